From an optimization exercise on the open Yosys and OpenROAD flow, aimed at a short achievable clock period and few clock cycles; shortcuts taken in it are not production practice.
At most, simulation tests tie the RTL to the original design; equivalence was not proved.
The runs stand in the order in which they began. Some may have run side by side, so a run need not build on the results above it, and the first need not be the original design.
The series may have gaps, and a smaller design here may also do less where the tests do not look.
For runs 2 to 4, only the layout was checked, not whether the RTL still works.
Power figures rest on the tool's default switching activity, not on a simulated workload.

<file path="run.sh">
#!/bin/bash
# synth_recipe.tcl (not shown) runs the flow's synth.tcl, then flattens the netlist and writes it again
# the make line also repeats each setting of config.mk as NAME=value (left out here)
make -C /OpenROAD-flow-scripts/flow DESIGN_CONFIG=/design/flow/config.mk WORK_HOME=/design/flow/orfs CLKGATE_MAP_FILE= SYNTH_SCRIPT=/design/flow/synth_recipe.tcl finish
</file>
<file path="config.mk">
export PLATFORM = sky130hd
export DESIGN_NAME = dsrb_bridge
export DESIGN_NICKNAME = dsrb_bridge
export VERILOG_FILES = /design/flow/design.v
export SDC_FILE = /design/flow/constraint.sdc
export NUM_CORES = 4
export LEC_CHECK = 0
export CAP_MARGIN = 20
export CORE_MARGIN = 2
export CORE_UTILIZATION = 40
export PLACE_DENSITY = 0.6
export SLEW_MARGIN = 20
</file>
<file path="constraint.sdc">
create_clock -name core_clock -period 9.0 [get_ports {clk}]
set_input_delay 1.8000 -clock core_clock [delete_from_list [all_inputs] [get_ports {clk}]]
set_output_delay 1.8000 -clock core_clock [all_outputs]
set_load 0.01 [all_outputs]
</file>
<file path="design.v">
module dsrb_bridge (
    input  wire        clk,
    input  wire        rst,           
    input  wire        in_valid,
    output wire        in_ready,
    input  wire [15:0] in_data,
    input  wire        in_last,
    output wire        out_valid,
    input  wire        out_ready,
    output wire [15:0] out_data,
    output wire        out_last,
    output wire [1:0]  out_evt,       
    output wire        led_rx,
    output wire        led_tx,
    output wire        reset_line,
    output wire        clk_frozen,
    output wire        uart_en
);
    localparam [5:0] MASK        = 6'd63;    
    localparam [7:0] THRESH      = 8'd24;
    localparam [7:0] EP_IN_SIZE  = 8'd32;
    localparam [7:0] EP_OUT_SIZE = 8'd48;
    localparam [7:0] FLUSH_TICKS = 8'd4;
    localparam [7:0] PULSE_TICKS = 8'd10;
    localparam [2:0] ST_UNATT = 3'd0, ST_POWERED = 3'd1, ST_SUSP = 3'd2,
                     ST_DEFAULT = 3'd3, ST_ADDR = 3'd4, ST_CONF = 3'd5;
    localparam [3:0] RS_OK = 4'h0, RS_NO = 4'h1, RS_PEND = 4'h2, RS_IGN = 4'h3, RS_FAULT = 4'hF;
    localparam [2:0] F_IDLE = 3'd0, F_PAY = 3'd1, F_EXEC = 3'd2, F_RESP = 3'd3, F_RPAY = 3'd4;
    reg [7:0]  rxbuf [0:63];
    reg [7:0]  txbuf [0:63];
    reg [5:0]  rxw, rxr, txw, txr;
    reg [2:0]  dstate, prev;
    reg [7:0]  config_r;
    reg        ien_susp, ien_wake;
    reg        bridge, flush_pend, rx_ovr;
    reg [7:0]  flush_cnt, pulse_rx, pulse_tx;
    reg [31:0] lc_baud;
    reg [7:0]  lc_fmt, lc_par, lc_bits;
    reg [15:0] cls;
    reg [3:0]  fault_code;
    reg        fault_multi;
    reg [7:0]  fault_cmd;
    reg [2:0]  fsm;
    reg [15:0] cmd;
    reg [7:0]  pcnt;                  
    reg [7:0]  pb [0:6];              
    reg [15:0] resp_word;
    reg [1:0]  resp_evt;
    reg [7:0]  resp_left;             
    reg        resp_lc;               
    reg [5:0]  rd_ptr;                
    reg [2:0]  lc_idx;
    wire [2:0] port = cmd[15:13];
    wire [4:0] op   = cmd[12:8];
    wire [7:0] d8   = cmd[7:0];
    wire [5:0] occ_rx  = rxw - rxr;
    wire [5:0] occ_tx  = txw - txr;
    wire [5:0] free_tx = MASK - occ_tx;
    assign led_rx     = (pulse_rx != 8'd0);
    assign led_tx     = (pulse_tx != 8'd0);
    assign reset_line = cls[0];
    assign clk_frozen = (dstate == ST_SUSP);
    assign uart_en    = (lc_baud != 32'd0);
    assign in_ready  = (fsm == F_IDLE) || (fsm == F_PAY);
    wire [5:0] rx_raddr = (fsm == F_RPAY) ? rd_ptr : rxr;
    wire [7:0] rx_rdata = rxbuf[rx_raddr];
    wire [7:0] tx_rdata = txbuf[txr];
    reg  [7:0] lc_byte;
    always @(*) begin
        case (lc_idx)
            3'd0: lc_byte = lc_baud[7:0];
            3'd1: lc_byte = lc_baud[15:8];
            3'd2: lc_byte = lc_baud[23:16];
            3'd3: lc_byte = lc_baud[31:24];
            3'd4: lc_byte = lc_fmt;
            3'd5: lc_byte = lc_par;
            default: lc_byte = lc_bits;
        endcase
    end
    assign out_valid = (fsm == F_RESP) || (fsm == F_RPAY);
    assign out_data  = (fsm == F_RESP) ? resp_word : {8'h00, resp_lc ? lc_byte : rx_rdata};
    assign out_last  = (fsm == F_RESP) ? (resp_left == 8'd0) : (resp_left == 8'd1);
    assign out_evt   = (fsm == F_RESP) ? resp_evt : 2'b00;
    reg [7:0] csr;
    always @(*) begin
        case (d8)
            8'h00: csr = {2'b00, rxw};
            8'h01: csr = {2'b00, rxr};
            8'h02: csr = {2'b00, txw};
            8'h03: csr = {2'b00, txr};
            8'h04: csr = {1'b0, prev, 1'b0, dstate};
            8'h05: csr = {4'b0000, 1'b1, ien_wake, ien_susp, 1'b1};
            8'h06: csr = config_r;
            8'h07: csr = {5'b00000, rx_ovr, flush_pend, bridge};
            8'h08: csr = flush_cnt;
            8'h09: csr = pulse_rx;
            8'h0A: csr = pulse_tx;
            8'h0B: csr = {3'b000, uart_en, clk_frozen, reset_line, led_tx, led_rx};
            8'h0C: csr = {fault_multi, 3'b000, fault_code};
            8'h0D: csr = fault_cmd;
            8'h10: csr = lc_baud[7:0];
            8'h11: csr = lc_baud[15:8];
            8'h12: csr = lc_baud[23:16];
            8'h13: csr = lc_baud[31:24];
            8'h14: csr = lc_fmt;
            8'h15: csr = lc_par;
            8'h16: csr = lc_bits;
            8'h18: csr = cls[7:0];
            8'h19: csr = cls[15:8];
            8'h20: csr = {2'b00, MASK};
            8'h21: csr = {2'b00, MASK};
            8'h22: csr = THRESH;
            8'h23: csr = EP_IN_SIZE;
            8'h24: csr = EP_OUT_SIZE;
            8'h25: csr = FLUSH_TICKS;
            8'h26: csr = PULSE_TICKS;
            default: csr = 8'h00;
        endcase
    end
    reg       illegal, owner_ok;
    reg [7:0] resv;
    reg [7:0] plen;
    always @(*) begin
        illegal  = (port == 3'd7) || (op >= 5'h0B && op <= 5'h0E) || op == 5'h16 || op == 5'h17;
        case (op)
            5'h00:                         owner_ok = 1'b1;
            5'h01:                         owner_ok = (port == 3'd0);
            5'h05:                         owner_ok = (port == 3'd1);
            5'h02, 5'h03, 5'h04, 5'h06,
            5'h08, 5'h09:                  owner_ok = (port == 3'd2);
            5'h07, 5'h10, 5'h11, 5'h12,
            5'h13, 5'h14, 5'h15:           owner_ok = (port == 3'd3);
            5'h0A:                         owner_ok = (port == 3'd5);
            5'h0F:                         owner_ok = (port == 3'd6);
            default:                       owner_ok = (port == 3'd4);    
        endcase
        case (op)
            5'h07:                                         resv = 8'hFC;
            5'h08, 5'h10:                                  resv = 8'hFE;
            5'h01, 5'h04, 5'h09, 5'h0F, 5'h15,
            5'h1C, 5'h1D, 5'h1E, 5'h1F:                    resv = 8'h00;
            default:                                       resv = 8'hFF;
        endcase
        case (op)
            5'h19:                          plen = 8'd7;
            5'h1A, 5'h1B:                   plen = 8'd2;
            5'h09, 5'h1C, 5'h1D, 5'h1E, 5'h1F: plen = d8;
            default:                        plen = 8'd0;
        endcase
    end
    reg [3:0] fcode;
    always @(*) begin
        if (illegal)                             fcode = 4'd1;
        else if (!owner_ok)                      fcode = 4'd2;
        else if ((d8 & resv) != 8'd0)            fcode = 4'd3;
        else if (pcnt != plen)                   fcode = 4'd4;
        else if (op == 5'h09 && d8 > EP_OUT_SIZE) fcode = 4'd5;
        else                                     fcode = 4'd0;
    end
    reg [5:0]  nx_rxw, nx_rxr, nx_txw, nx_txr;
    reg [2:0]  nx_dstate, nx_prev;
    reg [7:0]  nx_config;
    reg        nx_ien_susp, nx_ien_wake;
    reg        nx_bridge, nx_flush_pend, nx_rx_ovr;
    reg [7:0]  nx_flush_cnt, nx_pulse_rx, nx_pulse_tx;
    reg [31:0] nx_lc_baud;
    reg [7:0]  nx_lc_fmt, nx_lc_par, nx_lc_bits;
    reg [15:0] nx_cls;
    reg [3:0]  nx_fault_code;
    reg        nx_fault_multi;
    reg [7:0]  nx_fault_cmd;
    reg        rx_we, tx_we;
    reg [3:0]  r_status;
    reg        r_v;
    reg [7:0]  r_data;
    reg [7:0]  r_plen;
    reg        r_lc;
    reg [1:0]  r_evt;
    reg        gate;
    reg [5:0]  k;
    wire ctl_state = (dstate == ST_DEFAULT) || (dstate == ST_ADDR) || (dstate == ST_CONF);
    wire lc_valid  = (pb[4] == 8'd0 || pb[4] == 8'd2) && (pb[5] <= 8'd2) &&
                     (pb[6] >= 8'd5 && pb[6] <= 8'd8);
    always @(*) begin
        nx_rxw = rxw; nx_rxr = rxr; nx_txw = txw; nx_txr = txr;
        nx_dstate = dstate; nx_prev = prev; nx_config = config_r;
        nx_ien_susp = ien_susp; nx_ien_wake = ien_wake;
        nx_bridge = bridge; nx_flush_pend = flush_pend; nx_rx_ovr = rx_ovr;
        nx_flush_cnt = flush_cnt; nx_pulse_rx = pulse_rx; nx_pulse_tx = pulse_tx;
        nx_lc_baud = lc_baud; nx_lc_fmt = lc_fmt; nx_lc_par = lc_par; nx_lc_bits = lc_bits;
        nx_cls = cls;
        nx_fault_code = fault_code; nx_fault_multi = fault_multi; nx_fault_cmd = fault_cmd;
        rx_we = 1'b0; tx_we = 1'b0;
        r_status = RS_OK; r_v = 1'b0; r_data = 8'd0; r_plen = 8'd0; r_lc = 1'b0; r_evt = 2'b00;
        gate = 1'b0;
        k = (occ_rx > EP_IN_SIZE[5:0]) ? EP_IN_SIZE[5:0] : occ_rx;
        if (fcode != 4'd0) begin
            if (fault_code == 4'd0) begin
                nx_fault_code = fcode;
                nx_fault_cmd  = cmd[15:8];
            end else begin
                nx_fault_multi = 1'b1;
            end
            r_status = RS_FAULT; r_v = 1'b1; r_data = {4'd0, fcode};
        end else begin
            case (op)
                5'h01: begin  
                    if (!bridge) r_status = RS_NO;
                    else if (occ_rx == MASK) begin
                        nx_rx_ovr = 1'b1;
                        r_status = RS_NO;
                    end else begin
                        rx_we = 1'b1;
                        nx_rxw = rxw + 6'd1;
                    end
                end
                5'h02: begin  
                    if (rxw == rxr) r_status = RS_NO;
                    else begin
                        nx_rxr = rxr + 6'd1;
                        nx_pulse_rx = PULSE_TICKS;
                        r_v = 1'b1; r_data = rx_rdata;
                    end
                end
                5'h03: begin  
                    r_v = 1'b1; r_data = {2'b00, occ_rx};
                end
                5'h04: begin  
                    if (!bridge || occ_tx == MASK) r_status = RS_NO;
                    else begin
                        tx_we = 1'b1;
                        nx_txw = txw + 6'd1;
                        nx_pulse_tx = PULSE_TICKS;
                    end
                end
                5'h05: begin  
                    if (txw == txr) r_status = RS_NO;
                    else begin
                        nx_txr = txr + 6'd1;
                        r_v = 1'b1; r_data = tx_rdata;
                    end
                end
                5'h06: begin  
                    r_v = 1'b1; r_data = {2'b00, occ_tx};
                end
                5'h07: begin  
                    if (d8[0]) begin nx_rxw = 6'd0; nx_rxr = 6'd0; end
                    if (d8[1]) begin nx_txw = 6'd0; nx_txr = 6'd0; end
                end
                5'h08: begin  
                    if (!bridge || !d8[0]) r_status = RS_NO;
                    else if ({2'b00, occ_rx} >= THRESH || (flush_pend && occ_rx != 6'd0)) begin
                        nx_rxr = rxr + k;
                        nx_flush_pend = 1'b0;
                        nx_pulse_rx = PULSE_TICKS;
                        r_v = 1'b1; r_data = {2'b00, k}; r_plen = {2'b00, k};
                    end else r_status = RS_NO;
                end
                5'h09: begin  
                    if (!bridge) r_status = RS_NO;
                    else if ({2'b00, free_tx} >= d8) begin
                        nx_txw = txw + d8[5:0];
                        if (d8 != 8'd0) nx_pulse_tx = PULSE_TICKS;
                        r_v = 1'b1; r_data = d8;
                    end else begin
                        r_status = RS_PEND; r_v = 1'b1; r_data = {2'b00, free_tx};
                    end
                end
                5'h0A: begin  
                    if (bridge) begin
                        if (flush_cnt + 8'd1 == FLUSH_TICKS) begin
                            nx_flush_cnt = 8'd0;
                            nx_flush_pend = 1'b1;
                        end else nx_flush_cnt = flush_cnt + 8'd1;
                    end
                    if (pulse_rx != 8'd0) nx_pulse_rx = pulse_rx - 8'd1;
                    if (pulse_tx != 8'd0) nx_pulse_tx = pulse_tx - 8'd1;
                end
                5'h0F: begin  
                    r_v = 1'b1; r_data = csr;
                end
                5'h10: begin  
                    if (d8[0]) begin
                        if (dstate == ST_UNATT) nx_dstate = ST_POWERED;
                        else r_status = RS_IGN;
                    end else begin
                        if (dstate == ST_UNATT) r_status = RS_IGN;
                        else begin
                            nx_dstate = ST_UNATT; nx_prev = 3'd0; nx_config = 8'd0;
                            nx_ien_susp = 1'b1; nx_ien_wake = 1'b0;
                            nx_cls = 16'd0;
                            nx_rxw = 6'd0; nx_rxr = 6'd0; nx_txw = 6'd0; nx_txr = 6'd0;
                        end
                    end
                end
                5'h11: begin  
                    if (ien_susp && (dstate == ST_POWERED || dstate == ST_DEFAULT ||
                                     dstate == ST_ADDR || dstate == ST_CONF)) begin
                        nx_prev = dstate; nx_dstate = ST_SUSP;
                        nx_ien_susp = 1'b0; nx_ien_wake = 1'b1;
                    end else r_status = RS_IGN;
                end
                5'h12: begin  
                    if (ien_wake && dstate == ST_SUSP) begin
                        nx_dstate = (prev == ST_ADDR || prev == ST_CONF) ? prev : ST_POWERED;
                        nx_prev = 3'd0;
                        nx_ien_susp = 1'b1; nx_ien_wake = 1'b0;
                    end else r_status = RS_IGN;
                end
                5'h13: begin  
                    nx_dstate = ST_DEFAULT; nx_prev = 3'd0; nx_config = 8'd0;
                    nx_ien_susp = 1'b1; nx_ien_wake = 1'b0;
                    nx_cls = 16'd0;
                    r_evt = 2'b10;
                end
                5'h14: begin  
                    if (dstate == ST_DEFAULT) nx_dstate = ST_ADDR;
                    else r_status = RS_IGN;
                end
                5'h15: begin  
                    if (dstate == ST_ADDR || dstate == ST_CONF) begin
                        if (d8 != 8'd0) begin
                            nx_dstate = ST_CONF; nx_config = d8;
                            nx_rxw = 6'd0; nx_rxr = 6'd0; nx_txw = 6'd0; nx_txr = 6'd0;
                            nx_flush_cnt = 8'd0; nx_flush_pend = 1'b0;
                        end else begin
                            nx_dstate = ST_ADDR; nx_config = 8'd0;
                        end
                    end else r_status = RS_IGN;
                end
                5'h18: begin  
                    if (!ctl_state) r_status = RS_IGN;
                    else begin
                        r_v = 1'b1; r_data = 8'd7; r_plen = 8'd7; r_lc = 1'b1;
                    end
                end
                5'h19: begin  
                    if (!ctl_state || !lc_valid) r_status = RS_IGN;
                    else begin
                        nx_lc_baud = {pb[3], pb[2], pb[1], pb[0]};
                        nx_lc_fmt = pb[4]; nx_lc_par = pb[5]; nx_lc_bits = pb[6];
                        nx_txw = 6'd0; nx_txr = 6'd0;
                        r_evt = 2'b01;
                    end
                end
                5'h1A: begin  
                    if (!ctl_state) r_status = RS_IGN;
                    else nx_cls = {pb[1], pb[0]};
                end
                5'h1B: begin  
                    if (!ctl_state) r_status = RS_IGN;
                end
                5'h1C, 5'h1D, 5'h1E, 5'h1F: begin  
                    r_status = RS_IGN;
                end
                default: ;  
            endcase
            gate = (nx_dstate == ST_CONF) && (nx_lc_baud != 32'd0);
            if (bridge && !gate) begin
                nx_rxw = 6'd0; nx_rxr = 6'd0; nx_txw = 6'd0; nx_txr = 6'd0;
                nx_pulse_rx = 8'd0; nx_pulse_tx = 8'd0;
                nx_flush_cnt = 8'd0; nx_flush_pend = 1'b0;
                nx_bridge = 1'b0;
            end else if (!bridge && gate) begin
                nx_bridge = 1'b1;
            end
        end
    end
    wire       pay_beat = in_valid && (fsm == F_PAY);
    wire [5:0] spec_addr = txw + pcnt[5:0];
    always @(posedge clk) begin
        if (!rst && fsm == F_EXEC && rx_we)
            rxbuf[rxw] <= d8;
        if (!rst && fsm == F_EXEC && tx_we)
            txbuf[txw] <= d8;
        else if (!rst && pay_beat && op == 5'h09 && pcnt < {2'b00, free_tx})
            txbuf[spec_addr] <= in_data[7:0];    
    end
    always @(posedge clk) begin
        if (pay_beat && pcnt < 8'd7)
            pb[pcnt[2:0]] <= in_data[7:0];
    end
    always @(posedge clk) begin
        if (rst) begin
            fsm <= F_IDLE;
            cmd <= 16'd0;
            pcnt <= 8'd0;
            resp_word <= 16'd0;
            resp_evt <= 2'b00;
            resp_left <= 8'd0;
            resp_lc <= 1'b0;
            rd_ptr <= 6'd0;
            lc_idx <= 3'd0;
            rxw <= 6'd0; rxr <= 6'd0; txw <= 6'd0; txr <= 6'd0;
            dstate <= ST_UNATT; prev <= 3'd0; config_r <= 8'd0;
            ien_susp <= 1'b1; ien_wake <= 1'b0;
            bridge <= 1'b0; flush_pend <= 1'b0; rx_ovr <= 1'b0;
            flush_cnt <= 8'd0; pulse_rx <= 8'd0; pulse_tx <= 8'd0;
            lc_baud <= 32'd0; lc_fmt <= 8'd0; lc_par <= 8'd0; lc_bits <= 8'd0;
            cls <= 16'd0;
            fault_code <= 4'd0; fault_multi <= 1'b0; fault_cmd <= 8'd0;
        end else begin
            case (fsm)
                F_IDLE: if (in_valid) begin
                    cmd  <= in_data;
                    pcnt <= 8'd0;
                    fsm  <= in_last ? F_EXEC : F_PAY;
                end
                F_PAY: if (in_valid) begin
                    pcnt <= pcnt + 8'd1;
                    if (in_last) fsm <= F_EXEC;
                end
                F_EXEC: begin
                    rxw <= nx_rxw; rxr <= nx_rxr; txw <= nx_txw; txr <= nx_txr;
                    dstate <= nx_dstate; prev <= nx_prev; config_r <= nx_config;
                    ien_susp <= nx_ien_susp; ien_wake <= nx_ien_wake;
                    bridge <= nx_bridge; flush_pend <= nx_flush_pend; rx_ovr <= nx_rx_ovr;
                    flush_cnt <= nx_flush_cnt; pulse_rx <= nx_pulse_rx; pulse_tx <= nx_pulse_tx;
                    lc_baud <= nx_lc_baud; lc_fmt <= nx_lc_fmt; lc_par <= nx_lc_par;
                    lc_bits <= nx_lc_bits;
                    cls <= nx_cls;
                    fault_code <= nx_fault_code; fault_multi <= nx_fault_multi;
                    fault_cmd <= nx_fault_cmd;
                    resp_word <= {r_status, 3'b000, r_v, r_data};
                    resp_evt  <= r_evt;
                    resp_left <= r_plen;
                    resp_lc   <= r_lc;
                    rd_ptr    <= rxr;
                    lc_idx    <= 3'd0;
                    fsm <= F_RESP;
                end
                F_RESP: if (out_ready) begin
                    fsm <= (resp_left != 8'd0) ? F_RPAY : F_IDLE;
                end
                F_RPAY: if (out_ready) begin
                    resp_left <= resp_left - 8'd1;
                    rd_ptr <= rd_ptr + 6'd1;
                    lc_idx <= lc_idx + 3'd1;
                    if (resp_left == 8'd1) fsm <= F_IDLE;
                end
                default: fsm <= F_IDLE;
            endcase
        end
    end
endmodule
</file>
==> impl_metrics.py, run 1 <==
metrics = {
    "min_path": {
        "holdCritPathClass": "register to register",
        "holdPathStages": 2,
    },
    "pwr": {
        "leakagePower_nw": 20.9,
        "switching_share_pct": 24.0,
        "ir_worst_vdd_uv": 151,
        "intPower_mw": 9.95,
        "switching_power_mw": 3.14,
        "seq_power_share_pct": 50.9,
        "clockPowerShare_pct": 43.3,
        "p_per_area_nw_per_um2": 204,
        "combPwrFrac_pct": 5.8,
    },
    "timing": {
        "setup_viol": 0,
        "max_freq_mhz": 120,
        "period_needed_ns": 8.35,
        "layout_worst_path_cycle_share_pct": 92.8,
        "tns_ns": 0,
        "finClkSkew_ns": 0.0543,
        "rsz0062_at_grt": "no",
        "slew_headroom_pct": 16.5,
        "slew_viol_final": 0,
        "hold_viol": 0,
        "worst_slew_pin_slew_ns": 1.24,
    },
    "clock_network": {
        "cts_made_buffers": 140,
        "root_buffer": "clkbuf_16",
        "cts_tree": "done",
        "post_cts_buffers": 0,
        "post_cts_resized": 0,
        "path_clk_slew_ns": 0.06,
        "clock_path_buffers": 3,
        "cts_sinks": 1299,
        "postCtsHoldBufs": 0,
        "worst_skew_pair.late_latency_ns": 0.81,
        "htree_levels": 4,
    },
    "flow_run": {
        "drv_cap": 0,
    },
    "floorplan": {
        "die_area_sq_um": 145000,
        "num_io_pins": 47,
        "die-width_microns": 381,
        "row_count": 138,
        "fp.dieH_microns": 381,
        "initial_utilization_pct": 40.2,
        "core_sq_um": 141000,
    },
    "global_route": {
        "grt_pass1_wl_microns": 256000,
        "grt_pass1_vias": 36800,
        "grt_remaining_overflow": 0,
        "grt_max_degree": 111,
        "grt.total_usage_pct": 23.6,
        "antenna_found_initial": 1,
    },
    "critical_path": {
        "cp.arrival_ns": 6.55,
        "worstPathRequired_ns": 7.20,
        "path_class": "register to primary output",
        "end_kind": "primary output",
        "r2r_cells": 14,
        "cp_max_fo": 27,
        "critPathLaunchType": "register",
    },
    "drt": {
        "wl_per_cell_microns": 27.1,
        "firstDrtPassIters": 6,
        "antenna_left": 0,
        "drc": 0,
        "wirelength_microns": 175000,
        "vias_per_cell": 6.03,
        "vias": 39100,
        "drtIter0Drc": 5064,
    },
    "final_layout": {
        "final_util_pct": 45.3,
        "final_common_cell": "edfxtp_1",
        "fillers": 12600,
        "drive_gt1_share_pct": 11.6,
        "area_growth_pct": 12.6,
        "multi_input_area_sq_um": 18900,
        "register_area_sq_um": 36900,
        "layout.nets": 4558,
        "final_cell_mix": "edfxtp_1 (1,080), nand2_1 (722), nor2_1 (318), nand3_1 (247), a21oi_1 (228)",
    },
    "yosys": {
        "yosys.area.top_type": "edfxtp_1",
        "synth_edf_count": 1080,
        "syn_area_per_cell_sq_um": 12.7,
        "synthTopCellsByArea": "edfxtp_1 (57%), dfxtp_1 (7.7%), mux4_2 (5.8%)",
        "synthDistinctLibCells": 99,
        "synth-seq-cells": 1299,
        "ys_seq_area_share_pct": 64.7,
        "synth_area_sq_um": 56900,
        "async_flop_share_pct": 0,
        "yosysWarnings": 1,
        "syn_inst": 4476,
        "synth_flop_cell": "edfxtp_1",
        "synth_top_area_share_pct": 57.0,
    },
    "placement": {
        "io_buffers": 43,
        "place.gp.congestion": 0.980,
        "hpwl_microns": 113000,
    },
    "run_status": {
        "status": "timing/DRC/antenna clean",
    },
}
[layout make-up]
class | instances | area share (%)
sequential | 1299 | 57.5
clock inverter | 79 | 1.30
inverter | 69 | 0.404
tap | 1890 | 3.69
clock buffer | 174 | 5.79
multi-input combinational | 2830 | 29.5
antenna | 2 | 0.00781
timing repair buffer | 138 | 1.83
[path summary, 6_finish.rpt]
check	to	slack [ns]	start
setup / recovery	out_data[2]	0.65	fsm[0]$_SDFFE_PP0P_
hold / removal	resp_evt[0]$_SDFFE_PP0P_	0.45	resp_evt[0]$_SDFFE_PP0P_
setup reg to reg	txbuf[9][3]$_DFFE_PP_	3.21	txr[1]$_SDFFE_PP0P_
hold reg to reg	resp_evt[0]$_SDFFE_PP0P_	0.45	resp_evt[0]$_SDFFE_PP0P_
[Yosys cell counts, types with 17 or more instances]
cell type / instances
a22oi_1: 39
nand2b_1: 39
clkbuf_1: 193
mux2_2: 21
buf_2: 59
xnor2_1: 17
and2_1: 20
buf_1: 19
a32oi_1: 24
and3_1: 44
o21ai_0: 122
nor2_1: 320
a21oi_1: 230
mux4_2: 147
edfxtp_1: 1080
nand2_1: 722
ha_1: 54
inv_1: 65
nor2b_1: 35
dfxtp_1: 219
nand3_1: 247
o22ai_1: 23
a21o_1: 23
o211ai_1: 25
nor3_1: 76
a31oi_1: 69
a211oi_1: 21
a221oi_1: 21
o31ai_1: 25
nand4_1: 44
nor4_1: 37
mux2i_1: 132
[flip-flops by register name, summed over array words and instances, names as in the netlist, 6 cells and up, named ones only]
signal     flops
lc_bits        8
pb            56
pcnt           8
rxbuf        512
cls           16
lc_baud       32
fault_cmd      8
pulse_rx       8
rxw            6
flush_cnt      8
cmd           16
lc_par         8
lc_fmt         8
rxr            6
txbuf        512
txr            6
txw            6
resp_left      8
rd_ptr         6
config_r       8
pulse_tx       8
resp_word     12
[worst max-delay path, stage by stage (launching register included)]
cell and delay, ns:
dfxtp_1 0.69, or3b_2 0.65, mux2i_1 0.78, nand2_1 0.64
a21oi_1 0.30, nor4_1 0.08, a32o_1 0.31, a311oi_1 0.85
o21ai_0 0.14, o21ai_0 0.67, clkdlybuf4s50_1 0.68
[layer usage]
layer | up-vias | GRT usage [%] | share of wire, %
li1 | 17000 | - | -
met1 | 19700 | 34.2 | 42
met2 | 1995 | 35.2 | 44
met3 | 379 | 4.42 | 9.1
met4 | 0 | 9.35 | 4.2
met5 | - | 0 | 0
[power by group through the flow]
stage | combinational [mW] | sequential (mW) | clock (mW)
after global routing | 0.800 | 6.66 | 5.99
after global placement | 0.732 | 6.79 | 0
final | 0.760 | 6.66 | 5.67
after detailed placement | 0.737 | 6.79 | 0
after floorplan | 0.424 | 6.77 | 0
after CTS | 0.739 | 6.66 | 5.76
[stage by stage]
step	instances	hold WS (ns)	cell area, sq um	total power, mW	setup WS, ns
detailed placement	6226	0.444	59500	7.52	1.55
global placement	6225	0.440	59500	7.52	1.73
floorplan	4478	0.429	56900	7.19	2.76
global route	6479	0.484	64100	13.5	0.533
CTS	6479	0.452	64100	13.2	0.717
finish	6481	0.453	64100	13.1	0.652
[cells by family (layout without fill, tap and decap cells)]
family	Yosys count	count (layout)	synth area share [%]
adder cells (fa/ha/maj)	59	59	1.36
AND/OR/NAND/NOR	1663	1663	13.3
flip-flops	1299	1299	64.7
AO/OA/AOI/OAI	776	776	9.11
XOR/XNOR	29	29	0.446
other	1	5	0.00659
buffers and inverters	349	460	2.50
multiplexers	300	300	8.56
Testbench counts, summed over its fixed seeds: cycles 74,213.
==> run 2: changes to the inputs <==
==> design.v (replaced) <==
module dsrb_bridge (
    input  wire        clk,
    input  wire        rst,           
    input  wire        in_valid,
    output wire        in_ready,
    input  wire [15:0] in_data,
    input  wire        in_last,
    output wire        out_valid,
    input  wire        out_ready,
    output wire [15:0] out_data,
    output wire        out_last,
    output wire [1:0]  out_evt,       
    output wire        led_rx,
    output wire        led_tx,
    output wire        reset_line,
    output wire        clk_frozen,
    output wire        uart_en
);
    localparam [5:0] MASK        = 6'd63;    
    localparam [7:0] THRESH      = 8'd24;
    localparam [7:0] EP_IN_SIZE  = 8'd32;
    localparam [7:0] EP_OUT_SIZE = 8'd48;
    localparam [7:0] FLUSH_TICKS = 8'd4;
    localparam [7:0] PULSE_TICKS = 8'd10;
    localparam [2:0] ST_UNATT = 3'd0, ST_POWERED = 3'd1, ST_SUSP = 3'd2,
                     ST_DEFAULT = 3'd3, ST_ADDR = 3'd4, ST_CONF = 3'd5;
    localparam [3:0] RS_OK = 4'h0, RS_NO = 4'h1, RS_PEND = 4'h2, RS_IGN = 4'h3, RS_FAULT = 4'hF;
    localparam [7:0] WMAX   = 8'd54;
    localparam       QDEPTH = 32;            
    reg [7:0]  rxbuf [0:63];
    reg [7:0]  txbuf [0:63];
    reg [5:0]  rxw, rxr, txw, txr;
    reg [5:0]  occ_rx, occ_tx;
    reg [2:0]  dstate, prev;
    reg [7:0]  config_r;
    reg        ien_susp, ien_wake;
    reg        bridge, flush_pend, rx_ovr;
    reg [1:0]  flush_cnt;
    reg [3:0]  pulse_rx, pulse_tx;
    reg [31:0] lc_baud;
    reg        baud_nz;
    reg [7:0]  lc_fmt, lc_par, lc_bits;
    reg [15:0] cls;
    reg [3:0]  fault_code;
    reg        fault_multi;
    reg [7:0]  fault_cmd;
    reg [7:0]  pb [0:5];               
    reg [63:0] rx_pend;
    reg [15:0] iq_data [0:3];
    reg        iq_last [0:3];
    reg        iq_word [0:3];
    reg [5:0]  iq_inc  [0:3];
    reg [1:0]  iq_wp, iq_rp;
    reg [2:0]  iq_cnt;
    reg        in_ready_r;
    reg        exp_word;                 
    reg [7:0]  wown;                     
    reg [5:0]  lastinc;                  
    reg [3:0]  npush;                    
    reg [5:0]  ncmd;                     
    assign in_ready = in_ready_r;
    wire acc   = in_valid & in_ready_r;
    wire acc_w = acc & exp_word;
    wire in_is_instep = (in_data[12:8] == 5'h08) & in_data[0];
    wire in_is_getlc  = (in_data[12:8] == 5'h18);
    wire in_is_push   = (in_data[12:8] == 5'h01);
    wire [6:0] occ_ub  = {1'b0, occ_rx} + {3'b000, npush};
    wire [5:0] pred_i  = (occ_ub >= 7'd32) ? 6'd33 : (occ_ub[5:0] + 6'd1);
    wire [5:0] pred_n  = (occ_ub >= 7'd31) ? 6'd33 : ((occ_ub[5:0] < 6'd6) ? 6'd8 : (occ_ub[5:0] + 6'd2));
    wire [5:0] inc_now = in_is_instep ? pred_i : (in_is_getlc ? 6'd8 : 6'd1);
    wire [8:0] wbase = {1'b0, wown} + {3'b000, lastinc} + {3'b000, pred_n};
    wire c_0 = (wbase                         <= {1'b0, WMAX});
    wire c_1 = (wbase + 9'd1                  <= {1'b0, WMAX});
    wire c_8 = (wbase + 9'd8                  <= {1'b0, WMAX});
    wire c_i = (wbase + {3'b000, pred_i}      <= {1'b0, WMAX});
    wire w_ok = !acc_w ? c_0 : (in_is_instep ? c_i : (in_is_getlc ? c_8 : c_1));
    wire iq_ok  = ({1'b0, iq_cnt} + {3'b000, acc}) <= 4'd3;
    wire cmd_ok = ({1'b0, ncmd} + {6'd0, acc_w}) <= (QDEPTH - 2);
    wire exp_word_nx = acc ? in_last : exp_word;
    reg        d_valid, d_word, d_last, d_ok;
    reg [15:0] d_cmd;
    reg [7:0]  d_byte;
    reg [2:0]  d_pidx;                   
    reg [5:0]  d_inc;
    reg [3:0]  d_fcode;
    reg [15:0] cur_cmd;
    reg [5:0]  cur_inc;
    reg [7:0]  pcnt;
    wire [15:0] h_data = iq_data[iq_rp];
    wire        h_last = iq_last[iq_rp];
    wire        h_word = iq_word[iq_rp];
    wire [5:0]  h_inc  = iq_inc[iq_rp];
    wire        iq_ne  = (iq_cnt != 3'd0);
    wire [15:0] dc_cmd  = h_word ? h_data : cur_cmd;
    wire [7:0]  dc_cnt  = h_word ? 8'd0 : (pcnt + 8'd1);    
    wire [2:0]  dc_port = dc_cmd[15:13];
    wire [4:0]  dc_op   = dc_cmd[12:8];
    wire [7:0]  dc_d8   = dc_cmd[7:0];
    reg       illegal, owner_ok;
    reg [7:0] resv;
    reg [7:0] plen;
    reg [3:0] fcode;
    always @(*) begin
        illegal  = (dc_port == 3'd7) || (dc_op >= 5'h0B && dc_op <= 5'h0E) || dc_op == 5'h16 || dc_op == 5'h17;
        case (dc_op)
            5'h00:                         owner_ok = 1'b1;
            5'h01:                         owner_ok = (dc_port == 3'd0);
            5'h05:                         owner_ok = (dc_port == 3'd1);
            5'h02, 5'h03, 5'h04, 5'h06,
            5'h08, 5'h09:                  owner_ok = (dc_port == 3'd2);
            5'h07, 5'h10, 5'h11, 5'h12,
            5'h13, 5'h14, 5'h15:           owner_ok = (dc_port == 3'd3);
            5'h0A:                         owner_ok = (dc_port == 3'd5);
            5'h0F:                         owner_ok = (dc_port == 3'd6);
            default:                       owner_ok = (dc_port == 3'd4);    
        endcase
        case (dc_op)
            5'h07:                                         resv = 8'hFC;
            5'h08, 5'h10:                                  resv = 8'hFE;
            5'h01, 5'h04, 5'h09, 5'h0F, 5'h15,
            5'h1C, 5'h1D, 5'h1E, 5'h1F:                    resv = 8'h00;
            default:                                       resv = 8'hFF;
        endcase
        case (dc_op)
            5'h19:                          plen = 8'd7;
            5'h1A, 5'h1B:                   plen = 8'd2;
            5'h09, 5'h1C, 5'h1D, 5'h1E, 5'h1F: plen = dc_d8;
            default:                        plen = 8'd0;
        endcase
        if (illegal)                                  fcode = 4'd1;
        else if (!owner_ok)                           fcode = 4'd2;
        else if ((dc_d8 & resv) != 8'd0)              fcode = 4'd3;
        else if (dc_cnt != plen)                      fcode = 4'd4;
        else if (dc_op == 5'h09 && dc_d8 > EP_OUT_SIZE) fcode = 4'd5;
        else                                          fcode = 4'd0;
    end
    wire [4:0] op = d_cmd[12:8];
    wire [7:0] d8 = d_cmd[7:0];
    wire [5:0] free_tx = ~occ_tx;
    reg        p_valid;
    reg [3:0]  p_status;
    reg        p_v;
    reg [7:0]  p_imm;
    reg [1:0]  p_sel;                    
    reg [5:0]  p_ptr;
    reg [5:0]  p_plen;
    reg        p_lc;
    reg [1:0]  p_evt;
    reg [7:0]  p_idx;
    reg        o_valid;
    reg [5:0]  o_left;
    reg        o_lc;
    wire       q_empty;
    wire       lc_busy = p_valid | !q_empty | (o_left != 6'd0);
    wire st_push = d_last & (op == 5'h01) & d_ok & rx_pend[rxw];
    wire st_lc   = d_last & (op == 5'h19) & lc_busy;
    wire e_go    = d_valid & !(st_push | st_lc);
    wire ex      = e_go & d_last;
    reg [5:0] sp_addr;
    reg [5:0] sp_room;
    reg [5:0]  nx_rxw, nx_rxr, nx_txw, nx_txr, nx_occ_rx, nx_occ_tx;
    reg [2:0]  nx_dstate, nx_prev;
    reg [7:0]  nx_config;
    reg        nx_ien_susp, nx_ien_wake;
    reg        nx_bridge, nx_flush_pend, nx_rx_ovr;
    reg [1:0]  nx_flush_cnt;
    reg [3:0]  nx_pulse_rx, nx_pulse_tx;
    reg        nx_lc_we, nx_cls_clr, nx_cls_we;
    reg [3:0]  nx_fault_code;
    reg        nx_fault_multi;
    reg [7:0]  nx_fault_cmd;
    reg        rx_we, tx_we, drain;
    reg [3:0]  r_status;
    reg        r_v;
    reg [7:0]  r_imm;
    reg [1:0]  r_sel;
    reg [5:0]  r_ptr;
    reg [5:0]  r_plen;
    reg        r_lc;
    reg [1:0]  r_evt;
    reg        gate;
    reg        nx_baud_nz;
    wire ctl_state = (dstate == ST_DEFAULT) || (dstate == ST_ADDR) || (dstate == ST_CONF);
    wire lc_valid  = (pb[4] == 8'd0 || pb[4] == 8'd2) && (pb[5] <= 8'd2) &&
                     (d_byte >= 8'd5 && d_byte <= 8'd8);
    wire pb_baud_nz = (pb[0] != 8'd0) || (pb[1] != 8'd0) || (pb[2] != 8'd0) || (pb[3] != 8'd0);
    wire rx_full  = (occ_rx == MASK);
    wire rx_empty = (occ_rx == 6'd0);
    wire tx_full  = (occ_tx == MASK);
    wire tx_empty = (occ_tx == 6'd0);
    wire [5:0] k  = occ_rx[5] ? 6'd32 : occ_rx;
    always @(*) begin
        nx_rxw = rxw; nx_rxr = rxr; nx_txw = txw; nx_txr = txr;
        nx_occ_rx = occ_rx; nx_occ_tx = occ_tx;
        nx_dstate = dstate; nx_prev = prev; nx_config = config_r;
        nx_ien_susp = ien_susp; nx_ien_wake = ien_wake;
        nx_bridge = bridge; nx_flush_pend = flush_pend; nx_rx_ovr = rx_ovr;
        nx_flush_cnt = flush_cnt; nx_pulse_rx = pulse_rx; nx_pulse_tx = pulse_tx;
        nx_lc_we = 1'b0; nx_cls_clr = 1'b0; nx_cls_we = 1'b0;
        nx_baud_nz = baud_nz;
        nx_fault_code = fault_code; nx_fault_multi = fault_multi; nx_fault_cmd = fault_cmd;
        rx_we = 1'b0; tx_we = 1'b0; drain = 1'b0;
        r_status = RS_OK; r_v = 1'b0; r_imm = 8'd0; r_sel = 2'd0; r_ptr = rxr;
        r_plen = 6'd0; r_lc = 1'b0; r_evt = 2'b00;
        gate = 1'b0;
        if (!d_ok) begin
            if (fault_code == 4'd0) begin
                nx_fault_code = d_fcode;
                nx_fault_cmd  = d_cmd[15:8];
            end else begin
                nx_fault_multi = 1'b1;
            end
            r_status = RS_FAULT; r_v = 1'b1; r_imm = {4'd0, d_fcode};
        end else begin
            case (op)
                5'h01: begin  
                    if (!bridge) r_status = RS_NO;
                    else if (rx_full) begin
                        nx_rx_ovr = 1'b1;
                        r_status = RS_NO;
                    end else begin
                        rx_we = 1'b1;
                        nx_rxw = rxw + 6'd1;
                        nx_occ_rx = occ_rx + 6'd1;
                    end
                end
                5'h02: begin  
                    if (rx_empty) r_status = RS_NO;
                    else begin
                        nx_rxr = rxr + 6'd1;
                        nx_occ_rx = occ_rx - 6'd1;
                        nx_pulse_rx = PULSE_TICKS[3:0];
                        r_v = 1'b1; r_sel = 2'd1; r_ptr = rxr;
                    end
                end
                5'h03: begin  
                    r_v = 1'b1; r_imm = {2'b00, occ_rx};
                end
                5'h04: begin  
                    if (!bridge || tx_full) r_status = RS_NO;
                    else begin
                        tx_we = 1'b1;
                        nx_txw = txw + 6'd1;
                        nx_occ_tx = occ_tx + 6'd1;
                        nx_pulse_tx = PULSE_TICKS[3:0];
                    end
                end
                5'h05: begin  
                    if (tx_empty) r_status = RS_NO;
                    else begin
                        nx_txr = txr + 6'd1;
                        nx_occ_tx = occ_tx - 6'd1;
                        r_v = 1'b1; r_sel = 2'd2; r_ptr = txr;
                    end
                end
                5'h06: begin  
                    r_v = 1'b1; r_imm = {2'b00, occ_tx};
                end
                5'h07: begin  
                    if (d8[0]) begin nx_rxw = 6'd0; nx_rxr = 6'd0; nx_occ_rx = 6'd0; end
                    if (d8[1]) begin nx_txw = 6'd0; nx_txr = 6'd0; nx_occ_tx = 6'd0; end
                end
                5'h08: begin  
                    if (!bridge || !d8[0]) r_status = RS_NO;
                    else if (occ_rx[5] || (occ_rx[4] && occ_rx[3]) || (flush_pend && !rx_empty)) begin
                        drain = 1'b1;
                        nx_rxr = occ_rx[5] ? {~rxr[5], rxr[4:0]} : rxw;
                        nx_occ_rx = occ_rx[5] ? {1'b0, occ_rx[4:0]} : 6'd0;
                        nx_flush_pend = 1'b0;
                        nx_pulse_rx = PULSE_TICKS[3:0];
                        r_v = 1'b1; r_imm = {2'b00, k}; r_plen = k; r_ptr = rxr;
                    end else r_status = RS_NO;
                end
                5'h09: begin  
                    if (!bridge) r_status = RS_NO;
                    else if ({2'b00, free_tx} >= d8) begin
                        nx_txw = txw + d8[5:0];
                        nx_occ_tx = occ_tx + d8[5:0];
                        if (d8 != 8'd0) nx_pulse_tx = PULSE_TICKS[3:0];
                        r_v = 1'b1; r_imm = d8;
                    end else begin
                        r_status = RS_PEND; r_v = 1'b1; r_imm = {2'b00, free_tx};
                    end
                end
                5'h0A: begin  
                    if (bridge) begin
                        if (flush_cnt == 2'd3) nx_flush_pend = 1'b1;
                        nx_flush_cnt = flush_cnt + 2'd1;
                    end
                    if (pulse_rx != 4'd0) nx_pulse_rx = pulse_rx - 4'd1;
                    if (pulse_tx != 4'd0) nx_pulse_tx = pulse_tx - 4'd1;
                end
                5'h0F: begin  
                    r_v = 1'b1; r_sel = 2'd3;
                end
                5'h10: begin  
                    if (d8[0]) begin
                        if (dstate == ST_UNATT) nx_dstate = ST_POWERED;
                        else r_status = RS_IGN;
                    end else begin
                        if (dstate == ST_UNATT) r_status = RS_IGN;
                        else begin
                            nx_dstate = ST_UNATT; nx_prev = 3'd0; nx_config = 8'd0;
                            nx_ien_susp = 1'b1; nx_ien_wake = 1'b0;
                            nx_cls_clr = 1'b1;
                            nx_rxw = 6'd0; nx_rxr = 6'd0; nx_txw = 6'd0; nx_txr = 6'd0;
                            nx_occ_rx = 6'd0; nx_occ_tx = 6'd0;
                        end
                    end
                end
                5'h11: begin  
                    if (ien_susp && (dstate == ST_POWERED || dstate == ST_DEFAULT ||
                                     dstate == ST_ADDR || dstate == ST_CONF)) begin
                        nx_prev = dstate; nx_dstate = ST_SUSP;
                        nx_ien_susp = 1'b0; nx_ien_wake = 1'b1;
                    end else r_status = RS_IGN;
                end
                5'h12: begin  
                    if (ien_wake && dstate == ST_SUSP) begin
                        nx_dstate = (prev == ST_ADDR || prev == ST_CONF) ? prev : ST_POWERED;
                        nx_prev = 3'd0;
                        nx_ien_susp = 1'b1; nx_ien_wake = 1'b0;
                    end else r_status = RS_IGN;
                end
                5'h13: begin  
                    nx_dstate = ST_DEFAULT; nx_prev = 3'd0; nx_config = 8'd0;
                    nx_ien_susp = 1'b1; nx_ien_wake = 1'b0;
                    nx_cls_clr = 1'b1;
                    r_evt = 2'b10;
                end
                5'h14: begin  
                    if (dstate == ST_DEFAULT) nx_dstate = ST_ADDR;
                    else r_status = RS_IGN;
                end
                5'h15: begin  
                    if (dstate == ST_ADDR || dstate == ST_CONF) begin
                        if (d8 != 8'd0) begin
                            nx_dstate = ST_CONF; nx_config = d8;
                            nx_rxw = 6'd0; nx_rxr = 6'd0; nx_txw = 6'd0; nx_txr = 6'd0;
                            nx_occ_rx = 6'd0; nx_occ_tx = 6'd0;
                            nx_flush_cnt = 2'd0; nx_flush_pend = 1'b0;
                        end else begin
                            nx_dstate = ST_ADDR; nx_config = 8'd0;
                        end
                    end else r_status = RS_IGN;
                end
                5'h18: begin  
                    if (!ctl_state) r_status = RS_IGN;
                    else begin
                        r_v = 1'b1; r_imm = 8'd7; r_plen = 6'd7; r_lc = 1'b1;
                    end
                end
                5'h19: begin  
                    if (!ctl_state || !lc_valid) r_status = RS_IGN;
                    else begin
                        nx_lc_we = 1'b1;
                        nx_baud_nz = pb_baud_nz;
                        nx_txw = 6'd0; nx_txr = 6'd0; nx_occ_tx = 6'd0;
                        r_evt = 2'b01;
                    end
                end
                5'h1A: begin  
                    if (!ctl_state) r_status = RS_IGN;
                    else nx_cls_we = 1'b1;
                end
                5'h1B: begin  
                    if (!ctl_state) r_status = RS_IGN;
                end
                5'h1C, 5'h1D, 5'h1E, 5'h1F: begin  
                    r_status = RS_IGN;
                end
                default: ;  
            endcase
            gate = (nx_dstate == ST_CONF) && nx_baud_nz;
            if (bridge && !gate) begin
                nx_rxw = 6'd0; nx_rxr = 6'd0; nx_txw = 6'd0; nx_txr = 6'd0;
                nx_occ_rx = 6'd0; nx_occ_tx = 6'd0;
                nx_pulse_rx = 4'd0; nx_pulse_tx = 4'd0;
                nx_flush_cnt = 2'd0; nx_flush_pend = 1'b0;
                nx_bridge = 1'b0;
            end else if (!bridge && gate) begin
                nx_bridge = 1'b1;
            end
        end
    end
    wire [63:0] drain_mask;
    genvar gi;
    generate
        for (gi = 0; gi < 64; gi = gi + 1) begin : g_dm
            localparam [5:0] IDX = gi;
            wire [5:0] off = IDX - rxr;
            assign drain_mask[gi] = occ_rx[5] ? !off[5] : (off < occ_rx);
        end
    endgenerate
    reg [7:0] csr;
    always @(*) begin
        case (p_idx)
            8'h00: csr = {2'b00, rxw};
            8'h01: csr = {2'b00, rxr};
            8'h02: csr = {2'b00, txw};
            8'h03: csr = {2'b00, txr};
            8'h04: csr = {1'b0, prev, 1'b0, dstate};
            8'h05: csr = {4'b0000, 1'b1, ien_wake, ien_susp, 1'b1};
            8'h06: csr = config_r;
            8'h07: csr = {5'b00000, rx_ovr, flush_pend, bridge};
            8'h08: csr = {6'd0, flush_cnt};
            8'h09: csr = {4'd0, pulse_rx};
            8'h0A: csr = {4'd0, pulse_tx};
            8'h0B: csr = {3'b000, baud_nz, (dstate == ST_SUSP), cls[0],
                          (pulse_tx != 4'd0), (pulse_rx != 4'd0)};
            8'h0C: csr = {fault_multi, 3'b000, fault_code};
            8'h0D: csr = fault_cmd;
            8'h10: csr = lc_baud[7:0];
            8'h11: csr = lc_baud[15:8];
            8'h12: csr = lc_baud[23:16];
            8'h13: csr = lc_baud[31:24];
            8'h14: csr = lc_fmt;
            8'h15: csr = lc_par;
            8'h16: csr = lc_bits;
            8'h18: csr = cls[7:0];
            8'h19: csr = cls[15:8];
            8'h20: csr = {2'b00, MASK};
            8'h21: csr = {2'b00, MASK};
            8'h22: csr = THRESH;
            8'h23: csr = EP_IN_SIZE;
            8'h24: csr = EP_OUT_SIZE;
            8'h25: csr = FLUSH_TICKS;
            8'h26: csr = PULSE_TICKS;
            default: csr = 8'h00;
        endcase
    end
    reg [7:0] p_data;
    always @(*) begin
        case (p_sel)
            2'd0: p_data = p_imm;
            2'd1: p_data = rxbuf[p_ptr];
            2'd2: p_data = txbuf[p_ptr];
            default: p_data = csr;
        endcase
    end
    wire [4:0] p_lvl = {baud_nz, (dstate == ST_SUSP), cls[0], (pulse_tx != 4'd0), (pulse_rx != 4'd0)};
    localparam QW = 33;
    reg [QW-1:0] q_mem [0:QDEPTH-1];
    reg [4:0]    q_wp, q_rp;
    reg [5:0]    q_cnt;
    assign q_empty = (q_cnt == 6'd0);
    wire [QW-1:0] q_in = {p_status, p_v, p_data, p_evt, p_lvl, p_plen, p_lc, p_ptr};
    wire [QW-1:0] q_hd = q_mem[q_rp];
    wire [3:0] qh_status = q_hd[32:29];
    wire       qh_v      = q_hd[28];
    wire [7:0] qh_data   = q_hd[27:20];
    wire [1:0] qh_evt    = q_hd[19:18];
    wire [4:0] qh_lvl    = q_hd[17:13];
    wire [5:0] qh_plen   = q_hd[12:7];
    wire       qh_lc     = q_hd[6];
    wire [5:0] qh_ptr    = q_hd[5:0];
    reg [15:0] o_data;
    reg        o_last;
    reg [1:0]  o_evt;
    reg [4:0]  o_lvl;
    reg [5:0]  o_ptr;
    reg [2:0]  o_lci;
    assign out_valid  = o_valid;
    assign out_data   = o_data;
    assign out_last   = o_last;
    assign out_evt    = o_evt;
    assign led_rx     = o_lvl[0];
    assign led_tx     = o_lvl[1];
    assign reset_line = o_lvl[2];
    assign clk_frozen = o_lvl[3];
    assign uart_en    = o_lvl[4];
    reg [7:0] lc_byte;
    always @(*) begin
        case (o_lci)
            3'd0: lc_byte = lc_baud[7:0];
            3'd1: lc_byte = lc_baud[15:8];
            3'd2: lc_byte = lc_baud[23:16];
            3'd3: lc_byte = lc_baud[31:24];
            3'd4: lc_byte = lc_fmt;
            3'd5: lc_byte = lc_par;
            default: lc_byte = lc_bits;
        endcase
    end
    wire [7:0] pay_byte = o_lc ? lc_byte : rxbuf[o_ptr];
    wire o_adv   = !o_valid | out_ready;
    wire o_moved = o_valid & out_ready;
    wire o_pay   = o_adv & (o_left != 6'd0);
    wire q_pop   = o_adv & (o_left == 6'd0) & !q_empty;
    integer i;
    always @(posedge clk) begin
        if (!rst && ex && d_ok && rx_we)
            rxbuf[rxw] <= d8;
        if (!rst && ex && d_ok && tx_we)
            txbuf[txw] <= d8;
        else if (!rst && e_go && !d_word && (op == 5'h09) && (sp_room != 6'd0))
            txbuf[sp_addr] <= d_byte;
        if (e_go && !d_word && d_pidx < 3'd6)
            pb[d_pidx] <= d_byte;
    end
    always @(posedge clk) begin
        if (rst) begin
            in_ready_r <= 1'b0;
            exp_word <= 1'b1;
            iq_wp <= 2'd0; iq_rp <= 2'd0; iq_cnt <= 3'd0;
            wown <= 8'd0; lastinc <= 6'd0; npush <= 4'd0; ncmd <= 6'd0;
            d_valid <= 1'b0;
            cur_cmd <= 16'd0; cur_inc <= 6'd0; pcnt <= 8'd0;
            sp_addr <= 6'd0; sp_room <= 6'd0;
            p_valid <= 1'b0;
            q_wp <= 5'd0; q_rp <= 5'd0; q_cnt <= 6'd0;
            o_valid <= 1'b0; o_left <= 6'd0; o_lc <= 1'b0; o_ptr <= 6'd0; o_lci <= 3'd0;
            o_data <= 16'd0; o_last <= 1'b0; o_evt <= 2'b00; o_lvl <= 5'd0;
            rx_pend <= 64'd0;
            rxw <= 6'd0; rxr <= 6'd0; txw <= 6'd0; txr <= 6'd0;
            occ_rx <= 6'd0; occ_tx <= 6'd0;
            dstate <= ST_UNATT; prev <= 3'd0; config_r <= 8'd0;
            ien_susp <= 1'b1; ien_wake <= 1'b0;
            bridge <= 1'b0; flush_pend <= 1'b0; rx_ovr <= 1'b0;
            flush_cnt <= 2'd0; pulse_rx <= 4'd0; pulse_tx <= 4'd0;
            lc_baud <= 32'd0; baud_nz <= 1'b0; lc_fmt <= 8'd0; lc_par <= 8'd0; lc_bits <= 8'd0;
            cls <= 16'd0;
            fault_code <= 4'd0; fault_multi <= 1'b0; fault_cmd <= 8'd0;
        end else begin
            if (acc) begin
                iq_data[iq_wp] <= in_data;
                iq_last[iq_wp] <= in_last;
                iq_word[iq_wp] <= exp_word;
                iq_inc[iq_wp]  <= inc_now;
                iq_wp <= iq_wp + 2'd1;
            end
            exp_word <= exp_word_nx;
            in_ready_r <= iq_ok && cmd_ok && (!exp_word_nx || w_ok);
            lastinc <= acc_w ? inc_now : 6'd0;
            wown <= wown + {2'b00, lastinc}
                         - (ex ? ({2'b00, d_inc} - {2'b00, r_plen} - 8'd1) : 8'd0)
                         - {7'd0, o_moved};
            npush <= npush + {3'd0, acc_w & in_is_push} - {3'd0, ex & (op == 5'h01)};
            ncmd <= ncmd + {5'd0, acc_w} - {5'd0, q_pop};
            if (iq_ne && (!d_valid || e_go)) begin
                iq_rp <= iq_rp + 2'd1;
                d_valid <= 1'b1;
                d_word  <= h_word;
                d_last  <= h_last;
                d_cmd   <= dc_cmd;
                d_byte  <= h_data[7:0];
                d_pidx  <= (pcnt > 8'd6) ? 3'd7 : pcnt[2:0];
                d_inc   <= h_word ? h_inc : cur_inc;
                d_fcode <= fcode;
                d_ok    <= (fcode == 4'd0);
                if (h_word) begin
                    cur_cmd <= h_data;
                    cur_inc <= h_inc;
                    pcnt <= 8'd0;
                end else begin
                    pcnt <= pcnt + 8'd1;
                end
            end else if (e_go) begin
                d_valid <= 1'b0;
            end
            iq_cnt <= iq_cnt + {2'd0, acc} - {2'd0, iq_ne && (!d_valid || e_go)};
            if (e_go && d_word && !d_last) begin
                sp_addr <= txw;
                sp_room <= free_tx;
            end else if (e_go && !d_word) begin
                sp_addr <= sp_addr + 6'd1;
                if (sp_room != 6'd0) sp_room <= sp_room - 6'd1;
            end
            rx_pend <= (rx_pend & ~((o_pay && !o_lc) ? (64'd1 << o_ptr) : 64'd0))
                     | ((ex && d_ok && drain) ? drain_mask : 64'd0);
            if (ex) begin
                rxw <= nx_rxw; rxr <= nx_rxr; txw <= nx_txw; txr <= nx_txr;
                occ_rx <= nx_occ_rx; occ_tx <= nx_occ_tx;
                dstate <= nx_dstate; prev <= nx_prev; config_r <= nx_config;
                ien_susp <= nx_ien_susp; ien_wake <= nx_ien_wake;
                bridge <= nx_bridge; flush_pend <= nx_flush_pend; rx_ovr <= nx_rx_ovr;
                flush_cnt <= nx_flush_cnt; pulse_rx <= nx_pulse_rx; pulse_tx <= nx_pulse_tx;
                if (d_ok && nx_lc_we) begin
                    lc_baud <= {pb[3], pb[2], pb[1], pb[0]};
                    lc_fmt <= pb[4]; lc_par <= pb[5]; lc_bits <= d_byte;
                end
                baud_nz <= nx_baud_nz;
                if (d_ok && nx_cls_we) cls <= {d_byte, pb[0]};
                else if (d_ok && nx_cls_clr) cls <= 16'd0;
                fault_code <= nx_fault_code; fault_multi <= nx_fault_multi;
                fault_cmd <= nx_fault_cmd;
            end
            p_valid <= ex;
            if (ex) begin
                p_status <= r_status;
                p_v      <= r_v;
                p_imm    <= r_imm;
                p_sel    <= r_sel;
                p_ptr    <= r_ptr;
                p_plen   <= r_plen;
                p_lc     <= r_lc;
                p_evt    <= r_evt;
                p_idx    <= d8;
            end
            if (p_valid) begin
                q_mem[q_wp] <= q_in;
                q_wp <= q_wp + 5'd1;
            end
            q_cnt <= q_cnt + {5'd0, p_valid} - {5'd0, q_pop};
            if (q_pop) q_rp <= q_rp + 5'd1;
            if (o_pay) begin
                o_valid <= 1'b1;
                o_data  <= {8'h00, pay_byte};
                o_last  <= (o_left == 6'd1);
                o_evt   <= 2'b00;
                o_left  <= o_left - 6'd1;
                o_ptr   <= o_ptr + 6'd1;
                o_lci   <= o_lci + 3'd1;
            end else if (q_pop) begin
                o_valid <= 1'b1;
                o_data  <= {qh_status, 3'b000, qh_v, qh_data};
                o_last  <= (qh_plen == 6'd0);
                o_evt   <= qh_evt;
                o_lvl   <= qh_lvl;
                o_left  <= qh_plen;
                o_lc    <= qh_lc;
                o_ptr   <= qh_ptr;
                o_lci   <= 3'd0;
            end else if (o_adv) begin
                o_valid <= 1'b0;
            end
        end
    end
endmodule
==> impl_metrics.py, run 2 <==
metrics = {
    "global_route": {
        "grt_pass1_vias": 67400,
        "grt_max_degree": 115,
        "antenna_found_initial": 16,
        "grt_remaining_overflow": 0,
        "grt.total_usage_pct": 21.2,
        "grt_pass1_wl_microns": 471000,
    },
    "pwr": {
        "power_mw": 33.9,
        "ir_worst_vdd_uv": 245,
        "clockPowerShare_pct": 34.5,
        "p_per_area_nw_per_um2": 256,
        "leakagePower_nw": 41.8,
        "intPower_mw": 23.9,
        "switching_power_mw": 10.0,
        "switching_share_pct": 29.5,
        "seq_power_share_pct": 44.1,
        "combPwrFrac_pct": 21.4,
    },
    "clock_network": {
        "post_cts_buffers": 0,
        "path_clk_slew_ns": 0.06,
        "htree_levels": 5,
        "root_buffer": "clkbuf_16",
        "clock_path_buffers": 4,
        "post_cts_resized": 0,
        "cts_tree": "done",
        "cts_sinks": 2631,
        "cts_made_buffers": 288,
        "worst_skew_pair.late_latency_ns": 0.92,
        "postCtsHoldBufs": 0,
    },
    "placement": {
        "io_buffers": 43,
        "place.gp.congestion": 0.933,
        "post-place-ws_ns": 2.74,
        "hpwl_microns": 202000,
    },
    "floorplan": {
        "die-width_microns": 545,
        "die_area_sq_um": 297000,
        "core_sq_um": 291000,
        "num_io_pins": 47,
        "fp.dieH_microns": 545,
        "row_count": 198,
        "initial_utilization_pct": 40.2,
    },
    "timing": {
        "layout_worst_path_cycle_share_pct": 70.5,
        "slew_headroom_pct": 25.9,
        "worst_slew_pin_slew_ns": 1.11,
        "setup_viol": 0,
        "max_freq_mhz": 158,
        "fin_ws_ns": 2.65,
        "period_needed_ns": 6.35,
        "hold_viol": 0,
        "finClkSkew_ns": 0.0864,
        "hold_ws_ns": 0.473,
        "tns_ns": 0,
        "slew_viol_final": 0,
        "rsz0062_at_grt": "no",
    },
    "critical_path": {
        "end_kind": "register",
        "path_class": "register to register",
        "critPathLaunchType": "register",
        "max_stage_delay_ns": 0.95,
        "cp.arrival_ns": 7.16,
        "cp_top_family": "compound AO/OA/AOI/OAI gates",
        "cp_max_fo": 27,
        "slowest_stage": "a211oi_1",
        "worstPathRequired_ns": 9.81,
        "crit_chain": "nor2_1, a21oi_1, a31o_2, nand4b_1, nand2_1, and3_1, nand3_1, ha_1, clkinv_1, o21ai_0, nor2_1, a211oi_1, nand2_1, o31ai_1",
        "worst-path-buf-inv": 1,
    },
    "flow_run": {
        "drv_cap": 0,
    },
    "yosys": {
        "synthDistinctLibCells": 90,
        "syn_area_per_cell_sq_um": 16.3,
        "yosys.area.top_type": "edfxtp_1",
        "yosysMostFrequentCell": "edfxtp_1",
        "synth_area_sq_um": 117000,
        "ys_seq_area_share_pct": 64.3,
        "synth-seq-cells": 2631,
        "synth_top_area_share_pct": 58.1,
        "synth_flop_cell": "edfxtp_1",
        "syn_inst": 7194,
        "synthTopCellsByArea": "edfxtp_1 (58%), mux4_2 (16%), dfxtp_1 (6.2%)",
        "synth_common_cells": "edfxtp_1 (2,268), mux4_2 (857), nor2_1 (457), nand2_1 (375), dfxtp_1 (363)",
        "yosysWarnings": 1,
        "synth_edf_count": 2268,
        "async_flop_share_pct": 0,
    },
    "drt": {
        "vias": 67500,
        "drc": 0,
        "drtIter0Drc": 7689,
        "wl_per_cell_microns": 28.3,
        "vias_per_cell": 5.92,
        "firstDrtPassIters": 8,
        "antenna_left": 0,
        "wirelength_microns": 323000,
    },
    "final_layout": {
        "final_common_cell": "edfxtp_1",
        "largest_reg_flops": 1024,
        "fillers": 25200,
        "drive_gt1_share_pct": 21.4,
        "area_growth_pct": 12.7,
        "final_cell_mix": "edfxtp_1 (2,268), mux4_2 (857), nor2_1 (422), nand2_1 (374), dfxtp_1 (348)",
        "layout.nets": 7589,
        "top_register": "q_mem",
        "reg.largest.list": "q_mem x1024, rxbuf x512, txbuf x512",
    },
    "run_status": {
        "status": "timing/DRC/antenna clean",
    },
    "min_path": {
        "holdCritPathClass": "register to register",
    },
}
==> run 2: changes by cell type after synthesis, sizes merged, moves of 144 or more <==
cell	change
dfxtp	+144
edfxtp	+1188
ha	+216
inv	+184
mux4	+710
nand2	-347
==> run 2: per-layer routing <==
layer	vias to the layer above	track usage [%]	share of wire [%]
met5	-	0	0.032
met4	12	6.55	3.2
met3	502	2.92	7.1
met2	2789	34.4	48
met1	35400	29.8	42
li1	28900	-	-
==> run 2: cells by family after synthesis <==
logic type	count (synthesis)	synth area share, %
xor+xnor	142	1.06
simple gates	1437	5.76
fa+ha+maj	294	3.29
buf+inv	691	2.30
other cells	1	0.00320
mux	989	17.7
flops	2631	64.3
compound gates	1009	5.62
==> run 2: per-stage QoR <==
| step | area [sq um] | instances | util, % |
|---|---|---|---|
| 5_1_grt | 132000 | 11400 | 45.3 |
| 3_3_place_gp | 123000 | 10900 | 42.0 |
| 6_report | 132000 | 11400 | 45.3 |
| 4_1_cts | 132000 | 11400 | 45.2 |
| 3_5_place_dp | 123000 | 10900 | 42.1 |
| 2_1_floorplan | 117000 | 7198 | - |
==> run 2: power groups by stage <==
| stage | clock network [mW] | logic, mW | registers (mW) |
|---|---|---|---|
| after global placement | 0 | 7.15 | 15.2 |
| final | 11.7 | 7.26 | 14.9 |
| after CTS | 11.9 | 7.27 | 15.0 |
| after detailed placement | 0 | 7.24 | 15.2 |
| after floorplan | 0 | 4.89 | 14.9 |
| after global routing | 12.3 | 7.84 | 15.0 |
==> run 2: worst min-delay path: stages, from the launching register on <==
cell and delay [ns]:
dfxtp_1 0.32, nand2_1 0.06, a21oi_1 0.05
==> run 2: final timing paths <==
| kind | from | end | slack [ns] | depth (start not counted) |
|---|---|---|---|---|
| setup / recovery | d_cmd[8]$_DFFE_PP_ | txr[0]$_SDFFE_PP0P_ | 2.65 | 14 |
| hold / removal | lc_baud[11]$_SDFFE_PP0P_ | lc_baud[11]$_SDFFE_PP0P_ | 0.47 | 2 |
| setup reg to reg | d_cmd[8]$_DFFE_PP_ | txr[0]$_SDFFE_PP0P_ | 2.65 | 14 |
| hold reg to reg | lc_baud[11]$_SDFFE_PP0P_ | lc_baud[11]$_SDFFE_PP0P_ | 0.47 | 2 |
==> run 2: final cells by class <==
class	count	area (sq um)	share of cell area (%)
Antenna cell	3	7.51	0.00569
Tap cell	3900	4880	3.70
Inverter	256	963	0.730
Clock inverter	162	1690	1.28
Clock buffer	357	7590	5.75
Sequential cell	2631	75400	57.1
Timing Repair Buffer	221	1980	1.50
Multi-Input combinational cell	3876	39500	29.9
==> run 3: changes to the inputs <==
==> design.v (replaced) <==
module dsrb_bridge (
    input  wire        clk,
    input  wire        rst,           
    input  wire        in_valid,
    output wire        in_ready,
    input  wire [15:0] in_data,
    input  wire        in_last,
    output wire        out_valid,
    input  wire        out_ready,
    output wire [15:0] out_data,
    output wire        out_last,
    output wire [1:0]  out_evt,       
    output wire        led_rx,
    output wire        led_tx,
    output wire        reset_line,
    output wire        clk_frozen,
    output wire        uart_en
);
    localparam [5:0] MASK        = 6'd63;    
    localparam [7:0] THRESH      = 8'd24;
    localparam [7:0] EP_IN_SIZE  = 8'd32;
    localparam [7:0] EP_OUT_SIZE = 8'd48;
    localparam [7:0] FLUSH_TICKS = 8'd4;
    localparam [7:0] PULSE_TICKS = 8'd10;
    localparam [2:0] ST_UNATT = 3'd0, ST_POWERED = 3'd1, ST_SUSP = 3'd2,
                     ST_DEFAULT = 3'd3, ST_ADDR = 3'd4, ST_CONF = 3'd5;
    localparam [3:0] RS_OK = 4'h0, RS_NO = 4'h1, RS_PEND = 4'h2, RS_IGN = 4'h3, RS_FAULT = 4'hF;
    localparam [7:0] WMAX   = 8'd54;
    localparam       QDEPTH = 32;            
    reg [7:0]  rxbuf [0:63];
    reg [7:0]  txbuf [0:63];
    reg [5:0]  rxw, rxr, txw, txr;
    reg [5:0]  occ_rx, occ_tx;
    reg [2:0]  dstate, prev;
    reg [7:0]  config_r;
    reg        ien_susp, ien_wake;
    reg        bridge, flush_pend, rx_ovr;
    reg [1:0]  flush_cnt;
    reg [3:0]  pulse_rx, pulse_tx;
    reg [31:0] lc_baud;
    reg        baud_nz;                  
    reg [7:0]  lc_fmt, lc_par, lc_bits;
    reg [15:0] cls;
    reg [3:0]  fault_code;
    reg        fault_multi;
    reg [7:0]  fault_cmd;
    reg [7:0]  pb [0:5];                 
    reg [63:0] rx_pend;
    reg [15:0] iq_data [0:3];
    reg        iq_last [0:3];
    reg        iq_word [0:3];
    reg [5:0]  iq_inc  [0:3];
    reg [1:0]  iq_wp, iq_rp;
    reg [2:0]  iq_cnt;
    reg        in_ready_r;
    reg        exp_word;                 
    reg [7:0]  wown;                     
    reg [5:0]  lastinc;                  
    reg [3:0]  npush;                    
    reg [5:0]  ncmd;                     
    reg [5:0]  pred_i;                   
    reg [5:0]  pred_m;                   
    assign in_ready = in_ready_r;
    wire acc   = in_valid & in_ready_r;
    wire acc_w = acc & exp_word;
    wire in_is_instep = (in_data[12:8] == 5'h08) & in_data[0];
    wire in_is_getlc  = (in_data[12:8] == 5'h18);
    wire in_is_push   = (in_data[12:8] == 5'h01);
    wire [5:0] inc_now = in_is_instep ? pred_i : (in_is_getlc ? 6'd8 : 6'd1);
    wire [6:0] sum_now = {1'b0, occ_rx} + {3'b000, npush};
    wire [5:0] pred_i_nx = (sum_now >= 7'd31) ? 6'd33 : (sum_now[5:0] + 6'd2);
    wire [5:0] pred_m_nx = (sum_now >= 7'd30) ? 6'd33 :
                           ((sum_now < 7'd5) ? 6'd8 : (sum_now[5:0] + 6'd3));
    wire [8:0] wbase = {1'b0, wown} + {3'b000, lastinc} + {3'b000, pred_m};
    wire c_0 = (wbase                    <= {1'b0, WMAX});
    wire c_1 = (wbase                    <= {1'b0, WMAX} - 9'd1);
    wire c_8 = (wbase                    <= {1'b0, WMAX} - 9'd8);
    wire c_i = (wbase + {3'b000, pred_i} <= {1'b0, WMAX});
    wire w_ok = !acc_w ? c_0 : (in_is_instep ? c_i : (in_is_getlc ? c_8 : c_1));
    wire iq_ok  = ({1'b0, iq_cnt} + {3'b000, acc}) <= 4'd3;
    wire cmd_ok = ({1'b0, ncmd} + {6'd0, acc_w}) <= (QDEPTH - 2);
    wire exp_word_nx = acc ? in_last : exp_word;
    reg        d_valid, d_word, d_last, d_ok;
    reg [15:0] d_cmd;
    reg [7:0]  d_byte;
    reg [2:0]  d_pidx;                   
    reg [5:0]  d_inc;
    reg [3:0]  d_fcode;
    reg        d_op01, d_op09, d_op19;   
    reg        f_rxpush, f_rxpop, f_rxocc, f_txpush, f_txpop, f_txocc, f_ringrst,
               f_instep, f_outstep, f_tick, f_csrrd, f_vbus, f_susp, f_wake,
               f_eorst, f_addr, f_setcfg, f_getlc, f_setlc, f_setcls, f_sendbrk,
               f_unsup, f_dev;
    reg [15:0] cur_cmd;
    reg [5:0]  cur_inc;
    reg [7:0]  pcnt;
    wire [15:0] h_data = iq_data[iq_rp];
    wire        h_last = iq_last[iq_rp];
    wire        h_word = iq_word[iq_rp];
    wire [5:0]  h_inc  = iq_inc[iq_rp];
    wire        iq_ne  = (iq_cnt != 3'd0);
    wire [15:0] dc_cmd  = h_word ? h_data : cur_cmd;
    wire [7:0]  dc_cnt  = h_word ? 8'd0 : (pcnt + 8'd1);    
    wire [2:0]  dc_port = dc_cmd[15:13];
    wire [4:0]  dc_op   = dc_cmd[12:8];
    wire [7:0]  dc_d8   = dc_cmd[7:0];
    reg       illegal, owner_ok;
    reg [7:0] resv;
    reg [7:0] plen;
    reg [3:0] fcode;
    always @(*) begin
        illegal  = (dc_port == 3'd7) || (dc_op >= 5'h0B && dc_op <= 5'h0E) || dc_op == 5'h16 || dc_op == 5'h17;
        case (dc_op)
            5'h00:                         owner_ok = 1'b1;
            5'h01:                         owner_ok = (dc_port == 3'd0);
            5'h05:                         owner_ok = (dc_port == 3'd1);
            5'h02, 5'h03, 5'h04, 5'h06,
            5'h08, 5'h09:                  owner_ok = (dc_port == 3'd2);
            5'h07, 5'h10, 5'h11, 5'h12,
            5'h13, 5'h14, 5'h15:           owner_ok = (dc_port == 3'd3);
            5'h0A:                         owner_ok = (dc_port == 3'd5);
            5'h0F:                         owner_ok = (dc_port == 3'd6);
            default:                       owner_ok = (dc_port == 3'd4);    
        endcase
        case (dc_op)
            5'h07:                                         resv = 8'hFC;
            5'h08, 5'h10:                                  resv = 8'hFE;
            5'h01, 5'h04, 5'h09, 5'h0F, 5'h15,
            5'h1C, 5'h1D, 5'h1E, 5'h1F:                    resv = 8'h00;
            default:                                       resv = 8'hFF;
        endcase
        case (dc_op)
            5'h19:                          plen = 8'd7;
            5'h1A, 5'h1B:                   plen = 8'd2;
            5'h09, 5'h1C, 5'h1D, 5'h1E, 5'h1F: plen = dc_d8;
            default:                        plen = 8'd0;
        endcase
        if (illegal)                                  fcode = 4'd1;
        else if (!owner_ok)                           fcode = 4'd2;
        else if ((dc_d8 & resv) != 8'd0)              fcode = 4'd3;
        else if (dc_cnt != plen)                      fcode = 4'd4;
        else if (dc_op == 5'h09 && dc_d8 > EP_OUT_SIZE) fcode = 4'd5;
        else                                          fcode = 4'd0;
    end
    wire dc_ok = (fcode == 4'd0);
    wire [7:0] d8 = d_cmd[7:0];
    wire [5:0] free_tx = ~occ_tx;
    reg        p_valid;
    reg [3:0]  p_status;
    reg        p_v;
    reg [7:0]  p_imm;
    reg [1:0]  p_sel;                    
    reg [5:0]  p_ptr;
    reg [5:0]  p_plen;
    reg        p_lc;
    reg [1:0]  p_evt;
    reg [7:0]  p_idx;
    reg [5:0]  p_inc;
    reg        o_valid;
    reg [5:0]  o_left;
    reg        o_lc;
    wire       q_empty;
    reg        lc_busy;                  
    wire st_push = f_rxpush & rx_pend[rxw];
    wire st_lc   = f_setlc & lc_busy;
    wire go_raw  = d_valid & !st_lc;             
    wire e_go    = go_raw & !st_push;
    wire ex_raw  = go_raw & d_last;
    wire ex      = e_go & d_last;
    reg [5:0] sp_addr;
    reg [5:0] sp_room;
    wire ctl_state = (dstate == ST_DEFAULT) || (dstate == ST_ADDR) || (dstate == ST_CONF);
    wire lc_valid  = (pb[4] == 8'd0 || pb[4] == 8'd2) && (pb[5] <= 8'd2) &&
                     (d_byte >= 8'd5 && d_byte <= 8'd8);
    wire pb_baud_nz = (pb[0] != 8'd0) || (pb[1] != 8'd0) || (pb[2] != 8'd0) || (pb[3] != 8'd0);
    wire rx_full  = (occ_rx == MASK);
    wire rx_empty = (occ_rx == 6'd0);
    wire tx_full  = (occ_tx == MASK);
    wire tx_empty = (occ_tx == 6'd0);
    wire [5:0] k  = occ_rx[5] ? 6'd32 : occ_rx;
    wire do_rxpush = f_rxpush & bridge & !rx_full;
    wire do_rxpop  = f_rxpop & !rx_empty;
    wire do_drain  = f_instep & bridge & d8[0] &
                     (occ_rx[5] | (occ_rx[4] & occ_rx[3]) | (flush_pend & !rx_empty));
    wire do_txpush = f_txpush & bridge & !tx_full;
    wire do_txpop  = f_txpop & !tx_empty;
    wire os_fit    = ({2'b00, free_tx} >= d8);
    wire do_outstep = f_outstep & bridge & os_fit;
    reg  [2:0] dv_dstate, dv_prev;
    reg  [7:0] dv_config;
    reg        dv_ien_susp, dv_ien_wake;
    reg        dv_cls_clr, dv_rings_clr, dv_tx_clr, dv_flush_clr, dv_lc_we, dv_baud_nz;
    reg  [3:0] dv_status;
    always @(*) begin
        dv_dstate = dstate; dv_prev = prev; dv_config = config_r;
        dv_ien_susp = ien_susp; dv_ien_wake = ien_wake;
        dv_cls_clr = 1'b0; dv_rings_clr = 1'b0; dv_tx_clr = 1'b0; dv_flush_clr = 1'b0;
        dv_lc_we = 1'b0; dv_baud_nz = baud_nz;
        dv_status = RS_OK;
        if (f_vbus) begin
            if (d8[0]) begin
                if (dstate == ST_UNATT) dv_dstate = ST_POWERED;
                else dv_status = RS_IGN;
            end else begin
                if (dstate == ST_UNATT) dv_status = RS_IGN;
                else begin
                    dv_dstate = ST_UNATT; dv_prev = 3'd0; dv_config = 8'd0;
                    dv_ien_susp = 1'b1; dv_ien_wake = 1'b0;
                    dv_cls_clr = 1'b1; dv_rings_clr = 1'b1;
                end
            end
        end
        if (f_susp) begin
            if (ien_susp && (dstate == ST_POWERED || dstate == ST_DEFAULT ||
                             dstate == ST_ADDR || dstate == ST_CONF)) begin
                dv_prev = dstate; dv_dstate = ST_SUSP;
                dv_ien_susp = 1'b0; dv_ien_wake = 1'b1;
            end else dv_status = RS_IGN;
        end
        if (f_wake) begin
            if (ien_wake && dstate == ST_SUSP) begin
                dv_dstate = (prev == ST_ADDR || prev == ST_CONF) ? prev : ST_POWERED;
                dv_prev = 3'd0;
                dv_ien_susp = 1'b1; dv_ien_wake = 1'b0;
            end else dv_status = RS_IGN;
        end
        if (f_eorst) begin
            dv_dstate = ST_DEFAULT; dv_prev = 3'd0; dv_config = 8'd0;
            dv_ien_susp = 1'b1; dv_ien_wake = 1'b0;
            dv_cls_clr = 1'b1;
        end
        if (f_addr) begin
            if (dstate == ST_DEFAULT) dv_dstate = ST_ADDR;
            else dv_status = RS_IGN;
        end
        if (f_setcfg) begin
            if (dstate == ST_ADDR || dstate == ST_CONF) begin
                if (d8 != 8'd0) begin
                    dv_dstate = ST_CONF; dv_config = d8;
                    dv_rings_clr = 1'b1; dv_flush_clr = 1'b1;
                end else begin
                    dv_dstate = ST_ADDR; dv_config = 8'd0;
                end
            end else dv_status = RS_IGN;
        end
        if (f_setlc) begin
            if (!ctl_state || !lc_valid) dv_status = RS_IGN;
            else begin
                dv_lc_we = 1'b1; dv_baud_nz = pb_baud_nz; dv_tx_clr = 1'b1;
            end
        end
    end
    wire dv_gate   = (dv_dstate == ST_CONF) && dv_baud_nz;
    wire gate_off  = f_dev & bridge & !dv_gate;     
    wire gate_on   = f_dev & !bridge & dv_gate;
    wire clr_rx    = gate_off | (f_dev & dv_rings_clr) | (f_ringrst & d8[0]);
    wire clr_tx    = gate_off | (f_dev & (dv_rings_clr | dv_tx_clr)) | (f_ringrst & d8[1]);
    reg [3:0] r_status;
    reg       r_v;
    reg [7:0] r_imm;
    reg [1:0] r_sel;
    reg [5:0] r_ptr;
    reg [5:0] r_plen;
    reg       r_lc;
    reg [1:0] r_evt;
    always @(*) begin
        r_status = RS_OK; r_v = 1'b0; r_imm = 8'd0; r_sel = 2'd0; r_ptr = rxr;
        r_plen = 6'd0; r_lc = 1'b0; r_evt = 2'b00;
        if (!d_ok) begin
            r_status = RS_FAULT; r_v = 1'b1; r_imm = {4'd0, d_fcode};
        end
        if (f_rxpush && !do_rxpush) r_status = RS_NO;
        if (f_rxpop) begin
            if (!do_rxpop) r_status = RS_NO;
            else begin r_v = 1'b1; r_sel = 2'd1; end
        end
        if (f_rxocc) begin r_v = 1'b1; r_imm = {2'b00, occ_rx}; end
        if (f_txpush && !do_txpush) r_status = RS_NO;
        if (f_txpop) begin
            if (!do_txpop) r_status = RS_NO;
            else begin r_v = 1'b1; r_sel = 2'd2; r_ptr = txr; end
        end
        if (f_txocc) begin r_v = 1'b1; r_imm = {2'b00, occ_tx}; end
        if (f_instep) begin
            if (!do_drain) r_status = RS_NO;
            else begin r_v = 1'b1; r_imm = {2'b00, k}; r_plen = k; end
        end
        if (f_outstep) begin
            if (!bridge) r_status = RS_NO;
            else if (os_fit) begin r_v = 1'b1; r_imm = d8; end
            else begin r_status = RS_PEND; r_v = 1'b1; r_imm = {2'b00, free_tx}; end
        end
        if (f_csrrd) begin r_v = 1'b1; r_sel = 2'd3; end
        if (f_getlc) begin
            if (!ctl_state) r_status = RS_IGN;
            else begin r_v = 1'b1; r_imm = 8'd7; r_plen = 6'd7; r_lc = 1'b1; end
        end
        if (f_setcls || f_sendbrk) begin
            if (!ctl_state) r_status = RS_IGN;
        end
        if (f_unsup) r_status = RS_IGN;
        if (f_dev) r_status = dv_status;
        if (f_eorst) r_evt = 2'b10;
        if (f_setlc && dv_lc_we) r_evt = 2'b01;
    end
    wire [63:0] drain_mask;
    genvar gi;
    generate
        for (gi = 0; gi < 64; gi = gi + 1) begin : g_dm
            localparam [5:0] IDX = gi;
            wire [5:0] off = IDX - rxr;
            assign drain_mask[gi] = occ_rx[5] ? !off[5] : (off < occ_rx);
        end
    endgenerate
    reg [7:0] csr;
    always @(*) begin
        case (p_idx)
            8'h00: csr = {2'b00, rxw};
            8'h01: csr = {2'b00, rxr};
            8'h02: csr = {2'b00, txw};
            8'h03: csr = {2'b00, txr};
            8'h04: csr = {1'b0, prev, 1'b0, dstate};
            8'h05: csr = {4'b0000, 1'b1, ien_wake, ien_susp, 1'b1};
            8'h06: csr = config_r;
            8'h07: csr = {5'b00000, rx_ovr, flush_pend, bridge};
            8'h08: csr = {6'd0, flush_cnt};
            8'h09: csr = {4'd0, pulse_rx};
            8'h0A: csr = {4'd0, pulse_tx};
            8'h0B: csr = {3'b000, baud_nz, (dstate == ST_SUSP), cls[0],
                          (pulse_tx != 4'd0), (pulse_rx != 4'd0)};
            8'h0C: csr = {fault_multi, 3'b000, fault_code};
            8'h0D: csr = fault_cmd;
            8'h10: csr = lc_baud[7:0];
            8'h11: csr = lc_baud[15:8];
            8'h12: csr = lc_baud[23:16];
            8'h13: csr = lc_baud[31:24];
            8'h14: csr = lc_fmt;
            8'h15: csr = lc_par;
            8'h16: csr = lc_bits;
            8'h18: csr = cls[7:0];
            8'h19: csr = cls[15:8];
            8'h20: csr = {2'b00, MASK};
            8'h21: csr = {2'b00, MASK};
            8'h22: csr = THRESH;
            8'h23: csr = EP_IN_SIZE;
            8'h24: csr = EP_OUT_SIZE;
            8'h25: csr = FLUSH_TICKS;
            8'h26: csr = PULSE_TICKS;
            default: csr = 8'h00;
        endcase
    end
    reg [7:0] p_data;
    always @(*) begin
        case (p_sel)
            2'd0: p_data = p_imm;
            2'd1: p_data = rxbuf[p_ptr];
            2'd2: p_data = txbuf[p_ptr];
            default: p_data = csr;
        endcase
    end
    wire [4:0] p_lvl = {baud_nz, (dstate == ST_SUSP), cls[0], (pulse_tx != 4'd0), (pulse_rx != 4'd0)};
    localparam QW = 33;
    reg [QW-1:0] q_mem [0:QDEPTH-1];
    reg [4:0]    q_wp, q_rp;
    reg [5:0]    q_cnt;
    assign q_empty = (q_cnt == 6'd0);
    wire [QW-1:0] q_in = {p_status, p_v, p_data, p_evt, p_lvl, p_plen, p_lc, p_ptr};
    wire [QW-1:0] q_hd = q_mem[q_rp];
    wire [3:0] qh_status = q_hd[32:29];
    wire       qh_v      = q_hd[28];
    wire [7:0] qh_data   = q_hd[27:20];
    wire [1:0] qh_evt    = q_hd[19:18];
    wire [4:0] qh_lvl    = q_hd[17:13];
    wire [5:0] qh_plen   = q_hd[12:7];
    wire       qh_lc     = q_hd[6];
    wire [5:0] qh_ptr    = q_hd[5:0];
    reg [15:0] o_data;
    reg        o_last;
    reg [1:0]  o_evt;
    reg [4:0]  o_lvl;
    reg [5:0]  o_ptr;
    reg [2:0]  o_lci;
    assign out_valid  = o_valid;
    assign out_data   = o_data;
    assign out_last   = o_last;
    assign out_evt    = o_evt;
    assign led_rx     = o_lvl[0];
    assign led_tx     = o_lvl[1];
    assign reset_line = o_lvl[2];
    assign clk_frozen = o_lvl[3];
    assign uart_en    = o_lvl[4];
    reg [7:0] lc_byte;
    always @(*) begin
        case (o_lci)
            3'd0: lc_byte = lc_baud[7:0];
            3'd1: lc_byte = lc_baud[15:8];
            3'd2: lc_byte = lc_baud[23:16];
            3'd3: lc_byte = lc_baud[31:24];
            3'd4: lc_byte = lc_fmt;
            3'd5: lc_byte = lc_par;
            default: lc_byte = lc_bits;
        endcase
    end
    wire [7:0] pay_byte = o_lc ? lc_byte : rxbuf[o_ptr];
    wire o_adv   = !o_valid | out_ready;
    wire o_moved = o_valid & out_ready;
    wire o_pay   = o_adv & (o_left != 6'd0);
    wire q_pop   = o_adv & (o_left == 6'd0) & !q_empty;
    always @(posedge clk) begin
        if (ex && do_rxpush)
            rxbuf[rxw] <= d8;
        if (ex_raw && do_txpush)
            txbuf[txw] <= d8;
        else if (go_raw && !d_word && d_op09 && (sp_room != 6'd0))
            txbuf[sp_addr] <= d_byte;
        if (go_raw && !d_word && d_pidx < 3'd6)
            pb[d_pidx] <= d_byte;
    end
    always @(posedge clk) begin
        if (rst) begin
            in_ready_r <= 1'b0;
            exp_word <= 1'b1;
            iq_wp <= 2'd0; iq_rp <= 2'd0; iq_cnt <= 3'd0;
            wown <= 8'd0; lastinc <= 6'd0; npush <= 4'd0; ncmd <= 6'd0;
            pred_i <= 6'd33; pred_m <= 6'd33;
            d_valid <= 1'b0;
            cur_cmd <= 16'd0; cur_inc <= 6'd0; pcnt <= 8'd0;
            sp_addr <= 6'd0; sp_room <= 6'd0;
            p_valid <= 1'b0;
            q_wp <= 5'd0; q_rp <= 5'd0; q_cnt <= 6'd0;
            o_valid <= 1'b0; o_left <= 6'd0; o_lc <= 1'b0; o_ptr <= 6'd0; o_lci <= 3'd0;
            o_data <= 16'd0; o_last <= 1'b0; o_evt <= 2'b00; o_lvl <= 5'd0;
            lc_busy <= 1'b0;
            rx_pend <= 64'd0;
            rxw <= 6'd0; rxr <= 6'd0; txw <= 6'd0; txr <= 6'd0;
            occ_rx <= 6'd0; occ_tx <= 6'd0;
            dstate <= ST_UNATT; prev <= 3'd0; config_r <= 8'd0;
            ien_susp <= 1'b1; ien_wake <= 1'b0;
            bridge <= 1'b0; flush_pend <= 1'b0; rx_ovr <= 1'b0;
            flush_cnt <= 2'd0; pulse_rx <= 4'd0; pulse_tx <= 4'd0;
            lc_baud <= 32'd0; baud_nz <= 1'b0; lc_fmt <= 8'd0; lc_par <= 8'd0; lc_bits <= 8'd0;
            cls <= 16'd0;
            fault_code <= 4'd0; fault_multi <= 1'b0; fault_cmd <= 8'd0;
        end else begin
            if (acc) begin
                iq_data[iq_wp] <= in_data;
                iq_last[iq_wp] <= in_last;
                iq_word[iq_wp] <= exp_word;
                iq_inc[iq_wp]  <= inc_now;
                iq_wp <= iq_wp + 2'd1;
            end
            exp_word <= exp_word_nx;
            in_ready_r <= iq_ok && cmd_ok && (!exp_word_nx || w_ok);
            lastinc <= acc_w ? inc_now : 6'd0;
            wown <= wown + {2'b00, lastinc}
                         - (p_valid ? ({2'b00, p_inc} - {2'b00, p_plen} - 8'd1) : 8'd0)
                         - {7'd0, o_moved};
            npush <= npush + {3'd0, acc_w & in_is_push} - {3'd0, ex & d_op01};
            ncmd <= ncmd + {5'd0, acc_w} - {5'd0, q_pop};
            pred_i <= pred_i_nx;
            pred_m <= pred_m_nx;
            if (iq_ne && (!d_valid || e_go)) begin
                iq_rp <= iq_rp + 2'd1;
                d_valid <= 1'b1;
                d_word  <= h_word;
                d_last  <= h_last;
                d_cmd   <= dc_cmd;
                d_byte  <= h_data[7:0];
                d_pidx  <= (pcnt > 8'd6) ? 3'd7 : pcnt[2:0];
                d_inc   <= h_word ? h_inc : cur_inc;
                d_fcode <= fcode;
                d_ok    <= dc_ok;
                d_op01  <= (dc_op == 5'h01);
                d_op09  <= (dc_op == 5'h09);
                d_op19  <= (dc_op == 5'h19);
                f_rxpush  <= dc_ok && h_last && (dc_op == 5'h01);
                f_rxpop   <= dc_ok && h_last && (dc_op == 5'h02);
                f_rxocc   <= dc_ok && h_last && (dc_op == 5'h03);
                f_txpush  <= dc_ok && h_last && (dc_op == 5'h04);
                f_txpop   <= dc_ok && h_last && (dc_op == 5'h05);
                f_txocc   <= dc_ok && h_last && (dc_op == 5'h06);
                f_ringrst <= dc_ok && h_last && (dc_op == 5'h07);
                f_instep  <= dc_ok && h_last && (dc_op == 5'h08);
                f_outstep <= dc_ok && h_last && (dc_op == 5'h09);
                f_tick    <= dc_ok && h_last && (dc_op == 5'h0A);
                f_csrrd   <= dc_ok && h_last && (dc_op == 5'h0F);
                f_vbus    <= dc_ok && h_last && (dc_op == 5'h10);
                f_susp    <= dc_ok && h_last && (dc_op == 5'h11);
                f_wake    <= dc_ok && h_last && (dc_op == 5'h12);
                f_eorst   <= dc_ok && h_last && (dc_op == 5'h13);
                f_addr    <= dc_ok && h_last && (dc_op == 5'h14);
                f_setcfg  <= dc_ok && h_last && (dc_op == 5'h15);
                f_getlc   <= dc_ok && h_last && (dc_op == 5'h18);
                f_setlc   <= dc_ok && h_last && (dc_op == 5'h19);
                f_setcls  <= dc_ok && h_last && (dc_op == 5'h1A);
                f_sendbrk <= dc_ok && h_last && (dc_op == 5'h1B);
                f_unsup   <= dc_ok && h_last && (dc_op[4:2] == 3'b111);
                f_dev     <= dc_ok && h_last && ((dc_op[4:3] == 2'b10 && dc_op[2:0] != 3'd7 &&
                                                  dc_op[2:0] != 3'd6) || dc_op == 5'h19);
                if (h_word) begin
                    cur_cmd <= h_data;
                    cur_inc <= h_inc;
                    pcnt <= 8'd0;
                end else begin
                    pcnt <= pcnt + 8'd1;
                end
            end else if (e_go) begin
                d_valid <= 1'b0;
                f_rxpush <= 1'b0; f_rxpop <= 1'b0; f_rxocc <= 1'b0; f_txpush <= 1'b0;
                f_txpop <= 1'b0; f_txocc <= 1'b0; f_ringrst <= 1'b0; f_instep <= 1'b0;
                f_outstep <= 1'b0; f_tick <= 1'b0; f_csrrd <= 1'b0; f_vbus <= 1'b0;
                f_susp <= 1'b0; f_wake <= 1'b0; f_eorst <= 1'b0; f_addr <= 1'b0;
                f_setcfg <= 1'b0; f_getlc <= 1'b0; f_setlc <= 1'b0; f_setcls <= 1'b0;
                f_sendbrk <= 1'b0; f_unsup <= 1'b0; f_dev <= 1'b0;
            end
            iq_cnt <= iq_cnt + {2'd0, acc} - {2'd0, iq_ne && (!d_valid || e_go)};
            if (go_raw && d_word && !d_last) begin
                sp_addr <= txw;
                sp_room <= free_tx;
            end else if (go_raw && !d_word) begin
                sp_addr <= sp_addr + 6'd1;
                if (sp_room != 6'd0) sp_room <= sp_room - 6'd1;
            end
            rx_pend <= (rx_pend & ~((o_pay && !o_lc) ? (64'd1 << o_ptr) : 64'd0))
                     | ((ex_raw && do_drain) ? drain_mask : 64'd0);
            if (ex_raw && clr_rx) begin
                rxw <= 6'd0; rxr <= 6'd0; occ_rx <= 6'd0;
            end else if (ex && do_rxpush) begin
                rxw <= rxw + 6'd1; occ_rx <= occ_rx + 6'd1;
            end else if (ex_raw && do_rxpop) begin
                rxr <= rxr + 6'd1; occ_rx <= occ_rx - 6'd1;
            end else if (ex_raw && do_drain) begin
                rxr <= occ_rx[5] ? {~rxr[5], rxr[4:0]} : rxw;
                occ_rx <= occ_rx[5] ? {1'b0, occ_rx[4:0]} : 6'd0;
            end
            if (ex_raw && f_rxpush && bridge && rx_full) rx_ovr <= 1'b1;
            if (ex_raw && clr_tx) begin
                txw <= 6'd0; txr <= 6'd0; occ_tx <= 6'd0;
            end else if (ex_raw && do_txpush) begin
                txw <= txw + 6'd1; occ_tx <= occ_tx + 6'd1;
            end else if (ex_raw && do_txpop) begin
                txr <= txr + 6'd1; occ_tx <= occ_tx - 6'd1;
            end else if (ex_raw && do_outstep) begin
                txw <= txw + d8[5:0]; occ_tx <= occ_tx + d8[5:0];
            end
            if (ex_raw) begin
                if (gate_off || (f_dev && dv_flush_clr)) begin
                    flush_cnt <= 2'd0; flush_pend <= 1'b0;
                end else if (do_drain) begin
                    flush_pend <= 1'b0;
                end else if (f_tick && bridge) begin
                    if (flush_cnt == 2'd3) flush_pend <= 1'b1;
                    flush_cnt <= flush_cnt + 2'd1;
                end
                if (gate_off) pulse_rx <= 4'd0;
                else if (do_rxpop || do_drain) pulse_rx <= PULSE_TICKS[3:0];
                else if (f_tick && pulse_rx != 4'd0) pulse_rx <= pulse_rx - 4'd1;
                if (gate_off) pulse_tx <= 4'd0;
                else if (do_txpush || (do_outstep && d8 != 8'd0)) pulse_tx <= PULSE_TICKS[3:0];
                else if (f_tick && pulse_tx != 4'd0) pulse_tx <= pulse_tx - 4'd1;
            end
            if (ex_raw && f_dev) begin
                dstate <= dv_dstate; prev <= dv_prev; config_r <= dv_config;
                ien_susp <= dv_ien_susp; ien_wake <= dv_ien_wake;
                baud_nz <= dv_baud_nz;
                if (gate_off) bridge <= 1'b0;
                else if (gate_on) bridge <= 1'b1;
                if (dv_lc_we) begin
                    lc_baud <= {pb[3], pb[2], pb[1], pb[0]};
                    lc_fmt <= pb[4]; lc_par <= pb[5]; lc_bits <= d_byte;
                end
                if (dv_cls_clr) cls <= 16'd0;
            end
            if (ex_raw && f_setcls && ctl_state) cls <= {d_byte, pb[0]};
            if (ex_raw && !d_ok) begin
                if (fault_code == 4'd0) begin
                    fault_code <= d_fcode;
                    fault_cmd  <= d_cmd[15:8];
                end else begin
                    fault_multi <= 1'b1;
                end
            end
            p_valid <= ex;
            if (ex) begin
                p_status <= r_status;
                p_v      <= r_v;
                p_imm    <= r_imm;
                p_sel    <= r_sel;
                p_ptr    <= r_ptr;
                p_plen   <= r_plen;
                p_lc     <= r_lc;
                p_evt    <= r_evt;
                p_idx    <= d8;
                p_inc    <= d_inc;
            end
            if (p_valid) begin
                q_mem[q_wp] <= q_in;
                q_wp <= q_wp + 5'd1;
            end
            q_cnt <= q_cnt + {5'd0, p_valid} - {5'd0, q_pop};
            if (q_pop) q_rp <= q_rp + 5'd1;
            lc_busy <= p_valid | !q_empty | (o_left != 6'd0) | (d_valid & d_last & !d_op19);
            if (o_pay) begin
                o_valid <= 1'b1;
                o_data  <= {8'h00, pay_byte};
                o_last  <= (o_left == 6'd1);
                o_evt   <= 2'b00;
                o_left  <= o_left - 6'd1;
                o_ptr   <= o_ptr + 6'd1;
                o_lci   <= o_lci + 3'd1;
            end else if (q_pop) begin
                o_valid <= 1'b1;
                o_data  <= {qh_status, 3'b000, qh_v, qh_data};
                o_last  <= (qh_plen == 6'd0);
                o_evt   <= qh_evt;
                o_lvl   <= qh_lvl;
                o_left  <= qh_plen;
                o_lc    <= qh_lc;
                o_ptr   <= qh_ptr;
                o_lci   <= 3'd0;
            end else if (o_adv) begin
                o_valid <= 1'b0;
            end
        end
    end
endmodule
--- a/config.mk
+++ b/config.mk
@@ -5,8 +5,10 @@
 export SDC_FILE = /design/flow/constraint.sdc
 export NUM_CORES = 4
 export LEC_CHECK = 0
+export ABC_CLOCK_PERIOD_IN_PS = 3000
 export CAP_MARGIN = 20
 export CORE_MARGIN = 2
 export CORE_UTILIZATION = 40
 export PLACE_DENSITY = 0.6
+export SETUP_SLACK_MARGIN = 5
 export SLEW_MARGIN = 20
==> impl_metrics.py, run 3 <==
metrics = {
    "run_status": {
        "status": "timing/DRC/antenna clean",
    },
    "placement": {
        "io_buffers": 43,
        "hpwl_microns": 210000,
        "dpl.cell_count": 10800,
        "post-place-ws_ns": 3.28,
        "place.gp.congestion": 0.952,
    },
    "pwr": {
        "ir_worst_vdd_uv": 253,
        "leakagePower_nw": 43.1,
        "p_per_area_nw_per_um2": 276,
    },
    "yosys": {
        "synth_comb_area_leader": "multiplexers",
        "synthDistinctLibCells": 91,
        "synthTopCellsByArea": "edfxtp_1 (59%), mux4_2 (16%), dfxtp_1 (6.4%)",
        "syn_area_per_cell_sq_um": 16.6,
        "synth_common_cells": "edfxtp_1 (2,300), mux4_2 (860), nor2_1 (522), dfxtp_1 (376), nand2_1 (310)",
        "ys_seq_area_share_pct": 65.0,
        "async_flop_share_pct": 0,
        "synthXorXnorAreaFrac_pct": 1.11,
        "syn_inst": 7109,
        "synth_mux_area_share_pct": 17.7,
        "yosys.area_share.simple_pct": 5.57,
        "synth_flop_cell": "edfxtp_1",
        "synth-seq-cells": 2676,
        "synth_compound_area_share_pct": 5.30,
        "yosysWarnings": 1,
        "yosys.area_share.adder_pct": 3.24,
        "synth_edf_count": 2300,
        "yosys.area.top_type": "edfxtp_1",
        "yosysMostFrequentCell": "edfxtp_1",
        "synth_area_sq_um": 118000,
        "synth_top_area_share_pct": 58.6,
    },
    "timing": {
        "layout_worst_path_cycle_share_pct": 44.4,
        "slew_viol_final": 0,
        "period_needed_ns": 4.00,
        "rsz0062_at_grt": "yes",
        "hold_viol": 0,
        "tns_ns": 0,
        "finClkSkew_ns": 0.0771,
        "max_freq_mhz": 250,
        "slew_headroom_pct": 6.12,
        "setup_viol": 0,
        "worst_slew_pin_slew_ns": 1.40,
        "hold_ws_ns": 0.474,
        "fin_ws_ns": 5.00,
    },
    "drt": {
        "drc": 0,
        "vias": 68600,
        "wl_per_cell_microns": 29.8,
        "vias_per_cell": 6.00,
        "wirelength_microns": 341000,
        "antenna_left": 0,
        "firstDrtPassIters": 7,
        "drtIter0Drc": 8390,
    },
    "global_route": {
        "grt_pass1_vias": 67800,
        "antenna_found_initial": 13,
        "grt_remaining_overflow": 0,
        "grt.total_usage_pct": 22.3,
        "grt_max_degree": 154,
        "grt_pass1_wl_microns": 490000,
    },
    "min_path": {
        "holdCritPathClass": "register to register",
        "holdPathStages": 2,
    },
    "final_layout": {
        "area_growth_pct": 15.1,
        "final_cell_mix": "edfxtp_1 (2,300), mux4_2 (860), nor2_1 (387), dfxtp_1 (357), nand2_1 (299)",
        "reg.largest.list": "q_mem x1024, rxbuf x512, txbuf x512",
        "layout.nets": 7603,
        "top_register": "q_mem",
        "final_common_cell": "edfxtp_1",
        "largest_reg_flops": 1024,
        "final_cells": 11400,
        "drive_gt1_share_pct": 26.1,
    },
    "clock_network": {
        "root_buffer": "clkbuf_16",
        "path_clk_slew_ns": 0.06,
        "clock_path_buffers": 4,
        "postCtsHoldBufs": 0,
        "cts_made_buffers": 290,
        "htree_levels": 5,
        "cts_tree": "done",
        "worst_skew_pair.late_latency_ns": 0.90,
        "cts_sinks": 2676,
    },
    "floorplan": {
        "initial_utilization_pct": 40.1,
        "row_count": 199,
        "die_area_sq_um": 299000,
        "die-width_microns": 547,
        "fp.dieH_microns": 547,
        "core_sq_um": 294000,
        "num_io_pins": 47,
    },
    "critical_path": {
        "path_class": "register to register",
        "max_stage_delay_ns": 0.79,
        "worst-path-buf-inv": 1,
        "cp_max_fo": 12,
        "slowest_stage": "dfxtp_1",
        "end_kind": "register",
        "critPathLaunchType": "register",
        "cp_common_cell": "nor2_2",
        "worstPathRequired_ns": 9.49,
        "crit_chain": "or3b_4, o22ai_1, a211oi_2, buf_4, nand3_2, nor2_2, nand2_4, nor2_2",
        "r2r_cells": 8,
        "cp.arrival_ns": 4.49,
        "worst-path-stages": 8,
        "cp_top_family": "simple AND/OR/NAND/NOR gates",
    },
    "flow_run": {
        "drv_cap": 0,
    },
}
[run 3: cell count changes after synthesis, sizes merged, moves of 18 or more]
cell,delta
edfxtp,+32
nand3,-55
o21ai,+19
or3,-18
nand2,-65
inv,-18
and2,+20
nor2,+66
a22oi,+24
o211ai,-22
[run 3: per-stage QoR]
step / total power, mW / instance area (sq um) / util (%)
after floorplan: 21.6 / 118000 / -
after global placement: 24.7 / 124000 / 42.1
after detailed placement: 24.9 / 124000 / 42.1
after CTS: 37.2 / 135000 / 45.9
after global routing: 38.8 / 136000 / 46.2
final: 37.4 / 136000 / 46.2
[run 3: repair_timing]
action / in CTS / in global routing
gates resized for setup: 321 / 89
pin swaps: 30 / 39
endpoints found under the setup margin: 1481 / 713
setup buffers: 35 / 39
endpoints found under the hold margin: 0 / 0
cloned: 8 / 4
[run 3: metal layers]
metal  vias to the layer above  GRT usage [%]  wire (microns)
li1                      28800              -               -
met1                     36100           31.6          142000
met2                      3136           35.2          159000
met3                       605           3.73           27800
met4                        12           7.01           11600
met5                         -              0             125
[run 3: path summary, 6_finish.rpt]
kind	startpoint	end	slack, ns
max reg2reg	rxw[4]$_SDFFE_PP0P_	rxbuf[48][4]$_DFFE_PP_	5.00
min	lc_baud[21]$_SDFFE_PP0P_	lc_baud[21]$_SDFFE_PP0P_	0.47
min reg2reg	lc_baud[21]$_SDFFE_PP0P_	lc_baud[21]$_SDFFE_PP0P_	0.47
max	rxw[4]$_SDFFE_PP0P_	rxbuf[48][4]$_DFFE_PP_	5.00
[run 3: cells by family (layout without fill, tap and decap cells)]
group	count (synthesis)	in the layout
compound gates	972	974
xor+xnor	149	149
fa+ha+maj	292	292
buf+inv	645	1035
flops	2676	2676
mux	996	996
other cells	1	8
simple gates	1378	1382
[run 3: worst register-to-register path: cells and delay by family (launching register included)]
family,cells,cell delay (ns)
compound gates,2,0.61
buf+inv,1,0.19
flops,1,0.79
simple gates,5,2.04
[run 3: final cells by class]
cell class	count	area, sq um
tap	3919	4900
sequential	2676	76700
clock inverter	150	1670
inverter	237	902
timing repair buffer	288	2820
fill	24800	158000
antenna	3	7.51
multi-input combinational	3798	41000
clock buffer	360	7620
[run 3: power by group]
part	internal [mW]	switching [mW]	total, mW	leakage (nW)
Clock	6.86	4.97	11.8	4.49
Combinational	4.10	5.99	10.1	14.7
Sequential	14.8	0.735	15.5	23.9
==> run 4: changes to the inputs <==
--- a/config.mk
+++ b/config.mk
@@ -5,10 +5,8 @@
 export SDC_FILE = /design/flow/constraint.sdc
 export NUM_CORES = 4
 export LEC_CHECK = 0
-export ABC_CLOCK_PERIOD_IN_PS = 3000
 export CAP_MARGIN = 20
 export CORE_MARGIN = 2
 export CORE_UTILIZATION = 40
 export PLACE_DENSITY = 0.6
-export SETUP_SLACK_MARGIN = 5
 export SLEW_MARGIN = 20
==> impl_metrics.py, run 4 <==
metrics = {
    "flow_run": {
        "drv_cap": 0,
    },
    "floorplan": {
        "die-width_microns": 547,
        "die_area_sq_um": 299000,
        "core_sq_um": 294000,
        "fp.dieH_microns": 547,
        "row_count": 199,
        "initial_utilization_pct": 40.1,
        "num_io_pins": 47,
    },
    "yosys": {
        "async_flop_share_pct": 0,
        "synth_common_cells": "edfxtp_1 (2,300), mux4_2 (860), nor2_1 (522), dfxtp_1 (376), nand2_1 (310)",
        "yosys.area_share.simple_pct": 5.57,
        "yosys.area.top_type": "edfxtp_1",
        "yosys.area_share.adder_pct": 3.24,
        "synth_flop_cell": "edfxtp_1",
        "synth_compound_area_share_pct": 5.30,
        "syn_area_per_cell_sq_um": 16.6,
        "synth_top_area_share_pct": 58.6,
        "ys_seq_area_share_pct": 65.0,
        "synth_edf_count": 2300,
        "yosysWarnings": 1,
        "synth-seq-cells": 2676,
        "synthTopCellsByArea": "edfxtp_1 (59%), mux4_2 (16%), dfxtp_1 (6.4%)",
        "synth_area_sq_um": 118000,
        "synthDistinctLibCells": 91,
        "yosysMostFrequentCell": "edfxtp_1",
        "synth_mux_area_share_pct": 17.7,
        "synth_comb_area_leader": "multiplexers",
        "syn_inst": 7109,
        "synthXorXnorAreaFrac_pct": 1.11,
    },
    "placement": {
        "io_buffers": 43,
        "hpwl_microns": 201000,
        "dpl.cell_count": 10800,
        "place.gp.congestion": 0.939,
    },
    "final_layout": {
        "drive_gt1_share_pct": 22.3,
        "fillers": 25100,
        "top_register": "q_mem",
        "layout.nets": 7528,
        "final_common_cell": "edfxtp_1",
        "final_cells": 11400,
        "reg.largest.list": "q_mem x1024, rxbuf x512, txbuf x512",
        "final_cell_mix": "edfxtp_1 (2,300), mux4_2 (860), nor2_1 (485), dfxtp_1 (359), nand2_1 (310)",
        "final_util_pct": 45.3,
        "area_growth_pct": 12.8,
        "register_area_sq_um": 76600,
        "largest_reg_flops": 1024,
        "multi_input_area_sq_um": 39300,
    },
    "critical_path": {
        "cp_max_fo": 59,
        "r2r-end": "f_dev$_SDFFCE_PN0P_",
        "path_class": "register to register",
        "cp.arrival_ns": 6.44,
        "worstPathRequired_ns": 9.61,
        "regToRegSetupSlack_ns": 3.17,
        "end_kind": "register",
        "r2r_cells": 12,
        "critPathLaunchType": "register",
    },
    "pwr": {
        "switching_power_mw": 10.8,
        "leakagePower_nw": 42.0,
        "clockPowerShare_pct": 32.6,
        "p_per_area_nw_per_um2": 270,
        "ir_worst_vdd_uv": 318,
        "switching_share_pct": 30.0,
        "power_mw": 35.9,
        "combPwrFrac_pct": 24.4,
        "intPower_mw": 25.1,
        "seq_power_share_pct": 43.1,
    },
    "global_route": {
        "grt_max_degree": 130,
        "grt.total_usage_pct": 21.1,
        "grt_remaining_overflow": 0,
        "grt_pass1_vias": 66700,
        "grt_pass1_wl_microns": 468000,
        "antenna_found_initial": 8,
    },
    "clock_network": {
        "postCtsHoldBufs": 0,
        "cts_tree": "done",
        "htree_levels": 5,
        "clock_path_buffers": 4,
        "worst_skew_pair.late_latency_ns": 0.86,
        "post_cts_resized": 0,
        "cts_sinks": 2676,
        "cts_made_buffers": 282,
        "root_buffer": "clkbuf_16",
        "post_cts_buffers": 0,
        "path_clk_slew_ns": 0.06,
    },
    "min_path": {
        "holdPathStages": 2,
        "worstHoldStart": "lc_baud[2]$_SDFFE_PP0P_",
        "min_to": "lc_baud[2]$_SDFFE_PP0P_",
        "holdCritPathClass": "register to register",
    },
    "timing": {
        "max_freq_mhz": 172,
        "worst_slew_pin_slew_ns": 1.21,
        "slew_viol_final": 0,
        "layout_worst_path_cycle_share_pct": 64.8,
        "tns_ns": 0,
        "setup_viol": 0,
        "period_needed_ns": 5.83,
        "finClkSkew_ns": 0.0649,
        "rsz0062_at_grt": "no",
        "hold_ws_ns": 0.471,
        "slew_headroom_pct": 18.5,
        "hold_viol": 0,
    },
    "drt": {
        "vias": 67400,
        "wl_per_cell_microns": 28.3,
        "drc": 0,
        "antenna_left": 0,
        "drtIter0Drc": 7798,
        "firstDrtPassIters": 8,
        "vias_per_cell": 5.93,
        "wirelength_microns": 321000,
    },
    "run_status": {
        "status": "timing/DRC/antenna clean",
    },
}
-- run 4: cell count changes in the layout (fill, tap and decap cells not counted), moves of 21 or more --
cell | before | now
nor2_1 | 387 | 485
nor3_4 | 28 | 1
nor2_2 | 38 | 4
nor2_4 | 98 | 34
buf_6 | 21 | 0
nor3_1 | 63 | 86
buf_4 | 189 | 166
-- run 4: layout make-up --
cell class	instances	share of cell area [%]
Clock buffer	357	5.73
Clock inverter	143	1.18
Multi-Input combinational cell	3792	29.6
Tap cell	3919	3.69
Sequential cell	2676	57.7
Timing Repair Buffer	227	1.49
Antenna cell	2	0.00377
Inverter	237	0.671
-- run 4: stage by stage --
step	area, sq um	setup slack [ns]
finish	133000	3.17
global route	133000	2.61
CTS	133000	3.03
detailed placement	124000	3.05
global placement	123000	3.11
floorplan	118000	3.85
-- run 4: how the worst max path moves through the flow --
stage	slack [ns]	to	startpoint	depth (start not counted)
floorplan	3.85	txbuf[0][0]$_DFFE_PP_	f_setlc$_SDFFCE_PN0P_	9
global placement	3.11	f_setlc$_SDFFCE_PN0P_	register	12
detailed placement	3.05	f_dev$_SDFFCE_PN0P_	register	12
CTS	3.03	f_dev$_SDFFCE_PN0P_	register	12
global route	2.61	f_dev$_SDFFCE_PN0P_	register	13
finish	3.17	f_dev$_SDFFCE_PN0P_	register	12
-- run 4: critical path: stages (launching register included) --
cell       delay (ns)
dfxtp_2          0.92
mux4_2           0.36
buf_4            0.53
mux2i_1          0.58
ha_1             0.57
nor2_1           0.18
a22oi_1          0.34
o31a_2           0.29
nand3_1          0.09
a211oi_1         0.25
o2111ai_1        0.18
or3_2            0.81
nor4_1           0.44
-- run 4: kinds of logic after synthesis --
logic type | after synthesis
flops | 2676
simple gates | 1378
mux | 996
compound gates | 972
buf+inv | 645
fa+ha+maj | 292
xor+xnor | 149
other cells | 1
-- run 4: routing by layer --
| layer | global-route usage [%] | vias up | routed length (microns) |
|---|---|---|---|
| li1 | - | 28500 | - |
| met1 | 29.9 | 35300 | 135000 |
| met2 | 33.8 | 2951 | 153000 |
| met3 | 3.04 | 504 | 23900 |
| met4 | 6.32 | 6 | 9940 |
| met5 | 0 | - | 39 |
-- run 4: power groups by stage --
stage               clock network, mW  registers, mW  logic [mW]
finish                           11.7           15.5        8.75
global route                     12.3           15.5        9.38
CTS                              11.9           15.5        8.78
detailed placement                  0           15.7        8.76
global placement                    0           15.7        8.63
floorplan                           0           15.5        6.01
==> run 5: changes to the inputs <==
--- a/design.v
+++ b/design.v
@@ -50,16 +50,18 @@
     reg        iq_last [0:3];
     reg        iq_word [0:3];
     reg [5:0]  iq_inc  [0:3];
-    reg [1:0]  iq_wp, iq_rp;
     reg [2:0]  iq_cnt;
     reg        in_ready_r;
     reg        exp_word;                 
     reg [7:0]  wown;                     
-    reg [5:0]  lastinc;                  
+    reg [7:0]  wdelta;                   
     reg [3:0]  npush;                    
     reg [5:0]  ncmd;                     
+    reg [6:0]  sum_r;                    
     reg [5:0]  pred_i;                   
-    reg [5:0]  pred_m;                   
+    reg [8:0]  th_0, th_1, th_8, th_i;   
+    reg [7:0]  refund;                   
+    reg        moved_r;
     assign in_ready = in_ready_r;
     wire acc   = in_valid & in_ready_r;
     wire acc_w = acc & exp_word;
@@ -67,82 +69,100 @@
     wire in_is_getlc  = (in_data[12:8] == 5'h18);
     wire in_is_push   = (in_data[12:8] == 5'h01);
     wire [5:0] inc_now = in_is_instep ? pred_i : (in_is_getlc ? 6'd8 : 6'd1);
-    wire [6:0] sum_now = {1'b0, occ_rx} + {3'b000, npush};
-    wire [5:0] pred_i_nx = (sum_now >= 7'd31) ? 6'd33 : (sum_now[5:0] + 6'd2);
-    wire [5:0] pred_m_nx = (sum_now >= 7'd30) ? 6'd33 :
-                           ((sum_now < 7'd5) ? 6'd8 : (sum_now[5:0] + 6'd3));
-    wire [8:0] wbase = {1'b0, wown} + {3'b000, lastinc} + {3'b000, pred_m};
-    wire c_0 = (wbase                    <= {1'b0, WMAX});
-    wire c_1 = (wbase                    <= {1'b0, WMAX} - 9'd1);
-    wire c_8 = (wbase                    <= {1'b0, WMAX} - 9'd8);
-    wire c_i = (wbase + {3'b000, pred_i} <= {1'b0, WMAX});
+    wire [5:0] pred_i_nx = (sum_r >= 7'd30) ? 6'd33 : (sum_r[5:0] + 6'd3);
+    wire [5:0] pred_m_nx = (sum_r >= 7'd29) ? 6'd33 :
+                           ((sum_r < 7'd4) ? 6'd8 : (sum_r[5:0] + 6'd4));
+    wire [8:0] th0_nx = {1'b0, WMAX} - {3'b000, pred_m_nx};
+    wire [7:0] wsum  = wown + wdelta;           
+    wire [8:0] wnext = {1'b0, wsum};
+    wire c_0 = (wnext <= th_0);
+    wire c_1 = (wnext <= th_1);
+    wire c_8 = (wnext <= th_8);
+    wire c_i = (wnext <= th_i);
     wire w_ok = !acc_w ? c_0 : (in_is_instep ? c_i : (in_is_getlc ? c_8 : c_1));
     wire iq_ok  = ({1'b0, iq_cnt} + {3'b000, acc}) <= 4'd3;
     wire cmd_ok = ({1'b0, ncmd} + {6'd0, acc_w}) <= (QDEPTH - 2);
     wire exp_word_nx = acc ? in_last : exp_word;
-    reg        d_valid, d_word, d_last, d_ok;
+    reg        d_valid, d_word, d_last, d_ok, d_hz;
     reg [15:0] d_cmd;
     reg [7:0]  d_byte;
     reg [2:0]  d_pidx;                   
     reg [5:0]  d_inc;
     reg [3:0]  d_fcode;
-    reg        d_op01, d_op09, d_op19;   
+    reg        d_op01, d_op04, d_op09, d_op19;   
     reg        f_rxpush, f_rxpop, f_rxocc, f_txpush, f_txpop, f_txocc, f_ringrst,
                f_instep, f_outstep, f_tick, f_csrrd, f_vbus, f_susp, f_wake,
                f_eorst, f_addr, f_setcfg, f_getlc, f_setlc, f_setcls, f_sendbrk,
                f_unsup, f_dev;
     reg [15:0] cur_cmd;
     reg [5:0]  cur_inc;
-    reg [7:0]  pcnt;
-    wire [15:0] h_data = iq_data[iq_rp];
-    wire        h_last = iq_last[iq_rp];
-    wire        h_word = iq_word[iq_rp];
-    wire [5:0]  h_inc  = iq_inc[iq_rp];
+    reg [7:0]  pcnt;                     
+    reg [7:0]  rem;                      
+    reg [3:0]  cur_fc;                   
+    reg        cur_big;                  
+    reg [22:0] cur_ops;
+    wire [15:0] h_data = iq_data[0];
+    wire        h_last = iq_last[0];
+    wire        h_word = iq_word[0];
+    wire [5:0]  h_inc  = iq_inc[0];
     wire        iq_ne  = (iq_cnt != 3'd0);
-    wire [15:0] dc_cmd  = h_word ? h_data : cur_cmd;
-    wire [7:0]  dc_cnt  = h_word ? 8'd0 : (pcnt + 8'd1);    
-    wire [2:0]  dc_port = dc_cmd[15:13];
-    wire [4:0]  dc_op   = dc_cmd[12:8];
-    wire [7:0]  dc_d8   = dc_cmd[7:0];
+    wire [2:0]  w_port = h_data[15:13];
+    wire [4:0]  w_op   = h_data[12:8];
+    wire [7:0]  w_d8   = h_data[7:0];
     reg       illegal, owner_ok;
     reg [7:0] resv;
-    reg [7:0] plen;
-    reg [3:0] fcode;
+    reg [7:0] w_plen;
+    reg [3:0] w_fc;
     always @(*) begin
-        illegal  = (dc_port == 3'd7) || (dc_op >= 5'h0B && dc_op <= 5'h0E) || dc_op == 5'h16 || dc_op == 5'h17;
-        case (dc_op)
+        illegal  = (w_port == 3'd7) || (w_op >= 5'h0B && w_op <= 5'h0E) || w_op == 5'h16 || w_op == 5'h17;
+        case (w_op)
             5'h00:                         owner_ok = 1'b1;
-            5'h01:                         owner_ok = (dc_port == 3'd0);
-            5'h05:                         owner_ok = (dc_port == 3'd1);
+            5'h01:                         owner_ok = (w_port == 3'd0);
+            5'h05:                         owner_ok = (w_port == 3'd1);
             5'h02, 5'h03, 5'h04, 5'h06,
-            5'h08, 5'h09:                  owner_ok = (dc_port == 3'd2);
+            5'h08, 5'h09:                  owner_ok = (w_port == 3'd2);
             5'h07, 5'h10, 5'h11, 5'h12,
-            5'h13, 5'h14, 5'h15:           owner_ok = (dc_port == 3'd3);
-            5'h0A:                         owner_ok = (dc_port == 3'd5);
-            5'h0F:                         owner_ok = (dc_port == 3'd6);
-            default:                       owner_ok = (dc_port == 3'd4);    
+            5'h13, 5'h14, 5'h15:           owner_ok = (w_port == 3'd3);
+            5'h0A:                         owner_ok = (w_port == 3'd5);
+            5'h0F:                         owner_ok = (w_port == 3'd6);
+            default:                       owner_ok = (w_port == 3'd4);    
         endcase
-        case (dc_op)
+        case (w_op)
             5'h07:                                         resv = 8'hFC;
             5'h08, 5'h10:                                  resv = 8'hFE;
             5'h01, 5'h04, 5'h09, 5'h0F, 5'h15,
             5'h1C, 5'h1D, 5'h1E, 5'h1F:                    resv = 8'h00;
             default:                                       resv = 8'hFF;
         endcase
-        case (dc_op)
-            5'h19:                          plen = 8'd7;
-            5'h1A, 5'h1B:                   plen = 8'd2;
-            5'h09, 5'h1C, 5'h1D, 5'h1E, 5'h1F: plen = dc_d8;
-            default:                        plen = 8'd0;
+        case (w_op)
+            5'h19:                             w_plen = 8'd7;
+            5'h1A, 5'h1B:                      w_plen = 8'd2;
+            5'h09, 5'h1C, 5'h1D, 5'h1E, 5'h1F: w_plen = w_d8;
+            default:                           w_plen = 8'd0;
         endcase
-        if (illegal)                                  fcode = 4'd1;
-        else if (!owner_ok)                           fcode = 4'd2;
-        else if ((dc_d8 & resv) != 8'd0)              fcode = 4'd3;
-        else if (dc_cnt != plen)                      fcode = 4'd4;
-        else if (dc_op == 5'h09 && dc_d8 > EP_OUT_SIZE) fcode = 4'd5;
-        else                                          fcode = 4'd0;
+        if (illegal)                          w_fc = 4'd1;
+        else if (!owner_ok)                   w_fc = 4'd2;
+        else if ((w_d8 & resv) != 8'd0)       w_fc = 4'd3;
+        else                                  w_fc = 4'd0;
     end
-    wire dc_ok = (fcode == 4'd0);
+    wire w_big = (w_op == 5'h09) && (w_d8 > EP_OUT_SIZE);
+    wire [22:0] w_ops = {
+        ((w_op[4:3] == 2'b10 && w_op[2:1] != 2'b11) || w_op == 5'h19),    
+        (w_op[4:2] == 3'b111),                                            
+        (w_op == 5'h1B), (w_op == 5'h1A), (w_op == 5'h19), (w_op == 5'h18),  
+        (w_op == 5'h15), (w_op == 5'h14), (w_op == 5'h13), (w_op == 5'h12),  
+        (w_op == 5'h11), (w_op == 5'h10), (w_op == 5'h0F), (w_op == 5'h0A),  
+        (w_op == 5'h09), (w_op == 5'h08), (w_op == 5'h07), (w_op == 5'h06),  
+        (w_op == 5'h05), (w_op == 5'h04), (w_op == 5'h03), (w_op == 5'h02),  
+        (w_op == 5'h01)};                                                 
+    wire [3:0]  fc_word = (w_fc != 4'd0) ? w_fc : ((w_plen != 8'd0) ? 4'd4 : 4'd0);
+    wire [3:0]  fc_pay  = (cur_fc != 4'd0) ? cur_fc :
+                          ((rem != 8'd1) ? 4'd4 : (cur_big ? 4'd5 : 4'd0));
+    wire [3:0]  fcode   = h_word ? fc_word : fc_pay;
+    wire        dc_ok   = h_word ? ((w_fc == 4'd0) && (w_plen == 8'd0)) :
+                                   ((cur_fc == 4'd0) && (rem == 8'd1) && !cur_big);
+    wire [22:0] dc_ops  = h_word ? w_ops : cur_ops;
+    wire [22:0] dc_f    = (dc_ok && h_last) ? dc_ops : 23'd0;
     wire [7:0] d8 = d_cmd[7:0];
     wire [5:0] free_tx = ~occ_tx;
     reg        p_valid;
@@ -161,12 +181,13 @@
     reg        o_lc;
     wire       q_empty;
     reg        lc_busy;                  
-    wire st_push = f_rxpush & rx_pend[rxw];
+    wire st_push = d_op01 & d_last & d_hz;    
     wire st_lc   = f_setlc & lc_busy;
     wire go_raw  = d_valid & !st_lc;             
     wire e_go    = go_raw & !st_push;
     wire ex_raw  = go_raw & d_last;
     wire ex      = e_go & d_last;
+    wire d_take  = iq_ne & (!d_valid | e_go);
     reg [5:0] sp_addr;
     reg [5:0] sp_room;
     wire ctl_state = (dstate == ST_DEFAULT) || (dstate == ST_ADDR) || (dstate == ST_CONF);
@@ -406,10 +427,11 @@
     wire o_moved = o_valid & out_ready;
     wire o_pay   = o_adv & (o_left != 6'd0);
     wire q_pop   = o_adv & (o_left == 6'd0) & !q_empty;
+    integer i;
     always @(posedge clk) begin
-        if (ex && do_rxpush)
+        if (e_go && d_op01 && d_last)
             rxbuf[rxw] <= d8;
-        if (ex_raw && do_txpush)
+        if (go_raw && d_op04 && d_word && d_last)
             txbuf[txw] <= d8;
         else if (go_raw && !d_word && d_op09 && (sp_room != 6'd0))
             txbuf[sp_addr] <= d_byte;
@@ -420,9 +442,12 @@
         if (rst) begin
             in_ready_r <= 1'b0;
             exp_word <= 1'b1;
-            iq_wp <= 2'd0; iq_rp <= 2'd0; iq_cnt <= 3'd0;
-            wown <= 8'd0; lastinc <= 6'd0; npush <= 4'd0; ncmd <= 6'd0;
-            pred_i <= 6'd33; pred_m <= 6'd33;
+            iq_cnt <= 3'd0;
+            wown <= 8'd0; wdelta <= 8'd0; npush <= 4'd0; ncmd <= 6'd0;
+            sum_r <= 7'd0; pred_i <= 6'd33;
+            th_0 <= 9'd0; th_1 <= 9'd0; th_8 <= 9'd0; th_i <= 9'd0;
+            refund <= 8'd0; moved_r <= 1'b0;
+            rem <= 8'd0; cur_fc <= 4'd0; cur_big <= 1'b0; cur_ops <= 23'd0;
             d_valid <= 1'b0;
             cur_cmd <= 16'd0; cur_inc <= 6'd0; pcnt <= 8'd0;
             sp_addr <= 6'd0; sp_room <= 6'd0;
@@ -442,78 +467,74 @@
             cls <= 16'd0;
             fault_code <= 4'd0; fault_multi <= 1'b0; fault_cmd <= 8'd0;
         end else begin
-            if (acc) begin
-                iq_data[iq_wp] <= in_data;
-                iq_last[iq_wp] <= in_last;
-                iq_word[iq_wp] <= exp_word;
-                iq_inc[iq_wp]  <= inc_now;
-                iq_wp <= iq_wp + 2'd1;
+            for (i = 0; i < 4; i = i + 1) begin
+                if (d_take) begin
+                    if (acc && iq_cnt == i + 1) begin
+                        iq_data[i] <= in_data; iq_last[i] <= in_last;
+                        iq_word[i] <= exp_word; iq_inc[i] <= inc_now;
+                    end else if (i < 3) begin
+                        iq_data[i] <= iq_data[i+1]; iq_last[i] <= iq_last[i+1];
+                        iq_word[i] <= iq_word[i+1]; iq_inc[i] <= iq_inc[i+1];
+                    end
+                end else if (acc && iq_cnt == i) begin
+                    iq_data[i] <= in_data; iq_last[i] <= in_last;
+                    iq_word[i] <= exp_word; iq_inc[i] <= inc_now;
+                end
             end
+            iq_cnt <= iq_cnt + {2'd0, acc} - {2'd0, d_take};
             exp_word <= exp_word_nx;
             in_ready_r <= iq_ok && cmd_ok && (!exp_word_nx || w_ok);
-            lastinc <= acc_w ? inc_now : 6'd0;
-            wown <= wown + {2'b00, lastinc}
-                         - (p_valid ? ({2'b00, p_inc} - {2'b00, p_plen} - 8'd1) : 8'd0)
-                         - {7'd0, o_moved};
+            moved_r <= o_moved;
+            refund  <= p_valid ? ({2'b00, p_inc} - {2'b00, p_plen} - 8'd1) : 8'd0;
+            wdelta  <= (acc_w ? {2'b00, inc_now} : 8'd0) - refund - {7'd0, moved_r};
+            wown    <= wnext[7:0];
+            sum_r   <= {1'b0, occ_rx} + {3'b000, npush};
+            pred_i  <= pred_i_nx;
+            th_0    <= th0_nx;
+            th_1    <= th0_nx - 9'd1;
+            th_8    <= th0_nx - 9'd8;
+            th_i    <= th0_nx - {3'b000, pred_i_nx};
             npush <= npush + {3'd0, acc_w & in_is_push} - {3'd0, ex & d_op01};
             ncmd <= ncmd + {5'd0, acc_w} - {5'd0, q_pop};
-            pred_i <= pred_i_nx;
-            pred_m <= pred_m_nx;
-            if (iq_ne && (!d_valid || e_go)) begin
-                iq_rp <= iq_rp + 2'd1;
+            if (d_take) begin
                 d_valid <= 1'b1;
                 d_word  <= h_word;
                 d_last  <= h_last;
-                d_cmd   <= dc_cmd;
+                d_cmd   <= h_word ? h_data : cur_cmd;
                 d_byte  <= h_data[7:0];
                 d_pidx  <= (pcnt > 8'd6) ? 3'd7 : pcnt[2:0];
                 d_inc   <= h_word ? h_inc : cur_inc;
                 d_fcode <= fcode;
                 d_ok    <= dc_ok;
-                d_op01  <= (dc_op == 5'h01);
-                d_op09  <= (dc_op == 5'h09);
-                d_op19  <= (dc_op == 5'h19);
-                f_rxpush  <= dc_ok && h_last && (dc_op == 5'h01);
-                f_rxpop   <= dc_ok && h_last && (dc_op == 5'h02);
-                f_rxocc   <= dc_ok && h_last && (dc_op == 5'h03);
-                f_txpush  <= dc_ok && h_last && (dc_op == 5'h04);
-                f_txpop   <= dc_ok && h_last && (dc_op == 5'h05);
-                f_txocc   <= dc_ok && h_last && (dc_op == 5'h06);
-                f_ringrst <= dc_ok && h_last && (dc_op == 5'h07);
-                f_instep  <= dc_ok && h_last && (dc_op == 5'h08);
-                f_outstep <= dc_ok && h_last && (dc_op == 5'h09);
-                f_tick    <= dc_ok && h_last && (dc_op == 5'h0A);
-                f_csrrd   <= dc_ok && h_last && (dc_op == 5'h0F);
-                f_vbus    <= dc_ok && h_last && (dc_op == 5'h10);
-                f_susp    <= dc_ok && h_last && (dc_op == 5'h11);
-                f_wake    <= dc_ok && h_last && (dc_op == 5'h12);
-                f_eorst   <= dc_ok && h_last && (dc_op == 5'h13);
-                f_addr    <= dc_ok && h_last && (dc_op == 5'h14);
-                f_setcfg  <= dc_ok && h_last && (dc_op == 5'h15);
-                f_getlc   <= dc_ok && h_last && (dc_op == 5'h18);
-                f_setlc   <= dc_ok && h_last && (dc_op == 5'h19);
-                f_setcls  <= dc_ok && h_last && (dc_op == 5'h1A);
-                f_sendbrk <= dc_ok && h_last && (dc_op == 5'h1B);
-                f_unsup   <= dc_ok && h_last && (dc_op[4:2] == 3'b111);
-                f_dev     <= dc_ok && h_last && ((dc_op[4:3] == 2'b10 && dc_op[2:0] != 3'd7 &&
-                                                  dc_op[2:0] != 3'd6) || dc_op == 5'h19);
+                d_op01  <= h_word ? w_ops[0] : cur_ops[0];
+                d_op04  <= h_word ? w_ops[3] : cur_ops[3];
+                d_op09  <= h_word ? w_ops[8] : cur_ops[8];
+                d_op19  <= h_word ? w_ops[18] : cur_ops[18];
+                d_hz    <= rx_pend[rxw] | (d_valid & d_op01 & d_last & rx_pend[rxw + 6'd1]) |
+                           ((f_ringrst | f_dev) & rx_pend[0]);
+                {f_dev, f_unsup, f_sendbrk, f_setcls, f_setlc, f_getlc, f_setcfg, f_addr,
+                 f_eorst, f_wake, f_susp, f_vbus, f_csrrd, f_tick, f_outstep, f_instep,
+                 f_ringrst, f_txocc, f_txpop, f_txpush, f_rxocc, f_rxpop, f_rxpush} <= dc_f;
                 if (h_word) begin
                     cur_cmd <= h_data;
                     cur_inc <= h_inc;
-                    pcnt <= 8'd0;
+                    pcnt    <= 8'd0;
+                    rem     <= w_plen;
+                    cur_fc  <= w_fc;
+                    cur_big <= w_big;
+                    cur_ops <= w_ops;
                 end else begin
                     pcnt <= pcnt + 8'd1;
+                    rem  <= rem - 8'd1;
                 end
             end else if (e_go) begin
                 d_valid <= 1'b0;
-                f_rxpush <= 1'b0; f_rxpop <= 1'b0; f_rxocc <= 1'b0; f_txpush <= 1'b0;
-                f_txpop <= 1'b0; f_txocc <= 1'b0; f_ringrst <= 1'b0; f_instep <= 1'b0;
-                f_outstep <= 1'b0; f_tick <= 1'b0; f_csrrd <= 1'b0; f_vbus <= 1'b0;
-                f_susp <= 1'b0; f_wake <= 1'b0; f_eorst <= 1'b0; f_addr <= 1'b0;
-                f_setcfg <= 1'b0; f_getlc <= 1'b0; f_setlc <= 1'b0; f_setcls <= 1'b0;
-                f_sendbrk <= 1'b0; f_unsup <= 1'b0; f_dev <= 1'b0;
+                {f_dev, f_unsup, f_sendbrk, f_setcls, f_setlc, f_getlc, f_setcfg, f_addr,
+                 f_eorst, f_wake, f_susp, f_vbus, f_csrrd, f_tick, f_outstep, f_instep,
+                 f_ringrst, f_txocc, f_txpop, f_txpush, f_rxocc, f_rxpop, f_rxpush} <= 23'd0;
+            end else begin
+                d_hz <= rx_pend[rxw];
             end
-            iq_cnt <= iq_cnt + {2'd0, acc} - {2'd0, iq_ne && (!d_valid || e_go)};
             if (go_raw && d_word && !d_last) begin
                 sp_addr <= txw;
                 sp_room <= free_tx;
--- a/config.mk
+++ b/config.mk
@@ -5,8 +5,10 @@
 export SDC_FILE = /design/flow/constraint.sdc
 export NUM_CORES = 4
 export LEC_CHECK = 0
+export ABC_CLOCK_PERIOD_IN_PS = 3000
 export CAP_MARGIN = 20
 export CORE_MARGIN = 2
 export CORE_UTILIZATION = 40
 export PLACE_DENSITY = 0.6
+export SETUP_SLACK_MARGIN = 5
 export SLEW_MARGIN = 20
==> impl_metrics.py, run 5 <==
metrics = {
    "run_status": {
        "status": "timing/DRC/antenna clean",
    },
    "yosys": {
        "synth_common_cells": "edfxtp_1 (2,302), mux4_2 (748), nor2_1 (699), nand2_1 (579), dfxtp_1 (447)",
        "synth_top_area_share_pct": 56.4,
        "ys_seq_area_share_pct": 63.7,
        "synthTopCellsByArea": "edfxtp_1 (56%), mux4_2 (14%), dfxtp_1 (7.3%)",
        "synth_flop_cell": "edfxtp_1",
        "syn_inst": 8044,
        "synth_area_sq_um": 123000,
        "synth_edf_count": 2302,
        "async_flop_share_pct": 0,
        "yosys.area.top_type": "edfxtp_1",
        "yosysWarnings": 5,
        "synthDistinctLibCells": 96,
        "synth-seq-cells": 2749,
        "yosysMostFrequentCell": "edfxtp_1",
        "syn_area_per_cell_sq_um": 15.2,
    },
    "critical_path": {
        "timing.rr.start": "rxw[0]$_SDFFE_PP0P_",
        "worst-path-buf-inv": 1,
        "max_stage_delay_ns": 0.98,
        "crit_chain": "buf_4, nor2b_1, nand2_1, nor2_1",
        "end_kind": "register",
        "path_class": "register to register",
        "r2r-end": "rxbuf[49][5]$_DFFE_PP_",
        "r2r_cells": 4,
        "cp_top_family": "simple AND/OR/NAND/NOR gates",
        "critPathLaunchType": "register",
        "regToRegSetupSlack_ns": 4.88,
        "cp.arrival_ns": 4.59,
        "slowest_stage": "nor2b_1",
        "cp_max_fo": 52,
        "worstPathRequired_ns": 9.47,
    },
    "drt": {
        "antenna_left": 0,
        "vias_per_cell": 5.92,
        "drtIter0Drc": 9032,
        "vias": 73800,
        "wl_per_cell_microns": 28.1,
        "drc": 0,
        "firstDrtPassIters": 6,
        "wirelength_microns": 350000,
    },
    "clock_network": {
        "cts_tree": "done",
        "clock_path_buffers": 4,
        "cts_made_buffers": 297,
        "worst_skew_pair.late_latency_ns": 0.91,
        "path_clk_slew_ns": 0.07,
        "cts_sinks": 2749,
        "htree_levels": 5,
        "root_buffer": "clkbuf_16",
        "postCtsHoldBufs": 0,
    },
    "floorplan": {
        "die-width_microns": 558,
        "initial_utilization_pct": 40.1,
        "fp.dieH_microns": 558,
        "row_count": 203,
        "core_sq_um": 306000,
        "die_area_sq_um": 311000,
        "num_io_pins": 47,
    },
    "min_path": {
        "min_to": "p_inc[0]$_DFFE_PP_",
        "holdPathStages": 0,
        "holdCritPathClass": "register to register",
        "worstHoldStart": "d_inc[0]$_DFFE_PP_",
    },
    "global_route": {
        "grt_pass1_wl_microns": 508000,
        "grt_pass1_vias": 72700,
        "grt.total_usage_pct": 22.1,
        "grt_max_degree": 151,
        "antenna_found_initial": 16,
        "grt_remaining_overflow": 0,
    },
    "timing": {
        "worst_slew_pin_slew_ns": 1.28,
        "hold_viol": 0,
        "rsz0062_at_grt": "yes",
        "layout_worst_path_cycle_share_pct": 45.8,
        "finClkSkew_ns": 0.0697,
        "tns_ns": 0,
        "max_freq_mhz": 243,
        "slew_headroom_pct": 14.1,
        "period_needed_ns": 4.12,
        "slew_viol_final": 0,
        "setup_viol": 0,
    },
    "placement": {
        "dpl-instance-area_sq_um": 128000,
        "hpwl_microns": 222000,
        "place.gp.congestion": 0.933,
        "io_buffers": 43,
        "dpl.cell_count": 11900,
    },
    "final_layout": {
        "area_growth_pct": 13.6,
        "postLayoutCellArea_sq_um": 139000,
        "final_util_pct": 45.6,
        "final_common_cell": "edfxtp_1",
        "largest_reg_flops": 1024,
        "reg.largest.list": "q_mem x1024, rxbuf x512, txbuf x512",
        "drive_gt1_share_pct": 21.0,
        "top_register": "q_mem",
        "final_cells": 12500,
        "layout.nets": 8454,
        "final_cell_mix": "edfxtp_1 (2,302), mux4_2 (748), nor2_1 (556), nand2_1 (555), dfxtp_1 (428)",
        "fillers": 26200,
    },
    "pwr": {
        "p_per_area_nw_per_um2": 262,
        "leakagePower_nw": 45.3,
        "ir_worst_vdd_uv": 212,
    },
    "flow_run": {
        "drv_cap": 0,
    },
}
==> run 5: layer usage <==
| layer | global-route usage (%) | up-vias | share of wire, % |
|---|---|---|---|
| met5 | 0 | - | 0.026 |
| met4 | 6.03 | 14 | 2.7 |
| met3 | 4.03 | 533 | 8.3 |
| met2 | 35.1 | 3317 | 47 |
| met1 | 31.2 | 38200 | 42 |
| li1 | - | 31700 | - |
==> run 5: worst max-delay path by stage <==
stage / startpoint / to / slack, ns / cells after the start
floorplan: rst / q_mem[12][0]$_DFFE_PP_ / 4.73 / 4
global placement: in_valid / resv[1]$_DFF_P_ / 3.59 / 9
detailed placement: in_valid / resv[1]$_DFF_P_ / 3.63 / 9
CTS: rst / q_mem[1][21]$_DFFE_PP_ / 4.77 / 5
global route: rxw[0]$_SDFFE_PP0P_ / rxbuf[49][5]$_DFFE_PP_ / 4.90 / 4
finish: rxw[0]$_SDFFE_PP0P_ / rxbuf[49][5]$_DFFE_PP_ / 4.88 / 4
==> run 5: what timing repair did <==
item | in CTS | in global routing
setup buffers | 8 | 22
gates cloned | 3 | 1
gates resized for setup | 211 | 68
endpoints found under the setup margin | 1553 | 1349
pin swaps | 1 | 4
==> run 5: stage by stage <==
stage | total power [mW] | hold slack (ns) | setup slack (ns)
2_1_floorplan | 21.3 | 0.400 | 4.73
3_3_place_gp | 24.1 | 0.431 | 3.59
3_5_place_dp | 24.3 | 0.446 | 3.63
4_1_cts | 36.6 | 0.454 | 4.77
5_1_grt | 37.9 | 0.470 | 4.90
6_report | 36.5 | 0.453 | 4.88
==> run 5: final cells by class <==
class                   instances  area [sq um]  area share (%)
diodes                          3          7.51         0.00539
well taps                    4100          5130            3.68
flip-flops and latches       2749         78100            56.1
clock buffers                 384          8200            5.89
clock inverters               157          1590            1.14
multi-input cells            4583         42900            30.8
inverters                     247           938           0.674
repair buffers                246          2370            1.70
==> run 5: kinds of logic (layout without fill, tap and decap cells) <==
family,Yosys count,in the layout,share of synthesized area (%)
AND/OR/NAND/NOR,1919,1920,7.10
XOR/XNOR,160,160,1.14
other,1,8,0.00306
flip-flops,2749,2749,63.7
buffers and inverters,717,1034,2.38
AO/OA/AOI/OAI,1165,1165,6.41
multiplexers,1024,1024,16.1
adder cells (fa/ha/maj),309,309,3.23
==> run 5: report_power, final <==
group	switching [mW]	internal, mW	total (mW)
combinational	5.11	3.18	8.29
sequential	0.776	15.2	15.9
clock	5.08	7.23	12.3
total	11.0	25.6	36.5
Testbench counts for the RTL of run 5, summed over its fixed seeds: cycles 36,722.
==> run 6: changes to the inputs <==
--- a/config.mk
+++ b/config.mk
@@ -8,7 +8,7 @@
 export ABC_CLOCK_PERIOD_IN_PS = 3000
 export CAP_MARGIN = 20
 export CORE_MARGIN = 2
-export CORE_UTILIZATION = 40
-export PLACE_DENSITY = 0.6
+export CORE_UTILIZATION = 60
+export PLACE_DENSITY = 0.7
 export SETUP_SLACK_MARGIN = 5
 export SLEW_MARGIN = 20
==> impl_metrics.py, run 6 <==
metrics = {
    "yosys": {
        "syn_area_per_cell_sq_um": 15.2,
        "synth_area_sq_um": 123000,
        "synth_edf_count": 2302,
        "synth_flop_cell": "edfxtp_1",
        "synthDistinctLibCells": 96,
        "yosysWarnings": 5,
        "yosys.area.top_type": "edfxtp_1",
        "yosysMostFrequentCell": "edfxtp_1",
        "ys_seq_area_share_pct": 63.7,
        "synth-seq-cells": 2749,
        "async_flop_share_pct": 0,
        "synthTopCellsByArea": "edfxtp_1 (56%), mux4_2 (14%), dfxtp_1 (7.3%)",
        "syn_inst": 8044,
        "synth_common_cells": "edfxtp_1 (2,302), mux4_2 (748), nor2_1 (699), nand2_1 (579), dfxtp_1 (447)",
        "synth_top_area_share_pct": 56.4,
    },
    "min_path": {
        "min_to": "p_inc[2]$_DFFE_PP_",
        "holdCritPathClass": "register to register",
        "holdPathStages": 0,
        "worstHoldStart": "d_inc[2]$_DFFE_PP_",
    },
    "pwr": {
        "p_per_area_nw_per_um2": 264,
        "power_mw": 36.1,
        "seq_power_share_pct": 44.2,
        "leakagePower_nw": 45.0,
        "clockPowerShare_pct": 33.4,
        "switching_share_pct": 29.8,
        "combPwrFrac_pct": 22.4,
        "switching_power_mw": 10.8,
        "intPower_mw": 25.4,
        "ir_worst_vdd_uv": 237,
    },
    "drt": {
        "vias": 75200,
        "wl_per_cell_microns": 31.3,
        "vias_per_cell": 6.82,
        "wirelength_microns": 345000,
        "drc": 0,
        "antenna_left": 0,
        "firstDrtPassIters": 6,
        "drtIter0Drc": 10100,
    },
    "clock_network": {
        "path_clk_slew_ns": 0.06,
        "cts_tree": "done",
        "cts_sinks": 2749,
        "htree_levels": 5,
        "worst_skew_pair.late_latency_ns": 0.94,
        "cts_made_buffers": 299,
        "root_buffer": "clkbuf_16",
        "clock_path_buffers": 4,
        "postCtsHoldBufs": 0,
    },
    "run_status": {
        "status": "timing/DRC/antenna clean",
    },
    "critical_path": {
        "end_kind": "register",
        "worst-path-buf-inv": 0,
        "timing.rr.start": "f_setlc$_SDFFCE_PN0P_",
        "r2r-end": "rxbuf[53][7]$_DFFE_PP_",
        "critPathLaunchType": "register",
        "path_class": "register to register",
        "slowest_stage": "nand3_1",
        "cp.arrival_ns": 4.87,
        "cp_top_family": "simple AND/OR/NAND/NOR gates",
        "cp_common_cell": "nor2_1",
        "crit_chain": "a21boi_2, nand2_1, nor2_1, nand3_1, nor2_1",
        "worstPathRequired_ns": 9.52,
        "max_stage_delay_ns": 1.00,
        "cp_max_fo": 9,
        "r2r_cells": 5,
        "regToRegSetupSlack_ns": 4.65,
    },
    "timing": {
        "setup_viol": 0,
        "rsz0062_at_grt": "yes",
        "worst_slew_pin_slew_ns": 1.20,
        "period_needed_ns": 4.35,
        "max_freq_mhz": 230,
        "fin_ws_ns": 4.65,
        "layout_worst_path_cycle_share_pct": 48.3,
        "slew_headroom_pct": 20.0,
        "finClkSkew_ns": 0.0709,
        "tns_ns": 0,
        "hold_viol": 0,
        "slew_viol_final": 0,
    },
    "placement": {
        "post-place-ws_ns": 3.78,
        "hpwl_microns": 215000,
        "io_buffers": 43,
        "place.gp.congestion": 0.966,
    },
    "floorplan": {
        "num_io_pins": 47,
        "initial_utilization_pct": 60.5,
        "row_count": 165,
        "die-width_microns": 456,
        "die_area_sq_um": 208000,
        "core_sq_um": 203000,
        "fp.dieH_microns": 456,
    },
    "final_layout": {
        "final_common_cell": "edfxtp_1",
        "drive_gt1_share_pct": 20.6,
        "largest_reg_flops": 1024,
        "final_util_pct": 67.5,
        "reg.largest.list": "q_mem x1024, rxbuf x512, txbuf x512",
        "top_register": "q_mem",
        "layout.nets": 8446,
        "final_cell_mix": "edfxtp_1 (2,302), mux4_2 (748), nor2_1 (571), nand2_1 (556), dfxtp_1 (431)",
        "area_growth_pct": 11.6,
    },
    "global_route": {
        "grt_remaining_overflow": 0,
        "grt_pass1_vias": 73200,
        "antenna_found_initial": 10,
        "grt_max_degree": 134,
        "grt_pass1_wl_microns": 503000,
        "grt.total_usage_pct": 32.9,
    },
    "flow_run": {
        "drv_cap": 0,
    },
}
==> run 6: area by class of cell <==
cell class,instances,area [sq um]
clock inverters,136,1370
repair buffers,237,2240
clock buffers,388,8150
multi-input cells,4582,42700
fillers,13700,65900
diodes,6,15.0
well taps,2672,3340
inverters,247,937
flip-flops and latches,2749,78100
==> run 6: power by group through the flow <==
stage                     combinational (mW)  clock [mW]  sequential [mW]
after global placement                  7.69           0             16.2
after floorplan                         5.52           0             15.8
after global routing                    8.72        12.6             16.0
after CTS                               7.97        12.2             16.0
final                                   8.10        12.1             16.0
after detailed placement                7.85           0             16.2
==> run 6: logic make-up after synthesis <==
group,count (synthesis),share of synthesized area (%)
buf+inv,717,2.38
fa+ha+maj,309,3.23
flops,2749,63.7
mux,1024,16.1
other cells,1,0.00306
xor+xnor,160,1.14
compound gates,1165,6.41
simple gates,1919,7.10
==> run 6: per-layer routing <==
| metal | global-route usage (%) | vias to the layer above | routed length [microns] |
|---|---|---|---|
| li1 | - | 31600 | - |
| met1 | 46.8 | 38400 | 134000 |
| met2 | 51.3 | 4418 | 162000 |
| met3 | 6.08 | 741 | 34300 |
| met4 | 12.3 | 2 | 15000 |
| met5 | 0 | - | 13 |
==> run 6: what timing repair did <==
item                                    in CTS  in global routing
setup buffers                                2                 13
cloned                                       0                  1
endpoints found under the setup margin     955               1034
pin swaps                                    0                  3
resized for setup                          115                103
==> run 6: metrics by stage <==
stage	instances	hold WS, ns	instance area, sq um
after floorplan	8048	0.400	123000
after global placement	10500	0.405	126000
after detailed placement	10500	0.413	126000
after CTS	11000	0.429	136000
after global routing	11000	0.430	137000
final	11000	0.430	137000
==> run 6: worst reg2reg max path, delay by kind of cell (launching register included) <==
kind            cells  cell delay (ns)
simple gates        4             3.09
flops               1             0.46
compound gates      1             0.42
==> run 6: worst max-delay path by stage <==
stage	startpoint	endpoint	cells after the start
6_report	f_setlc$_SDFFCE_PN0P_	rxbuf[53][7]$_DFFE_PP_	5
5_1_grt	f_setlc$_SDFFCE_PN0P_	rxbuf[52][7]$_DFFE_PP_	5
4_1_cts	f_setlc$_SDFFCE_PN0P_	txbuf[41][0]$_DFFE_PP_	7
3_5_place_dp	out_ready	o_data[4]$_SDFFE_PP0N_	8
3_3_place_gp	in_valid	resv[0]$_DFF_P_	12
2_1_floorplan	rst	q_mem[12][0]$_DFFE_PP_	4
==> run 7: changes to the inputs <==
==> flow/run.sh (new file) <==
#!/bin/bash
set -euo pipefail
MARGIN=${MARGIN:-6.5}
bash standard.sh SETUP_SLACK_MARGIN=$MARGIN finish > run_make.log 2>&1
==> standard.sh (new file) <==
#!/bin/bash
# synth_recipe.tcl (not shown) runs the flow's synth.tcl, then flattens the netlist and writes it again
# the make line also repeats each setting of config.mk as NAME=value (left out here)
make -C /OpenROAD-flow-scripts/flow DESIGN_CONFIG=/design/flow/config.mk WORK_HOME=/design/flow/orfs CLKGATE_MAP_FILE= SYNTH_SCRIPT=/design/flow/synth_recipe.tcl "${@:-finish}"
--- a/config.mk
+++ b/config.mk
@@ -8,7 +8,7 @@
 export ABC_CLOCK_PERIOD_IN_PS = 3000
 export CAP_MARGIN = 20
 export CORE_MARGIN = 2
-export CORE_UTILIZATION = 60
-export PLACE_DENSITY = 0.7
+export CORE_UTILIZATION = 40
+export PLACE_DENSITY = 0.6
 export SETUP_SLACK_MARGIN = 5
 export SLEW_MARGIN = 20
removed: run.sh
==> impl_metrics.py, run 7 <==
metrics = {
    "clock_network": {
        "cts_sinks": 2749,
        "root_buffer": "clkbuf_16",
        "worst_skew_pair.late_latency_ns": 0.95,
        "cts_made_buffers": 299,
        "cts_tree": "done",
        "path_clk_slew_ns": 0.06,
        "htree_levels": 5,
        "clock_path_buffers": 4,
    },
    "drt": {
        "drtIter0Drc": 11200,
        "vias_per_cell": 6.14,
        "wirelength_microns": 429000,
        "firstDrtPassIters": 8,
        "antenna_left": 0,
        "wl_per_cell_microns": 32.0,
        "drc": 0,
        "vias": 82400,
    },
    "global_route": {
        "met1_usage_pct": 35.1,
        "grt.total_usage_pct": 25.8,
        "grt_remaining_overflow": 0,
        "antenna_found_initial": 13,
        "grt_pass1_wl_microns": 582000,
        "grt_util_met3_pct": 4.66,
        "met2_usage_pct": 41.2,
        "busiest_layer": "met2",
        "grt_pass1_vias": 79200,
        "grt_max_degree": 86,
    },
    "run_status": {
        "status": "timing/DRC/antenna clean",
    },
    "yosys": {
        "ys_seq_area_share_pct": 63.7,
        "syn_area_per_cell_sq_um": 15.2,
        "yosys.area_share.adder_pct": 3.23,
        "synth_compound_area_share_pct": 6.41,
        "syn_inst": 8044,
        "synth_common_cells": "edfxtp_1 (2,302), mux4_2 (748), nor2_1 (699), nand2_1 (579), dfxtp_1 (447)",
        "synth-seq-cells": 2749,
        "synthXorXnorAreaFrac_pct": 1.14,
        "synth_area_sq_um": 123000,
        "synth_mux_area_share_pct": 16.1,
        "yosys.area.top_type": "edfxtp_1",
        "async_flop_share_pct": 0,
        "synth_edf_count": 2302,
        "synth_flop_cell": "edfxtp_1",
        "synthDistinctLibCells": 96,
        "synthTopCellsByArea": "edfxtp_1 (56%), mux4_2 (14%), dfxtp_1 (7.3%)",
        "synth_top_area_share_pct": 56.4,
        "synth_comb_area_leader": "multiplexers",
        "yosysWarnings": 5,
        "yosys.area_share.simple_pct": 7.10,
        "yosysMostFrequentCell": "edfxtp_1",
    },
    "floorplan": {
        "num_io_pins": 47,
        "initial_utilization_pct": 40.1,
        "die_area_sq_um": 311000,
        "row_count": 203,
        "core_sq_um": 306000,
        "fp.dieH_microns": 558,
        "die-width_microns": 558,
    },
    "critical_path": {
        "worstPathRequired_ns": 9.64,
        "path_class": "register to register",
        "cp_max_fo": 10,
        "crit_chain": "buf_6, buf_12, buf_16, mux4_2, mux4_2, nor2_4, a2111oi_4, buf_4, a211oi_4, o31ai_4, buf_12, buf_12, buf_12",
        "cp.arrival_ns": 4.06,
        "cp_common_cell": "buf_12",
        "max_stage_delay_ns": 0.54,
        "critPathLaunchType": "register",
        "end_kind": "register",
        "slowest_stage": "mux4_2",
    },
    "flow_run": {
        "drv_cap": 0,
    },
    "timing": {
        "finClkSkew_ns": 0.0943,
        "rsz0062_at_grt": "yes",
        "slew_viol_final": 0,
        "max_freq_mhz": 292,
        "period_needed_ns": 3.42,
        "tns_ns": 0,
        "layout_worst_path_cycle_share_pct": 38.0,
        "setup_viol": 0,
        "hold_ws_ns": 0.429,
        "fin_ws_ns": 5.58,
        "slew_headroom_pct": 23.1,
        "hold_viol": 0,
        "worst_slew_pin_slew_ns": 1.15,
    },
    "pwr": {
        "p_per_area_nw_per_um2": 257,
        "power_mw": 41.1,
        "ir_worst_vdd_uv": 153,
        "leakagePower_nw": 53.6,
    },
    "placement": {
        "post-place-ws_ns": 3.92,
        "place.gp.congestion": 0.903,
        "hpwl_microns": 225000,
        "io_buffers": 43,
    },
    "final_layout": {
        "reg.largest.list": "q_mem x1024, rxbuf x512, txbuf x512",
        "largest_reg_flops": 1024,
        "final_common_cell": "edfxtp_1",
        "area_growth_pct": 30.4,
        "layout.nets": 9415,
        "final_cell_mix": "edfxtp_1 (2,302), mux4_2 (748), nand2_1 (508), buf_4 (491), nor2_1 (466)",
        "drive_gt1_share_pct": 37.8,
        "fillers": 24100,
        "top_register": "q_mem",
    },
    "min_path": {
        "holdCritPathClass": "register to register",
    },
}
run 7: cell types whose count changed in the layout (fill, tap and decap cells not counted), moves of 52 or more:
cell,previous run,this run
ha_4,0,52
a211oi_2,0,61
nor2_1,571,466
dfxtp_1,431,379
buf_4,151,491
ha_1,297,231
buf_6,12,198
a211oi_1,111,48
nor2_4,62,199
buf_12,6,263
o21ai_0,157,83
buf_16,3,66
a21oi_1,291,229
run 7: timing repair:
action	CTS	global route
hold buffers	0	0
endpoints found under the setup margin	3520	2259
setup buffers	551	253
gates resized for setup	1260	629
gates cloned	111	85
pin swaps	350	363
run 7: per-layer routing:
layer	part of all wire, %	up-vias
met2	47	4890
met4	5.0	6
met3	10	954
li1	-	33800
met1	38	42700
met5	0.0091	-
run 7: logic make-up after synthesis:
family                     count (synthesis)
AOI/OAI and AO/OA                       1165
xor gates and xnor gates                 160
adders and majority gates                309
buffers and inverters                    717
DFF                                     2749
muxes                                   1024
other                                      1
and+or+nand+nor                         1919
run 7: area by class of cell:
cell class / instances / area [sq um] / area share (%)
repair buffers: 1159 / 16100 / 10.1
flip-flops and latches: 2749 / 78300 / 49.0
diodes: 6 / 15.0 / 0.00939
multi-input cells: 4621 / 49600 / 31.0
repair inverters: 8 / 78.8 / 0.0493
clock buffers: 391 / 7980 / 4.99
clock inverters: 152 / 1570 / 0.983
inverters: 247 / 1110 / 0.693
well taps: 4100 / 5130 / 3.21
run 7: final timing paths:
path	startpoint	to	slack, ns	cells after the start
worst min-delay path	d_inc[5]$_DFFE_PP_	p_inc[5]$_DFFE_PP_	0.43	0
worst min register to register	d_inc[5]$_DFFE_PP_	p_inc[5]$_DFFE_PP_	0.43	0
worst max-delay path	register	q_mem[4][25]$_DFFE_PP_	5.58	13
worst max register to register	register	q_mem[4][25]$_DFFE_PP_	5.58	13
run 7: worst max-delay path: cells and delay by family, from the launching register on:
| family | cells | cell delay [ns] |
|---|---|---|
| mux | 2 | 1.07 |
| buf+inv | 7 | 1.03 |
| compound gates | 3 | 0.46 |
| flops | 1 | 0.42 |
| simple gates | 1 | 0.14 |
run 7: power by group:
part | internal (mW) | switching (mW)
registers | 15.2 | 0.683
logic | 5.89 | 7.29
clock network | 6.82 | 5.30
total | 27.9 | 13.3
run 7: per-stage QoR:
stage	std cells	cell area (sq um)	utilization [%]
2_1_floorplan	8048	126000	-
3_3_place_gp	11900	130000	42.5
3_5_place_dp	11900	130000	42.5
4_1_cts	13100	153000	50.0
5_1_grt	13400	160000	52.3
6_report	13400	160000	52.3
==> run 8: changes to the inputs <==
--- a/design.v
+++ b/design.v
@@ -53,33 +53,45 @@
     reg [2:0]  iq_cnt;
     reg        in_ready_r;
     reg        exp_word;                 
-    reg [7:0]  wown;                     
-    reg [7:0]  wdelta;                   
+    reg [7:0]  wacc;                     
     reg [3:0]  npush;                    
+    reg [3:0]  ntick;                    
     reg [5:0]  ncmd;                     
     reg [6:0]  sum_r;                    
     reg [5:0]  pred_i;                   
     reg [8:0]  th_0, th_1, th_8, th_i;   
+    reg [8:0]  th_1t;                    
     reg [7:0]  refund;                   
     reg        moved_r;
+    reg [7:0]  wsub;                     
     assign in_ready = in_ready_r;
     wire acc   = in_valid & in_ready_r;
     wire acc_w = acc & exp_word;
     wire in_is_instep = (in_data[12:8] == 5'h08) & in_data[0];
     wire in_is_getlc  = (in_data[12:8] == 5'h18);
     wire in_is_push   = (in_data[12:8] == 5'h01);
+    wire in_is_tick   = (in_data[12:8] == 5'h0A);
     wire [5:0] inc_now = in_is_instep ? pred_i : (in_is_getlc ? 6'd8 : 6'd1);
-    wire [5:0] pred_i_nx = (sum_r >= 7'd30) ? 6'd33 : (sum_r[5:0] + 6'd3);
+    wire       flush_may = flush_pend | (ntick != 4'd0) | (acc_w & in_is_tick);
+    wire [5:0] pred_i_nx = (!flush_may && sum_r < 7'd21) ? 6'd1 :
+                           (sum_r >= 7'd30) ? 6'd33 : (sum_r[5:0] + 6'd3);
     wire [5:0] pred_m_nx = (sum_r >= 7'd29) ? 6'd33 :
                            ((sum_r < 7'd4) ? 6'd8 : (sum_r[5:0] + 6'd4));
-    wire [8:0] th0_nx = {1'b0, WMAX} - {3'b000, pred_m_nx};
-    wire [7:0] wsum  = wown + wdelta;           
-    wire [8:0] wnext = {1'b0, wsum};
-    wire c_0 = (wnext <= th_0);
-    wire c_1 = (wnext <= th_1);
-    wire c_8 = (wnext <= th_8);
-    wire c_i = (wnext <= th_i);
-    wire w_ok = !acc_w ? c_0 : (in_is_instep ? c_i : (in_is_getlc ? c_8 : c_1));
+    wire [5:0] pred_s_nx = (!flush_may && sum_r < 7'd20) ? 6'd8 : pred_m_nx;
+    wire [8:0] th0_nx = {1'b0, WMAX} - {3'b000, pred_s_nx};
+    wire [8:0] th0t_nx = {1'b0, WMAX} - {3'b000, pred_m_nx};
+    wire c_0 = ({1'b0, wacc} <= th_0);
+    wire c_1 = ({1'b0, wacc} <= th_1);
+    wire c_8 = ({1'b0, wacc} <= th_8);
+    wire c_i = ({1'b0, wacc} <= th_i);
+    wire c_t = ({1'b0, wacc} <= th_1t);
+    wire [7:0] wbase = wacc - wsub;
+    wire [7:0] wa_0  = wbase;
+    wire [7:0] wa_1  = wbase + 8'd1;
+    wire [7:0] wa_8  = wbase + 8'd8;
+    wire [7:0] wa_i  = wbase + {2'b00, pred_i};
+    wire [7:0] wacc_nx = !acc_w ? wa_0 : (in_is_instep ? wa_i : (in_is_getlc ? wa_8 : wa_1));
+    wire w_ok = !acc_w ? c_0 : (in_is_instep ? c_i : (in_is_getlc ? c_8 : (in_is_tick ? c_t : c_1)));
     wire iq_ok  = ({1'b0, iq_cnt} + {3'b000, acc}) <= 4'd3;
     wire cmd_ok = ({1'b0, ncmd} + {6'd0, acc_w}) <= (QDEPTH - 2);
     wire exp_word_nx = acc ? in_last : exp_word;
@@ -89,7 +101,7 @@
     reg [2:0]  d_pidx;                   
     reg [5:0]  d_inc;
     reg [3:0]  d_fcode;
-    reg        d_op01, d_op04, d_op09, d_op19;   
+    reg        d_op01, d_op04, d_op09, d_op0a, d_op19;   
     reg        f_rxpush, f_rxpop, f_rxocc, f_txpush, f_txpop, f_txocc, f_ringrst,
                f_instep, f_outstep, f_tick, f_csrrd, f_vbus, f_susp, f_wake,
                f_eorst, f_addr, f_setcfg, f_getlc, f_setlc, f_setcls, f_sendbrk,
@@ -175,6 +187,7 @@
     reg        p_lc;
     reg [1:0]  p_evt;
     reg [7:0]  p_idx;
+    reg [7:0]  p_rxd, p_txd;             
     reg [5:0]  p_inc;
     reg        o_valid;
     reg [5:0]  o_left;
@@ -194,10 +207,7 @@
     wire lc_valid  = (pb[4] == 8'd0 || pb[4] == 8'd2) && (pb[5] <= 8'd2) &&
                      (d_byte >= 8'd5 && d_byte <= 8'd8);
     wire pb_baud_nz = (pb[0] != 8'd0) || (pb[1] != 8'd0) || (pb[2] != 8'd0) || (pb[3] != 8'd0);
-    wire rx_full  = (occ_rx == MASK);
-    wire rx_empty = (occ_rx == 6'd0);
-    wire tx_full  = (occ_tx == MASK);
-    wire tx_empty = (occ_tx == 6'd0);
+    reg  rx_full, rx_empty, tx_full, tx_empty;    
     wire [5:0] k  = occ_rx[5] ? 6'd32 : occ_rx;
     wire do_rxpush = f_rxpush & bridge & !rx_full;
     wire do_rxpop  = f_rxpop & !rx_empty;
@@ -299,7 +309,7 @@
         if (f_txpush && !do_txpush) r_status = RS_NO;
         if (f_txpop) begin
             if (!do_txpop) r_status = RS_NO;
-            else begin r_v = 1'b1; r_sel = 2'd2; r_ptr = txr; end
+            else begin r_v = 1'b1; r_sel = 2'd2; end
         end
         if (f_txocc) begin r_v = 1'b1; r_imm = {2'b00, occ_tx}; end
         if (f_instep) begin
@@ -374,25 +384,25 @@
     always @(*) begin
         case (p_sel)
             2'd0: p_data = p_imm;
-            2'd1: p_data = rxbuf[p_ptr];
-            2'd2: p_data = txbuf[p_ptr];
+            2'd1: p_data = p_rxd;
+            2'd2: p_data = p_txd;
             default: p_data = csr;
         endcase
     end
     wire [4:0] p_lvl = {baud_nz, (dstate == ST_SUSP), cls[0], (pulse_tx != 4'd0), (pulse_rx != 4'd0)};
-    localparam QW = 33;
+    localparam QW = 28;
     reg [QW-1:0] q_mem [0:QDEPTH-1];
     reg [4:0]    q_wp, q_rp;
     reg [5:0]    q_cnt;
     assign q_empty = (q_cnt == 6'd0);
-    wire [QW-1:0] q_in = {p_status, p_v, p_data, p_evt, p_lvl, p_plen, p_lc, p_ptr};
+    wire [QW-1:0] q_in = {p_status, p_v, p_data, p_evt, p_lvl, (p_plen != 6'd0), p_lc, p_ptr};
     wire [QW-1:0] q_hd = q_mem[q_rp];
-    wire [3:0] qh_status = q_hd[32:29];
-    wire       qh_v      = q_hd[28];
-    wire [7:0] qh_data   = q_hd[27:20];
-    wire [1:0] qh_evt    = q_hd[19:18];
-    wire [4:0] qh_lvl    = q_hd[17:13];
-    wire [5:0] qh_plen   = q_hd[12:7];
+    wire [3:0] qh_status = q_hd[27:24];
+    wire       qh_v      = q_hd[23];
+    wire [7:0] qh_data   = q_hd[22:15];
+    wire [1:0] qh_evt    = q_hd[14:13];
+    wire [4:0] qh_lvl    = q_hd[12:8];
+    wire       qh_pay    = q_hd[7];
     wire       qh_lc     = q_hd[6];
     wire [5:0] qh_ptr    = q_hd[5:0];
     reg [15:0] o_data;
@@ -443,10 +453,10 @@
             in_ready_r <= 1'b0;
             exp_word <= 1'b1;
             iq_cnt <= 3'd0;
-            wown <= 8'd0; wdelta <= 8'd0; npush <= 4'd0; ncmd <= 6'd0;
+            wacc <= 8'd0; npush <= 4'd0; ntick <= 4'd0; ncmd <= 6'd0;
             sum_r <= 7'd0; pred_i <= 6'd33;
-            th_0 <= 9'd0; th_1 <= 9'd0; th_8 <= 9'd0; th_i <= 9'd0;
-            refund <= 8'd0; moved_r <= 1'b0;
+            th_0 <= 9'd0; th_1 <= 9'd0; th_8 <= 9'd0; th_i <= 9'd0; th_1t <= 9'd0;
+            refund <= 8'd0; moved_r <= 1'b0; wsub <= 8'd0;
             rem <= 8'd0; cur_fc <= 4'd0; cur_big <= 1'b0; cur_ops <= 23'd0;
             d_valid <= 1'b0;
             cur_cmd <= 16'd0; cur_inc <= 6'd0; pcnt <= 8'd0;
@@ -459,6 +469,7 @@
             rx_pend <= 64'd0;
             rxw <= 6'd0; rxr <= 6'd0; txw <= 6'd0; txr <= 6'd0;
             occ_rx <= 6'd0; occ_tx <= 6'd0;
+            rx_full <= 1'b0; rx_empty <= 1'b1; tx_full <= 1'b0; tx_empty <= 1'b1;
             dstate <= ST_UNATT; prev <= 3'd0; config_r <= 8'd0;
             ien_susp <= 1'b1; ien_wake <= 1'b0;
             bridge <= 1'b0; flush_pend <= 1'b0; rx_ovr <= 1'b0;
@@ -486,15 +497,17 @@
             in_ready_r <= iq_ok && cmd_ok && (!exp_word_nx || w_ok);
             moved_r <= o_moved;
             refund  <= p_valid ? ({2'b00, p_inc} - {2'b00, p_plen} - 8'd1) : 8'd0;
-            wdelta  <= (acc_w ? {2'b00, inc_now} : 8'd0) - refund - {7'd0, moved_r};
-            wown    <= wnext[7:0];
+            wacc    <= wacc_nx;
+            wsub    <= refund + {7'd0, moved_r};
             sum_r   <= {1'b0, occ_rx} + {3'b000, npush};
             pred_i  <= pred_i_nx;
             th_0    <= th0_nx;
             th_1    <= th0_nx - 9'd1;
             th_8    <= th0_nx - 9'd8;
             th_i    <= th0_nx - {3'b000, pred_i_nx};
+            th_1t   <= th0t_nx - 9'd1;
             npush <= npush + {3'd0, acc_w & in_is_push} - {3'd0, ex & d_op01};
+            ntick <= ntick + {3'd0, acc_w & in_is_tick} - {3'd0, ex & d_op0a};
             ncmd <= ncmd + {5'd0, acc_w} - {5'd0, q_pop};
             if (d_take) begin
                 d_valid <= 1'b1;
@@ -507,6 +520,7 @@
                 d_fcode <= fcode;
                 d_ok    <= dc_ok;
                 d_op01  <= h_word ? w_ops[0] : cur_ops[0];
+                d_op0a  <= h_word ? w_ops[9] : cur_ops[9];
                 d_op04  <= h_word ? w_ops[3] : cur_ops[3];
                 d_op09  <= h_word ? w_ops[8] : cur_ops[8];
                 d_op19  <= h_word ? w_ops[18] : cur_ops[18];
@@ -546,23 +560,31 @@
                      | ((ex_raw && do_drain) ? drain_mask : 64'd0);
             if (ex_raw && clr_rx) begin
                 rxw <= 6'd0; rxr <= 6'd0; occ_rx <= 6'd0;
+                rx_full <= 1'b0; rx_empty <= 1'b1;
             end else if (ex && do_rxpush) begin
                 rxw <= rxw + 6'd1; occ_rx <= occ_rx + 6'd1;
+                rx_full <= (occ_rx == 6'd62); rx_empty <= 1'b0;
             end else if (ex_raw && do_rxpop) begin
                 rxr <= rxr + 6'd1; occ_rx <= occ_rx - 6'd1;
+                rx_full <= 1'b0; rx_empty <= (occ_rx == 6'd1);
             end else if (ex_raw && do_drain) begin
                 rxr <= occ_rx[5] ? {~rxr[5], rxr[4:0]} : rxw;
                 occ_rx <= occ_rx[5] ? {1'b0, occ_rx[4:0]} : 6'd0;
+                rx_full <= 1'b0; rx_empty <= !occ_rx[5] || (occ_rx[4:0] == 5'd0);
             end
             if (ex_raw && f_rxpush && bridge && rx_full) rx_ovr <= 1'b1;
             if (ex_raw && clr_tx) begin
                 txw <= 6'd0; txr <= 6'd0; occ_tx <= 6'd0;
+                tx_full <= 1'b0; tx_empty <= 1'b1;
             end else if (ex_raw && do_txpush) begin
                 txw <= txw + 6'd1; occ_tx <= occ_tx + 6'd1;
+                tx_full <= (occ_tx == 6'd62); tx_empty <= 1'b0;
             end else if (ex_raw && do_txpop) begin
                 txr <= txr + 6'd1; occ_tx <= occ_tx - 6'd1;
+                tx_full <= 1'b0; tx_empty <= (occ_tx == 6'd1);
             end else if (ex_raw && do_outstep) begin
                 txw <= txw + d8[5:0]; occ_tx <= occ_tx + d8[5:0];
+                tx_full <= (d8[5:0] == free_tx); tx_empty <= tx_empty && (d8[5:0] == 6'd0);
             end
             if (ex_raw) begin
                 if (gate_off || (f_dev && dv_flush_clr)) begin
@@ -612,6 +634,8 @@
                 p_lc     <= r_lc;
                 p_evt    <= r_evt;
                 p_idx    <= d8;
+                p_rxd    <= rxbuf[rxr];
+                p_txd    <= txbuf[txr];
                 p_inc    <= d_inc;
             end
             if (p_valid) begin
@@ -632,10 +656,10 @@
             end else if (q_pop) begin
                 o_valid <= 1'b1;
                 o_data  <= {qh_status, 3'b000, qh_v, qh_data};
-                o_last  <= (qh_plen == 6'd0);
+                o_last  <= !qh_pay;
                 o_evt   <= qh_evt;
                 o_lvl   <= qh_lvl;
-                o_left  <= qh_plen;
+                o_left  <= qh_pay ? qh_data[5:0] : 6'd0;
                 o_lc    <= qh_lc;
                 o_ptr   <= qh_ptr;
                 o_lci   <= 3'd0;
==> impl_metrics.py, run 8 <==
metrics = {
    "run_status": {
        "status": "timing/DRC/antenna clean",
    },
    "timing": {
        "max_freq_mhz": 278,
        "layout_worst_path_cycle_share_pct": 40.0,
        "finClkSkew_ns": 0.0869,
        "slew_viol_final": 0,
        "hold_viol": 0,
        "tns_ns": 0,
        "period_needed_ns": 3.60,
        "fin_ws_ns": 5.40,
        "worst_slew_pin_slew_ns": 1.16,
        "rsz0062_at_grt": "yes",
        "slew_headroom_pct": 23.0,
        "setup_viol": 0,
    },
    "global_route": {
        "grt_pass1_wl_microns": 561000,
        "grt_remaining_overflow": 0,
        "grt_pass1_vias": 76800,
        "grt.total_usage_pct": 25.8,
        "antenna_found_initial": 18,
        "grt_max_degree": 81,
    },
    "pwr": {
        "combPwrFrac_pct": 28.8,
        "switching_power_mw": 11.8,
        "ir_worst_vdd_uv": 177,
        "switching_share_pct": 31.4,
        "clockPowerShare_pct": 30.9,
        "p_per_area_nw_per_um2": 241,
        "seq_power_share_pct": 40.3,
        "intPower_mw": 25.8,
        "leakagePower_nw": 52.1,
    },
    "drt": {
        "firstDrtPassIters": 8,
        "vias": 80800,
        "drc": 0,
        "vias_per_cell": 6.19,
        "wirelength_microns": 419000,
        "antenna_left": 0,
        "wl_per_cell_microns": 32.1,
        "drtIter0Drc": 11100,
    },
    "final_layout": {
        "largest_reg_flops": 864,
        "postLayoutCellArea_sq_um": 156000,
        "layout.nets": 9269,
        "reg.largest.list": "q_mem x864, rxbuf x512, txbuf x512",
        "area_growth_pct": 33.1,
        "final_common_cell": "edfxtp_1",
        "final_util_pct": 53.6,
        "final_cell_mix": "edfxtp_1 (2,159), mux4_2 (798), nand2_1 (558), buf_4 (428), nor2_1 (393)",
        "top_register": "q_mem",
        "drive_gt1_share_pct": 39.0,
    },
    "floorplan": {
        "die_area_sq_um": 298000,
        "fp.dieH_microns": 546,
        "num_io_pins": 47,
        "initial_utilization_pct": 40.3,
        "core_sq_um": 292000,
        "row_count": 198,
        "die-width_microns": 546,
    },
    "critical_path": {
        "cp_common_cell": "a21o_1",
        "path_class": "input port to register",
        "r2r-end": "th_i[6]$_SDFF_PP0_",
        "slowest_stage": "nor3b_4",
        "timing.rr.start": "flush_pend$_SDFFE_PP0P_",
        "end_kind": "register",
        "worstPathRequired_ns": 9.76,
        "cp.arrival_ns": 4.36,
        "regToRegSetupSlack_ns": 5.64,
        "max_stage_delay_ns": 0.25,
        "crit_chain": "buf_12, nor3b_4, nand3_4, and3_4, a21oi_4, buf_6, ha_4, xor2_4, inv_2, ha_4, a21o_1, a21o_1, a21o_1, a21oi_2, xor2_1, nor2_1",
        "cp_max_fo": 5,
        "r2r_cells": 15,
        "critPathLaunchType": "input port",
    },
    "min_path": {
        "worstHoldStart": "d_inc[4]$_DFFE_PP_",
        "holdPathStages": 0,
        "min_to": "p_inc[4]$_DFFE_PP_",
        "holdCritPathClass": "register to register",
    },
    "clock_network": {
        "cts_tree": "done",
        "cts_sinks": 2616,
        "worst_skew_pair.late_latency_ns": 0.88,
        "root_buffer": "clkbuf_16",
        "cts_made_buffers": 288,
        "path_clk_slew_ns": 0.06,
        "clock_path_buffers": 4,
        "htree_levels": 5,
    },
    "yosys": {
        "synth_top_area_share_pct": 55.2,
        "synth-seq-cells": 2616,
        "synthDistinctLibCells": 92,
        "yosysWarnings": 5,
        "synth_edf_count": 2159,
        "syn_area_per_cell_sq_um": 15.2,
        "synth_flop_cell": "edfxtp_1",
        "synthTopCellsByArea": "edfxtp_1 (55%), mux4_2 (15%), dfxtp_1 (7.8%)",
        "syn_inst": 7707,
        "async_flop_share_pct": 0,
        "yosysMostFrequentCell": "edfxtp_1",
        "synth_area_sq_um": 117000,
        "synth_common_cells": "edfxtp_1 (2,159), mux4_2 (798), nand2_1 (647), nor2_1 (619), dfxtp_1 (457)",
        "yosys.area.top_type": "edfxtp_1",
        "ys_seq_area_share_pct": 63.0,
    },
    "placement": {
        "post-place-ws_ns": 3.22,
        "hpwl_microns": 215000,
        "io_buffers": 43,
        "place.gp.congestion": 0.912,
        "dpl-instance-area_sq_um": 124000,
    },
    "flow_run": {
        "drv_cap": 0,
    },
}
## run 8: cell count changes in the layout (fill, tap and decap cells not counted), sizes merged, moves of 43 or more
cell	change
a31oi	+45
mux4	+50
edfxtp	-143
mux2i	-117
buf	+132
o21ai	+43
nor2	-88
nand2	+68
a211oi	-50
## run 8: cell families after synthesis
group                    Yosys count  synth area share (%)
multiplexers                     949                  16.7
AND/OR/NAND/NOR                 1810                  6.88
other                              1               0.00319
adder cells (fa/ha/maj)          331                  3.60
AO/OA/AOI/OAI                   1144                  6.32
flip-flops                      2616                  63.0
buffers and inverters            690                  2.34
XOR/XNOR                         166                  1.24
## run 8: worst max-delay path by stage
stage | from | to | slack, ns | cells after the start
4_1_cts | in_data[10] | th_i[6]$_SDFF_PP0_ | 5.44 | 16
3_5_place_dp | in_valid | th_i[6]$_SDFF_PP0_ | 3.22 | 16
2_1_floorplan | in_data[8] | th_i[6]$_SDFF_PP0_ | 4.84 | 15
3_3_place_gp | in_valid | th_i[6]$_SDFF_PP0_ | 3.27 | 16
6_report | in_data[10] | th_i[6]$_SDFF_PP0_ | 5.40 | 16
5_1_grt | in_data[10] | th_i[6]$_SDFF_PP0_ | 5.30 | 16
## run 8: routing by layer
layer	GRT usage, %	up-vias	wire length (microns)
li1	-	32900	-
met1	34.4	41600	156000
met2	40.9	5148	193000
met3	5.68	1141	45500
met4	10.8	12	24500
met5	0	-	69
## run 8: power groups by stage
stage               combinational [mW]  clock, mW  sequential (mW)
detailed placement                6.64          0             15.6
global route                      11.3       12.2             15.2
global placement                  6.50          0             15.6
floorplan                         4.67          0             15.2
finish                            10.8       11.6             15.2
CTS                               9.16       11.7             15.1
## run 8: area by class of cell
type	instances	area [sq um]
fill	22400	135000
tap	3900	4880
antenna	3	7.51
multi-input combinational	4434	47600
sequential	2616	74200
clock buffer	380	7860
inverter	257	1120
timing repair buffer	1311	19400
timing repair inverter	9	97.6
clock inverter	135	1230
## run 8: timing repair
item	CTS	global route
pin swaps	403	377
endpoints found under the setup margin	3483	2913
cloned	137	98
setup buffers	659	281
hold buffers	0	0
gates resized for setup	1366	619
## run 8: worst max-delay path, delay by kind of cell
family / cells / cell delay [ns]
fa+ha+maj: 2 / 0.39
xor+xnor: 2 / 0.31
compound gates: 5 / 0.84
simple gates: 4 / 0.69
buf+inv: 3 / 0.33
## run 8: through the flow
stage,total power [mW],hold slack [ns],std cells
2_1_floorplan,19.8,0.400,7711
3_3_place_gp,22.1,0.406,11300
3_5_place_dp,22.2,0.405,11400
4_1_cts,36.0,0.419,12700
5_1_grt,38.7,0.434,13000
6_report,37.6,0.418,13000
Testbench counts for the RTL of run 8, summed over its fixed seeds: cycles 36,605.
==> run 9: changes to the inputs <==
--- a/design.v
+++ b/design.v
@@ -55,43 +55,34 @@
     reg        exp_word;                 
     reg [7:0]  wacc;                     
     reg [3:0]  npush;                    
-    reg [3:0]  ntick;                    
     reg [5:0]  ncmd;                     
     reg [6:0]  sum_r;                    
     reg [5:0]  pred_i;                   
     reg [8:0]  th_0, th_1, th_8, th_i;   
-    reg [8:0]  th_1t;                    
     reg [7:0]  refund;                   
     reg        moved_r;
-    reg [7:0]  wsub;                     
     assign in_ready = in_ready_r;
     wire acc   = in_valid & in_ready_r;
     wire acc_w = acc & exp_word;
     wire in_is_instep = (in_data[12:8] == 5'h08) & in_data[0];
     wire in_is_getlc  = (in_data[12:8] == 5'h18);
     wire in_is_push   = (in_data[12:8] == 5'h01);
-    wire in_is_tick   = (in_data[12:8] == 5'h0A);
     wire [5:0] inc_now = in_is_instep ? pred_i : (in_is_getlc ? 6'd8 : 6'd1);
-    wire       flush_may = flush_pend | (ntick != 4'd0) | (acc_w & in_is_tick);
-    wire [5:0] pred_i_nx = (!flush_may && sum_r < 7'd21) ? 6'd1 :
-                           (sum_r >= 7'd30) ? 6'd33 : (sum_r[5:0] + 6'd3);
+    wire [5:0] pred_i_nx = (sum_r >= 7'd30) ? 6'd33 : (sum_r[5:0] + 6'd3);
     wire [5:0] pred_m_nx = (sum_r >= 7'd29) ? 6'd33 :
                            ((sum_r < 7'd4) ? 6'd8 : (sum_r[5:0] + 6'd4));
-    wire [5:0] pred_s_nx = (!flush_may && sum_r < 7'd20) ? 6'd8 : pred_m_nx;
-    wire [8:0] th0_nx = {1'b0, WMAX} - {3'b000, pred_s_nx};
-    wire [8:0] th0t_nx = {1'b0, WMAX} - {3'b000, pred_m_nx};
+    wire [8:0] th0_nx = {1'b0, WMAX} - {3'b000, pred_m_nx};
     wire c_0 = ({1'b0, wacc} <= th_0);
     wire c_1 = ({1'b0, wacc} <= th_1);
     wire c_8 = ({1'b0, wacc} <= th_8);
     wire c_i = ({1'b0, wacc} <= th_i);
-    wire c_t = ({1'b0, wacc} <= th_1t);
-    wire [7:0] wbase = wacc - wsub;
+    wire [7:0] wbase = wacc - refund - {7'd0, moved_r};
     wire [7:0] wa_0  = wbase;
     wire [7:0] wa_1  = wbase + 8'd1;
     wire [7:0] wa_8  = wbase + 8'd8;
     wire [7:0] wa_i  = wbase + {2'b00, pred_i};
     wire [7:0] wacc_nx = !acc_w ? wa_0 : (in_is_instep ? wa_i : (in_is_getlc ? wa_8 : wa_1));
-    wire w_ok = !acc_w ? c_0 : (in_is_instep ? c_i : (in_is_getlc ? c_8 : (in_is_tick ? c_t : c_1)));
+    wire w_ok = !acc_w ? c_0 : (in_is_instep ? c_i : (in_is_getlc ? c_8 : c_1));
     wire iq_ok  = ({1'b0, iq_cnt} + {3'b000, acc}) <= 4'd3;
     wire cmd_ok = ({1'b0, ncmd} + {6'd0, acc_w}) <= (QDEPTH - 2);
     wire exp_word_nx = acc ? in_last : exp_word;
@@ -101,7 +92,7 @@
     reg [2:0]  d_pidx;                   
     reg [5:0]  d_inc;
     reg [3:0]  d_fcode;
-    reg        d_op01, d_op04, d_op09, d_op0a, d_op19;   
+    reg        d_op01, d_op04, d_op09, d_op19;   
     reg        f_rxpush, f_rxpop, f_rxocc, f_txpush, f_txpop, f_txocc, f_ringrst,
                f_instep, f_outstep, f_tick, f_csrrd, f_vbus, f_susp, f_wake,
                f_eorst, f_addr, f_setcfg, f_getlc, f_setlc, f_setcls, f_sendbrk,
@@ -390,19 +381,19 @@
         endcase
     end
     wire [4:0] p_lvl = {baud_nz, (dstate == ST_SUSP), cls[0], (pulse_tx != 4'd0), (pulse_rx != 4'd0)};
-    localparam QW = 28;
+    localparam QW = 33;
     reg [QW-1:0] q_mem [0:QDEPTH-1];
     reg [4:0]    q_wp, q_rp;
     reg [5:0]    q_cnt;
     assign q_empty = (q_cnt == 6'd0);
-    wire [QW-1:0] q_in = {p_status, p_v, p_data, p_evt, p_lvl, (p_plen != 6'd0), p_lc, p_ptr};
+    wire [QW-1:0] q_in = {p_status, p_v, p_data, p_evt, p_lvl, p_plen, p_lc, p_ptr};
     wire [QW-1:0] q_hd = q_mem[q_rp];
-    wire [3:0] qh_status = q_hd[27:24];
-    wire       qh_v      = q_hd[23];
-    wire [7:0] qh_data   = q_hd[22:15];
-    wire [1:0] qh_evt    = q_hd[14:13];
-    wire [4:0] qh_lvl    = q_hd[12:8];
-    wire       qh_pay    = q_hd[7];
+    wire [3:0] qh_status = q_hd[32:29];
+    wire       qh_v      = q_hd[28];
+    wire [7:0] qh_data   = q_hd[27:20];
+    wire [1:0] qh_evt    = q_hd[19:18];
+    wire [4:0] qh_lvl    = q_hd[17:13];
+    wire [5:0] qh_plen   = q_hd[12:7];
     wire       qh_lc     = q_hd[6];
     wire [5:0] qh_ptr    = q_hd[5:0];
     reg [15:0] o_data;
@@ -453,10 +444,10 @@
             in_ready_r <= 1'b0;
             exp_word <= 1'b1;
             iq_cnt <= 3'd0;
-            wacc <= 8'd0; npush <= 4'd0; ntick <= 4'd0; ncmd <= 6'd0;
+            wacc <= 8'd0; npush <= 4'd0; ncmd <= 6'd0;
             sum_r <= 7'd0; pred_i <= 6'd33;
-            th_0 <= 9'd0; th_1 <= 9'd0; th_8 <= 9'd0; th_i <= 9'd0; th_1t <= 9'd0;
-            refund <= 8'd0; moved_r <= 1'b0; wsub <= 8'd0;
+            th_0 <= 9'd0; th_1 <= 9'd0; th_8 <= 9'd0; th_i <= 9'd0;
+            refund <= 8'd0; moved_r <= 1'b0;
             rem <= 8'd0; cur_fc <= 4'd0; cur_big <= 1'b0; cur_ops <= 23'd0;
             d_valid <= 1'b0;
             cur_cmd <= 16'd0; cur_inc <= 6'd0; pcnt <= 8'd0;
@@ -498,16 +489,13 @@
             moved_r <= o_moved;
             refund  <= p_valid ? ({2'b00, p_inc} - {2'b00, p_plen} - 8'd1) : 8'd0;
             wacc    <= wacc_nx;
-            wsub    <= refund + {7'd0, moved_r};
             sum_r   <= {1'b0, occ_rx} + {3'b000, npush};
             pred_i  <= pred_i_nx;
             th_0    <= th0_nx;
             th_1    <= th0_nx - 9'd1;
             th_8    <= th0_nx - 9'd8;
             th_i    <= th0_nx - {3'b000, pred_i_nx};
-            th_1t   <= th0t_nx - 9'd1;
             npush <= npush + {3'd0, acc_w & in_is_push} - {3'd0, ex & d_op01};
-            ntick <= ntick + {3'd0, acc_w & in_is_tick} - {3'd0, ex & d_op0a};
             ncmd <= ncmd + {5'd0, acc_w} - {5'd0, q_pop};
             if (d_take) begin
                 d_valid <= 1'b1;
@@ -520,7 +508,6 @@
                 d_fcode <= fcode;
                 d_ok    <= dc_ok;
                 d_op01  <= h_word ? w_ops[0] : cur_ops[0];
-                d_op0a  <= h_word ? w_ops[9] : cur_ops[9];
                 d_op04  <= h_word ? w_ops[3] : cur_ops[3];
                 d_op09  <= h_word ? w_ops[8] : cur_ops[8];
                 d_op19  <= h_word ? w_ops[18] : cur_ops[18];
@@ -656,10 +643,10 @@
             end else if (q_pop) begin
                 o_valid <= 1'b1;
                 o_data  <= {qh_status, 3'b000, qh_v, qh_data};
-                o_last  <= !qh_pay;
+                o_last  <= (qh_plen == 6'd0);
                 o_evt   <= qh_evt;
                 o_lvl   <= qh_lvl;
-                o_left  <= qh_pay ? qh_data[5:0] : 6'd0;
+                o_left  <= qh_plen;
                 o_lc    <= qh_lc;
                 o_ptr   <= qh_ptr;
                 o_lci   <= 3'd0;
==> impl_metrics.py, run 9 <==
metrics = {
    "floorplan": {
        "die_area_sq_um": 311000,
        "fp.dieH_microns": 558,
        "initial_utilization_pct": 40.2,
        "num_io_pins": 47,
        "die-width_microns": 558,
        "core_sq_um": 305000,
        "row_count": 203,
    },
    "critical_path": {
        "cp_max_fo": 2,
        "path_class": "register to primary output",
        "regToRegSetupSlack_ns": 5.85,
        "worst-path-buf-inv": 1,
        "max_stage_delay_ns": 0.44,
        "end_kind": "primary output",
        "crit_path_start": "o_valid$_SDFFE_PP0P_",
        "endpoint": "out_valid",
        "r2r-end": "q_mem[8][26]$_DFFE_PP_",
        "slowest_stage": "dfxtp_4",
        "cp.arrival_ns": 1.50,
        "timing.rr.start": "p_idx[4]$_DFFE_PP_",
        "worstPathRequired_ns": 7.20,
        "r2r_cells": 13,
        "cp_top_family": "flip-flops",
        "critPathLaunchType": "register",
        "crit_chain": "buf_6",
        "worst-path-stages": 1,
    },
    "pwr": {
        "switching_share_pct": 31.3,
        "ir_worst_vdd_uv": 178,
        "leakagePower_nw": 52.2,
        "combPwrFrac_pct": 29.7,
        "intPower_mw": 27.7,
        "power_mw": 40.3,
        "p_per_area_nw_per_um2": 253,
        "seq_power_share_pct": 39.5,
        "clockPowerShare_pct": 30.8,
        "switching_power_mw": 12.6,
    },
    "global_route": {
        "grt_pass1_vias": 79400,
        "grt_max_degree": 84,
        "antenna_found_initial": 14,
        "grt.total_usage_pct": 25.4,
        "grt_remaining_overflow": 0,
        "grt_pass1_wl_microns": 575000,
    },
    "final_layout": {
        "fillers": 24200,
        "top_register": "q_mem",
        "final_cell_mix": "edfxtp_1 (2,318), mux4_2 (781), nand2_1 (484), buf_4 (463), nor2_1 (381)",
        "final_common_cell": "edfxtp_1",
        "reg.largest.list": "q_mem x1024, rxbuf x512, txbuf x512",
        "area_growth_pct": 30.0,
        "drive_gt1_share_pct": 37.8,
        "register_area_sq_um": 78600,
        "largest_reg_flops": 1024,
        "multi_input_area_sq_um": 48800,
        "final_cells": 13300,
        "layout.nets": 9287,
    },
    "yosys": {
        "synthDistinctLibCells": 98,
        "synthTopCellsByArea": "edfxtp_1 (57%), mux4_2 (14%), dfxtp_1 (7.1%)",
        "synth_area_sq_um": 123000,
        "synth-seq-cells": 2755,
        "syn_inst": 7938,
        "ys_seq_area_share_pct": 63.9,
        "synth_flop_cell": "edfxtp_1",
        "syn_area_per_cell_sq_um": 15.4,
        "yosysMostFrequentCell": "edfxtp_1",
        "synth_edf_count": 2318,
        "synth_common_cells": "edfxtp_1 (2,318), mux4_2 (781), nor2_1 (585), nand2_1 (552), dfxtp_1 (437)",
        "yosys.area.top_type": "edfxtp_1",
        "yosysWarnings": 5,
        "async_flop_share_pct": 0,
        "synth_top_area_share_pct": 56.8,
    },
    "clock_network": {
        "path_clk_slew_ns": 0.06,
        "worst_skew_pair.late_latency_ns": 0.94,
        "root_buffer": "clkbuf_16",
        "cts_made_buffers": 298,
        "htree_levels": 5,
        "postCtsHoldBufs": 0,
        "clock_path_buffers": 4,
        "cts_sinks": 2755,
        "cts_tree": "done",
    },
    "timing": {
        "slew_viol_final": 0,
        "slew_headroom_pct": 23.0,
        "max_freq_mhz": 303,
        "hold_ws_ns": 0.423,
        "period_needed_ns": 3.30,
        "finClkSkew_ns": 0.0598,
        "tns_ns": 0,
        "layout_worst_path_cycle_share_pct": 36.7,
        "hold_viol": 0,
        "worst_slew_pin_slew_ns": 1.12,
        "setup_viol": 0,
        "rsz0062_at_grt": "yes",
    },
    "drt": {
        "vias": 81500,
        "vias_per_cell": 6.13,
        "antenna_left": 0,
        "wl_per_cell_microns": 31.0,
        "drtIter0Drc": 10300,
        "firstDrtPassIters": 8,
        "wirelength_microns": 412000,
        "drc": 0,
    },
    "placement": {
        "io_buffers": 43,
        "place.gp.congestion": 0.924,
        "dpl.cell_count": 11800,
        "hpwl_microns": 223000,
    },
    "min_path": {
        "holdCritPathClass": "register to register",
        "holdPathStages": 0,
    },
    "run_status": {
        "status": "timing/DRC/antenna clean",
    },
    "flow_run": {
        "drv_cap": 0,
    },
}
==> run 9: per-stage QoR <==
step / instance area, sq um / setup slack [ns] / utilization [%]
after floorplan: 126000 / 5.06 / -
final: 159000 / 5.70 / 52.2
after CTS: 154000 / 5.65 / 50.6
after global placement: 130000 / 3.62 / 42.6
after global routing: 159000 / 5.69 / 52.2
after detailed placement: 130000 / 3.70 / 42.6
==> run 9: power groups by stage <==
stage | clock network [mW] | logic (mW) | registers (mW)
2_1_floorplan | 0 | 5.60 | 16.0
3_3_place_gp | 0 | 7.84 | 16.3
3_5_place_dp | 0 | 8.00 | 16.4
4_1_cts | 12.5 | 10.7 | 15.9
5_1_grt | 13.0 | 12.6 | 16.0
6_report | 12.4 | 12.0 | 15.9
==> run 9: worst min-delay path by stage <==
stage / startpoint / to / slack [ns]
after CTS: d_inc[5]$_DFFE_PP_ / p_inc[5]$_DFFE_PP_ / 0.43
after global routing: d_inc[5]$_DFFE_PP_ / p_inc[5]$_DFFE_PP_ / 0.44
after global placement: d_inc[0]$_DFFE_PP_ / p_inc[0]$_DFFE_PP_ / 0.41
final: d_inc[2]$_DFFE_PP_ / p_inc[2]$_DFFE_PP_ / 0.42
after detailed placement: d_inc[3]$_DFFE_PP_ / p_inc[3]$_DFFE_PP_ / 0.41
after floorplan: d_inc[0]$_DFFE_PP_ / p_inc[0]$_DFFE_PP_ / 0.40
==> run 9: final cells by class <==
type | instances | share of cell area (%)
Timing Repair inverter | 7 | 0.0471
Timing Repair Buffer | 1144 | 9.98
Sequential cell | 2755 | 49.3
Antenna cell | 5 | 0.00785
Clock buffer | 381 | 5.06
Clock inverter | 159 | 1.06
Multi-Input combinational cell | 4489 | 30.6
Inverter | 254 | 0.678
Tap cell | 4100 | 3.22
==> run 9: cell families after synthesis <==
family / Yosys count / synth area share (%)
flip-flops: 2755 / 63.9
AND/OR/NAND/NOR: 1835 / 7.02
AO/OA/AOI/OAI: 1224 / 6.66
multiplexers: 937 / 15.7
buffers and inverters: 715 / 2.31
adder cells (fa/ha/maj): 317 / 3.31
XOR/XNOR: 154 / 1.10
other: 1 / 0.00306
==> run 9: layer usage <==
metal	up-vias	GRT usage, %	wire length [microns]
met5	-	0	56
met4	8	9.72	19100
met3	858	4.57	39100
met2	4518	39.9	191000
met1	42500	35.1	163000
li1	33600	-	-
==> run 9: timing repair <==
item	4_1_cts	5_1_grt
cloned	106	34
resized for setup	1242	495
pin swaps	436	264
endpoints found under the setup margin	3573	2464
setup buffers	629	207
hold endpoints to repair	0	0
Testbench counts for the RTL of run 9, summed over its fixed seeds: cycles 36,722.
==> run 10: changes to the inputs <==
--- a/design.v
+++ b/design.v
@@ -25,7 +25,7 @@
     localparam [2:0] ST_UNATT = 3'd0, ST_POWERED = 3'd1, ST_SUSP = 3'd2,
                      ST_DEFAULT = 3'd3, ST_ADDR = 3'd4, ST_CONF = 3'd5;
     localparam [3:0] RS_OK = 4'h0, RS_NO = 4'h1, RS_PEND = 4'h2, RS_IGN = 4'h3, RS_FAULT = 4'hF;
-    localparam [7:0] WMAX   = 8'd54;
+    localparam [7:0] WMAX   = 8'd56;
     localparam       QDEPTH = 32;            
     reg [7:0]  rxbuf [0:63];
     reg [7:0]  txbuf [0:63];
@@ -55,34 +55,53 @@
     reg        exp_word;                 
     reg [7:0]  wacc;                     
     reg [3:0]  npush;                    
+    reg [3:0]  ntick;                    
     reg [5:0]  ncmd;                     
     reg [6:0]  sum_r;                    
-    reg [5:0]  pred_i;                   
-    reg [8:0]  th_0, th_1, th_8, th_i;   
+    reg [5:0]  pi_a, pi_b;
+    reg [8:0]  tha_0, tha_1, tha_8, tha_i;
+    reg [8:0]  thb_0, thb_1, thb_8, thb_i;
+    reg        tick_r;                   
     reg [7:0]  refund;                   
     reg        moved_r;
+    reg [7:0]  wsub;                     
     assign in_ready = in_ready_r;
     wire acc   = in_valid & in_ready_r;
     wire acc_w = acc & exp_word;
     wire in_is_instep = (in_data[12:8] == 5'h08) & in_data[0];
     wire in_is_getlc  = (in_data[12:8] == 5'h18);
     wire in_is_push   = (in_data[12:8] == 5'h01);
+    wire in_is_tick   = (in_data[12:8] == 5'h0A);
     wire [5:0] inc_now = in_is_instep ? pred_i : (in_is_getlc ? 6'd8 : 6'd1);
-    wire [5:0] pred_i_nx = (sum_r >= 7'd30) ? 6'd33 : (sum_r[5:0] + 6'd3);
-    wire [5:0] pred_m_nx = (sum_r >= 7'd29) ? 6'd33 :
-                           ((sum_r < 7'd4) ? 6'd8 : (sum_r[5:0] + 6'd4));
-    wire [8:0] th0_nx = {1'b0, WMAX} - {3'b000, pred_m_nx};
+    wire       flush_may = flush_pend | (ntick != 4'd0);
+    wire [5:0] pia_nx = (sum_r >= 7'd29) ? 6'd33 : (sum_r[5:0] + 6'd4);
+    wire [5:0] pib_nx = (!flush_may && sum_r < 7'd20) ? 6'd1 : pia_nx;
+    wire [5:0] pma_nx = (sum_r >= 7'd28) ? 6'd33 :
+                        ((sum_r < 7'd3) ? 6'd8 : (sum_r[5:0] + 6'd5));
+    wire [5:0] pmb_nx = (!flush_may && sum_r < 7'd19) ? 6'd8 : pma_nx;
+    reg  [5:0] pia_s, pib_s, pma_s, pmb_s;       
+    wire [8:0] thb_nx = {1'b0, WMAX} - {3'b000, pmb_s};
+    wire [8:0] tha_nx = {1'b0, WMAX} - {3'b000, pma_s};
+    reg        tick_r2;
+    wire       sel_a = tick_r | tick_r2;
+    wire [5:0] pred_i = sel_a ? pi_a : pi_b;
+    wire [8:0] th_0 = sel_a ? tha_0 : thb_0;
+    wire [8:0] th_1 = sel_a ? tha_1 : thb_1;
+    wire [8:0] th_8 = sel_a ? tha_8 : thb_8;
+    wire [8:0] th_i = sel_a ? tha_i : thb_i;
+    wire [8:0] th_1t = tha_1;
     wire c_0 = ({1'b0, wacc} <= th_0);
     wire c_1 = ({1'b0, wacc} <= th_1);
     wire c_8 = ({1'b0, wacc} <= th_8);
     wire c_i = ({1'b0, wacc} <= th_i);
-    wire [7:0] wbase = wacc - refund - {7'd0, moved_r};
+    wire c_t = ({1'b0, wacc} <= th_1t);
+    wire [7:0] wbase = wacc - wsub;
     wire [7:0] wa_0  = wbase;
     wire [7:0] wa_1  = wbase + 8'd1;
     wire [7:0] wa_8  = wbase + 8'd8;
     wire [7:0] wa_i  = wbase + {2'b00, pred_i};
     wire [7:0] wacc_nx = !acc_w ? wa_0 : (in_is_instep ? wa_i : (in_is_getlc ? wa_8 : wa_1));
-    wire w_ok = !acc_w ? c_0 : (in_is_instep ? c_i : (in_is_getlc ? c_8 : c_1));
+    wire w_ok = !acc_w ? c_0 : (in_is_instep ? c_i : (in_is_getlc ? c_8 : (in_is_tick ? c_t : c_1)));
     wire iq_ok  = ({1'b0, iq_cnt} + {3'b000, acc}) <= 4'd3;
     wire cmd_ok = ({1'b0, ncmd} + {6'd0, acc_w}) <= (QDEPTH - 2);
     wire exp_word_nx = acc ? in_last : exp_word;
@@ -92,7 +111,7 @@
     reg [2:0]  d_pidx;                   
     reg [5:0]  d_inc;
     reg [3:0]  d_fcode;
-    reg        d_op01, d_op04, d_op09, d_op19;   
+    reg        d_op01, d_op04, d_op09, d_op0a, d_op19;   
     reg        f_rxpush, f_rxpop, f_rxocc, f_txpush, f_txpop, f_txocc, f_ringrst,
                f_instep, f_outstep, f_tick, f_csrrd, f_vbus, f_susp, f_wake,
                f_eorst, f_addr, f_setcfg, f_getlc, f_setlc, f_setcls, f_sendbrk,
@@ -381,19 +400,19 @@
         endcase
     end
     wire [4:0] p_lvl = {baud_nz, (dstate == ST_SUSP), cls[0], (pulse_tx != 4'd0), (pulse_rx != 4'd0)};
-    localparam QW = 33;
+    localparam QW = 28;
     reg [QW-1:0] q_mem [0:QDEPTH-1];
     reg [4:0]    q_wp, q_rp;
     reg [5:0]    q_cnt;
     assign q_empty = (q_cnt == 6'd0);
-    wire [QW-1:0] q_in = {p_status, p_v, p_data, p_evt, p_lvl, p_plen, p_lc, p_ptr};
+    wire [QW-1:0] q_in = {p_status, p_v, p_data, p_evt, p_lvl, (p_plen != 6'd0), p_lc, p_ptr};
     wire [QW-1:0] q_hd = q_mem[q_rp];
-    wire [3:0] qh_status = q_hd[32:29];
-    wire       qh_v      = q_hd[28];
-    wire [7:0] qh_data   = q_hd[27:20];
-    wire [1:0] qh_evt    = q_hd[19:18];
-    wire [4:0] qh_lvl    = q_hd[17:13];
-    wire [5:0] qh_plen   = q_hd[12:7];
+    wire [3:0] qh_status = q_hd[27:24];
+    wire       qh_v      = q_hd[23];
+    wire [7:0] qh_data   = q_hd[22:15];
+    wire [1:0] qh_evt    = q_hd[14:13];
+    wire [4:0] qh_lvl    = q_hd[12:8];
+    wire       qh_pay    = q_hd[7];
     wire       qh_lc     = q_hd[6];
     wire [5:0] qh_ptr    = q_hd[5:0];
     reg [15:0] o_data;
@@ -444,10 +463,12 @@
             in_ready_r <= 1'b0;
             exp_word <= 1'b1;
             iq_cnt <= 3'd0;
-            wacc <= 8'd0; npush <= 4'd0; ncmd <= 6'd0;
-            sum_r <= 7'd0; pred_i <= 6'd33;
-            th_0 <= 9'd0; th_1 <= 9'd0; th_8 <= 9'd0; th_i <= 9'd0;
-            refund <= 8'd0; moved_r <= 1'b0;
+            wacc <= 8'd0; npush <= 4'd0; ntick <= 4'd0; ncmd <= 6'd0;
+            sum_r <= 7'd0; pi_a <= 6'd33; pi_b <= 6'd33; tick_r <= 1'b0; tick_r2 <= 1'b0;
+            pia_s <= 6'd33; pib_s <= 6'd33; pma_s <= 6'd33; pmb_s <= 6'd33;
+            tha_0 <= 9'd0; tha_1 <= 9'd0; tha_8 <= 9'd0; tha_i <= 9'd0;
+            thb_0 <= 9'd0; thb_1 <= 9'd0; thb_8 <= 9'd0; thb_i <= 9'd0;
+            refund <= 8'd0; moved_r <= 1'b0; wsub <= 8'd0;
             rem <= 8'd0; cur_fc <= 4'd0; cur_big <= 1'b0; cur_ops <= 23'd0;
             d_valid <= 1'b0;
             cur_cmd <= 16'd0; cur_inc <= 6'd0; pcnt <= 8'd0;
@@ -489,13 +510,26 @@
             moved_r <= o_moved;
             refund  <= p_valid ? ({2'b00, p_inc} - {2'b00, p_plen} - 8'd1) : 8'd0;
             wacc    <= wacc_nx;
+            wsub    <= refund + {7'd0, moved_r};
             sum_r   <= {1'b0, occ_rx} + {3'b000, npush};
-            pred_i  <= pred_i_nx;
-            th_0    <= th0_nx;
-            th_1    <= th0_nx - 9'd1;
-            th_8    <= th0_nx - 9'd8;
-            th_i    <= th0_nx - {3'b000, pred_i_nx};
+            tick_r  <= acc_w & in_is_tick;
+            tick_r2 <= tick_r;
+            pia_s   <= pia_nx;
+            pib_s   <= pib_nx;
+            pma_s   <= pma_nx;
+            pmb_s   <= pmb_nx;
+            pi_a    <= pia_s;
+            pi_b    <= pib_s;
+            tha_0   <= tha_nx;
+            tha_1   <= tha_nx - 9'd1;
+            tha_8   <= tha_nx - 9'd8;
+            tha_i   <= tha_nx - {3'b000, pia_s};
+            thb_0   <= thb_nx;
+            thb_1   <= thb_nx - 9'd1;
+            thb_8   <= thb_nx - 9'd8;
+            thb_i   <= thb_nx - {3'b000, pib_s};
             npush <= npush + {3'd0, acc_w & in_is_push} - {3'd0, ex & d_op01};
+            ntick <= ntick + {3'd0, acc_w & in_is_tick} - {3'd0, ex & d_op0a};
             ncmd <= ncmd + {5'd0, acc_w} - {5'd0, q_pop};
             if (d_take) begin
                 d_valid <= 1'b1;
@@ -508,6 +542,7 @@
                 d_fcode <= fcode;
                 d_ok    <= dc_ok;
                 d_op01  <= h_word ? w_ops[0] : cur_ops[0];
+                d_op0a  <= h_word ? w_ops[9] : cur_ops[9];
                 d_op04  <= h_word ? w_ops[3] : cur_ops[3];
                 d_op09  <= h_word ? w_ops[8] : cur_ops[8];
                 d_op19  <= h_word ? w_ops[18] : cur_ops[18];
@@ -643,10 +678,10 @@
             end else if (q_pop) begin
                 o_valid <= 1'b1;
                 o_data  <= {qh_status, 3'b000, qh_v, qh_data};
-                o_last  <= (qh_plen == 6'd0);
+                o_last  <= !qh_pay;
                 o_evt   <= qh_evt;
                 o_lvl   <= qh_lvl;
-                o_left  <= qh_plen;
+                o_left  <= qh_pay ? qh_data[5:0] : 6'd0;
                 o_lc    <= qh_lc;
                 o_ptr   <= qh_ptr;
                 o_lci   <= 3'd0;
==> impl_metrics.py, run 10 <==
metrics = {
    "global_route": {
        "antenna_found_initial": 13,
        "grt_max_degree": 78,
        "grt_remaining_overflow": 0,
        "grt_pass1_wl_microns": 560000,
        "grt_pass1_vias": 76700,
        "grt.total_usage_pct": 25.4,
    },
    "final_layout": {
        "top_register": "q_mem",
        "final_cell_mix": "edfxtp_1 (2,159), mux4_2 (792), nand2_1 (498), buf_4 (490), dfxtp_1 (435)",
        "area_growth_pct": 30.6,
        "final_common_cell": "edfxtp_1",
        "largest_reg_flops": 864,
        "drive_gt1_share_pct": 38.8,
        "layout.nets": 9233,
        "reg.largest.list": "q_mem x864, rxbuf x512, txbuf x512",
        "postLayoutCellArea_sq_um": 156000,
    },
    "floorplan": {
        "core_sq_um": 297000,
        "row_count": 200,
        "die-width_microns": 551,
        "num_io_pins": 47,
        "fp.dieH_microns": 551,
        "die_area_sq_um": 303000,
        "initial_utilization_pct": 40.2,
    },
    "yosys": {
        "synth_area_sq_um": 119000,
        "syn_inst": 7829,
        "synth-seq-cells": 2668,
        "synthTopCellsByArea": "edfxtp_1 (54%), mux4_2 (15%), dfxtp_1 (8.5%)",
        "yosys.area.top_type": "edfxtp_1",
        "async_flop_share_pct": 0,
        "synth_common_cells": "edfxtp_1 (2,159), mux4_2 (792), nor2_1 (625), nand2_1 (554), dfxtp_1 (509)",
        "synth_edf_count": 2159,
        "ys_seq_area_share_pct": 62.8,
        "synth_top_area_share_pct": 54.3,
        "synth_flop_cell": "edfxtp_1",
        "yosysMostFrequentCell": "edfxtp_1",
        "syn_area_per_cell_sq_um": 15.3,
        "synthDistinctLibCells": 92,
        "yosysWarnings": 5,
    },
    "clock_network": {
        "path_clk_slew_ns": 0.06,
        "root_buffer": "clkbuf_16",
        "clock_path_buffers": 4,
        "cts_tree": "done",
        "cts_made_buffers": 291,
        "worst_skew_pair.late_latency_ns": 0.93,
        "htree_levels": 5,
        "cts_sinks": 2668,
        "postCtsHoldBufs": 0,
    },
    "min_path": {
        "holdPathStages": 0,
        "holdCritPathClass": "register to register",
    },
    "timing": {
        "max_freq_mhz": 304,
        "setup_viol": 0,
        "hold_viol": 0,
        "worst_slew_pin_slew_ns": 1.28,
        "tns_ns": 0,
        "period_needed_ns": 3.28,
        "slew_viol_final": 0,
        "rsz0062_at_grt": "yes",
        "hold_ws_ns": 0.419,
        "layout_worst_path_cycle_share_pct": 36.5,
        "slew_headroom_pct": 14.7,
        "finClkSkew_ns": 0.0728,
    },
    "critical_path": {
        "path_class": "register to primary output",
        "worst-path-buf-inv": 1,
        "worst-path-stages": 1,
        "slowest_stage": "dfxtp_4",
        "critPathLaunchType": "register",
        "worstPathRequired_ns": 7.20,
        "end_kind": "primary output",
        "cp.arrival_ns": 1.48,
        "cp_max_fo": 2,
        "r2r_cells": 6,
        "max_stage_delay_ns": 0.43,
        "crit_chain": "buf_6",
        "cp_top_family": "flip-flops",
    },
    "drt": {
        "wirelength_microns": 410000,
        "drtIter0Drc": 11400,
        "wl_per_cell_microns": 31.3,
        "drc": 0,
        "antenna_left": 0,
        "firstDrtPassIters": 10,
        "vias_per_cell": 6.18,
        "vias": 80700,
    },
    "placement": {
        "place.gp.congestion": 0.914,
        "dpl-instance-area_sq_um": 126000,
        "hpwl_microns": 216000,
        "io_buffers": 43,
    },
    "flow_run": {
        "drv_cap": 0,
    },
    "pwr": {
        "ir_worst_vdd_uv": 225,
        "p_per_area_nw_per_um2": 254,
        "leakagePower_nw": 51.9,
        "power_mw": 39.7,
    },
    "run_status": {
        "status": "timing/DRC/antenna clean",
    },
}
==> run 10: report_power, final <==
| group | internal [mW] | total [mW] | switching, mW |
|---|---|---|---|
| logic | 5.40 | 12.1 | 6.70 |
| registers | 14.8 | 15.7 | 0.813 |
| clock network | 6.80 | 11.9 | 5.12 |
==> run 10: stage by stage <==
| stage | utilization, % | setup WS, ns | instances |
|---|---|---|---|
| finish | 52.5 | 5.72 | 13100 |
| global placement | 42.5 | 3.97 | 11500 |
| CTS | 50.2 | 5.68 | 12700 |
| floorplan | - | 4.44 | 7833 |
| detailed placement | 42.5 | 3.99 | 11500 |
| global route | 52.5 | 5.73 | 13100 |
==> run 10: repair_timing <==
item / in CTS / in global routing
cloned: 121 / 60
endpoints found under the hold margin: 0 / 0
setup buffers: 555 / 294
setup endpoints to repair: 3472 / 2267
pin swaps: 357 / 382
gates resized for setup: 1259 / 617
==> run 10: final cells by class <==
cell class / instances / area, sq um
Clock inverter: 164 / 1700
Timing Repair inverter: 6 / 57.6
Clock buffer: 365 / 7670
Tap cell: 3939 / 4930
Timing Repair Buffer: 1168 / 16200
Fill cell: 23100 / 141000
Multi-Input combinational cell: 4489 / 49200
Antenna cell: 15 / 37.5
Sequential cell: 2668 / 75200
Inverter: 252 / 1070
==> run 10: worst reg2reg max path, cell delays in order, from the launching register on <==
cell       delay, ns
dfxtp_4         0.43
buf_16          0.18
mux4_2          0.60
mux4_2          0.62
mux4_2          0.57
o2111ai_4       0.44
o21ai_1         0.12
==> run 10: logic make-up after synthesis <==
group | after synthesis | share of synthesized area [%]
AOI/OAI and AO/OA | 1156 | 6.50
buffers and inverters | 711 | 2.38
adders and majority gates | 336 | 3.60
other | 1 | 0.00314
muxes | 976 | 16.5
xor gates and xnor gates | 161 | 1.18
and+or+nand+nor | 1820 | 6.99
DFF | 2668 | 62.8
==> run 10: path summary, 6_finish.rpt <==
path,endpoint,slack [ns],start
setup reg to reg,o_data[7]$_SDFFE_PP0N_,5.92,register
setup / recovery,out_data[3],5.72,o_data[3]$_SDFFE_PP0N_
hold reg to reg,p_inc[5]$_DFFE_PP_,0.42,d_inc[5]$_DFFE_PP_
hold / removal,p_inc[5]$_DFFE_PP_,0.42,d_inc[5]$_DFFE_PP_
==> run 10: layer usage <==
layer / track usage (%) / routed length, microns
met1: 34.1 / 154000
met2: 40.3 / 191000
met4: 11.7 / 23300
met3: 4.63 / 40900
met5: 0 / 0
Testbench counts for the RTL of run 10, summed over its fixed seeds: cycles 36,663.
==> run 11: changes to the inputs <==
--- a/config.mk
+++ b/config.mk
@@ -9,6 +9,8 @@
 export CAP_MARGIN = 20
 export CORE_MARGIN = 2
 export CORE_UTILIZATION = 40
+export CTS_CLUSTER_DIAMETER = 60
+export CTS_CLUSTER_SIZE = 30
 export PLACE_DENSITY = 0.6
 export SETUP_SLACK_MARGIN = 5
 export SLEW_MARGIN = 20
==> impl_metrics.py, run 11 <==
metrics = {
    "final_layout": {
        "final_util_pct": 51.4,
        "reg.largest.list": "q_mem x864, rxbuf x512, txbuf x512",
        "final_common_cell": "edfxtp_1",
        "top_register": "q_mem",
        "area_growth_pct": 27.8,
        "largest_reg_flops": 864,
        "layout.nets": 9054,
        "final_cell_mix": "edfxtp_1 (2,159), mux4_2 (792), nand2_1 (502), buf_4 (454), dfxtp_1 (432)",
        "drive_gt1_share_pct": 37.9,
        "postLayoutCellArea_sq_um": 153000,
    },
    "timing": {
        "layout_worst_path_cycle_share_pct": 36.4,
        "finClkSkew_ns": 0.105,
        "slew_viol_final": 0,
        "slew_headroom_pct": 16.1,
        "period_needed_ns": 3.27,
        "max_freq_mhz": 305,
        "tns_ns": 0,
        "hold_viol": 0,
        "worst_slew_pin_slew_ns": 1.25,
        "setup_viol": 0,
        "rsz0062_at_grt": "yes",
    },
    "global_route": {
        "grt_remaining_overflow": 0,
        "grt.total_usage_pct": 25.3,
        "grt_pass1_wl_microns": 556000,
        "grt_max_degree": 78,
        "antenna_found_initial": 16,
        "grt_pass1_vias": 75700,
    },
    "clock_network": {
        "root_buffer": "clkbuf_16",
        "postCtsHoldBufs": 0,
        "htree_levels": 4,
        "cts_tree": "done",
        "path_clk_slew_ns": 0.09,
        "cts_sinks": 2668,
        "cts_made_buffers": 202,
        "worst_skew_pair.late_latency_ns": 0.96,
        "clock_path_buffers": 4,
    },
    "placement": {
        "place.gp.congestion": 0.914,
        "io_buffers": 43,
        "hpwl_microns": 216000,
        "dpl-instance-area_sq_um": 126000,
    },
    "critical_path": {
        "cp.arrival_ns": 1.47,
        "worstPathRequired_ns": 7.20,
        "path_class": "register to primary output",
        "worst-path-buf-inv": 1,
        "regToRegSetupSlack_ns": 5.88,
        "end_kind": "primary output",
        "slowest_stage": "dfxtp_4",
        "critPathLaunchType": "register",
        "cp_max_fo": 2,
        "cp_top_family": "flip-flops",
        "crit_chain": "buf_6",
        "max_stage_delay_ns": 0.42,
    },
    "pwr": {
        "switching_share_pct": 33.5,
        "intPower_mw": 25.2,
        "leakagePower_nw": 50.2,
        "combPwrFrac_pct": 32.0,
        "seq_power_share_pct": 41.3,
        "clockPowerShare_pct": 26.7,
        "ir_worst_vdd_uv": 199,
        "p_per_area_nw_per_um2": 248,
        "switching_power_mw": 12.7,
        "power_mw": 37.9,
    },
    "drt": {
        "vias_per_cell": 6.19,
        "antenna_left": 0,
        "drtIter0Drc": 10900,
        "vias": 79300,
        "wirelength_microns": 405000,
        "drc": 0,
        "firstDrtPassIters": 12,
        "wl_per_cell_microns": 31.6,
    },
    "floorplan": {
        "die-width_microns": 551,
        "die_area_sq_um": 303000,
        "fp.dieH_microns": 551,
        "core_sq_um": 297000,
        "initial_utilization_pct": 40.2,
        "row_count": 200,
        "num_io_pins": 47,
    },
    "yosys": {
        "yosysWarnings": 5,
        "synth_flop_cell": "edfxtp_1",
        "async_flop_share_pct": 0,
        "synth_top_area_share_pct": 54.3,
        "synthXorXnorAreaFrac_pct": 1.18,
        "synth_edf_count": 2159,
        "yosys.area_share.simple_pct": 6.99,
        "syn_area_per_cell_sq_um": 15.3,
        "synth-seq-cells": 2668,
        "synthDistinctLibCells": 92,
        "yosys.area.top_type": "edfxtp_1",
        "yosys.area_share.adder_pct": 3.60,
        "syn_inst": 7829,
        "synth_compound_area_share_pct": 6.50,
        "synth_common_cells": "edfxtp_1 (2,159), mux4_2 (792), nor2_1 (625), nand2_1 (554), dfxtp_1 (509)",
        "synth_mux_area_share_pct": 16.5,
        "synthTopCellsByArea": "edfxtp_1 (54%), mux4_2 (15%), dfxtp_1 (8.5%)",
        "yosysMostFrequentCell": "edfxtp_1",
        "ys_seq_area_share_pct": 62.8,
        "synth_comb_area_leader": "multiplexers",
        "synth_area_sq_um": 119000,
    },
    "run_status": {
        "status": "timing/DRC/antenna clean",
    },
    "min_path": {
        "holdCritPathClass": "register to register",
    },
    "flow_run": {
        "drv_cap": 0,
    },
}
[run 11: worst paths after layout]
kind	from	cells past startpoint	end
max	o_data[0]$_SDFFE_PP0N_	1	out_data[0]
min	d_inc[2]$_DFFE_PP_	0	p_inc[2]$_DFFE_PP_
max reg2reg	p_idx[0]$_DFFE_PP_	13	q_mem[19][16]$_DFFE_PP_
min reg2reg	d_inc[2]$_DFFE_PP_	0	p_inc[2]$_DFFE_PP_
[run 11: repair_timing]
item | CTS | global route
cloned | 124 | 63
pin swaps | 320 | 390
endpoints found under the setup margin | 3468 | 2298
setup buffers | 561 | 192
gates resized for setup | 1279 | 514
[run 11: cell type report]
class | instances | area, sq um
Inverter | 252 | 1080
Clock inverter | 159 | 2110
Clock buffer | 218 | 5230
Timing Repair inverter | 6 | 57.6
Fill cell | 23500 | 144000
Multi-Input combinational cell | 4487 | 48900
Timing Repair Buffer | 1080 | 15200
Tap cell | 3939 | 4930
Antenna cell | 14 | 35.0
Sequential cell | 2668 | 75200
[run 11: cells by family after synthesis]
group	Yosys count
compound gates	1156
mux	976
buf+inv	711
other cells	1
fa+ha+maj	336
flops	2668
xor+xnor	161
simple gates	1820
[run 11: per-layer routing]
layer | vias to the layer above | part of all wire (%) | global-route usage (%)
met2 | 4602 | 47 | 40.4
li1 | 32700 | - | -
met4 | 10 | 5.4 | 10.5
met3 | 975 | 10 | 4.95
met5 | - | 0.016 | 0
met1 | 41000 | 38 | 33.8
[run 11: stage by stage]
stage / setup slack [ns] / hold WS [ns] / instances
6_report: 5.73 / 0.423 / 12800
5_1_grt: 5.70 / 0.436 / 12800
4_1_cts: 5.68 / 0.425 / 12500
3_5_place_dp: 3.99 / 0.405 / 11500
3_3_place_gp: 3.97 / 0.404 / 11500
2_1_floorplan: 4.44 / 0.400 / 7833
[run 11: power by group through the flow]
stage          combinational, mW  clock, mW  sequential [mW]
2_1_floorplan               5.73          0             15.6
3_3_place_gp                7.72          0             16.0
3_5_place_dp                7.90          0             16.0
4_1_cts                     10.6       10.2             15.6
5_1_grt                     12.7       10.7             15.7
6_report                    12.1       10.1             15.6
==> run 12: changes to the inputs <==
--- a/config.mk
+++ b/config.mk
@@ -8,9 +8,7 @@
 export ABC_CLOCK_PERIOD_IN_PS = 3000
 export CAP_MARGIN = 20
 export CORE_MARGIN = 2
-export CORE_UTILIZATION = 40
-export CTS_CLUSTER_DIAMETER = 60
-export CTS_CLUSTER_SIZE = 30
-export PLACE_DENSITY = 0.6
+export CORE_UTILIZATION = 50
+export PLACE_DENSITY = 0.65
 export SETUP_SLACK_MARGIN = 5
 export SLEW_MARGIN = 20
==> impl_metrics.py, run 12 <==
metrics = {
    "drt": {
        "vias_per_cell": 6.65,
        "drtIter0Drc": 11100,
        "wl_per_cell_microns": 33.5,
        "firstDrtPassIters": 9,
        "drc": 0,
        "antenna_left": 0,
        "vias": 82200,
        "wirelength_microns": 414000,
    },
    "yosys": {
        "yosys.area.top_type": "edfxtp_1",
        "synth-seq-cells": 2668,
        "yosysWarnings": 5,
        "synth_edf_count": 2159,
        "synth_comb_area_leader": "multiplexers",
        "synth_mux_area_share_pct": 16.5,
        "async_flop_share_pct": 0,
        "yosysMostFrequentCell": "edfxtp_1",
        "syn_area_per_cell_sq_um": 15.3,
        "syn_inst": 7829,
        "synthTopCellsByArea": "edfxtp_1 (54%), mux4_2 (15%), dfxtp_1 (8.5%)",
        "synth_common_cells": "edfxtp_1 (2,159), mux4_2 (792), nor2_1 (625), nand2_1 (554), dfxtp_1 (509)",
        "synth_top_area_share_pct": 54.3,
        "synthXorXnorAreaFrac_pct": 1.18,
        "synthDistinctLibCells": 92,
        "yosys.area_share.simple_pct": 6.99,
        "synth_compound_area_share_pct": 6.50,
        "yosys.area_share.adder_pct": 3.60,
        "synth_flop_cell": "edfxtp_1",
        "synth_area_sq_um": 119000,
        "ys_seq_area_share_pct": 62.8,
    },
    "clock_network": {
        "path_clk_slew_ns": 0.07,
        "cts_sinks": 2668,
        "cts_made_buffers": 299,
        "clock_path_buffers": 4,
        "worst_skew_pair.late_latency_ns": 0.99,
        "cts_tree": "done",
        "htree_levels": 5,
        "root_buffer": "clkbuf_16",
    },
    "critical_path": {
        "critPathLaunchType": "register",
        "cp_max_fo": 2,
        "slowest_stage": "dfxtp_4",
        "worst-path-buf-inv": 1,
        "max_stage_delay_ns": 0.44,
        "regToRegSetupSlack_ns": 5.86,
        "crit_chain": "buf_6",
        "worstPathRequired_ns": 7.20,
        "cp_top_family": "flip-flops",
        "cp.arrival_ns": 1.55,
        "path_class": "register to primary output",
        "end_kind": "primary output",
    },
    "placement": {
        "hpwl_microns": 202000,
        "place.gp.congestion": 0.933,
        "io_buffers": 43,
    },
    "final_layout": {
        "layout.nets": 9318,
        "final_util_pct": 65.7,
        "area_growth_pct": 30.7,
        "final_common_cell": "edfxtp_1",
        "register_area_sq_um": 75200,
        "reg.largest.list": "q_mem x864, rxbuf x512, txbuf x512",
        "final_cell_mix": "edfxtp_1 (2,159), mux4_2 (792), nand2_1 (460), buf_4 (456), dfxtp_1 (439)",
        "multi_input_area_sq_um": 49300,
        "top_register": "q_mem",
        "drive_gt1_share_pct": 39.6,
        "fillers": 15500,
        "largest_reg_flops": 864,
    },
    "global_route": {
        "grt_max_degree": 86,
        "grt_pass1_vias": 79100,
        "grt_pass1_wl_microns": 563000,
        "grt_remaining_overflow": 0,
        "antenna_found_initial": 20,
        "grt.total_usage_pct": 32.0,
    },
    "pwr": {
        "leakagePower_nw": 52.6,
        "ir_worst_vdd_uv": 197,
        "p_per_area_nw_per_um2": 254,
    },
    "floorplan": {
        "initial_utilization_pct": 50.3,
        "fp.dieH_microns": 493,
        "die-width_microns": 493,
        "num_io_pins": 47,
        "core_sq_um": 238000,
        "row_count": 179,
        "die_area_sq_um": 243000,
    },
    "timing": {
        "setup_viol": 0,
        "tns_ns": 0,
        "slew_headroom_pct": 16.5,
        "worst_slew_pin_slew_ns": 1.25,
        "slew_viol_final": 0,
        "layout_worst_path_cycle_share_pct": 37.2,
        "rsz0062_at_grt": "yes",
        "hold_viol": 0,
        "period_needed_ns": 3.35,
        "finClkSkew_ns": 0.0802,
        "max_freq_mhz": 298,
    },
    "min_path": {
        "holdCritPathClass": "register to register",
    },
    "flow_run": {
        "drv_cap": 0,
    },
    "run_status": {
        "status": "timing/DRC/antenna clean",
    },
}
## run 12: cell count changes in the layout (fill, tap and decap cells not counted), moves of 36 or more
| cell | before | now |
|---|---|---|
| nand2_4 | 8 | 44 |
| clkbuf_1 | 8 | 68 |
| clkinv_2 | 13 | 49 |
| clkbuf_16 | 239 | 333 |
| buf_6 | 188 | 306 |
| nand2_1 | 502 | 460 |
## run 12: logic make-up after synthesis
family	count (synthesis)
other cells	1
xor+xnor	161
buf+inv	711
flops	2668
fa+ha+maj	336
mux	976
simple gates	1820
compound gates	1156
## run 12: worst paths after layout
path                          start  cells past startpoint                    end
max reg2reg   f_setlc$_SDFFCE_PN0P_                     16  rxbuf[0][7]$_DFFE_PP_
min              d_inc[0]$_DFFE_PP_                      0     p_inc[0]$_DFFE_PP_
min reg2reg      d_inc[0]$_DFFE_PP_                      0     p_inc[0]$_DFFE_PP_
max          o_data[6]$_SDFFE_PP0N_                      1            out_data[6]
## run 12: cell type report
type	instances	area share, %
Multi-Input combinational cell	4493	31.6
Sequential cell	2668	48.2
Timing Repair Buffer	1243	11.1
Timing Repair inverter	4	0.0256
Tap cell	3167	2.54
Clock inverter	117	0.639
Clock buffer	398	5.28
Inverter	252	0.671
Antenna cell	10	0.0160
## run 12: power breakdown
group / internal, mW / leakage [nW] / switching [mW]
sequential: 14.9 / 23.7 / 0.801
combinational: 5.52 / 24.4 / 6.72
clock: 6.85 / 4.55 / 4.98
## run 12: metrics by stage
| step | setup slack (ns) | total power [mW] | instances | hold WS [ns] | cell area [sq um] |
|---|---|---|---|---|---|
| detailed placement | 3.97 | 23.7 | 10700 | 0.406 | 125000 |
| finish | 5.65 | 39.7 | 12400 | 0.418 | 156000 |
| global route | 5.65 | 40.9 | 12300 | 0.427 | 156000 |
| global placement | 3.99 | 23.6 | 10700 | 0.410 | 125000 |
| CTS | 5.65 | 38.1 | 12000 | 0.420 | 150000 |
| floorplan | 4.44 | 21.3 | 7833 | 0.400 | 122000 |
## run 12: timing repair
item | CTS | global route
setup buffers | 697 | 234
pin swaps | 359 | 413
hold buffers | 0 | 0
cloned | 129 | 56
resized for setup | 1300 | 683
setup endpoints to repair | 3388 | 2076
## run 12: per-layer routing
metal,vias to the layer above,part of all wire [%],global-route usage [%]
met4,18,7.1,18.0
li1,33300,-,-
met1,41800,35,41.8
met2,5556,46,49.9
met3,1455,11,7.12
met5,-,0.033,0

-- afterwards: timing with drivers on the ports --
The results above use ideal ports. As a check the final layouts listed here were re-extracted and re-timed, cells and wires unchanged.
Step 1, drivers: a clkbuf_16 drives clk and a buf_2 each remaining input, both assumed.
Step 2 also shifts input and output timing later by t, the mid clock arrival at the registers, as if the neighbouring blocks saw the same clock.
Three values: no drivers, after step 1, after step 2; two values: the first two.
run	t, ns	setup slack, ns	worst hold slack (ns)	clock arrival spread, ns
run 1	0.855	0.652 / 0.574 / 1.428	0.453 / 0.453 / 0.453	0.058 / 0.059
run 2	0.978	2.651 / 2.651 / 2.651	0.473 / 0.473 / 0.473	0.093 / 0.093
run 3	0.953	5.004 / 4.948 / 4.157	0.474 / 0.474 / 0.474	0.077 / 0.078
run 4	0.921	3.172 / 3.172 / 3.172	0.471 / 0.471 / 0.471	0.065 / 0.066
run 5	0.980	4.879 / 4.879 / 4.176	0.453 / 0.453 / 0.453	0.072 / 0.072
run 6	0.996	4.650 / 4.650 / 4.044	0.430 / 0.430 / 0.430	0.075 / 0.074
run 7	0.996	5.579 / 5.579 / 5.064	0.429 / 0.429 / 0.429	0.095 / 0.094
run 8	0.953	5.402 / 5.419 / 4.466	0.418 / 0.418 / 0.418	0.114 / 0.115
run 9	1.004	5.699 / 5.601 / 5.083	0.423 / 0.423 / 0.423	0.061 / 0.061
run 10	0.995	5.716 / 5.619 / 4.797	0.419 / 0.419 / 0.419	0.076 / 0.075
run 11	0.998	5.726 / 5.626 / 4.794	0.423 / 0.423 / 0.423	0.118 / 0.118
run 12	1.039	5.648 / 5.564 / 4.958	0.418 / 0.418 / 0.418	0.096 / 0.095
After both steps setup and hold are still met in every run listed. The setup slack of run 8, which loses most, moves by +0.017 ns with the drivers and by -0.936 ns with both steps.
